From an optimization exercise on the open Yosys and OpenROAD flow, aimed at small area, a short achievable clock period and few clock cycles; shortcuts taken in it are not production practice.
At most, simulation tests tie the RTL to the original design; equivalence was not proved.
Order is by start time. A run may have started before the one above it ended, and the first run may already hold edits.
Some runs may be left out. An edit can pass the tests and still lose a function that they never use.
For runs 5, 7, 8, 10, 15, 16 and 19, only the layout was checked, not whether the RTL still works.

==> flow/design.v <==
module vrrp_codec (
    input  wire        clk,
    input  wire        rst,
    input  wire        host_valid,
    input  wire        host_we,
    input  wire [4:0]  host_addr,
    input  wire [31:0] host_wdata,
    output reg  [31:0] host_rdata,
    output wire        busy,
    output reg         pb_en,
    output reg         pb_we,
    output reg  [3:0]  pb_be,
    output reg  [9:0]  pb_addr,
    output reg  [31:0] pb_wdata,
    input  wire [31:0] pb_rdata,
    output reg         at_en,
    output reg         at_we,
    output reg  [9:0]  at_addr,
    output reg  [31:0] at_wdata,
    input  wire [31:0] at_rdata
);
    localparam [16:0] PBUF_CAP = 17'd4096;
    localparam [4:0] A_CMD    = 5'd0,
                     A_STATUS = 5'd1,
                     A_RESULT = 5'd2,
                     A_IPVER  = 5'd3,
                     A_PLEN   = 5'd4,
                     A_VER    = 5'd8,
                     A_TYPE   = 5'd9,
                     A_VRID   = 5'd10,
                     A_PRIO   = 5'd11,
                     A_COUNT  = 5'd12,
                     A_ADVINT = 5'd13,
                     A_CKSUM  = 5'd14,
                     A_PH0    = 5'd16;
    localparam [7:0] OP_NOP    = 8'h00,
                     OP_ENCODE = 8'h01,
                     OP_DECODE = 8'h02,
                     OP_CKCOMP = 8'h03,
                     OP_CKVAL  = 8'h04,
                     OP_ADVERT = 8'h05,
                     OP_SRST   = 8'h7F;
    localparam [3:0] E_NONE     = 4'd0,
                     E_TOOSHORT = 4'd1,
                     E_IPVER    = 4'd2,
                     E_LENGTH   = 4'd3,
                     E_VERSION  = 4'd4,
                     E_TYPE     = 4'd5,
                     E_ILLEGAL  = 4'd6,
                     E_OVERRUN  = 4'd7;
    localparam [4:0] S_IDLE     = 5'd0,
                     S_ENC_H0   = 5'd1,
                     S_ENC_H1   = 5'd2,
                     S_ENC_RD   = 5'd3,
                     S_ENC_WR   = 5'd4,
                     S_ENC_END  = 5'd5,
                     S_CK_PH    = 5'd6,
                     S_CK_RD    = 5'd7,
                     S_CK_ACC   = 5'd8,
                     S_CK_END   = 5'd9,
                     S_ADV_WCK  = 5'd10,
                     S_DEC_RD0  = 5'd11,
                     S_DEC_W0   = 5'd12,
                     S_DEC_W1   = 5'd13,
                     S_DEC_CHK  = 5'd14,
                     S_DEC_RD   = 5'd15,
                     S_DEC_WR   = 5'd16,
                     S_DEC_END  = 5'd17,
                     S_ACC_RD   = 5'd18,
                     S_ACC_DO   = 5'd19;
    reg [3:0]  r_ver;
    reg [3:0]  r_type;
    reg [7:0]  r_vrid;
    reg [7:0]  r_prio;
    reg [7:0]  r_count;
    reg [11:0] r_advint;
    reg [15:0] r_cksum;
    reg [7:0]  r_ipver;
    reg [15:0] r_plen;
    reg [31:0] r_cmd;
    reg [3:0]  r_err;
    reg        r_ckok;
    reg [15:0] r_result;
    reg [31:0] r_ph [0:8];
    reg [4:0]  state;
    reg [7:0]  op;           
    reg [15:0] imm;          
    reg [10:0] idx;          
    reg [10:0] nch;          
    reg [31:0] acc;          
    reg [31:0] hdr0;         
    assign busy = (state != S_IDLE);
    wire [7:0]  w_op  = host_wdata[31:24];
    wire [7:0]  w_z   = host_wdata[23:16];
    wire [15:0] w_imm = host_wdata[15:0];
    wire w_is_set = (w_op >= 8'h20) && (w_op <= 8'h26);
    wire w_is_get = (w_op >= 8'h10) && (w_op <= 8'h16);
    wire w_is_cmd = (w_op <= 8'h05) || w_is_get || (w_op == OP_SRST);
    wire w_legal  = (w_z == 8'h00) && (w_is_set || (w_is_cmd && (w_imm == 16'h0000)));
    wire ipver_ok   = (r_ipver == 8'd4) || (r_ipver == 8'd6);
    wire plen_over  = ({1'b0, r_plen} > PBUF_CAP);
    wire plen_short = (r_plen < 16'd8);
    wire [10:0] reg_nch  = (r_ipver == 8'd4) ? {3'b000, r_count} : {1'b0, r_count, 2'b00};
    wire [7:0]  rx_cnt   = hdr0[7:0];
    wire [10:0] rx_nch   = (r_ipver == 8'd4) ? {3'b000, rx_cnt} : {1'b0, rx_cnt, 2'b00};
    wire [12:0] rx_slen  = 13'd8 + {rx_nch, 2'b00};
    wire [16:0] word_base = {4'b0000, idx, 2'b00};
    wire [16:0] bytes_left = {1'b0, r_plen} - word_base;
    reg  [16:0] word_sum;
    always @(*) begin
        if (bytes_left >= 17'd4)
            word_sum = {1'b0, pb_rdata[31:16]} + {1'b0, pb_rdata[15:0]};
        else if (bytes_left == 17'd3)
            word_sum = {1'b0, pb_rdata[31:16]} + {9'b0, pb_rdata[15:8]};
        else if (bytes_left == 17'd2)
            word_sum = {1'b0, pb_rdata[31:16]};
        else
            word_sum = {9'b0, pb_rdata[31:24]};
    end
    wire [31:0] ph_word = r_ph[idx[3:0]];
    wire [16:0] ph_sum  = {1'b0, ph_word[31:16]} + {1'b0, ph_word[15:0]};
    wire [16:0] fold1 = {1'b0, acc[15:0]} + {1'b0, acc[31:16]};
    wire [15:0] fold2 = fold1[15:0] + {15'b0, fold1[16]};
    always @(*) begin
        case (host_addr)
            A_CMD:    host_rdata = r_cmd;
            A_STATUS: host_rdata = {27'b0, r_ckok, r_err};
            A_RESULT: host_rdata = {16'b0, r_result};
            A_IPVER:  host_rdata = {24'b0, r_ipver};
            A_PLEN:   host_rdata = {16'b0, r_plen};
            A_VER:    host_rdata = {28'b0, r_ver};
            A_TYPE:   host_rdata = {28'b0, r_type};
            A_VRID:   host_rdata = {24'b0, r_vrid};
            A_PRIO:   host_rdata = {24'b0, r_prio};
            A_COUNT:  host_rdata = {24'b0, r_count};
            A_ADVINT: host_rdata = {20'b0, r_advint};
            A_CKSUM:  host_rdata = {16'b0, r_cksum};
            5'd16, 5'd17, 5'd18, 5'd19, 5'd20,
            5'd21, 5'd22, 5'd23, 5'd24:
                      host_rdata = r_ph[host_addr - A_PH0];
            default:  host_rdata = 32'h0000_0000;
        endcase
    end
    always @(*) begin
        pb_en    = 1'b0;
        pb_we    = 1'b0;
        pb_be    = 4'b0000;
        pb_addr  = 10'd0;
        pb_wdata = 32'h0000_0000;
        at_en    = 1'b0;
        at_we    = 1'b0;
        at_addr  = 10'd0;
        at_wdata = 32'h0000_0000;
        case (state)
            S_ENC_H0: begin
                pb_en    = 1'b1;
                pb_we    = 1'b1;
                pb_be    = 4'b1111;
                pb_addr  = 10'd0;
                pb_wdata = {r_ver, r_type, r_vrid, r_prio, r_count};
            end
            S_ENC_H1: begin
                pb_en    = 1'b1;
                pb_we    = 1'b1;
                pb_be    = 4'b1111;
                pb_addr  = 10'd1;
                pb_wdata = {4'b0000, r_advint, r_cksum};
            end
            S_ENC_RD: begin
                at_en   = 1'b1;
                at_addr = idx[9:0];
            end
            S_ENC_WR: begin
                pb_en    = 1'b1;
                pb_we    = 1'b1;
                pb_be    = 4'b1111;
                pb_addr  = idx[9:0] + 10'd2;
                pb_wdata = at_rdata;
            end
            S_CK_RD: begin
                pb_en   = 1'b1;
                pb_addr = idx[9:0];
            end
            S_ADV_WCK: begin
                pb_en    = 1'b1;
                pb_we    = 1'b1;
                pb_be    = 4'b0011;
                pb_addr  = 10'd1;
                pb_wdata = {16'h0000, ~fold2};
            end
            S_DEC_RD0: begin
                pb_en   = 1'b1;
                pb_addr = 10'd0;
            end
            S_DEC_W0: begin
                pb_en   = 1'b1;
                pb_addr = 10'd1;
            end
            S_DEC_RD: begin
                pb_en   = 1'b1;
                pb_addr = idx[9:0] + 10'd2;
            end
            S_DEC_WR: begin
                at_en    = 1'b1;
                at_we    = 1'b1;
                at_addr  = idx[9:0];
                at_wdata = pb_rdata;
            end
            S_ACC_RD: begin
                pb_en   = 1'b1;
                pb_addr = (op[2:0] >= 3'd5) ? 10'd1 : 10'd0;
            end
            S_ACC_DO: begin
                if (op[5]) begin
                    pb_en   = 1'b1;
                    pb_we   = 1'b1;
                    pb_be   = 4'b1111;
                    pb_addr = (op[2:0] >= 3'd5) ? 10'd1 : 10'd0;
                    case (op[2:0])
                        3'd0: pb_wdata = {imm[3:0], pb_rdata[27:0]};
                        3'd1: pb_wdata = {pb_rdata[31:28], imm[3:0], pb_rdata[23:0]};
                        3'd2: pb_wdata = {pb_rdata[31:24], imm[7:0], pb_rdata[15:0]};
                        3'd3: pb_wdata = {pb_rdata[31:16], imm[7:0], pb_rdata[7:0]};
                        3'd4: pb_wdata = {pb_rdata[31:8], imm[7:0]};
                        3'd5: pb_wdata = {4'b0000, imm[11:0], pb_rdata[15:0]};
                        default: pb_wdata = {pb_rdata[31:16], imm[15:0]};
                    endcase
                end
            end
            default: ;
        endcase
    end
    reg [15:0] get_val;
    always @(*) begin
        case (op[2:0])
            3'd0:    get_val = {12'b0, pb_rdata[31:28]};
            3'd1:    get_val = {12'b0, pb_rdata[27:24]};
            3'd2:    get_val = {8'b0, pb_rdata[23:16]};
            3'd3:    get_val = {8'b0, pb_rdata[15:8]};
            3'd4:    get_val = {8'b0, pb_rdata[7:0]};
            3'd5:    get_val = {4'b0, pb_rdata[27:16]};
            default: get_val = pb_rdata[15:0];
        endcase
    end
    integer i;
    always @(posedge clk) begin
        if (rst) begin
            r_ver    <= 4'd3;
            r_type   <= 4'd1;
            r_vrid   <= 8'd0;
            r_prio   <= 8'd0;
            r_count  <= 8'd0;
            r_advint <= 12'd0;
            r_cksum  <= 16'd0;
            r_ipver  <= 8'd0;
            r_plen   <= 16'd0;
            r_cmd    <= 32'd0;
            r_err    <= 4'd0;
            r_ckok   <= 1'b0;
            r_result <= 16'd0;
            for (i = 0; i < 9; i = i + 1)
                r_ph[i] <= (i == 8) ? 32'h0070_0000 : 32'h0000_0000;
            state    <= S_IDLE;
            op       <= 8'd0;
            imm      <= 16'd0;
            idx      <= 11'd0;
            nch      <= 11'd0;
            acc      <= 32'd0;
            hdr0     <= 32'd0;
        end else begin
            case (state)
            S_IDLE: begin
                if (host_valid && host_we) begin
                    case (host_addr)
                        A_IPVER:  r_ipver  <= host_wdata[7:0];
                        A_PLEN:   r_plen   <= host_wdata[15:0];
                        A_VER:    r_ver    <= host_wdata[3:0];
                        A_TYPE:   r_type   <= host_wdata[3:0];
                        A_VRID:   r_vrid   <= host_wdata[7:0];
                        A_PRIO:   r_prio   <= host_wdata[7:0];
                        A_COUNT:  r_count  <= host_wdata[7:0];
                        A_ADVINT: r_advint <= host_wdata[11:0];
                        A_CKSUM:  r_cksum  <= host_wdata[15:0];
                        5'd16, 5'd17, 5'd18, 5'd19, 5'd20,
                        5'd21, 5'd22, 5'd23, 5'd24:
                                  r_ph[host_addr - A_PH0] <= host_wdata;
                        A_CMD: begin
                            r_cmd  <= host_wdata;
                            op     <= w_op;
                            imm    <= w_imm;
                            idx    <= 11'd0;
                            acc    <= 32'd0;
                            r_ckok <= 1'b0;
                            if (!w_legal) begin
                                r_err    <= E_ILLEGAL;
                                r_result <= 16'd0;
                            end else if (w_op == OP_NOP) begin
                                r_err    <= E_NONE;
                                r_result <= 16'd0;
                            end else if (w_op == OP_SRST) begin
                                r_ver    <= 4'd3;
                                r_type   <= 4'd1;
                                r_vrid   <= 8'd0;
                                r_prio   <= 8'd0;
                                r_count  <= 8'd0;
                                r_advint <= 12'd0;
                                r_cksum  <= 16'd0;
                                r_ipver  <= 8'd0;
                                r_plen   <= 16'd0;
                                r_err    <= E_NONE;
                                r_result <= 16'd0;
                                for (i = 0; i < 9; i = i + 1)
                                    r_ph[i] <= (i == 8) ? 32'h0070_0000 : 32'h0000_0000;
                            end else if (w_op == OP_ENCODE) begin
                                if (!ipver_ok) begin
                                    r_err    <= E_IPVER;
                                    r_result <= 16'd0;
                                end else begin
                                    nch   <= reg_nch;
                                    state <= S_ENC_H0;
                                end
                            end else if (w_op == OP_ADVERT) begin
                                if (!ipver_ok) begin
                                    r_err    <= E_IPVER;
                                    r_result <= 16'd0;
                                end else begin
                                    r_ver   <= 4'd3;
                                    r_type  <= 4'd1;
                                    r_cksum <= 16'd0;
                                    nch     <= reg_nch;
                                    state   <= S_ENC_H0;
                                end
                            end else if (w_op == OP_CKCOMP || w_op == OP_CKVAL) begin
                                if (plen_over) begin
                                    r_err    <= E_OVERRUN;
                                    r_result <= 16'd0;
                                end else begin
                                    state <= S_CK_PH;
                                end
                            end else if (w_op == OP_DECODE) begin
                                if (plen_over) begin
                                    r_err    <= E_OVERRUN;
                                    r_result <= 16'd0;
                                end else if (plen_short) begin
                                    r_err    <= E_TOOSHORT;
                                    r_result <= 16'd0;
                                end else if (!ipver_ok) begin
                                    r_err    <= E_IPVER;
                                    r_result <= 16'd0;
                                end else begin
                                    state <= S_DEC_RD0;
                                end
                            end else begin
                                if (plen_over) begin
                                    r_err    <= E_OVERRUN;
                                    r_result <= 16'd0;
                                end else if (plen_short) begin
                                    r_err    <= E_TOOSHORT;
                                    r_result <= 16'd0;
                                end else begin
                                    state <= S_ACC_RD;
                                end
                            end
                        end
                        default: ;
                    endcase
                end
            end
            S_ENC_H0: state <= S_ENC_H1;
            S_ENC_H1: state <= (nch == 11'd0) ? S_ENC_END : S_ENC_RD;
            S_ENC_RD: state <= S_ENC_WR;
            S_ENC_WR: begin
                idx   <= idx + 11'd1;
                state <= (idx + 11'd1 == nch) ? S_ENC_END : S_ENC_RD;
            end
            S_ENC_END: begin
                r_plen <= {3'b000, 13'd8 + {nch, 2'b00}};
                if (op == OP_ADVERT) begin
                    r_ph[8] <= {8'h00, 8'h70, 3'b000, 13'd8 + {nch, 2'b00}};
                    idx     <= 11'd0;
                    acc     <= 32'd0;
                    state   <= S_CK_PH;
                end else begin
                    r_err    <= E_NONE;
                    r_result <= {3'b000, 13'd8 + {nch, 2'b00}};
                    state    <= S_IDLE;
                end
            end
            S_CK_PH: begin
                acc <= acc + {15'b0, ph_sum};
                if (idx == 11'd8) begin
                    idx   <= 11'd0;
                    state <= (r_plen == 16'd0) ? S_CK_END : S_CK_RD;
                end else begin
                    idx <= idx + 11'd1;
                end
            end
            S_CK_RD: state <= S_CK_ACC;
            S_CK_ACC: begin
                acc <= acc + {15'b0, word_sum};
                idx <= idx + 11'd1;
                if (bytes_left <= 17'd4)
                    state <= S_CK_END;
                else
                    state <= S_CK_RD;
            end
            S_CK_END: begin
                if (op == OP_CKVAL) begin
                    r_err    <= E_NONE;
                    r_ckok   <= (fold2 == 16'hFFFF);
                    r_result <= fold2;
                    state    <= S_IDLE;
                end else if (op == OP_CKCOMP) begin
                    r_err    <= E_NONE;
                    r_result <= ~fold2;
                    state    <= S_IDLE;
                end else begin
                    state <= S_ADV_WCK;
                end
            end
            S_ADV_WCK: begin
                r_cksum  <= ~fold2;
                r_err    <= E_NONE;
                r_result <= ~fold2;
                state    <= S_IDLE;
            end
            S_DEC_RD0: state <= S_DEC_W0;
            S_DEC_W0: begin
                hdr0  <= pb_rdata;
                state <= S_DEC_W1;
            end
            S_DEC_W1: begin
                acc   <= pb_rdata;
                state <= S_DEC_CHK;
            end
            S_DEC_CHK: begin
                if ({3'b000, rx_slen} > r_plen) begin
                    r_err    <= E_LENGTH;
                    r_result <= 16'd0;
                    state    <= S_IDLE;
                end else if (hdr0[31:28] != 4'd3) begin
                    r_err    <= E_VERSION;
                    r_result <= 16'd0;
                    state    <= S_IDLE;
                end else if (hdr0[27:24] != 4'd1) begin
                    r_err    <= E_TYPE;
                    r_result <= 16'd0;
                    state    <= S_IDLE;
                end else begin
                    r_ver    <= hdr0[31:28];
                    r_type   <= hdr0[27:24];
                    r_vrid   <= hdr0[23:16];
                    r_prio   <= hdr0[15:8];
                    r_count  <= hdr0[7:0];
                    r_advint <= acc[27:16];
                    r_cksum  <= acc[15:0];
                    nch      <= rx_nch;
                    idx      <= 11'd0;
                    state    <= (rx_nch == 11'd0) ? S_DEC_END : S_DEC_RD;
                end
            end
            S_DEC_RD: state <= S_DEC_WR;
            S_DEC_WR: begin
                idx   <= idx + 11'd1;
                state <= (idx + 11'd1 == nch) ? S_DEC_END : S_DEC_RD;
            end
            S_DEC_END: begin
                r_err    <= E_NONE;
                r_result <= {3'b000, 13'd8 + {nch, 2'b00}};
                state    <= S_IDLE;
            end
            S_ACC_RD: state <= S_ACC_DO;
            S_ACC_DO: begin
                r_err    <= E_NONE;
                r_result <= op[5] ? 16'd0 : get_val;
                state    <= S_IDLE;
            end
            default: state <= S_IDLE;
            endcase
        end
    end
endmodule
==> flow/run.sh <==
#!/bin/bash
# synth_recipe.tcl (not shown) runs the flow's synth.tcl, then flattens the netlist and writes it again
# the make line also repeats each setting of config.mk as NAME=value (left out here)
make -C /OpenROAD-flow-scripts/flow DESIGN_CONFIG=/design/flow/config.mk WORK_HOME=/design/flow/orfs CLKGATE_MAP_FILE= SYNTH_SCRIPT=/design/flow/synth_recipe.tcl finish
==> flow/config.mk <==
export PLATFORM = sky130hd
export DESIGN_NAME = vrrp_codec
export DESIGN_NICKNAME = vrrp_codec
export VERILOG_FILES = /design/flow/design.v
export SDC_FILE = /design/flow/constraint.sdc
export NUM_CORES = 4
export LEC_CHECK = 0
export CAP_MARGIN = 20
export CORE_MARGIN = 2
export CORE_UTILIZATION = 40
export PLACE_DENSITY = 0.6
export SLEW_MARGIN = 20
==> flow/constraint.sdc <==
create_clock -name core_clock -period 10.0 [get_ports {clk}]
set_input_delay 2.0000 -clock core_clock [delete_from_list [all_inputs] [get_ports {clk}]]
set_output_delay 2.0000 -clock core_clock [all_outputs]
set_load 0.01 [all_outputs]
==> summary.txt, run 1 <==
Outcome -> finished clean
Worst-path cell chain -> clkdlybuf4s50_1, buf_4, inv_2, or2_2, nor3b_2, a221oi_1, o21ai_0, nor2_1, o21ai_0, clkdlybuf4s50_1
Overall global routing resource usage -> 31.98%
Cell accounting for the most synthesized area -> edfxtp_1
Global route overflow -> 0
Wire length per cell -> 30.75 um
WP data arrival -> 6080 ps
Post-route ant nets -> 0
IO Pins -> 230
Worst hold slack -> 456.7 ps
Drt pass-1 iters -> 6
Row cnt -> 123
Worst Setup Path Type -> in2out
Clk buf depth -> 3
CTS tree -> done
Via density -> 6.311
Worst-margin pin slew -> 1230 ps
Number of port buffers -> 229
Worst Hold Class -> reg2reg
Count of max-cap constraint violations -> 0
Min Tclk post-route -> 8076 ps
Fillers -> 10,430
Flop2flop setup slack -> 3040 ps
Worst endpoint required time -> 8000 ps
Largest fanout on the critical path -> 22
Overall via count from detail_route -> 38,810
Share of cells above drive strength 1 -> 13.45%
Post-synth EDFFs -> 512
Clock Tree Root -> clkbuf_16
Nets -> 4,810
Skew-Pair Late Insertion Delay -> 690 ps
Final wirelength -> 189.1 mm
Main synth FF type -> edfxtp_1
Synthesized area -> 0.04517 mm2
Area Overhead vs Synth -> 17.13%
GPL Wtd Cong -> 1.029
Setup Skew -> 26.90 ps
Fin Setup TNS -> 0 ps
First-pass GRT wire length -> 266.4 mm
Flops & latches, synth -> 743
Dpl cell area -> 0.04996 mm2
Slew Limit Fails -> 0
Full die area -> 0.1156 mm2
Chip Width -> 340.0 um
Synth unique cells -> 94
# setup viols final -> 0
Htree depth -> 3
DR iter-0 viols -> 5,491
Initial Util -> 40.26%
Reg clk slew, reported paths -> 60 ps
DRC Markers -> 0
Delay of the slowest critical-path stage -> 950 ps
Crit-path slowest cell -> nor3b_2
RSZ-0062 raised after global routing -> false
Share of the synthesized area in the top cell type -> 34.04%
Crit path launch type -> input pin
# hold bufs at CTS -> 0
Ys async rst share -> 0%
Vias in the first global route -> 36,580
Clk sink count -> 743
Max-slew headroom -> 18.03%
Synth top area cells -> edfxtp_1 34%, mux4_2 14%, dfxtp_1 10%
Syn Area/Cell -> 10.66 um2
Largest net degree at the start of global routing -> 70
Final count of hold timing violations -> 0
Sequential fraction of the synthesis area -> 44.28%
Highest clock rate -> 0.1238 GHz
Final critical-path share of the clock period -> 80.76%
Resize count post-CTS -> 0
Post-DP HPWL -> 133.3 mm
Final design utilization -> 47.15%
Cells after synthesis -> 4,239
Core ar. -> 0.1122 mm2
Crit end category -> output port
Post-CTS setup repair buffer count -> 0
Synth warn -> 1
Initial antenna violation count -> 11
Final instance area -> 0.05290 mm2
CTS buffer count -> 86
Die Y -> 340.0 um
flip-flops by register name, indices dropped and copies added, names as in the netlist, named ones only:
name / flops
r_err: 4
r_ph: 512
r_result: 16
state: 5
op: 8
r_vrid: 8
r_type: 4
r_prio: 8
r_cksum: 16
hdr0: 32
r_cmd: 9
idx: 11
r_advint: 12
r_count: 8
acc: 32
r_plen: 16
r_ver: 4
r_ckok: 1
nch: 10
imm: 15
r_ipver: 8
per-layer routing:
metal  vias to the layer above  wire, um  global-route usage, %
li1                      16570         -                      -
met1                     19190     73040                  43.10
met2                      2562     81810                  47.45
met3                       472     22550                  7.708
met4                        12     11580                  17.55
met5                         -        78                      0
cells by family (layout without fill, tap and decap cells):
| logic type | after synthesis | in the layout | share of synthesized area (%) |
|---|---|---|---|
| simple gates | 1385 | 1385 | 14.40 |
| mux | 385 | 385 | 16.32 |
| flops | 743 | 743 | 44.28 |
| xor+xnor | 100 | 100 | 2.000 |
| fa+ha+maj | 129 | 129 | 3.939 |
| buf+inv | 512 | 695 | 4.396 |
| compound gates | 984 | 984 | 14.65 |
| other cells | 1 | 228 | 0.008303 |
cells in the final DEF, fill, tap and decap left out, drive strengths merged, types with 26 or more instances in the layout:
cell type,count
xnor2,50
conb,225
clkinv,34
nand4,37
o21ai,193
or3,33
dfxtp,231
xor2,48
a21o,43
a21oi,254
a22oi,60
o22ai,31
nor4,40
nand2,388
nor2b,35
nor3,79
clkdlybuf4s50,225
inv,192
a31oi,26
nand3,89
clkbuf,115
a22o,28
nand2b,26
nor2,463
edfxtp,512
a211oi,60
mux4,280
mux2i,93
buf,117
and2,96
a221oi,52
ha,107
a222oi,50
cell usage after synthesis, types with 43 or more instances:
master / instances
mux2i_1: 93
o21ai_0: 181
mux4_2: 280
xnor2_1: 50
nand3_1: 89
dfxtp_1: 231
a21o_1: 43
xor2_1: 48
inv_1: 190
nor3_1: 73
a21oi_1: 254
a22oi_1: 58
and2_1: 96
nand2_1: 388
a221oi_1: 52
a222oi_1: 50
nor2_1: 462
clkbuf_1: 254
ha_1: 107
edfxtp_1: 512
a211oi_1: 57
per-stage QoR:
step	worst slack [ps]	instances
final	1924	6149
after global routing	1832	6146
after CTS	1911	6144
after detailed placement	1942	5986
after global placement	2065	5985
after floorplan	3874	4463
area by class of cell:
type / instances / area (um2) / share of cell area [%]
well taps: 1500 / 1877 / 3.548
clock buffers: 112 / 2351 / 4.444
clock inverters: 46 / 555.5 / 1.050
flip-flops and latches: 743 / 20010 / 37.82
inverters: 192 / 720.7 / 1.362
repair buffers: 345 / 3218 / 6.083
diodes: 3 / 7.507 / 0.01419
multi-input cells: 3208 / 24160 / 45.68
critical path, delay by kind of cell:
family / cells / cell delay, ps
buffers and inverters: 4 / 1880
AND/OR/NAND/NOR: 3 / 1550
AO/OA/AOI/OAI: 3 / 590
worst paths after layout:
path | start | cells after the start | to
worst max-delay path | host_addr[2] | 10 | host_rdata[2]
worst min-delay path | hdr0[14]$_SDFFE_PP0P_ | 2 | hdr0[14]$_SDFFE_PP0P_
worst max register to register | r_plen[2]$_SDFFE_PP0P_ | 22 | acc[18]$_SDFFE_PP0P_
worst min register to register | hdr0[14]$_SDFFE_PP0P_ | 2 | hdr0[14]$_SDFFE_PP0P_
Testbench counts, summed over its fixed seeds: cycles 44,027.
Power of run 1 is not shown: the default activity estimate is doubtful for this run.
==> run 2, diff against run 1 <==
==> flow/design.v (replaced) <==
module vrrp_codec (
    input  wire        clk,
    input  wire        rst,
    input  wire        host_valid,
    input  wire        host_we,
    input  wire [4:0]  host_addr,
    input  wire [31:0] host_wdata,
    output reg  [31:0] host_rdata,
    output wire        busy,
    output reg         pb_en,
    output reg         pb_we,
    output reg  [3:0]  pb_be,
    output reg  [9:0]  pb_addr,
    output reg  [31:0] pb_wdata,
    input  wire [31:0] pb_rdata,
    output reg         at_en,
    output reg         at_we,
    output reg  [9:0]  at_addr,
    output wire [31:0] at_wdata,
    input  wire [31:0] at_rdata
);
    localparam [4:0] A_CMD    = 5'd0,
                     A_STATUS = 5'd1,
                     A_RESULT = 5'd2,
                     A_IPVER  = 5'd3,
                     A_PLEN   = 5'd4,
                     A_VER    = 5'd8,
                     A_TYPE   = 5'd9,
                     A_VRID   = 5'd10,
                     A_PRIO   = 5'd11,
                     A_COUNT  = 5'd12,
                     A_ADVINT = 5'd13,
                     A_CKSUM  = 5'd14;
    localparam [2:0] E_NONE     = 3'd0,
                     E_TOOSHORT = 3'd1,
                     E_IPVER    = 3'd2,
                     E_LENGTH   = 3'd3,
                     E_VERSION  = 3'd4,
                     E_TYPE     = 3'd5,
                     E_ILLEGAL  = 3'd6,
                     E_OVERRUN  = 3'd7;
    localparam [3:0] S_IDLE = 4'd0,
                     S_CK   = 4'd1,    
                     S_ENC  = 4'd2,    
                     S_FOLD = 4'd3,    
                     S_W1   = 4'd4,    
                     S_D0   = 4'd5,    
                     S_D1   = 4'd6,    
                     S_D2   = 4'd7,    
                     S_DCH  = 4'd8,    
                     S_AR   = 4'd9,    
                     S_AW   = 4'd10,   
                     S_AG   = 4'd11,   
                     S_CKF  = 4'd12;   
    reg [3:0]  r_ver;
    reg [3:0]  r_type;
    reg [7:0]  r_vrid;
    reg [7:0]  r_prio;
    reg [7:0]  r_count;
    reg [11:0] r_advint;
    reg [15:0] r_cksum;
    reg [7:0]  r_ipver;
    reg [15:0] r_plen;
    reg [31:0] r_cmd;
    reg [2:0]  r_err;
    reg        r_ckok;
    reg [15:0] r_result;
    reg [31:0] r_ph [0:8];
    reg [3:0]  state;
    reg [10:0] idx;       
    reg        rd_on;     
    reg        dv;        
    reg        dlast;     
    reg [18:0] acc;       
    assign busy = (state != S_IDLE);
    wire [7:0] op = r_cmd[31:24];
    wire [15:0] imm = r_cmd[15:0];
    wire [7:0]  w_op  = host_wdata[31:24];
    wire [7:0]  w_z   = host_wdata[23:16];
    wire [15:0] w_imm = host_wdata[15:0];
    wire w_is_set = (w_op[7:3] == 5'b00100) && (w_op[2:0] != 3'd7);
    wire w_is_get = (w_op[7:3] == 5'b00010) && (w_op[2:0] != 3'd7);
    wire w_is_cmd = (w_op <= 8'h05) || w_is_get || (w_op == 8'h7F);
    wire w_legal  = (w_z == 8'h00) && (w_is_set || (w_is_cmd && (w_imm == 16'h0000)));
    wire ipver_ok   = (r_ipver == 8'd4) || (r_ipver == 8'd6);
    wire plen_over  = r_plen[15:12] != 4'd0 && r_plen != 16'h1000;
    wire plen_short = (r_plen[15:3] == 13'd0);
    wire [9:0]  reg_nch  = r_ipver[1] ? {r_count, 2'b00} : {2'b00, r_count};
    wire [11:0] reg_slen = {reg_nch, 2'b00} + 12'd8;
    wire [11:0] plen_m1  = r_plen[11:0] - 12'd1;
    wire [9:0]  last_idx = (state == S_CK) ? plen_m1[11:2] : (reg_nch - 10'd1);
    wire        at_last  = (idx[9:0] == last_idx);
    wire [1:0]  tail = r_plen[1:0];
    wire        part = dlast && (tail != 2'd0);
    wire [31:0] ck_word;
    assign ck_word[31:24] = (part && tail == 2'd1) ? 8'h00 : pb_rdata[31:24];
    assign ck_word[23:16] = (part && tail == 2'd1) ? pb_rdata[31:24] : pb_rdata[23:16];
    assign ck_word[15:8]  = part ? 8'h00 : pb_rdata[15:8];
    assign ck_word[7:0]   = part ? ((tail == 2'd3) ? pb_rdata[15:8] : 8'h00) : pb_rdata[7:0];
    wire [31:0] d_word  = (state == S_CK) ? (dv ? ck_word : 32'h0)
                                          : (pb_we ? pb_wdata : 32'h0);
    wire [31:0] ph_word = (idx[10:4] == 7'd0 && idx[3:0] <= 4'd8) ? r_ph[idx[3:0]] : 32'h0;
    wire [18:0] acc_next = {3'b000, acc[15:0]} + {16'h0000, acc[18:16]}
                         + {3'b000, d_word[31:16]} + {3'b000, d_word[15:0]}
                         + {3'b000, ph_word[31:16]} + {3'b000, ph_word[15:0]};
    wire [16:0] fold1 = {1'b0, acc[15:0]} + {14'b0, acc[18:16]};
    wire [15:0] fold2 = fold1[15:0] + {15'b0, fold1[16]};
    always @(*) begin
        case (host_addr)
            A_CMD:    host_rdata = r_cmd;
            A_STATUS: host_rdata = {27'b0, r_ckok, 1'b0, r_err};
            A_RESULT: host_rdata = {16'b0, r_result};
            A_IPVER:  host_rdata = {24'b0, r_ipver};
            A_PLEN:   host_rdata = {16'b0, r_plen};
            A_VER:    host_rdata = {28'b0, r_ver};
            A_TYPE:   host_rdata = {28'b0, r_type};
            A_VRID:   host_rdata = {24'b0, r_vrid};
            A_PRIO:   host_rdata = {24'b0, r_prio};
            A_COUNT:  host_rdata = {24'b0, r_count};
            A_ADVINT: host_rdata = {20'b0, r_advint};
            A_CKSUM:  host_rdata = {16'b0, r_cksum};
            5'd16:    host_rdata = r_ph[0];
            5'd17:    host_rdata = r_ph[1];
            5'd18:    host_rdata = r_ph[2];
            5'd19:    host_rdata = r_ph[3];
            5'd20:    host_rdata = r_ph[4];
            5'd21:    host_rdata = r_ph[5];
            5'd22:    host_rdata = r_ph[6];
            5'd23:    host_rdata = r_ph[7];
            5'd24:    host_rdata = r_ph[8];
            default:  host_rdata = 32'h0000_0000;
        endcase
    end
    assign at_wdata = pb_rdata;
    wire [2:0] fld = op[2:0];
    wire       fld_w1 = fld[2] & (fld[1] | fld[0]);    
    always @(*) begin
        pb_en    = 1'b0;
        pb_we    = 1'b0;
        pb_be    = 4'b1111;
        pb_addr  = idx[9:0];
        pb_wdata = {r_ver, r_type, r_vrid, r_prio, r_count};
        at_en    = 1'b0;
        at_we    = 1'b0;
        at_addr  = idx[9:0];
        case (state)
            S_CK: begin
                pb_en = rd_on;
            end
            S_ENC: begin
                at_en = rd_on;
                pb_en = 1'b1;
                pb_we = dv | (idx == 11'd0);
                if (dv) begin
                    pb_addr  = idx[9:0] + 10'd1;
                    pb_wdata = at_rdata;
                end
            end
            S_W1: begin
                pb_en    = 1'b1;
                pb_we    = 1'b1;
                pb_addr  = 10'd1;
                pb_wdata = {4'b0000, r_advint, r_cksum};
            end
            S_D0, S_D1, S_D2, S_DCH: begin
                pb_en   = 1'b1;
                pb_addr = idx[9:0] + 10'd3;
                at_en   = (state == S_DCH);
                at_we   = 1'b1;
            end
            S_AR: begin
                pb_en   = 1'b1;
                pb_addr = {9'b0, fld_w1};
            end
            S_AW: begin
                pb_en   = 1'b1;
                pb_we   = 1'b1;
                pb_addr = {9'b0, fld_w1};
                case (fld)
                    3'd0: begin pb_be = 4'b1000; pb_wdata = {imm[3:0], pb_rdata[27:24], 24'h0}; end
                    3'd1: begin pb_be = 4'b1000; pb_wdata = {pb_rdata[31:28], imm[3:0], 24'h0}; end
                    3'd2: begin pb_be = 4'b0100; pb_wdata = {8'h0, imm[7:0], 16'h0}; end
                    3'd3: begin pb_be = 4'b0010; pb_wdata = {16'h0, imm[7:0], 8'h0}; end
                    3'd4: begin pb_be = 4'b0001; pb_wdata = {24'h0, imm[7:0]}; end
                    3'd5: begin pb_be = 4'b1100; pb_wdata = {4'b0000, imm[11:0], 16'h0}; end
                    default: begin pb_be = 4'b0011; pb_wdata = {16'h0, imm[15:0]}; end
                endcase
            end
            default: ;
        endcase
    end
    reg [15:0] get_val;
    always @(*) begin
        case (fld)
            3'd0:    get_val = {12'b0, pb_rdata[31:28]};
            3'd1:    get_val = {12'b0, pb_rdata[27:24]};
            3'd2:    get_val = {8'b0, pb_rdata[23:16]};
            3'd3:    get_val = {8'b0, pb_rdata[15:8]};
            3'd4:    get_val = {8'b0, pb_rdata[7:0]};
            3'd5:    get_val = {4'b0, pb_rdata[27:16]};
            default: get_val = pb_rdata[15:0];
        endcase
    end
    wire [7:0]  rx_cnt  = pb_rdata[7:0];
    wire [9:0]  rx_nch  = r_ipver[1] ? {rx_cnt, 2'b00} : {2'b00, rx_cnt};
    wire [11:0] rx_slen = {rx_nch, 2'b00} + 12'd8;
    integer i;
    always @(posedge clk) begin
        if (rst) begin
            r_ver    <= 4'd3;
            r_type   <= 4'd1;
            r_vrid   <= 8'd0;
            r_prio   <= 8'd0;
            r_count  <= 8'd0;
            r_advint <= 12'd0;
            r_cksum  <= 16'd0;
            r_ipver  <= 8'd0;
            r_plen   <= 16'd0;
            r_cmd    <= 32'd0;
            r_err    <= 3'd0;
            r_ckok   <= 1'b0;
            r_result <= 16'd0;
            for (i = 0; i < 9; i = i + 1)
                r_ph[i] <= (i == 8) ? 32'h0070_0000 : 32'h0000_0000;
            state    <= S_IDLE;
        end else begin
            idx   <= idx + 11'd1;
            rd_on <= rd_on && !at_last;
            dv    <= rd_on;
            dlast <= rd_on && at_last;
            acc   <= acc_next;
            case (state)
            S_IDLE: begin
                if (host_valid && host_we) begin
                    case (host_addr)
                        A_IPVER:  r_ipver  <= host_wdata[7:0];
                        A_PLEN:   r_plen   <= host_wdata[15:0];
                        A_VER:    r_ver    <= host_wdata[3:0];
                        A_TYPE:   r_type   <= host_wdata[3:0];
                        A_VRID:   r_vrid   <= host_wdata[7:0];
                        A_PRIO:   r_prio   <= host_wdata[7:0];
                        A_COUNT:  r_count  <= host_wdata[7:0];
                        A_ADVINT: r_advint <= host_wdata[11:0];
                        A_CKSUM:  r_cksum  <= host_wdata[15:0];
                        5'd16:    r_ph[0]  <= host_wdata;
                        5'd17:    r_ph[1]  <= host_wdata;
                        5'd18:    r_ph[2]  <= host_wdata;
                        5'd19:    r_ph[3]  <= host_wdata;
                        5'd20:    r_ph[4]  <= host_wdata;
                        5'd21:    r_ph[5]  <= host_wdata;
                        5'd22:    r_ph[6]  <= host_wdata;
                        5'd23:    r_ph[7]  <= host_wdata;
                        5'd24:    r_ph[8]  <= host_wdata;
                        A_CMD: begin
                            r_cmd    <= host_wdata;
                            r_ckok   <= 1'b0;
                            r_err    <= E_NONE;
                            r_result <= 16'd0;
                            idx      <= 11'd0;
                            acc      <= 19'd0;
                            dv       <= 1'b0;
                            dlast    <= 1'b0;
                            rd_on    <= 1'b1;
                            if (!w_legal) begin
                                r_err <= E_ILLEGAL;
                            end else if (w_op == 8'h00) begin
                            end else if (w_op == 8'h7F) begin
                                r_ver    <= 4'd3;
                                r_type   <= 4'd1;
                                r_vrid   <= 8'd0;
                                r_prio   <= 8'd0;
                                r_count  <= 8'd0;
                                r_advint <= 12'd0;
                                r_cksum  <= 16'd0;
                                r_ipver  <= 8'd0;
                                r_plen   <= 16'd0;
                                for (i = 0; i < 9; i = i + 1)
                                    r_ph[i] <= (i == 8) ? 32'h0070_0000 : 32'h0000_0000;
                            end else if (w_op == 8'h01 || w_op == 8'h05) begin
                                if (!ipver_ok) begin
                                    r_err <= E_IPVER;
                                end else begin
                                    rd_on    <= (r_count != 8'd0);
                                    r_plen   <= {4'b0000, reg_slen};
                                    r_result <= {4'b0000, reg_slen};
                                    state    <= S_ENC;
                                    if (w_op[2]) begin
                                        r_ver   <= 4'd3;
                                        r_type  <= 4'd1;
                                        r_ph[8] <= {16'h0070, 4'b0000, reg_slen};
                                        acc     <= {7'b0, r_advint};
                                    end
                                end
                            end else if (w_op == 8'h03 || w_op == 8'h04) begin
                                if (plen_over) begin
                                    r_err <= E_OVERRUN;
                                end else begin
                                    rd_on <= (r_plen != 16'd0);
                                    state <= S_CK;
                                end
                            end else if (w_op == 8'h02) begin
                                if (plen_over) begin
                                    r_err <= E_OVERRUN;
                                end else if (plen_short) begin
                                    r_err <= E_TOOSHORT;
                                end else if (!ipver_ok) begin
                                    r_err <= E_IPVER;
                                end else begin
                                    idx   <= 11'd1021;
                                    state <= S_D0;
                                end
                            end else begin
                                if (plen_over) begin
                                    r_err <= E_OVERRUN;
                                end else if (plen_short) begin
                                    r_err <= E_TOOSHORT;
                                end else begin
                                    state <= (w_op[5] && w_op[2:1] != 2'b00) ? S_AW : S_AR;
                                end
                            end
                        end
                        default: ;
                    endcase
                end
            end
            S_CK: begin
                if (!rd_on && idx[10:3] != 8'd0)
                    state <= S_CKF;
            end
            S_CKF: begin
                r_ckok   <= !op[0] && (fold2 == 16'hFFFF);
                r_result <= op[0] ? ~fold2 : fold2;
                state    <= S_IDLE;
            end
            S_ENC: begin
                if (!rd_on && (!op[2] || idx[10:3] != 8'd0))
                    state <= op[2] ? S_FOLD : S_W1;
            end
            S_FOLD: begin
                r_cksum  <= ~fold2;
                r_result <= ~fold2;
                state    <= S_W1;
            end
            S_W1: begin
                state <= S_IDLE;
            end
            S_D0: state <= S_D1;
            S_D1: begin
                if ({4'b0000, rx_slen} > r_plen) begin
                    r_err <= E_LENGTH;
                    state <= S_IDLE;
                end else if (pb_rdata[31:28] != 4'd3) begin
                    r_err <= E_VERSION;
                    state <= S_IDLE;
                end else if (pb_rdata[27:24] != 4'd1) begin
                    r_err <= E_TYPE;
                    state <= S_IDLE;
                end else begin
                    r_ver    <= pb_rdata[31:28];
                    r_type   <= pb_rdata[27:24];
                    r_vrid   <= pb_rdata[23:16];
                    r_prio   <= pb_rdata[15:8];
                    r_count  <= pb_rdata[7:0];
                    r_result <= {4'b0000, rx_slen};
                    state    <= S_D2;
                end
            end
            S_D2: begin
                r_advint <= pb_rdata[27:16];
                r_cksum  <= pb_rdata[15:0];
                state    <= (r_count == 8'd0) ? S_IDLE : S_DCH;
            end
            S_DCH: begin
                if (idx[9:0] == reg_nch - 10'd1)
                    state <= S_IDLE;
            end
            S_AR: state <= op[5] ? S_AW : S_AG;
            S_AW: state <= S_IDLE;
            S_AG: begin
                r_result <= get_val;
                state    <= S_IDLE;
            end
            default: state <= S_IDLE;
            endcase
        end
    end
endmodule
==> summary.txt, run 2 <==
Outcome -> finished clean
Flops & latches, synth -> 461
Largest net degree at the start of global routing -> 160
Final design utilization -> 46.83%
Reg clk slew, reported paths -> 60 ps
GPL Wtd Cong -> 1.104
Footprint of the multi-input gates -> 0.01805 mm2
Synth top area cells -> dfxtp_1 29%, nor2_1 9.4%, a21oi_1 7.5%
CTS tree -> done
Met2 Use GR -> 56.46%
Most frequent cells in the layout -> 729 x nor2_1, 440 x a21oi_1, 427 x dfxtp_1
WP data arrival -> 8170 ps
RSZ-0062 raised after global routing -> false
Largest regs -> r_ph: 288 flops, r_cmd: 32 flops, acc: 19 flops
Clk buf depth -> 3
Post-route ant nets -> 0
Worst-margin pin slew -> 1222 ps
Met3 usage -> 13.55%
First-pass GRT wire length -> 218.7 mm
Fin Setup TNS -> 0 ps
Bufs and invs on worst path -> 4
Count leader, synth -> nor2_1
Cell accounting for the most synthesized area -> dfxtp_1
Via density -> 6.730
Final critical-path share of the clock period -> 78.06%
Top cell family by delay on the critical path -> compound AO/OA/AOI/OAI gates
Ys async rst share -> 0%
Overall global routing resource usage -> 39.90%
Delay of the slowest critical-path stage -> 930 ps
Largest reg by FF count -> r_ph
Resize count post-CTS -> 0
Number of port buffers -> 229
DRC Markers -> 0
Core ar. -> 0.07296 mm2
Synth unique cells -> 92
Initial Util -> 40.43%
Worst Setup Path Type -> reg2reg
Slew Limit Fails -> 0
Cells after synthesis -> 3,909
DR iter-0 viols -> 5,921
Highest clock rate -> 0.1281 GHz
Die Y -> 275.6 um
Main synth FF type -> dfxtp_1
Htree depth -> 2
Xor-xnor portion of the synthesized cell area -> 2.371%
Synth warn -> 2
Setup Skew -> 27.78 ps
Worst-path cell chain -> inv_1, ha_1, a2111oi_0, nor2_1, nor2_4, buf_4, nand2_1, a31oi_1, ha_1, fa_1, inv_1, fa_1, inv_1, fa_1, a21o_1, a21oi_1, o21ai_0, a2111oi_0, o31ai_1, o41ai_1, xor2_1, nor2_1
Dpl ws -> 1933 ps
Largest fanout on the critical path -> 15
Sequential fraction of the synthesis area -> 32.41%
Main combinational cell family by area after synthesis -> compound AO/OA/AOI/OAI gates
Min Tclk post-route -> 7806 ps
Compound-gate portion of the synthesized area -> 29.96%
Final count of hold timing violations -> 0
Post-synth EDFFs -> 33
Commonest non-fill, non-tap cell in the layout -> nor2_1
CTS buffer count -> 53
Synthesized area -> 0.02950 mm2
Drt pass-1 iters -> 9
Crit end category -> flop
Clock Tree Root -> clkbuf_16
Max reg flops -> 288
Global route hottest layer -> met2
Wire length per cell -> 31.72 um
Share of cells above drive strength 1 -> 6.646%
Most instantiated cells after synthesis -> 742 x nor2_1, 442 x a21oi_1, 428 x dfxtp_1, 328 x nand2_1, 282 x clkbuf_1
Skew-Pair Late Insertion Delay -> 640 ps
Nets -> 4,121
Worst Hold Class -> reg2reg
Global route overflow -> 0
Final wirelength -> 156.2 mm
Syn Area/Cell -> 7.546 um2
Crit path launch type -> flop
Simple-Gate Fraction of Synth Area -> 20.56%
Register Area -> 0.009560 mm2
Area Overhead vs Synth -> 15.83%
Adder-cell share of the synthesized area -> 5.735%
Initial antenna violation count -> 11
Count of max-cap constraint violations -> 0
Worst endpoint required time -> 10,370 ps
Post-DP HPWL -> 110.7 mm
Multiplexer share of the synthesized area -> 1.824%
Vias in the first global route -> 29,260
Share of the synthesized area in the top cell type -> 29.05%
Fillers -> 7,245
Crit-path slowest cell -> a2111oi_0
Clk sink count -> 461
Chip Width -> 275.6 um
# setup viols final -> 0
Grt met1 use -> 52.07%
IO Pins -> 230
Post-CTS setup repair buffer count -> 0
Row cnt -> 99
Final setup margin -> 2194 ps
Max-slew headroom -> 18.50%
Overall via count from detail_route -> 33,140
Full die area -> 0.07593 mm2
# hold bufs at CTS -> 0
-- run 2: changes by cell type in the layout (fill, tap and decap cells not counted), moves of 190 or more --
cell | previous run | this run
edfxtp_1 | 512 | 33
conb_1 | 225 | 0
nor2_1 | 456 | 729
dfxtp_1 | 227 | 427
mux4_2 | 280 | 0
a21oi_1 | 250 | 440
-- run 2: per-layer routing --
layer  vias up  part of all wire (%)
met4        16                   7.5
li1      14110                     -
met5         -                  0.13
met2      2726                    40
met1     15680                    38
met3       618                    15
-- run 2: logic make-up (layout without fill, tap and decap cells) --
family          after synthesis  in the layout
buf+inv                     507            555
compound gates             1301           1301
simple gates               1404           1404
mux                          53             53
fa+ha+maj                   104            104
xor+xnor                     79             79
flops                       461            461
other cells                   0              9
-- run 2: path summary, 6_finish.rpt --
kind / end / cells after the start / slack, ps / startpoint
worst max-delay path: acc[16]$_DFFE_PN_ / 22 / 2190 / idx[0]$_DFFE_PN_
worst max register to register: acc[16]$_DFFE_PN_ / 22 / 2190 / idx[0]$_DFFE_PN_
worst min-delay path: r_cmd[18]$_SDFFE_PP0P_ / 2 / 460 / r_cmd[18]$_SDFFE_PP0P_
worst min register to register: r_cmd[18]$_SDFFE_PP0P_ / 2 / 460 / r_cmd[18]$_SDFFE_PP0P_
-- run 2: layout make-up --
class / instances / area share, %
sequential: 461 / 27.98
clock buffer: 76 / 4.519
multi-input combinational: 2941 / 52.84
clock inverter: 24 / 0.7251
inverter: 128 / 1.410
tap: 959 / 3.512
antenna: 9 / 0.06591
timing repair buffer: 327 / 8.950
-- run 2: per-stage QoR --
stage / hold slack, ps / instances / area, um2
floorplan: 436.0 / 3909 / 29500
finish: 457.6 / 4925 / 34170
CTS: 456.6 / 4915 / 34120
global route: 475.0 / 4916 / 34150
global placement: 443.8 / 4815 / 32330
detailed placement: 447.9 / 4815 / 32330
-- run 2: worst reg2reg max path, delay by kind of cell (launching register included) --
family | cells | cell delay [ps]
xor+xnor | 1 | 180
compound gates | 8 | 3180
flops | 1 | 520
simple gates | 4 | 690
fa+ha+maj | 5 | 2260
buf+inv | 4 | 720
Testbench counts for the RTL of run 2, summed over its fixed seeds: cycles 22,758.
Power of run 2 is not shown: the default activity estimate is doubtful for this run.
==> run 3, diff against run 2 <==
==> flow/design.v (replaced) <==
module vrrp_codec (
    input  wire        clk,
    input  wire        rst,
    input  wire        host_valid,
    input  wire        host_we,
    input  wire [4:0]  host_addr,
    input  wire [31:0] host_wdata,
    output reg  [31:0] host_rdata,
    output wire        busy,
    output reg         pb_en,
    output reg         pb_we,
    output reg  [3:0]  pb_be,
    output reg  [9:0]  pb_addr,
    output reg  [31:0] pb_wdata,
    input  wire [31:0] pb_rdata,
    output reg         at_en,
    output reg         at_we,
    output reg  [9:0]  at_addr,
    output wire [31:0] at_wdata,
    input  wire [31:0] at_rdata
);
    localparam [4:0] A_CMD    = 5'd0,
                     A_IPVER  = 5'd3,
                     A_PLEN   = 5'd4,
                     A_VER    = 5'd8,
                     A_TYPE   = 5'd9,
                     A_VRID   = 5'd10,
                     A_PRIO   = 5'd11,
                     A_COUNT  = 5'd12,
                     A_ADVINT = 5'd13,
                     A_CKSUM  = 5'd14;
    localparam [2:0] E_NONE     = 3'd0,
                     E_TOOSHORT = 3'd1,
                     E_IPVER    = 3'd2,
                     E_LENGTH   = 3'd3,
                     E_VERSION  = 3'd4,
                     E_TYPE     = 3'd5,
                     E_ILLEGAL  = 3'd6,
                     E_OVERRUN  = 3'd7;
    localparam [3:0] S_IDLE = 4'd0,
                     S_CK   = 4'd1,    
                     S_CKF  = 4'd2,    
                     S_ENC  = 4'd3,    
                     S_FOLD = 4'd4,    
                     S_W1   = 4'd5,    
                     S_D0   = 4'd6,    
                     S_D1   = 4'd7,    
                     S_D2   = 4'd8,    
                     S_DCH  = 4'd9,    
                     S_AR   = 4'd10,   
                     S_AW   = 4'd11,   
                     S_AG   = 4'd12;   
    reg [3:0]  r_ver;
    reg [3:0]  r_type;
    reg [7:0]  r_vrid;
    reg [7:0]  r_prio;
    reg [7:0]  r_count;
    reg [11:0] r_advint;
    reg [15:0] r_cksum;
    reg [7:0]  r_ipver;
    reg [15:0] r_plen;
    reg [31:0] r_cmd;
    reg [2:0]  r_err;
    reg        r_ckok;
    reg [15:0] r_result;
    reg [31:0] r_ph [0:8];
    reg [3:0]  state;
    reg [10:0] idx;       
    reg        rd_on;     
    reg        dv;        
    reg        dlast;     
    reg [15:0] acc_s;     
    reg [15:0] acc_c;     
    wire idle = (state == S_IDLE);
    assign busy = !idle;
    wire [7:0]  op  = r_cmd[31:24];
    wire [15:0] imm = r_cmd[15:0];
    wire [2:0]  fld = op[2:0];
    wire [7:0]  w_op  = host_wdata[31:24];
    wire [7:0]  w_z   = host_wdata[23:16];
    wire [15:0] w_imm = host_wdata[15:0];
    wire w_is_set = (w_op[7:3] == 5'b00100) && (w_op[2:0] != 3'd7);
    wire w_is_get = (w_op[7:3] == 5'b00010) && (w_op[2:0] != 3'd7);
    wire w_is_cmd = (w_op <= 8'h05) || w_is_get || (w_op == 8'h7F);
    wire w_legal  = (w_z == 8'h00) && (w_is_set || (w_is_cmd && (w_imm == 16'h0000)));
    wire ipver_ok   = (r_ipver == 8'd4) || (r_ipver == 8'd6);
    wire plen_over  = r_plen[15:12] != 4'd0 && r_plen != 16'h1000;
    wire plen_short = (r_plen[15:3] == 13'd0);
    wire [9:0]  reg_nch  = r_ipver[1] ? {r_count, 2'b00} : {2'b00, r_count};
    wire [11:0] reg_slen = {reg_nch, 2'b00} + 12'd8;
    wire [11:0] plen_m1  = r_plen[11:0] - 12'd1;
    wire [9:0]  last_idx = (state == S_CK) ? plen_m1[11:2] : (reg_nch - 10'd1);
    wire        at_last  = (idx[9:0] == last_idx);
    wire host_wr  = host_valid && host_we && idle;
    wire cmd_wr   = host_wr && (host_addr == A_CMD);
    wire go       = cmd_wr && w_legal;
    wire srst_go  = go && (w_op == 8'h7F);
    wire enc_go   = go && (w_op == 8'h01 || w_op == 8'h05) && ipver_ok;
    wire adv_go   = enc_go && w_op[2];
    wire regs_rst = rst || srst_go;
    wire [1:0]  tail = r_plen[1:0];
    wire        part = dlast && (tail != 2'd0);
    wire [31:0] ck_word;
    assign ck_word[31:24] = (part && tail == 2'd1) ? 8'h00 : pb_rdata[31:24];
    assign ck_word[23:16] = (part && tail == 2'd1) ? pb_rdata[31:24] : pb_rdata[23:16];
    assign ck_word[15:8]  = part ? 8'h00 : pb_rdata[15:8];
    assign ck_word[7:0]   = part ? ((tail == 2'd3) ? pb_rdata[15:8] : 8'h00) : pb_rdata[7:0];
    wire [31:0] d_word  = (state == S_CK) ? (dv ? ck_word : 32'h0)
                                          : (pb_we ? pb_wdata : 32'h0);
    wire        ph_on   = (idx[10:4] == 7'd0 && idx[3:0] <= 4'd8);
    wire [31:0] ph_word = ph_on ? host_rdata : 32'h0;
    wire [15:0] x1 = d_word[31:16], x2 = d_word[15:0];
    wire [15:0] x3 = ph_word[31:16], x4 = ph_word[15:0];
    wire [15:0] s1 = acc_s ^ acc_c ^ x1;
    wire [15:0] c1 = (acc_s & acc_c) | (acc_s & x1) | (acc_c & x1);
    wire [15:0] s2 = x2 ^ x3 ^ x4;
    wire [15:0] c2 = (x2 & x3) | (x2 & x4) | (x3 & x4);
    wire [15:0] c1r = {c1[14:0], c1[15]};
    wire [15:0] c2r = {c2[14:0], c2[15]};
    wire [15:0] s3 = s1 ^ c1r ^ s2;
    wire [15:0] c3 = (s1 & c1r) | (s1 & s2) | (c1r & s2);
    wire [15:0] c3r = {c3[14:0], c3[15]};
    wire [15:0] s_next = s3 ^ c3r ^ c2r;
    wire [15:0] c4 = (s3 & c3r) | (s3 & c2r) | (c3r & c2r);
    wire [15:0] c_next = {c4[14:0], c4[15]};
    wire [16:0] fold1 = {1'b0, acc_s} + {1'b0, acc_c};
    wire [15:0] fold2 = fold1[15:0] + {15'b0, fold1[16]};
    wire [4:0] rd_sel = busy ? {1'b1, idx[3:0]} : host_addr;
    always @(*) begin
        case (rd_sel)
            5'd0:     host_rdata = r_cmd;
            5'd1:     host_rdata = {27'b0, r_ckok, 1'b0, r_err};
            5'd2:     host_rdata = {16'b0, r_result};
            A_IPVER:  host_rdata = {24'b0, r_ipver};
            A_PLEN:   host_rdata = {16'b0, r_plen};
            A_VER:    host_rdata = {28'b0, r_ver};
            A_TYPE:   host_rdata = {28'b0, r_type};
            A_VRID:   host_rdata = {24'b0, r_vrid};
            A_PRIO:   host_rdata = {24'b0, r_prio};
            A_COUNT:  host_rdata = {24'b0, r_count};
            A_ADVINT: host_rdata = {20'b0, r_advint};
            A_CKSUM:  host_rdata = {16'b0, r_cksum};
            5'd16:    host_rdata = r_ph[0];
            5'd17:    host_rdata = r_ph[1];
            5'd18:    host_rdata = r_ph[2];
            5'd19:    host_rdata = r_ph[3];
            5'd20:    host_rdata = r_ph[4];
            5'd21:    host_rdata = r_ph[5];
            5'd22:    host_rdata = r_ph[6];
            5'd23:    host_rdata = r_ph[7];
            5'd24:    host_rdata = r_ph[8];
            default:  host_rdata = 32'h0000_0000;
        endcase
    end
    assign at_wdata = pb_rdata;
    wire fld_w1 = fld[2] & (fld[1] | fld[0]);    
    always @(*) begin
        pb_en    = 1'b0;
        pb_we    = 1'b0;
        pb_be    = 4'b1111;
        pb_addr  = idx[9:0];
        pb_wdata = {r_ver, r_type, r_vrid, r_prio, r_count};
        at_en    = 1'b0;
        at_we    = 1'b0;
        at_addr  = idx[9:0];
        case (state)
            S_CK: begin
                pb_en = rd_on;
            end
            S_ENC: begin
                at_en = rd_on;
                pb_en = 1'b1;
                pb_we = dv | (idx == 11'd0);
                if (dv) begin
                    pb_addr  = idx[9:0] + 10'd1;
                    pb_wdata = at_rdata;
                end
            end
            S_W1: begin
                pb_en    = 1'b1;
                pb_we    = 1'b1;
                pb_addr  = 10'd1;
                pb_wdata = {4'b0000, r_advint, r_cksum};
            end
            S_D0, S_D1, S_D2, S_DCH: begin
                pb_en   = 1'b1;
                pb_addr = idx[9:0] + 10'd3;
                at_en   = (state == S_DCH);
                at_we   = 1'b1;
            end
            S_AR: begin
                pb_en   = 1'b1;
                pb_addr = {9'b0, fld_w1};
            end
            S_AW: begin
                pb_en   = 1'b1;
                pb_we   = 1'b1;
                pb_addr = {9'b0, fld_w1};
                case (fld)
                    3'd0: begin pb_be = 4'b1000; pb_wdata = {imm[3:0], pb_rdata[27:24], 24'h0}; end
                    3'd1: begin pb_be = 4'b1000; pb_wdata = {pb_rdata[31:28], imm[3:0], 24'h0}; end
                    3'd2: begin pb_be = 4'b0100; pb_wdata = {8'h0, imm[7:0], 16'h0}; end
                    3'd3: begin pb_be = 4'b0010; pb_wdata = {16'h0, imm[7:0], 8'h0}; end
                    3'd4: begin pb_be = 4'b0001; pb_wdata = {24'h0, imm[7:0]}; end
                    3'd5: begin pb_be = 4'b1100; pb_wdata = {4'b0000, imm[11:0], 16'h0}; end
                    default: begin pb_be = 4'b0011; pb_wdata = {16'h0, imm[15:0]}; end
                endcase
            end
            default: ;
        endcase
    end
    reg [15:0] get_val;
    always @(*) begin
        case (fld)
            3'd0:    get_val = {12'b0, pb_rdata[31:28]};
            3'd1:    get_val = {12'b0, pb_rdata[27:24]};
            3'd2:    get_val = {8'b0, pb_rdata[23:16]};
            3'd3:    get_val = {8'b0, pb_rdata[15:8]};
            3'd4:    get_val = {8'b0, pb_rdata[7:0]};
            3'd5:    get_val = {4'b0, pb_rdata[27:16]};
            default: get_val = pb_rdata[15:0];
        endcase
    end
    wire [7:0]  rx_cnt   = pb_rdata[7:0];
    wire [10:0] rx_nch2  = (r_ipver[1] ? {1'b0, rx_cnt, 2'b00} : {3'b000, rx_cnt}) + 11'd2;
    wire        rx_short = {3'b000, rx_nch2} > r_plen[15:2];
    wire [2:0]  rx_err   = rx_short                  ? E_LENGTH  :
                           (pb_rdata[31:28] != 4'd3) ? E_VERSION :
                           (pb_rdata[27:24] != 4'd1) ? E_TYPE    : E_NONE;
    wire        dec_ok   = (state == S_D1) && (rx_err == E_NONE);
    wire        dec_w1   = (state == S_D2);
    wire [31:0] ph_d  = regs_rst ? 32'h0000_0000 : host_wdata;
    wire [31:0] ph8_d = regs_rst ? 32'h0070_0000 :
                        adv_go   ? {16'h0070, 4'b0000, reg_slen} : host_wdata;
    genvar gj;
    generate
        for (gj = 0; gj < 8; gj = gj + 1) begin : g_ph
            always @(posedge clk)
                if (regs_rst || (host_wr && host_addr == 5'd16 + gj))
                    r_ph[gj] <= ph_d;
        end
    endgenerate
    always @(posedge clk)
        if (regs_rst || adv_go || (host_wr && host_addr == 5'd24))
            r_ph[8] <= ph8_d;
    always @(posedge clk)
        if (regs_rst || adv_go || dec_ok || (host_wr && host_addr == A_VER))
            r_ver <= (regs_rst || busy || adv_go) ? 4'd3 : host_wdata[3:0];
    always @(posedge clk)
        if (regs_rst || adv_go || dec_ok || (host_wr && host_addr == A_TYPE))
            r_type <= (regs_rst || busy || adv_go) ? 4'd1 : host_wdata[3:0];
    always @(posedge clk)
        if (regs_rst || dec_ok || (host_wr && host_addr == A_VRID))
            r_vrid <= regs_rst ? 8'd0 : busy ? pb_rdata[23:16] : host_wdata[7:0];
    always @(posedge clk)
        if (regs_rst || dec_ok || (host_wr && host_addr == A_PRIO))
            r_prio <= regs_rst ? 8'd0 : busy ? pb_rdata[15:8] : host_wdata[7:0];
    always @(posedge clk)
        if (regs_rst || dec_ok || (host_wr && host_addr == A_COUNT))
            r_count <= regs_rst ? 8'd0 : busy ? pb_rdata[7:0] : host_wdata[7:0];
    always @(posedge clk)
        if (regs_rst || dec_w1 || (host_wr && host_addr == A_ADVINT))
            r_advint <= regs_rst ? 12'd0 : busy ? pb_rdata[27:16] : host_wdata[11:0];
    always @(posedge clk)
        if (regs_rst || dec_w1 || (state == S_FOLD) || (host_wr && host_addr == A_CKSUM))
            r_cksum <= regs_rst ? 16'd0 : (state == S_FOLD) ? ~fold2 :
                       busy ? pb_rdata[15:0] : host_wdata[15:0];
    always @(posedge clk)
        if (regs_rst || (host_wr && host_addr == A_IPVER))
            r_ipver <= regs_rst ? 8'd0 : host_wdata[7:0];
    always @(posedge clk)
        if (regs_rst || enc_go || (host_wr && host_addr == A_PLEN))
            r_plen <= regs_rst ? 16'd0 : enc_go ? {4'b0000, reg_slen} : host_wdata[15:0];
    always @(posedge clk)
        if (rst || cmd_wr)
            r_cmd <= rst ? 32'd0 : host_wdata;
    always @(posedge clk) begin
        if (cmd_wr) begin
            idx   <= (w_op[1:0] == 2'b10) ? 11'd1021 : 11'd0;    
            acc_s <= (w_op[2] && w_op[0]) ? {4'b0, r_advint} : 16'd0;
            acc_c <= 16'd0;
            dv    <= 1'b0;
            dlast <= 1'b0;
            rd_on <= (w_op[1:0] == 2'b01) ? (r_count != 8'd0) : (r_plen != 16'd0);
        end else begin
            idx   <= idx + 11'd1;
            rd_on <= rd_on && !at_last;
            dv    <= rd_on;
            dlast <= rd_on && at_last;
            acc_s <= s_next;
            acc_c <= c_next;
        end
    end
    always @(posedge clk) begin
        if (rst) begin
            r_err    <= 3'd0;
            r_ckok   <= 1'b0;
            r_result <= 16'd0;
            state    <= S_IDLE;
        end else begin
            case (state)
            S_IDLE: begin
                if (cmd_wr) begin
                    r_ckok   <= 1'b0;
                    r_err    <= E_NONE;
                    r_result <= 16'd0;
                    if (!w_legal) begin
                        r_err <= E_ILLEGAL;
                    end else if (w_op == 8'h00 || w_op == 8'h7F) begin
                    end else if (w_op == 8'h01 || w_op == 8'h05) begin
                        if (!ipver_ok) begin
                            r_err <= E_IPVER;
                        end else begin
                            r_result <= {4'b0000, reg_slen};
                            state    <= S_ENC;
                        end
                    end else if (w_op == 8'h03 || w_op == 8'h04) begin
                        if (plen_over) begin
                            r_err <= E_OVERRUN;
                        end else begin
                            state <= S_CK;
                        end
                    end else if (w_op == 8'h02) begin
                        if (plen_over) begin
                            r_err <= E_OVERRUN;
                        end else if (plen_short) begin
                            r_err <= E_TOOSHORT;
                        end else if (!ipver_ok) begin
                            r_err <= E_IPVER;
                        end else begin
                            state <= S_D0;
                        end
                    end else begin
                        if (plen_over) begin
                            r_err <= E_OVERRUN;
                        end else if (plen_short) begin
                            r_err <= E_TOOSHORT;
                        end else begin
                            state <= (w_op[5] && w_op[2:1] != 2'b00) ? S_AW : S_AR;
                        end
                    end
                end
            end
            S_CK: begin
                if (!rd_on && idx[10:3] != 8'd0)
                    state <= S_CKF;
            end
            S_CKF: begin
                r_ckok   <= !op[0] && (fold2 == 16'hFFFF);
                r_result <= op[0] ? ~fold2 : fold2;
                state    <= S_IDLE;
            end
            S_ENC: begin
                if (!rd_on && (!op[2] || idx[10:3] != 8'd0))
                    state <= op[2] ? S_FOLD : S_W1;
            end
            S_FOLD: begin
                r_result <= ~fold2;
                state    <= S_W1;
            end
            S_W1: begin
                state <= S_IDLE;
            end
            S_D0: state <= S_D1;
            S_D1: begin
                r_err <= rx_err;
                if (rx_err != E_NONE) begin
                    state <= S_IDLE;
                end else begin
                    r_result <= {3'b000, rx_nch2, 2'b00};
                    state    <= S_D2;
                end
            end
            S_D2: begin
                state <= (r_count == 8'd0) ? S_IDLE : S_DCH;
            end
            S_DCH: begin
                if (idx[9:0] == reg_nch - 10'd1)
                    state <= S_IDLE;
            end
            S_AR: state <= op[5] ? S_AW : S_AG;
            S_AW: state <= S_IDLE;
            S_AG: begin
                r_result <= get_val;
                state    <= S_IDLE;
            end
            default: state <= S_IDLE;
            endcase
        end
    end
endmodule
==> summary.txt, run 3 <==
Post-DP HPWL -> 87.53 mm
Share of cells above drive strength 1 -> 7.822%
Bufs and invs on worst path -> 3
Drt pass-1 iters -> 13
CTS buffer count -> 50
# hold bufs at CTS -> 0
Max-slew headroom -> 21.87%
Clk sink count -> 474
Synth top area cells -> edfxtp_1 46%, dfxtp_1 5.3%, fa_1 4.9%
Ys async rst share -> 0%
Count of max-cap constraint violations -> 0
Crit-path slowest cell -> nor2_2
Synth warn -> 2
Overall via count from detail_route -> 23,390
Crit end category -> output port
Die Y -> 262.2 um
Top cell family by delay on the critical path -> buffers and inverters
Share of the synthesized area in the top cell type -> 45.50%
Worst Setup Path Type -> in2out
Syn Area/Cell -> 10.56 um2
CTS tree -> done
Wire length per cell -> 33.61 um
Overall global routing resource usage -> 34.61%
Most frequent cells in the layout -> 404 x edfxtp_1, 260 x nand2_1, 228 x clkdlybuf4s50_1
Worst-margin pin slew -> 1172 ps
Fin Setup TNS -> 0 ps
Most frequent CP cell -> clkdlybuf4s50_1
Synth unique cells -> 83
Global route overflow -> 0
Sequential fraction of the synthesis area -> 50.76%
Clk buf depth -> 3
Commonest non-fill, non-tap cell in the layout -> edfxtp_1
Largest fanout on the critical path -> 13
WP data arrival -> 5660 ps
Setup Skew -> 52.94 ps
Highest clock rate -> 0.1306 GHz
Worst Hold Class -> reg2reg
Worst-path cell chain -> clkdlybuf4s50_1, mux2i_1, o211a_1, nand2_1, nor2_2, buf_4, a22o_1, a221o_1, a221oi_1, nand4_1, clkdlybuf4s50_1
Largest regs -> r_ph: 288 flops, r_cmd: 32 flops
Register Area -> 0.01353 mm2
Final wirelength -> 120.6 mm
Synthesized area -> 0.02666 mm2
Count leader, synth -> edfxtp_1
DR iter-0 viols -> 3,865
Reg clk slew, reported paths -> 60 ps
Delay of the slowest critical-path stage -> 840 ps
Skew-Pair Late Insertion Delay -> 640 ps
Initial Util -> 40.48%
Htree depth -> 2
IO Pins -> 230
Nets -> 2,891
Most instantiated cells after synthesis -> 404 x edfxtp_1, 261 x nand2_1, 167 x nor2_1, 137 x clkbuf_1, 133 x nor2b_1
Fillers -> 5,997
Post-CTS setup repair buffer count -> 0
Area Overhead vs Synth -> 18.39%
Number of port buffers -> 229
Chip Width -> 262.2 um
Clock Tree Root -> clkbuf_16
Initial antenna violation count -> 3
Outcome -> finished clean
Flops & latches, synth -> 474
Cells after synthesis -> 2,524
Min Tclk post-route -> 7656 ps
Post-synth EDFFs -> 404
Largest net degree at the start of global routing -> 61
# setup viols final -> 0
Row cnt -> 94
Cell accounting for the most synthesized area -> edfxtp_1
DRC Markers -> 0
Full die area -> 0.06874 mm2
Via density -> 6.517
Max reg flops -> 288
Core ar. -> 0.06586 mm2
Final critical-path share of the clock period -> 76.56%
Footprint of the multi-input gates -> 0.01190 mm2
Largest reg by FF count -> r_ph
Vias in the first global route -> 21,640
Slew Limit Fails -> 0
Worst endpoint required time -> 8000 ps
GPL Wtd Cong -> 1.001
Final count of hold timing violations -> 0
Post-route ant nets -> 0
Crit path launch type -> input pin
First-pass GRT wire length -> 166.1 mm
Resize count post-CTS -> 0
Main synth FF type -> edfxtp_1
RSZ-0062 raised after global routing -> false
Flop2flop setup slack -> 3660 ps
-- run 3: cell count changes after synthesis, sizes merged, moves of 84 or more --
cell,previous run,this run
clkbuf,283,141
a221oi,111,27
nor2b,21,133
nor2,743,167
a21oi,443,113
dfxtp,428,70
edfxtp,33,404
-- run 3: area by class of cell --
class,instances,area share [%]
clock inverters,27,1.146
flip-flops and latches,474,42.87
clock buffers,62,4.170
well taps,864,3.425
multi-input cells,1727,37.71
repair buffers,311,9.204
inverters,122,1.451
diodes,2,0.01586
-- run 3: logic make-up (layout without fill, tap and decap cells) --
group | Yosys count | in the layout | share of synthesized area, %
adders and majority gates | 100 | 100 | 6.523
xor gates and xnor gates | 70 | 70 | 2.299
and+or+nand+nor | 869 | 869 | 16.11
AOI/OAI and AO/OA | 633 | 633 | 16.91
DFF | 474 | 474 | 50.76
buffers and inverters | 323 | 522 | 5.303
other | 1 | 3 | 0.01407
muxes | 54 | 54 | 2.088
-- run 3: per-layer routing --
metal  routed length [um]  GRT usage (%)
met1                46210          46.79
met5                   38              0
met4                 6831          16.37
met3                15820          9.134
met2                51740          51.81
-- run 3: per-stage QoR --
| step | cell area [um2] | hold WS, ps | cells | util (%) | setup slack (ps) |
|---|---|---|---|---|---|
| detailed placement | 29880 | 466.1 | 3498 | 45.37 | 2409 |
| CTS | 31560 | 473.6 | 3587 | 47.92 | 2410 |
| finish | 31560 | 488.9 | 3589 | 47.92 | 2344 |
| global route | 31560 | 490.6 | 3587 | 47.92 | 2120 |
| floorplan | 26660 | 446.6 | 2524 | - | 4107 |
| global placement | 29880 | 467.4 | 3498 | 45.37 | 2434 |
-- run 3: path summary, 6_finish.rpt --
path | startpoint | end | cells after the start
setup / recovery | host_addr[2] | host_rdata[14] | 11
hold / removal | r_result[7]$_SDFFE_PP0P_ | r_result[7]$_SDFFE_PP0P_ | 2
setup reg to reg | state[0]$_SDFFE_PP0P_ | acc_s[1]$_DFF_P_ | 16
hold reg to reg | r_result[7]$_SDFFE_PP0P_ | r_result[7]$_SDFFE_PP0P_ | 2
-- run 3: tightest hold or removal path, cell delays in order, from the launching register on --
cell and delay (ps):
dfxtp_1 310, nand2_1 50, a31oi_1 70
Testbench counts for the RTL of run 3, summed over its fixed seeds: cycles 22,758.
Power of run 3 is not shown: the default activity estimate is doubtful for this run.
==> run 4, diff against run 3 <==
--- a/flow/config.mk
+++ b/flow/config.mk
@@ -9,4 +9,5 @@
 export CORE_MARGIN = 2
 export CORE_UTILIZATION = 40
 export PLACE_DENSITY = 0.6
+export SETUP_SLACK_MARGIN = 5
 export SLEW_MARGIN = 20
==> summary.txt, run 4 <==
Outcome -> finished clean
Worst Setup Path Type -> in2out
DR iter-0 viols -> 4,153
Skew-Pair Late Insertion Delay -> 640 ps
Worst-margin pin slew -> 1148 ps
Most instantiated cells after synthesis -> 404 x edfxtp_1, 261 x nand2_1, 167 x nor2_1, 137 x clkbuf_1, 133 x nor2b_1
Row cnt -> 94
RSZ-0062 raised after global routing -> true
Final wirelength -> 133.0 mm
Initial antenna violation count -> 5
Final count of hold timing violations -> 0
IO Pins -> 230
Delay of the slowest critical-path stage -> 430 ps
Fillers -> 5,663
Sequential fraction of the synthesis area -> 50.76%
GPL Wtd Cong -> 1.033
Largest fanout on the critical path -> 6
Count leader, synth -> edfxtp_1
Synthesized area -> 0.02666 mm2
Number of port buffers -> 229
Synth top area cells -> edfxtp_1 46%, dfxtp_1 5.3%, fa_1 4.9%
Max reg flops -> 288
Crit-path slowest cell -> a222oi_1
Main synth FF type -> edfxtp_1
Min Tclk post-route -> 6038 ps
Crit end category -> output port
Post-DP HPWL -> 89.33 mm
Most frequent cells in the layout -> 404 x edfxtp_1, 243 x nand2_1, 218 x buf_4
Setup Skew -> 24.12 ps
Post-synth EDFFs -> 404
Initial Util -> 40.48%
Ys async rst share -> 0%
Clock Tree Root -> clkbuf_16
Fin Setup TNS -> 0 ps
CP endpoint -> host_rdata[7]
Worst reg2reg path depth -> 31
Share of the synthesized area in the top cell type -> 45.50%
CTS tree -> done
Core ar. -> 0.06586 mm2
Share of cells above drive strength 1 -> 27.05%
Nets -> 3,157
DRC Markers -> 0
First-pass GRT wire length -> 180.1 mm
CTS buffer count -> 51
Synth unique cells -> 83
R2R Path Start -> state[0]$_SDFFE_PP0P_
Wire length per cell -> 34.44 um
Crit path launch type -> input pin
Post-route ant nets -> 0
Clk buf depth -> 3
CP startpoint -> host_addr[2]
Full die area -> 0.06874 mm2
Final critical-path share of the clock period -> 60.38%
Syn Area/Cell -> 10.56 um2
Synth warn -> 2
Largest regs -> r_ph: 288 flops, r_cmd: 32 flops
Cell accounting for the most synthesized area -> edfxtp_1
WP data arrival -> 4040 ps
Worst endpoint required time -> 8000 ps
Die Y -> 262.2 um
Clk sink count -> 474
Drt pass-1 iters -> 9
Cells after synthesis -> 2,524
Overall via count from detail_route -> 25,100
Dpl ws -> 2432 ps
Overall global routing resource usage -> 37.66%
Flop2flop setup slack -> 4310 ps
Reg-to-reg endpoint -> acc_s[5]$_DFF_P_
Most frequent CP cell -> buf_6
Via density -> 6.501
Largest net degree at the start of global routing -> 61
Count of max-cap constraint violations -> 0
Worst-path cell chain -> buf_8, mux2i_4, or2_4, buf_6, nor3_4, buf_12, a222oi_1, nand4_1, nor2_2, nand3_2, buf_6
Highest clock rate -> 0.1656 GHz
Global route overflow -> 0
# setup viols final -> 0
Worst Hold Class -> reg2reg
Reg clk slew, reported paths -> 60 ps
Final setup margin -> 3962 ps
Max-slew headroom -> 23.03%
Largest reg by FF count -> r_ph
Chip Width -> 262.2 um
Area Overhead vs Synth -> 34.18%
Vias in the first global route -> 23,600
Htree depth -> 2
Commonest non-fill, non-tap cell in the layout -> edfxtp_1
Flops & latches, synth -> 474
Slew Limit Fails -> 0
# hold bufs at CTS -> 0
run 4: cell counts after synthesis:
Identical to the previous run, type by type.
run 4: layout make-up:
type / instances / area [um2] / area share (%)
sequential: 474 / 13550 / 37.87
inverter: 122 / 471.7 / 1.319
tap: 864 / 1081 / 3.022
clock buffer: 62 / 1318 / 3.683
antenna: 3 / 7.507 / 0.02098
timing repair buffer: 575 / 5769 / 16.13
clock inverter: 33 / 340.3 / 0.9513
multi-input combinational: 1728 / 13240 / 37.00
run 4: kinds of logic after synthesis:
family	Yosys count	synth area share, %
mux	54	2.088
flops	474	50.76
fa+ha+maj	100	6.523
xor+xnor	70	2.299
other cells	1	0.01407
simple gates	869	16.11
compound gates	633	16.91
buf+inv	323	5.303
run 4: worst max-delay path: cells and delay by family:
family | cells | cell delay, ps
and+or+nand+nor | 5 | 830
buffers and inverters | 4 | 540
AOI/OAI and AO/OA | 1 | 430
muxes | 1 | 230
run 4: repair_timing:
| item | CTS | global route |
|---|---|---|
| setup buffers | 194 | 70 |
| pin swaps | 161 | 124 |
| endpoints found under the setup margin | 681 | 452 |
| cloned | 13 | 1 |
| resized for setup | 661 | 196 |
run 4: how the worst min path moves through the flow:
stage / from / endpoint / cells past startpoint
after global routing: r_result[5]$_SDFFE_PP0P_ / r_result[5]$_SDFFE_PP0P_ / 2
final: r_result[9]$_SDFFE_PP0P_ / r_result[9]$_SDFFE_PP0P_ / 2
after CTS: r_result[9]$_SDFFE_PP0P_ / r_result[9]$_SDFFE_PP0P_ / 2
after detailed placement: r_result[9]$_SDFFE_PP0P_ / r_result[9]$_SDFFE_PP0P_ / 2
after global placement: r_result[6]$_SDFFE_PP0P_ / r_result[6]$_SDFFE_PP0P_ / 2
after floorplan: r_result[10]$_SDFFE_PP0P_ / r_result[10]$_SDFFE_PP0P_ / 2
run 4: per-stage QoR:
step / hold slack [ps] / utilization (%) / cell area, um2 / cells
floorplan: 446.6 / - / 27410 / 2524
global placement: 469.0 / 45.91 / 30240 / 3485
detailed placement: 477.1 / 45.91 / 30240 / 3485
CTS: 484.1 / 52.72 / 34730 / 3787
global route: 518.4 / 54.31 / 35770 / 3859
finish: 488.7 / 54.32 / 35770 / 3861
run 4: layer usage:
layer	vias to the layer above	global-route usage (%)	wire (um)
li1	10290	-	-
met3	455	10.35	17260
met5	-	0	149
met4	2	23.84	10450
met2	2025	56.28	56790
met1	12330	48.32	48330
Power of run 4 is not shown: the default activity estimate is doubtful for this run.
==> run 5, diff against run 4 <==
--- a/flow/design.v
+++ b/flow/design.v
@@ -108,7 +108,7 @@
     wire [31:0] d_word  = (state == S_CK) ? (dv ? ck_word : 32'h0)
                                           : (pb_we ? pb_wdata : 32'h0);
     wire        ph_on   = (idx[10:4] == 7'd0 && idx[3:0] <= 4'd8);
-    wire [31:0] ph_word = ph_on ? host_rdata : 32'h0;
+    wire [31:0] ph_word = ph_on ? r_ph[idx[3:0]] : 32'h0;
     wire [15:0] x1 = d_word[31:16], x2 = d_word[15:0];
     wire [15:0] x3 = ph_word[31:16], x4 = ph_word[15:0];
     wire [15:0] s1 = acc_s ^ acc_c ^ x1;
@@ -125,7 +125,7 @@
     wire [15:0] c_next = {c4[14:0], c4[15]};
     wire [16:0] fold1 = {1'b0, acc_s} + {1'b0, acc_c};
     wire [15:0] fold2 = fold1[15:0] + {15'b0, fold1[16]};
-    wire [4:0] rd_sel = busy ? {1'b1, idx[3:0]} : host_addr;
+    wire [4:0] rd_sel = host_addr;
     always @(*) begin
         case (rd_sel)
             5'd0:     host_rdata = r_cmd;
--- a/flow/config.mk
+++ b/flow/config.mk
@@ -9,5 +9,5 @@
 export CORE_MARGIN = 2
 export CORE_UTILIZATION = 40
 export PLACE_DENSITY = 0.6
-export SETUP_SLACK_MARGIN = 5
+export SETUP_SLACK_MARGIN = 4
 export SLEW_MARGIN = 20
==> summary.txt, run 5 <==
Outcome -> finished clean
Most frequent cells in the layout -> 404 x edfxtp_1, 266 x nand2_1, 186 x clkdlybuf4s50_1
Synthesized area -> 0.02826 mm2
Wire length per cell -> 37.62 um
Sequential fraction of the synthesis area -> 47.89%
RSZ-0062 raised after global routing -> true
Number of port buffers -> 229
Top cell family by delay on the critical path -> buffers and inverters
Fillers -> 6,406
Main synth FF type -> edfxtp_1
Skew-Pair Late Insertion Delay -> 640 ps
IO Pins -> 230
Register Area -> 0.01354 mm2
Largest regs -> r_ph: 288 flops, r_cmd: 32 flops
Ys async rst share -> 0%
CTS buffer count -> 53
Worst-path cell chain -> clkdlybuf4s50_1, nand2_1, o21ai_0, a222oi_1, nand2_1, clkdlybuf4s50_1
Final design utilization -> 48.06%
WP data arrival -> 3990 ps
Via density -> 6.969
Min Tclk post-route -> 5992 ps
Commonest non-fill, non-tap cell in the layout -> edfxtp_1
Synth warn -> 2
Global route overflow -> 0
Most instantiated cells after synthesis -> 404 x edfxtp_1, 271 x nand2_1, 179 x nor2_1, 176 x clkbuf_1, 134 x a22oi_1
Overall via count from detail_route -> 27,010
Flop2flop setup slack -> 4280 ps
Area Overhead vs Synth -> 19.11%
Delay of the slowest critical-path stage -> 680 ps
Footprint of the multi-input gates -> 0.01348 mm2
Dpl cell area -> 0.03130 mm2
Final wirelength -> 145.8 mm
Final instance area -> 0.03366 mm2
Largest net degree at the start of global routing -> 45
Count leader, synth -> edfxtp_1
Bufs and invs on worst path -> 2
Crit-path slowest cell -> clkdlybuf4s50_1
GPL Wtd Cong -> 1.058
Clk buf depth -> 3
CTS tree -> done
Row cnt -> 97
Final critical-path share of the clock period -> 59.92%
Worst endpoint required time -> 8000 ps
Syn Area/Cell -> 10.32 um2
Chip Width -> 269.8 um
Overall global routing resource usage -> 38.65%
# setup viols final -> 0
Synth top area cells -> edfxtp_1 43%, dfxtp_1 5.0%, fa_1 4.6%
Share of cells above drive strength 1 -> 10.01%
Drt pass-1 iters -> 10
Worst Hold Class -> reg2reg
Post-DP HPWL -> 101.3 mm
Slew Limit Fails -> 0
ANT cells -> 0
Crit end category -> output port
Largest reg by FF count -> r_ph
Largest fanout on the critical path -> 7
Met3 wire len -> 20.11 mm
Post-synth EDFFs -> 404
Worst Setup Path Type -> in2out
Htree depth -> 2
Initial antenna violation count -> 13
Cell accounting for the most synthesized area -> edfxtp_1
First-pass GRT wire length -> 199.0 mm
Highest clock rate -> 0.1669 GHz
Post-route ant nets -> 0
DR iter-0 viols -> 5,051
Reg clk slew, reported paths -> 60 ps
Worst-margin pin slew -> 1228 ps
DRC Markers -> 0
Count of max-cap constraint violations -> 0
DR WL met2 -> 61.43 mm
Clk sink count -> 474
Share of the synthesized area in the top cell type -> 42.93%
Max-slew headroom -> 17.40%
Synth unique cells -> 84
Highest metal used -> met5
Final count of hold timing violations -> 0
Flops & latches, synth -> 474
Max reg flops -> 288
Vias in the first global route -> 25,020
Initial Util -> 40.35%
Cells after synthesis -> 2,738
Fin Setup TNS -> 0 ps
Core ar. -> 0.07003 mm2
Die Y -> 269.8 um
Nets -> 3,100
Setup Skew -> 28.72 ps
Met1 wire length -> 55.09 mm
Crit path launch type -> input pin
# hold bufs at CTS -> 0
Clock Tree Root -> clkbuf_16
Full die area -> 0.07279 mm2
[run 5: changes by cell type after synthesis, sizes merged, moves of 13 or more]
cell	delta
mux2i	-13
and2	+26
o21ai	-23
a222oi	-42
a221oi	+107
nand3	-42
a22oi	+28
clkbuf	+35
a22o	+76
nand4	+31
nor2b	-34
[run 5: cell families after synthesis]
logic type,after synthesis,share of synthesized area [%]
simple gates,853,14.67
compound gates,822,21.84
flops,474,47.89
buf+inv,371,5.530
fa+ha+maj,102,6.243
xor+xnor,76,2.382
mux,39,1.430
other cells,1,0.01327
[run 5: final timing paths]
path                                               start                       end  cells after the start
worst max register to register          acc_s[0]$_DFF_P_       r_ckok$_SDFFE_PP0P_                     18
worst max-delay path                        pb_rdata[26]              pb_wdata[26]                      6
worst min-delay path            r_result[4]$_SDFFE_PP0P_  r_result[4]$_SDFFE_PP0P_                      2
worst min register to register  r_result[4]$_SDFFE_PP0P_  r_result[4]$_SDFFE_PP0P_                      2
[run 5: area by class of cell]
| cell class | instances | area share (%) |
|---|---|---|
| Multi-Input combinational cell | 1893 | 40.04 |
| Tap cell | 940 | 3.494 |
| Inverter | 127 | 1.424 |
| Timing Repair Buffer | 344 | 9.803 |
| Sequential cell | 474 | 40.21 |
| Clock inverter | 32 | 0.9442 |
| Clock buffer | 66 | 4.085 |
[run 5: layer usage]
metal  global-route usage [%]  vias to the layer above
li1                         -                    10750
met2                    57.15                     2407
met5                        0                        -
met3                    11.63                      467
met1                    51.53                    13380
met4                    19.12                       12
[run 5: tightest hold or removal path: cells and delay by family (launching register included)]
kind	cells	cell delay, ps
flops	1	320
simple gates	1	100
compound gates	1	50
[run 5: through the flow]
step / hold slack, ps / std cells / setup slack (ps)
global placement: 486.5 / 3734 / 2519
finish: 511.7 / 3876 / 4008
detailed placement: 492.0 / 3734 / 2477
floorplan: 468.3 / 2738 / 4212
CTS: 510.3 / 3866 / 4006
global route: 539.0 / 3876 / 3985
[run 5: timing repair]
action,CTS,global route
endpoints found under the setup margin,222,95
endpoints found under the hold margin,0,0
cloned,3,1
setup buffers,31,9
pin swaps,13,7
gates resized for setup,136,30
Power of run 5 is not shown: the default activity estimate is doubtful for this run.
==> run 6, diff against run 5 <==
--- a/flow/design.v
+++ b/flow/design.v
@@ -108,7 +108,7 @@
     wire [31:0] d_word  = (state == S_CK) ? (dv ? ck_word : 32'h0)
                                           : (pb_we ? pb_wdata : 32'h0);
     wire        ph_on   = (idx[10:4] == 7'd0 && idx[3:0] <= 4'd8);
-    wire [31:0] ph_word = ph_on ? r_ph[idx[3:0]] : 32'h0;
+    wire [31:0] ph_word = ph_on ? host_rdata : 32'h0;
     wire [15:0] x1 = d_word[31:16], x2 = d_word[15:0];
     wire [15:0] x3 = ph_word[31:16], x4 = ph_word[15:0];
     wire [15:0] s1 = acc_s ^ acc_c ^ x1;
@@ -125,7 +125,7 @@
     wire [15:0] c_next = {c4[14:0], c4[15]};
     wire [16:0] fold1 = {1'b0, acc_s} + {1'b0, acc_c};
     wire [15:0] fold2 = fold1[15:0] + {15'b0, fold1[16]};
-    wire [4:0] rd_sel = host_addr;
+    wire [4:0] rd_sel = busy ? {1'b1, idx[3:0]} : host_addr;
     always @(*) begin
         case (rd_sel)
             5'd0:     host_rdata = r_cmd;
==> summary.txt, run 6 <==
Sequential fraction of the synthesis area -> 50.76%
Syn Area/Cell -> 10.56 um2
Skew-Pair Late Insertion Delay -> 660 ps
Xor-xnor portion of the synthesized cell area -> 2.299%
Synth warn -> 2
Post-DP HPWL -> 87.53 mm
Initial antenna violation count -> 4
Core ar. -> 0.06586 mm2
WP data arrival -> 4080 ps
Clk sink count -> 474
Chip Width -> 262.2 um
Post-route ant nets -> 0
Ys async rst share -> 0%
DR iter-0 viols -> 3,879
Most frequent cells in the layout -> 404 x edfxtp_1, 251 x nand2_1, 184 x clkdlybuf4s50_1
Vias in the first global route -> 22,220
Worst endpoint required time -> 8000 ps
Number of port buffers -> 229
Worst-path cell chain -> buf_12, mux2i_4, buf_6, or2_4, nor3_4, buf_6, buf_12, a22o_1, a221o_1, a221oi_2, nand2_1, buf_2
GPL Wtd Cong -> 1.001
Worst Setup Path Type -> in2out
Clock Tree Root -> clkbuf_16
Via density -> 6.514
Cell accounting for the most synthesized area -> edfxtp_1
Largest fanout on the critical path -> 8
Fillers -> 5,871
RSZ-0062 raised after global routing -> true
Post-synth EDFFs -> 404
Final critical-path share of the clock period -> 60.82%
Main combinational cell family by area after synthesis -> compound AO/OA/AOI/OAI gates
Worst Hold Class -> reg2reg
Top cell family by delay on the critical path -> buffers and inverters
CTS buffer count -> 50
Bufs and invs on worst path -> 5
Initial Util -> 40.48%
Delay of the slowest critical-path stage -> 270 ps
Share of cells above drive strength 1 -> 13.42%
Max-slew headroom -> 23.23%
Outcome -> finished clean
Crit end category -> output port
Wire length per cell -> 34.18 um
Compound-gate portion of the synthesized area -> 16.91%
Largest regs -> r_ph: 288 flops, r_cmd: 32 flops
Largest reg by FF count -> r_ph
Main synth FF type -> edfxtp_1
Full die area -> 0.06874 mm2
Area Overhead vs Synth -> 23.13%
Multiplexer share of the synthesized area -> 2.088%
Most instantiated cells after synthesis -> 404 x edfxtp_1, 261 x nand2_1, 167 x nor2_1, 137 x clkbuf_1, 133 x nor2b_1
Count of max-cap constraint violations -> 0
Min Tclk post-route -> 6082 ps
Nets -> 2,955
IO Pins -> 230
Max reg flops -> 288
Crit-path slowest cell -> a221o_1
Synth top area cells -> edfxtp_1 46%, dfxtp_1 5.3%, fa_1 4.9%
First-pass GRT wire length -> 170.8 mm
Htree depth -> 2
Simple-Gate Fraction of Synth Area -> 16.11%
Cells after synthesis -> 2,524
DRC Markers -> 0
# setup viols final -> 0
Largest net degree at the start of global routing -> 61
Share of the synthesized area in the top cell type -> 45.50%
Synth unique cells -> 83
Slew Limit Fails -> 0
Overall via count from detail_route -> 23,800
CTS tree -> done
Count leader, synth -> edfxtp_1
Final wirelength -> 124.9 mm
Commonest non-fill, non-tap cell in the layout -> edfxtp_1
Highest clock rate -> 0.1644 GHz
Worst-margin pin slew -> 1146 ps
Final count of hold timing violations -> 0
Drt pass-1 iters -> 9
Fin Setup TNS -> 0 ps
Adder-cell share of the synthesized area -> 6.523%
Reg clk slew, reported paths -> 60 ps
Crit path launch type -> input pin
Setup Skew -> 56.23 ps
Synthesized area -> 0.02666 mm2
Clk buf depth -> 3
Global route overflow -> 0
Flops & latches, synth -> 474
Overall global routing resource usage -> 35.70%
Die Y -> 262.2 um
Row cnt -> 94
## run 6: final timing paths
check	from	endpoint	slack, ps	cells after the start
worst min-delay path	r_result[10]$_SDFFE_PP0P_	r_result[10]$_SDFFE_PP0P_	480	2
worst max register to register	state[1]$_SDFFE_PP0P_	acc_s[1]$_DFF_P_	4510	19
worst max-delay path	host_addr[2]	host_rdata[5]	3920	12
worst min register to register	r_result[10]$_SDFFE_PP0P_	r_result[10]$_SDFFE_PP0P_	480	2
## run 6: area by class of cell
cell class | instances | area (um2) | area share, %
Sequential cell | 474 | 13540 | 41.25
Multi-Input combinational cell | 1727 | 12330 | 37.56
Timing Repair Buffer | 374 | 3724 | 11.34
Clock buffer | 62 | 1316 | 4.010
Tap cell | 864 | 1081 | 3.293
Inverter | 122 | 461.7 | 1.406
Clock inverter | 27 | 361.6 | 1.101
Antenna cell | 3 | 7.507 | 0.02287
Timing Repair inverter | 1 | 5.005 | 0.01525
## run 6: kinds of logic (layout without fill, tap and decap cells)
| kind of cell | after synthesis | after routing |
|---|---|---|
| fa+ha+maj | 100 | 100 |
| mux | 54 | 54 |
| buf+inv | 323 | 586 |
| xor+xnor | 70 | 70 |
| compound gates | 633 | 633 |
| flops | 474 | 474 |
| simple gates | 869 | 869 |
| other cells | 1 | 4 |
## run 6: worst reg2reg max path, cell delays in order (launching register included)
cell       delay [ps]
dfxtp_4           430
nor4_4            390
buf_12            220
clkinv_1          140
buf_8             220
nand2_1           180
o21ai_4            90
or2_4             290
nor2_4            230
bufbuf_16         370
a22oi_1           110
and4_1            240
a31oi_1           780
fa_1              610
inv_1             100
fa_1              410
inv_1             100
fa_1              400
nand2_1            70
nand2_1            50
## run 6: through the flow
| stage | util, % | worst slack [ps] | std cells | cell area (um2) | hold slack (ps) |
|---|---|---|---|---|---|
| after detailed placement | 45.37 | 2409 | 3498 | 29880 | 466.1 |
| after global routing | 49.83 | 3888 | 3651 | 32820 | 490.5 |
| after global placement | 45.37 | 2434 | 3498 | 29880 | 467.4 |
| after CTS | 49.50 | 3964 | 3638 | 32600 | 473.6 |
| after floorplan | - | 4107 | 2524 | 26660 | 446.6 |
| final | 49.84 | 3918 | 3654 | 32830 | 484.6 |
## run 6: routing by layer
| metal | track usage, % | part of all wire [%] |
|---|---|---|
| met5 | 0 | 0.046 |
| met4 | 18.96 | 6.4 |
| met3 | 10.57 | 14 |
| met2 | 53.53 | 43 |
| met1 | 46.63 | 37 |
## run 6: what timing repair did
| action | in CTS | in global routing |
|---|---|---|
| setup endpoints to repair | 170 | 77 |
| resized for setup | 220 | 68 |
| setup buffers | 43 | 11 |
| pin swaps | 35 | 32 |
| hold buffers | 0 | 0 |
| gates cloned | 8 | 2 |
Testbench counts for the RTL of run 6, summed over its fixed seeds: cycles 22,758.
Power of run 6 is not shown: the default activity estimate is doubtful for this run.
==> run 7, diff against run 6 <==
--- a/flow/design.v
+++ b/flow/design.v
@@ -39,9 +39,7 @@
                      E_OVERRUN  = 3'd7;
     localparam [3:0] S_IDLE = 4'd0,
                      S_CK   = 4'd1,    
-                     S_CKF  = 4'd2,    
                      S_ENC  = 4'd3,    
-                     S_FOLD = 4'd4,    
                      S_W1   = 4'd5,    
                      S_D0   = 4'd6,    
                      S_D1   = 4'd7,    
@@ -61,16 +59,15 @@
     reg [15:0] r_plen;
     reg [31:0] r_cmd;
     reg [2:0]  r_err;
-    reg        r_ckok;
     reg [15:0] r_result;
+    reg        res_ck;    
     reg [31:0] r_ph [0:8];
     reg [3:0]  state;
     reg [10:0] idx;       
     reg        rd_on;     
     reg        dv;        
     reg        dlast;     
-    reg [15:0] acc_s;     
-    reg [15:0] acc_c;     
+    reg [15:0] acc;       
     wire idle = (state == S_IDLE);
     assign busy = !idle;
     wire [7:0]  op  = r_cmd[31:24];
@@ -105,32 +102,31 @@
     assign ck_word[23:16] = (part && tail == 2'd1) ? pb_rdata[31:24] : pb_rdata[23:16];
     assign ck_word[15:8]  = part ? 8'h00 : pb_rdata[15:8];
     assign ck_word[7:0]   = part ? ((tail == 2'd3) ? pb_rdata[15:8] : 8'h00) : pb_rdata[7:0];
-    wire [31:0] d_word  = (state == S_CK) ? (dv ? ck_word : 32'h0)
-                                          : (pb_we ? pb_wdata : 32'h0);
-    wire        ph_on   = (idx[10:4] == 7'd0 && idx[3:0] <= 4'd8);
+    wire [31:0] d_word  = (state == S_CK)  ? (dv ? ck_word : 32'h0) :
+                          (state == S_ENC) ? (pb_we ? pb_wdata : 32'h0) : 32'h0;
+    wire        ph_on   = busy && (idx[10:4] == 7'd0 && idx[3:0] <= 4'd8);
     wire [31:0] ph_word = ph_on ? host_rdata : 32'h0;
     wire [15:0] x1 = d_word[31:16], x2 = d_word[15:0];
     wire [15:0] x3 = ph_word[31:16], x4 = ph_word[15:0];
-    wire [15:0] s1 = acc_s ^ acc_c ^ x1;
-    wire [15:0] c1 = (acc_s & acc_c) | (acc_s & x1) | (acc_c & x1);
-    wire [15:0] s2 = x2 ^ x3 ^ x4;
-    wire [15:0] c2 = (x2 & x3) | (x2 & x4) | (x3 & x4);
-    wire [15:0] c1r = {c1[14:0], c1[15]};
-    wire [15:0] c2r = {c2[14:0], c2[15]};
-    wire [15:0] s3 = s1 ^ c1r ^ s2;
-    wire [15:0] c3 = (s1 & c1r) | (s1 & s2) | (c1r & s2);
-    wire [15:0] c3r = {c3[14:0], c3[15]};
-    wire [15:0] s_next = s3 ^ c3r ^ c2r;
-    wire [15:0] c4 = (s3 & c3r) | (s3 & c2r) | (c3r & c2r);
-    wire [15:0] c_next = {c4[14:0], c4[15]};
-    wire [16:0] fold1 = {1'b0, acc_s} + {1'b0, acc_c};
-    wire [15:0] fold2 = fold1[15:0] + {15'b0, fold1[16]};
+    wire [15:0] sa  = acc ^ x1 ^ x2;
+    wire [15:0] ca  = (acc & x1) | (acc & x2) | (x1 & x2);
+    wire [15:0] car = {ca[14:0], ca[15]};
+    wire [15:0] sb  = sa ^ car ^ x3;
+    wire [15:0] cb  = (sa & car) | (sa & x3) | (car & x3);
+    wire [15:0] cbr = {cb[14:0], cb[15]};
+    wire [15:0] sc  = sb ^ cbr ^ x4;
+    wire [15:0] cc  = (sb & cbr) | (sb & x4) | (cbr & x4);
+    wire [15:0] ccr = {cc[14:0], cc[15]};
+    wire [16:0] t   = {1'b0, sc} + {1'b0, ccr};
+    wire [15:0] acc_next = t[15:0] + {15'b0, t[16]};
+    wire [15:0] result = res_ck ? (op[0] ? ~acc : acc) : r_result;
+    wire        ckok   = res_ck && !op[0] && (acc == 16'hFFFF);
     wire [4:0] rd_sel = busy ? {1'b1, idx[3:0]} : host_addr;
     always @(*) begin
         case (rd_sel)
             5'd0:     host_rdata = r_cmd;
-            5'd1:     host_rdata = {27'b0, r_ckok, 1'b0, r_err};
-            5'd2:     host_rdata = {16'b0, r_result};
+            5'd1:     host_rdata = {27'b0, ckok, 1'b0, r_err};
+            5'd2:     host_rdata = {16'b0, result};
             A_IPVER:  host_rdata = {24'b0, r_ipver};
             A_PLEN:   host_rdata = {16'b0, r_plen};
             A_VER:    host_rdata = {28'b0, r_ver};
@@ -180,7 +176,7 @@
                 pb_en    = 1'b1;
                 pb_we    = 1'b1;
                 pb_addr  = 10'd1;
-                pb_wdata = {4'b0000, r_advint, r_cksum};
+                pb_wdata = {4'b0000, r_advint, op[2] ? ~acc : r_cksum};
             end
             S_D0, S_D1, S_D2, S_DCH: begin
                 pb_en   = 1'b1;
@@ -229,6 +225,7 @@
                            (pb_rdata[27:24] != 4'd1) ? E_TYPE    : E_NONE;
     wire        dec_ok   = (state == S_D1) && (rx_err == E_NONE);
     wire        dec_w1   = (state == S_D2);
+    wire        adv_w1   = (state == S_W1) && op[2];
     wire [31:0] ph_d  = regs_rst ? 32'h0000_0000 : host_wdata;
     wire [31:0] ph8_d = regs_rst ? 32'h0070_0000 :
                         adv_go   ? {16'h0070, 4'b0000, reg_slen} : host_wdata;
@@ -262,8 +259,8 @@
         if (regs_rst || dec_w1 || (host_wr && host_addr == A_ADVINT))
             r_advint <= regs_rst ? 12'd0 : busy ? pb_rdata[27:16] : host_wdata[11:0];
     always @(posedge clk)
-        if (regs_rst || dec_w1 || (state == S_FOLD) || (host_wr && host_addr == A_CKSUM))
-            r_cksum <= regs_rst ? 16'd0 : (state == S_FOLD) ? ~fold2 :
+        if (regs_rst || dec_w1 || adv_w1 || (host_wr && host_addr == A_CKSUM))
+            r_cksum <= regs_rst ? 16'd0 : adv_w1 ? ~acc :
                        busy ? pb_rdata[15:0] : host_wdata[15:0];
     always @(posedge clk)
         if (regs_rst || (host_wr && host_addr == A_IPVER))
@@ -277,8 +274,7 @@
     always @(posedge clk) begin
         if (cmd_wr) begin
             idx   <= (w_op[1:0] == 2'b10) ? 11'd1021 : 11'd0;    
-            acc_s <= (w_op[2] && w_op[0]) ? {4'b0, r_advint} : 16'd0;
-            acc_c <= 16'd0;
+            acc   <= (w_op[2] && w_op[0]) ? {4'b0, r_advint} : 16'd0;
             dv    <= 1'b0;
             dlast <= 1'b0;
             rd_on <= (w_op[1:0] == 2'b01) ? (r_count != 8'd0) : (r_plen != 16'd0);
@@ -287,21 +283,20 @@
             rd_on <= rd_on && !at_last;
             dv    <= rd_on;
             dlast <= rd_on && at_last;
-            acc_s <= s_next;
-            acc_c <= c_next;
+            acc   <= acc_next;
         end
     end
     always @(posedge clk) begin
         if (rst) begin
             r_err    <= 3'd0;
-            r_ckok   <= 1'b0;
+            res_ck   <= 1'b0;
             r_result <= 16'd0;
             state    <= S_IDLE;
         end else begin
             case (state)
             S_IDLE: begin
                 if (cmd_wr) begin
-                    r_ckok   <= 1'b0;
+                    res_ck   <= 1'b0;
                     r_err    <= E_NONE;
                     r_result <= 16'd0;
                     if (!w_legal) begin
@@ -342,24 +337,18 @@
                 end
             end
             S_CK: begin
-                if (!rd_on && idx[10:3] != 8'd0)
-                    state <= S_CKF;
-            end
-            S_CKF: begin
-                r_ckok   <= !op[0] && (fold2 == 16'hFFFF);
-                r_result <= op[0] ? ~fold2 : fold2;
-                state    <= S_IDLE;
+                if (!rd_on && idx[10:3] != 8'd0) begin
+                    res_ck <= 1'b1;
+                    state  <= S_IDLE;
+                end
             end
             S_ENC: begin
                 if (!rd_on && (!op[2] || idx[10:3] != 8'd0))
-                    state <= op[2] ? S_FOLD : S_W1;
-            end
-            S_FOLD: begin
-                r_result <= ~fold2;
-                state    <= S_W1;
+                    state <= S_W1;
             end
             S_W1: begin
-                state <= S_IDLE;
+                res_ck <= op[2];
+                state  <= S_IDLE;
             end
             S_D0: state <= S_D1;
             S_D1: begin
==> flow/flow/run.sh (new file) <==
#!/bin/bash
# The standard layout (standard.sh: the standard flow's own ORFS flow, unchanged
# synthesis), except that the ports are buffered with the smallest plain
# buffer (buf_1) instead of the default delay-cell buffers. ORFS writes each
# step's full log under orfs/logs/; make's own output goes to standard.log.
set -o pipefail
export BUFFER_PORTS_ARGS="-buffer_cell sky130_fd_sc_hd__buf_1"
bash standard.sh > standard.log 2>&1
==> flow/standard.sh (new file) <==
#!/bin/bash
# synth_recipe.tcl (not shown) runs the flow's synth.tcl, then flattens the netlist and writes it again
# the make line also repeats each setting of config.mk as NAME=value (left out here)
make -C /OpenROAD-flow-scripts/flow DESIGN_CONFIG=/design/flow/config.mk WORK_HOME=/design/flow/orfs CLKGATE_MAP_FILE= SYNTH_SCRIPT=/design/flow/synth_recipe.tcl "${@:-finish}"
removed: flow/run.sh
==> summary.txt, run 7 <==
Fillers -> 5,956
Most frequent cells in the layout -> 404 x edfxtp_1, 214 x nand2_1, 207 x buf_4
Cell accounting for the most synthesized area -> edfxtp_1
# setup viols final -> 0
Worst-margin pin slew -> 1075 ps
CTS buffer count -> 50
Post-DP HPWL -> 86.69 mm
Sequential fraction of the synthesis area -> 49.80%
Min Tclk post-route -> 7159 ps
Worst Hold Class -> reg2reg
Share of the synthesized area in the top cell type -> 45.72%
Core ar. -> 0.06575 mm2
Reg clk slew, reported paths -> 60 ps
Crit end category -> flop
Global route overflow -> 0
Setup Skew -> 57.55 ps
Overall global routing resource usage -> 36.06%
Commonest non-fill, non-tap cell in the layout -> edfxtp_1
Largest net degree at the start of global routing -> 67
Synth unique cells -> 96
Overall via count from detail_route -> 24,820
Syn Area/Cell -> 10.63 um2
Ys async rst share -> 0%
Full die area -> 0.06841 mm2
Htree depth -> 2
Register Area -> 0.01323 mm2
# hold bufs at CTS -> 0
Flops & latches, synth -> 458
DR iter-0 viols -> 4,280
Final wirelength -> 126.5 mm
Most instantiated cells after synthesis -> 404 x edfxtp_1, 220 x nand2_1, 164 x a22oi_1, 157 x nor2_1, 145 x a21oi_1
CTS tree -> done
Nets -> 3,024
Clock Tree Root -> clkbuf_16
Share of cells above drive strength 1 -> 20.89%
Synth top area cells -> edfxtp_1 46%, a22oi_1 4.6%, dfxtp_1 4.1%
Footprint of the multi-input gates -> 0.01304 mm2
Worst endpoint required time -> 10,550 ps
Cells after synthesis -> 2,495
Fin Setup TNS -> 0 ps
Worst Setup Path Type -> reg2reg
Drt pass-1 iters -> 8
RSZ-0062 raised after global routing -> true
Wire length per cell -> 33.80 um
Max reg flops -> 288
Final count of hold timing violations -> 0
Largest regs -> r_ph: 288 flops, r_cmd: 32 flops
Initial Util -> 40.36%
Initial antenna violation count -> 6
DRC Markers -> 0
Crit path launch type -> flop
Clk sink count -> 458
Clk buf depth -> 3
Count leader, synth -> edfxtp_1
Chip Width -> 261.6 um
Max-slew headroom -> 28.20%
Largest reg by FF count -> r_ph
Vias in the first global route -> 22,630
Synth warn -> 2
Count of max-cap constraint violations -> 0
Final critical-path share of the clock period -> 71.59%
WP data arrival -> 7710 ps
GPL Wtd Cong -> 1.024
Synthesized area -> 0.02653 mm2
Outcome -> finished clean
Skew-Pair Late Insertion Delay -> 660 ps
Row cnt -> 94
IO Pins -> 230
Die Y -> 261.6 um
Post-synth EDFFs -> 404
First-pass GRT wire length -> 173.7 mm
Slew Limit Fails -> 0
Largest fanout on the critical path -> 5
Highest clock rate -> 0.1397 GHz
Main synth FF type -> edfxtp_1
Post-route ant nets -> 0
Via density -> 6.631
Number of port buffers -> 229
Area Overhead vs Synth -> 23.59%
==> run 7: routing by layer <==
metal | vias to the layer above | part of all wire, % | GRT usage [%]
met3 | 367 | 13 | 8.391
met2 | 1913 | 43 | 53.63
met5 | - | 0.017 | 0
li1 | 10170 | - | -
met1 | 12360 | 38 | 49.02
met4 | 4 | 6.4 | 18.92
==> run 7: stage by stage <==
step                area, um2  worst slack [ps]  hold slack (ps)  instances  utilization (%)
global placement        28390             993.6            486.5       3453            43.18
CTS                     31840              3000            487.9       3685            48.44
detailed placement      28390             863.1            479.2       3453            43.19
finish                  32790              2841            494.4       3743            49.88
global route            32780              2736            537.4       3737            49.86
floorplan               26770              2719            451.3       2495                -
==> run 7: logic make-up (layout without fill, tap and decap cells) <==
| kind of cell | Yosys count | count (layout) | synth area share (%) |
|---|---|---|---|
| compound gates | 683 | 683 | 18.33 |
| xor+xnor | 77 | 77 | 2.542 |
| fa+ha+maj | 84 | 84 | 5.348 |
| buf+inv | 311 | 675 | 5.319 |
| flops | 458 | 458 | 49.80 |
| mux | 55 | 56 | 2.471 |
| other cells | 1 | 8 | 0.01413 |
| simple gates | 826 | 838 | 16.17 |
==> run 7: final cells by class <==
type	instances	share of cell area, %
inverters	90	1.030
multi-input cells	1739	39.76
diodes	7	0.05342
repair buffers	496	10.57
clock inverters	27	0.9272
clock buffers	62	4.014
flip-flops and latches	458	40.35
well taps	864	3.297
==> run 7: path summary, 6_finish.rpt <==
path | from | slack (ps) | depth (start not counted) | endpoint
max reg2reg | idx[5]$_DFF_P_ | 2840 | 22 | acc[14]$_SDFF_PP0_
min reg2reg | idx[10]$_SDFF_PP0_ | 490 | 2 | idx[10]$_SDFF_PP0_
max | idx[5]$_DFF_P_ | 2840 | 22 | acc[14]$_SDFF_PP0_
min | idx[10]$_SDFF_PP0_ | 490 | 2 | idx[10]$_SDFF_PP0_
==> run 7: critical path, stage by stage, from the launching register on <==
cell,delay (ps)
dfxtp_1,300
buf_6,120
or4_1,480
or4_4,560
or3_4,350
a21oi_4,190
buf_6,130
buf_12,130
buf_4,140
a21oi_1,90
fa_1,740
fa_1,480
fa_1,580
inv_1,60
ha_1,320
a211o_1,320
a211o_1,290
xnor2_1,190
a31oi_2,250
nor4b_4,330
nand4_1,260
or4_1,600
a21oi_1,190
==> run 7: timing repair <==
item,CTS,global route
pin swaps,88,65
endpoints found under the setup margin,69,78
setup buffers,128,51
resized for setup,173,123
cloned,15,0
hold endpoints to repair,0,0
Power of run 7 is not shown: the default activity estimate is doubtful for this run.
==> run 8, diff against run 7 <==
--- a/flow/design.v
+++ b/flow/design.v
@@ -67,7 +67,8 @@
     reg        rd_on;     
     reg        dv;        
     reg        dlast;     
-    reg [15:0] acc;       
+    reg [15:0] acc_s;     
+    reg [15:0] acc_c;     
     wire idle = (state == S_IDLE);
     assign busy = !idle;
     wire [7:0]  op  = r_cmd[31:24];
@@ -102,25 +103,33 @@
     assign ck_word[23:16] = (part && tail == 2'd1) ? pb_rdata[31:24] : pb_rdata[23:16];
     assign ck_word[15:8]  = part ? 8'h00 : pb_rdata[15:8];
     assign ck_word[7:0]   = part ? ((tail == 2'd3) ? pb_rdata[15:8] : 8'h00) : pb_rdata[7:0];
-    wire [31:0] d_word  = (state == S_CK)  ? (dv ? ck_word : 32'h0) :
-                          (state == S_ENC) ? (pb_we ? pb_wdata : 32'h0) : 32'h0;
+    wire        hdr0_wr = (state == S_ENC) && (idx == 11'd0);
+    wire [31:0] hdr0    = {r_ver, r_type, r_vrid, r_prio, r_count};
+    wire [31:0] d_word  = ((state == S_CK || state == S_ENC) && dv) ?
+                              ((state == S_CK) ? ck_word : at_rdata) :
+                          hdr0_wr ? hdr0 : 32'h0;
     wire        ph_on   = busy && (idx[10:4] == 7'd0 && idx[3:0] <= 4'd8);
     wire [31:0] ph_word = ph_on ? host_rdata : 32'h0;
     wire [15:0] x1 = d_word[31:16], x2 = d_word[15:0];
     wire [15:0] x3 = ph_word[31:16], x4 = ph_word[15:0];
-    wire [15:0] sa  = acc ^ x1 ^ x2;
-    wire [15:0] ca  = (acc & x1) | (acc & x2) | (x1 & x2);
-    wire [15:0] car = {ca[14:0], ca[15]};
-    wire [15:0] sb  = sa ^ car ^ x3;
-    wire [15:0] cb  = (sa & car) | (sa & x3) | (car & x3);
-    wire [15:0] cbr = {cb[14:0], cb[15]};
-    wire [15:0] sc  = sb ^ cbr ^ x4;
-    wire [15:0] cc  = (sb & cbr) | (sb & x4) | (cbr & x4);
-    wire [15:0] ccr = {cc[14:0], cc[15]};
-    wire [16:0] t   = {1'b0, sc} + {1'b0, ccr};
-    wire [15:0] acc_next = t[15:0] + {15'b0, t[16]};
-    wire [15:0] result = res_ck ? (op[0] ? ~acc : acc) : r_result;
-    wire        ckok   = res_ck && !op[0] && (acc == 16'hFFFF);
+    wire [15:0] s1 = acc_s ^ acc_c ^ x1;
+    wire [15:0] c1 = (acc_s & acc_c) | (acc_s & x1) | (acc_c & x1);
+    wire [15:0] s2 = x2 ^ x3 ^ x4;
+    wire [15:0] c2 = (x2 & x3) | (x2 & x4) | (x3 & x4);
+    wire [15:0] c1r = {c1[14:0], c1[15]};
+    wire [15:0] c2r = {c2[14:0], c2[15]};
+    wire [15:0] s3 = s1 ^ c1r ^ s2;
+    wire [15:0] c3 = (s1 & c1r) | (s1 & s2) | (c1r & s2);
+    wire [15:0] c3r = {c3[14:0], c3[15]};
+    wire [15:0] s_next = s3 ^ c3r ^ c2r;
+    wire [15:0] c4 = (s3 & c3r) | (s3 & c2r) | (c3r & c2r);
+    wire [15:0] c_next = {c4[14:0], c4[15]};
+    wire [16:0] fold1 = {1'b0, acc_s} + {1'b0, acc_c};
+    wire [15:0] fold1p = acc_s + acc_c + 16'd1;
+    wire [15:0] fold2 = fold1[16] ? fold1p : fold1[15:0];
+    wire        fold_ones = ((acc_s ^ acc_c) == 16'hFFFF) || ((acc_s & acc_c) == 16'hFFFF);
+    wire [15:0] result = res_ck ? (op[0] ? ~fold2 : fold2) : r_result;
+    wire        ckok   = res_ck && !op[0] && fold_ones;
     wire [4:0] rd_sel = busy ? {1'b1, idx[3:0]} : host_addr;
     always @(*) begin
         case (rd_sel)
@@ -176,7 +185,7 @@
                 pb_en    = 1'b1;
                 pb_we    = 1'b1;
                 pb_addr  = 10'd1;
-                pb_wdata = {4'b0000, r_advint, op[2] ? ~acc : r_cksum};
+                pb_wdata = {4'b0000, r_advint, op[2] ? ~fold2 : r_cksum};
             end
             S_D0, S_D1, S_D2, S_DCH: begin
                 pb_en   = 1'b1;
@@ -260,7 +269,7 @@
             r_advint <= regs_rst ? 12'd0 : busy ? pb_rdata[27:16] : host_wdata[11:0];
     always @(posedge clk)
         if (regs_rst || dec_w1 || adv_w1 || (host_wr && host_addr == A_CKSUM))
-            r_cksum <= regs_rst ? 16'd0 : adv_w1 ? ~acc :
+            r_cksum <= regs_rst ? 16'd0 : adv_w1 ? ~fold2 :
                        busy ? pb_rdata[15:0] : host_wdata[15:0];
     always @(posedge clk)
         if (regs_rst || (host_wr && host_addr == A_IPVER))
@@ -274,7 +283,8 @@
     always @(posedge clk) begin
         if (cmd_wr) begin
             idx   <= (w_op[1:0] == 2'b10) ? 11'd1021 : 11'd0;    
-            acc   <= (w_op[2] && w_op[0]) ? {4'b0, r_advint} : 16'd0;
+            acc_s <= (w_op[2] && w_op[0]) ? {4'b0, r_advint} : 16'd0;
+            acc_c <= 16'd0;
             dv    <= 1'b0;
             dlast <= 1'b0;
             rd_on <= (w_op[1:0] == 2'b01) ? (r_count != 8'd0) : (r_plen != 16'd0);
@@ -283,7 +293,8 @@
             rd_on <= rd_on && !at_last;
             dv    <= rd_on;
             dlast <= rd_on && at_last;
-            acc   <= acc_next;
+            acc_s <= s_next;
+            acc_c <= c_next;
         end
     end
     always @(posedge clk) begin
==> summary.txt, run 8 <==
Outcome -> finished clean
Clock Tree Root -> clkbuf_16
# setup viols final -> 0
Synthesized area -> 0.02788 mm2
Crit-path slowest cell -> or4_4
Reg-to-reg endpoint -> acc_s[15]$_SDFF_PP0_
Chip Width -> 268.0 um
Main synth FF type -> edfxtp_1
Number of port buffers -> 229
DR iter-0 viols -> 4,186
Overall global routing resource usage -> 36.80%
Cells after synthesis -> 2,734
Sequential fraction of the synthesis area -> 48.55%
Worst hold slack -> 521.6 ps
Core ar. -> 0.06883 mm2
# hold bufs at CTS -> 0
Compound-gate portion of the synthesized area -> 18.80%
Overall via count from detail_route -> 25,720
Post-synth EDFFs -> 404
Most frequent cells in the layout -> 404 x edfxtp_1, 268 x nand2_1, 203 x buf_1
Top cell family by delay on the critical path -> buffers and inverters
First-pass GRT wire length -> 185.4 mm
Largest fanout on the critical path -> 8
Multiplexer share of the synthesized area -> 1.997%
Global route overflow -> 0
Clk buf depth -> 3
Area Overhead vs Synth -> 19.78%
Syn Area/Cell -> 10.20 um2
Post-DP HPWL -> 95.30 mm
Main combinational cell family by area after synthesis -> compound AO/OA/AOI/OAI gates
Slew Limit Fails -> 0
Full die area -> 0.07182 mm2
Final wirelength -> 134.1 mm
Clk sink count -> 474
Worst endpoint required time -> 8000 ps
Crit end category -> output port
Largest regs -> r_ph: 288 flops, r_cmd: 32 flops
Largest reg by FF count -> r_ph
Flops & latches, synth -> 474
Initial antenna violation count -> 7
Hold Path Sink -> idx[10]$_SDFF_PP0_
Highest clock rate -> 0.1620 GHz
Max reg flops -> 288
WHS Path Cells -> 2
Cell accounting for the most synthesized area -> edfxtp_1
Worst-margin pin slew -> 1282 ps
Die Y -> 268.0 um
Wire length per cell -> 34.09 um
Final critical-path share of the clock period -> 61.74%
Min Tclk post-route -> 6174 ps
Share of cells above drive strength 1 -> 15.06%
Simple-Gate Fraction of Synth Area -> 16.63%
Synth top area cells -> edfxtp_1 44%, dfxtp_1 5.0%, fa_1 4.7%
Count leader, synth -> edfxtp_1
Setup Skew -> 39.86 ps
Vias in the first global route -> 24,020
Drt pass-1 iters -> 8
Initial Util -> 40.50%
Final count of hold timing violations -> 0
Post-route ant nets -> 0
RSZ-0062 raised after global routing -> true
Synth warn -> 2
Worst Setup Path Type -> in2out
Flop2flop setup slack -> 4520 ps
Crit path launch type -> input pin
Synth unique cells -> 95
CTS tree -> done
Nets -> 3,166
Ys async rst share -> 0%
Largest net degree at the start of global routing -> 62
Skew-Pair Late Insertion Delay -> 650 ps
Min-Delay Startpoint -> idx[10]$_SDFF_PP0_
Most instantiated cells after synthesis -> 404 x edfxtp_1, 276 x nand2_1, 192 x a21oi_1, 156 x a22oi_1
Worst reg2reg path depth -> 18
Max-slew headroom -> 13.19%
Count of max-cap constraint violations -> 0
Via density -> 6.536
GPL Wtd Cong -> 1.018
Worst Hold Class -> reg2reg
WP data arrival -> 4170 ps
CTS buffer count -> 54
Htree depth -> 2
Adder-cell share of the synthesized area -> 6.302%
Worst-path cell chain -> buf_6, buf_12, mux2_4, nand3_4, nor3_4, buf_6, buf_12, a22o_4, or4_4, a211o_1, buf_2
Share of the synthesized area in the top cell type -> 43.52%
Row cnt -> 96
Delay of the slowest critical-path stage -> 420 ps
Commonest non-fill, non-tap cell in the layout -> edfxtp_1
Xor-xnor portion of the synthesized cell area -> 2.051%
IO Pins -> 230
Fin Setup TNS -> 0 ps
Bufs and invs on worst path -> 5
R2R Path Start -> state[3]$_SDFFE_PP0P_
DRC Markers -> 0
Reg clk slew, reported paths -> 60 ps
[run 8: cell types whose count changed after synthesis, sizes merged, moves of 24 or more]
| cell | change |
|---|---|
| o21ai | +26 |
| a22o | -25 |
| nand3 | +42 |
| mux2i | +24 |
| clkbuf | +32 |
| inv | +34 |
| nand2 | +56 |
| a21oi | +47 |
[run 8: area by class of cell]
cell class,instances,area [um2]
timing repair buffer,408,2740
multi-input combinational,1897,13680
antenna,3,7.507
tap,931,1165
clock inverter,33,345.3
sequential,474,13540
fill,6324,35440
clock buffer,63,1436
inverter,126,478.0
[run 8: tightest hold or removal path, cell delays in order, from the launching register on]
cell and delay (ps):
dfxtp_1 340, xnor2_1 80, nor2_1 70
[run 8: kinds of logic (layout without fill, tap and decap cells)]
kind of cell | after synthesis | after routing
AO/OA/AOI/OAI | 762 | 762
XOR/XNOR | 59 | 59
adder cells (fa/ha/maj) | 101 | 101
multiplexers | 53 | 54
flip-flops | 474 | 474
AND/OR/NAND/NOR | 920 | 920
buffers and inverters | 364 | 630
other | 1 | 4
[run 8: routing by layer]
| metal | GRT usage (%) | vias up | wire length (um) |
|---|---|---|---|
| met4 | 21.18 | 8 | 9253 |
| met5 | 0 | - | 54 |
| met2 | 54.80 | 1941 | 57290 |
| met3 | 7.395 | 391 | 15330 |
| li1 | - | 10670 | - |
| met1 | 49.99 | 12710 | 52220 |
[run 8: how the worst max path moves through the flow]
stage            startpoint          endpoint  slack [ps]  cells past startpoint
2_1_floorplan  host_addr[0]     host_rdata[5]        4120                      9
3_3_place_gp   host_addr[0]  acc_s[3]$_DFF_P_        2500                     16
3_5_place_dp   host_addr[0]    host_rdata[22]        2360                      9
4_1_cts        host_addr[3]     host_rdata[7]        3900                     13
5_1_grt        host_addr[1]     host_rdata[3]        3830                     11
6_report       host_addr[1]     host_rdata[3]        3830                     11
[run 8: stage by stage]
| step | instance area [um2] | setup slack (ps) | instances | utilization, % |
|---|---|---|---|---|
| floorplan | 27880 | 4121 | 2734 | - |
| CTS | 32920 | 3902 | 3910 | 47.84 |
| global route | 33380 | 3833 | 3933 | 48.51 |
| detailed placement | 29630 | 2364 | 3734 | 43.06 |
| global placement | 29610 | 2496 | 3732 | 43.02 |
| finish | 33390 | 3826 | 3935 | 48.51 |
[run 8: what timing repair did]
item                                    CTS  global route
gates resized for setup                 153            75
gates cloned                              7             0
endpoints found under the setup margin   72            48
setup buffers                            73            22
pin swaps                                39            33
Power of run 8 is not shown: the default activity estimate is doubtful for this run.
==> run 9, diff against run 8 <==
==> flow/design.v: back to that of run 3 <==
--- a/flow/config.mk
+++ b/flow/config.mk
@@ -7,7 +7,7 @@
 export LEC_CHECK = 0
 export CAP_MARGIN = 20
 export CORE_MARGIN = 2
-export CORE_UTILIZATION = 40
-export PLACE_DENSITY = 0.6
+export CORE_UTILIZATION = 55
+export PLACE_DENSITY = 0.7
 export SETUP_SLACK_MARGIN = 4
 export SLEW_MARGIN = 20
==> summary.txt, run 9 <==
Most instantiated cells after synthesis -> 404 x edfxtp_1, 261 x nand2_1, 167 x nor2_1, 137 x clkbuf_1, 133 x nor2b_1
Clock Tree Root -> clkbuf_16
Drt pass-1 iters -> 8
Number of port buffers -> 229
Worst reg2reg path depth -> 28
Full die area -> 0.05025 mm2
WP data arrival -> 4080 ps
Wire length per cell -> 36.55 um
DRC Markers -> 0
Largest net degree at the start of global routing -> 71
Cell accounting for the most synthesized area -> edfxtp_1
Final critical-path share of the clock period -> 60.80%
Area Overhead vs Synth -> 16.34%
Cells after synthesis -> 2,524
Synth top area cells -> edfxtp_1 46%, dfxtp_1 5.3%, fa_1 4.9%
Highest clock rate -> 0.1645 GHz
CTS buffer count -> 49
Slew Limit Fails -> 0
Crit end category -> output port
Largest fanout on the critical path -> 7
Fillers -> 3,773
Count of max-cap constraint violations -> 0
Worst-margin pin slew -> 1283 ps
Register Area -> 0.01354 mm2
Via density -> 7.202
Initial antenna violation count -> 11
# setup viols final -> 0
Most frequent cells in the layout -> 404 x edfxtp_1, 252 x nand2_1, 205 x buf_1
Footprint of the multi-input gates -> 0.01229 mm2
Main synth FF type -> edfxtp_1
Htree depth -> 2
Crit path launch type -> input pin
Global route overflow -> 0
Overall via count from detail_route -> 24,490
Vias in the first global route -> 22,340
Reg clk slew, reported paths -> 60 ps
Min Tclk post-route -> 6080 ps
GPL Wtd Cong -> 1.075
Post-route ant nets -> 0
Fin Setup TNS -> 0 ps
Post-DP HPWL -> 85.73 mm
Commonest non-fill, non-tap cell in the layout -> edfxtp_1
Final wirelength -> 124.3 mm
Sequential fraction of the synthesis area -> 50.76%
Flops & latches, synth -> 474
Largest regs -> r_ph: 288 flops, r_cmd: 32 flops
Core ar. -> 0.04775 mm2
Share of cells above drive strength 1 -> 12.99%
Worst Hold Class -> reg2reg
Largest reg by FF count -> r_ph
Hold Path Sink -> r_result[8]$_SDFFE_PP0P_
Clk sink count -> 474
Worst endpoint required time -> 8000 ps
RSZ-0062 raised after global routing -> true
First-pass GRT wire length -> 167.2 mm
CTS tree -> done
Row cnt -> 80
Min-Delay Startpoint -> r_result[8]$_SDFFE_PP0P_
Flop2flop setup slack -> 4050 ps
WHS Path Cells -> 2
Skew-Pair Late Insertion Delay -> 640 ps
Outcome -> finished clean
Die Y -> 224.2 um
Clk buf depth -> 3
Synthesized area -> 0.02666 mm2
Overall global routing resource usage -> 47.79%
DR iter-0 viols -> 4,835
Nets -> 2,944
Worst Setup Path Type -> in2out
Synth unique cells -> 83
R2R Path Start -> state[0]$_SDFFE_PP0P_
Initial Util -> 55.84%
Reg-to-reg endpoint -> acc_s[2]$_DFF_P_
Final count of hold timing violations -> 0
Chip Width -> 224.2 um
Syn Area/Cell -> 10.56 um2
Post-synth EDFFs -> 404
Ys async rst share -> 0%
Max-slew headroom -> 13.58%
# hold bufs at CTS -> 0
Share of the synthesized area in the top cell type -> 45.50%
Count leader, synth -> edfxtp_1
IO Pins -> 230
Max reg flops -> 288
Synth warn -> 2
Setup Skew -> 33.98 ps
-- run 9: changes by cell type in the layout (fill, tap and decap cells not counted), moves of 33 or more --
cell | previous run | this run
a21oi_1 | 183 | 112
buf_4 | 139 | 101
and3_1 | 61 | 22
a222oi_1 | 45 | 78
a22o_1 | 6 | 41
a22oi_1 | 147 | 104
-- run 9: per-layer routing --
| layer | part of all wire [%] | global-route usage, % |
|---|---|---|
| met5 | 0.0097 | 0 |
| met4 | 7.0 | 26.55 |
| met3 | 17 | 18.52 |
| met2 | 40 | 66.70 |
| met1 | 35 | 63.88 |
-- run 9: how the worst max path moves through the flow --
| stage | startpoint | to | depth (start not counted) |
|---|---|---|---|
| 3_3_place_gp | host_addr[3] | acc_s[3]$_DFF_P_ | 15 |
| 3_5_place_dp | host_addr[3] | acc_s[3]$_DFF_P_ | 15 |
| 2_1_floorplan | host_addr[3] | host_rdata[0] | 9 |
| 5_1_grt | host_addr[1] | host_rdata[3] | 11 |
| 4_1_cts | host_addr[2] | host_rdata[14] | 12 |
| 6_report | host_addr[4] | host_rdata[2] | 11 |
-- run 9: worst max-delay path: stages --
cell	delay, ps
buf_12	110
nor2b_4	110
o21ai_2	140
buf_6	140
nor2_4	50
buf_12	140
a222oi_1	620
nand3_1	170
a211oi_2	220
nand3b_1	180
buf_2	200
-- run 9: stage by stage --
stage | std cells | setup WS, ps | hold WS [ps] | area [um2] | util, %
final | 3401 | 3920 | 486.8 | 31020 | 64.97
after global routing | 3396 | 3884 | 500.1 | 31010 | 64.94
after CTS | 3366 | 3984 | 481.4 | 30440 | 63.76
after detailed placement | 3230 | 2990 | 470.5 | 28030 | 58.70
after global placement | 3230 | 3036 | 456.3 | 28030 | 58.70
after floorplan | 2524 | 4107 | 446.6 | 26660 | -
-- run 9: final cells by class --
cell class	instances	area share, %
Sequential cell	474	43.64
Multi-Input combinational cell	1728	39.63
Timing Repair Buffer	364	7.458
Clock buffer	59	4.139
Tap cell	615	2.481
Inverter	122	1.476
Clock inverter	31	1.105
Antenna cell	8	0.06454
-- run 9: logic make-up after synthesis --
logic type,Yosys count,synth area share (%)
xor gates and xnor gates,70,2.299
buffers and inverters,323,5.303
adders and majority gates,100,6.523
AOI/OAI and AO/OA,633,16.91
other,1,0.01407
and+or+nand+nor,869,16.11
muxes,54,2.088
DFF,474,50.76
-- run 9: repair_timing --
item                                    4_1_cts  5_1_grt
gates resized for setup                      85       77
setup buffers                                44       21
gates cloned                                  2        5
pin swaps                                    21       27
endpoints found under the setup margin      108      108
Testbench counts for the RTL of run 9, summed over its fixed seeds: cycles 22,758.
Power of run 9 is not shown: the default activity estimate is doubtful for this run.
==> run 10, diff against run 9 <==
--- a/flow/design.v
+++ b/flow/design.v
@@ -49,7 +49,8 @@
                      S_DCH  = 4'd9,    
                      S_AR   = 4'd10,   
                      S_AW   = 4'd11,   
-                     S_AG   = 4'd12;   
+                     S_AG   = 4'd12,   
+                     S_SRST = 4'd13;   
     reg [3:0]  r_ver;
     reg [3:0]  r_type;
     reg [7:0]  r_vrid;
@@ -94,10 +95,9 @@
     wire host_wr  = host_valid && host_we && idle;
     wire cmd_wr   = host_wr && (host_addr == A_CMD);
     wire go       = cmd_wr && w_legal;
-    wire srst_go  = go && (w_op == 8'h7F);
-    wire enc_go   = go && (w_op == 8'h01 || w_op == 8'h05) && ipver_ok;
-    wire adv_go   = enc_go && w_op[2];
-    wire regs_rst = rst || srst_go;
+    wire enc_go   = (state == S_ENC) && (idx == 11'd0);
+    wire adv_go   = enc_go && op[2];
+    wire regs_rst = rst || (state == S_SRST);
     wire [1:0]  tail = r_plen[1:0];
     wire        part = dlast && (tail != 2'd0);
     wire [31:0] ck_word;
@@ -159,7 +159,7 @@
         pb_we    = 1'b0;
         pb_be    = 4'b1111;
         pb_addr  = idx[9:0];
-        pb_wdata = {r_ver, r_type, r_vrid, r_prio, r_count};
+        pb_wdata = {op[2] ? 8'h31 : {r_ver, r_type}, r_vrid, r_prio, r_count};
         at_en    = 1'b0;
         at_we    = 1'b0;
         at_addr  = idx[9:0];
@@ -245,10 +245,10 @@
             r_ph[8] <= ph8_d;
     always @(posedge clk)
         if (regs_rst || adv_go || dec_ok || (host_wr && host_addr == A_VER))
-            r_ver <= (regs_rst || busy || adv_go) ? 4'd3 : host_wdata[3:0];
+            r_ver <= (regs_rst || busy) ? 4'd3 : host_wdata[3:0];
     always @(posedge clk)
         if (regs_rst || adv_go || dec_ok || (host_wr && host_addr == A_TYPE))
-            r_type <= (regs_rst || busy || adv_go) ? 4'd1 : host_wdata[3:0];
+            r_type <= (regs_rst || busy) ? 4'd1 : host_wdata[3:0];
     always @(posedge clk)
         if (regs_rst || dec_ok || (host_wr && host_addr == A_VRID))
             r_vrid <= regs_rst ? 8'd0 : busy ? pb_rdata[23:16] : host_wdata[7:0];
@@ -306,7 +306,9 @@
                     r_result <= 16'd0;
                     if (!w_legal) begin
                         r_err <= E_ILLEGAL;
-                    end else if (w_op == 8'h00 || w_op == 8'h7F) begin
+                    end else if (w_op == 8'h7F) begin
+                        state <= S_SRST;
+                    end else if (w_op == 8'h00) begin
                     end else if (w_op == 8'h01 || w_op == 8'h05) begin
                         if (!ipver_ok) begin
                             r_err <= E_IPVER;
@@ -380,6 +382,7 @@
             end
             S_AR: state <= op[5] ? S_AW : S_AG;
             S_AW: state <= S_IDLE;
+            S_SRST: state <= S_IDLE;
             S_AG: begin
                 r_result <= get_val;
                 state    <= S_IDLE;
==> summary.txt, run 10 <==
Largest reg by FF count -> r_ph
CTS tree -> done
Htree depth -> 2
Die Y -> 227.2 um
Wire length per cell -> 34.43 um
Skew-Pair Late Insertion Delay -> 630 ps
Outcome -> finished clean
Slew Limit Fails -> 0
Worst-margin pin slew -> 1301 ps
Chip Width -> 227.2 um
Count of max-cap constraint violations -> 0
Main combinational cell family by area after synthesis -> compound AO/OA/AOI/OAI gates
Largest fanout on the critical path -> 6
Count leader, synth -> edfxtp_1
IO Pins -> 230
Final critical-path share of the clock period -> 60.81%
Final wirelength -> 121.6 mm
Row cnt -> 81
Synthesized area -> 0.02739 mm2
Synth top area cells -> edfxtp_1 44%, dfxtp_1 5.1%, fa_1 4.8%
# setup viols final -> 0
Cells after synthesis -> 2,624
R2R Path Start -> state[3]$_SDFFE_PP0P_
Flop2flop setup slack -> 4500 ps
Commonest non-fill, non-tap cell in the layout -> edfxtp_1
Fillers -> 3,927
Core ar. -> 0.04905 mm2
Reg clk slew, reported paths -> 70 ps
CTS buffer count -> 50
Crit end category -> output port
Final instance area -> 0.03164 mm2
Post-route ant nets -> 0
Fin Setup TNS -> 0 ps
First-pass GRT wire length -> 167.0 mm
Adder-cell share of the synthesized area -> 6.350%
Hold Path Sink -> r_result[2]$_SDFFE_PP0P_
Global route overflow -> 0
Cell accounting for the most synthesized area -> edfxtp_1
Clk sink count -> 474
Setup Skew -> 30.10 ps
Worst endpoint required time -> 8000 ps
Flops & latches, synth -> 474
Final count of hold timing violations -> 0
Number of port buffers -> 229
Overall global routing resource usage -> 46.26%
WP data arrival -> 4080 ps
GPL Wtd Cong -> 1.040
Multiplexer share of the synthesized area -> 2.526%
Area Overhead vs Synth -> 15.51%
Via density -> 7.052
Worst reg2reg path depth -> 20
Synth unique cells -> 91
Xor-xnor portion of the synthesized cell area -> 2.398%
Nets -> 3,030
Sequential fraction of the synthesis area -> 49.41%
# hold bufs at CTS -> 0
Synth warn -> 2
Share of cells above drive strength 1 -> 12.21%
Highest clock rate -> 0.1644 GHz
Most instantiated cells after synthesis -> 404 x edfxtp_1, 256 x nand2_1, 177 x nor2_1, 156 x a22oi_1, 128 x o21ai_0
Clock Tree Root -> clkbuf_16
Drt pass-1 iters -> 10
Ys async rst share -> 0%
Min Tclk post-route -> 6081 ps
Vias in the first global route -> 22,690
Largest regs -> r_ph: 288 flops, r_cmd: 32 flops
Max-slew headroom -> 12.37%
Worst Hold Class -> reg2reg
Post-synth EDFFs -> 404
DR iter-0 viols -> 4,550
Min-Delay Startpoint -> r_result[2]$_SDFFE_PP0P_
Largest net degree at the start of global routing -> 70
DRC Markers -> 0
Max reg flops -> 288
Main synth FF type -> edfxtp_1
Dpl cell area -> 0.02873 mm2
Full die area -> 0.05160 mm2
WHS Path Cells -> 2
Share of the synthesized area in the top cell type -> 44.29%
Overall via count from detail_route -> 24,910
Simple-Gate Fraction of Synth Area -> 16.04%
Most frequent cells in the layout -> 404 x edfxtp_1, 254 x nand2_1, 214 x buf_1
Compound-gate portion of the synthesized area -> 17.71%
Syn Area/Cell -> 10.44 um2
Worst Setup Path Type -> in2out
RSZ-0062 raised after global routing -> true
Reg-to-reg endpoint -> acc_s[3]$_DFF_P_
Post-DP HPWL -> 84.96 mm
Initial Util -> 55.84%
Clk buf depth -> 3
Initial antenna violation count -> 3
Crit path launch type -> input pin
==> run 10: worst max-delay path, stage by stage <==
cell,delay [ps]
buf_6,110
mux2i_4,230
buf_6,150
nand3b_1,270
nor2_4,150
a222oi_1,470
nand3_1,160
nor2_1,140
nand4_1,110
buf_6,170
buf_6,110
==> run 10: metal layers <==
layer | GRT usage (%) | part of all wire, %
met1 | 61.51 | 35
met2 | 65.96 | 41
met3 | 14.79 | 16
met4 | 28.36 | 8.1
met5 | 0 | 0.014
==> run 10: worst max path at each step <==
stage / startpoint / end / slack (ps) / cells after the start
after floorplan: host_addr[1] / host_rdata[19] / 4380 / 9
after global placement: host_addr[1] / host_rdata[1] / 3040 / 11
after detailed placement: host_addr[1] / host_rdata[1] / 2950 / 11
after CTS: host_addr[1] / host_rdata[2] / 3900 / 12
after global routing: host_addr[3] / host_rdata[2] / 3900 / 12
final: host_addr[3] / host_rdata[1] / 3920 / 11
==> run 10: final cells by class <==
cell class	instances	area [um2]	share of cell area, %
sequential	474	13540	42.79
timing repair buffer	364	2178	6.886
inverter	126	484.2	1.531
multi-input combinational	1809	12840	40.60
clock inverter	37	479.2	1.515
clock buffer	56	1274	4.026
antenna	3	7.507	0.02373
tap	664	830.8	2.626
==> run 10: metrics by stage <==
step	cells	setup slack [ps]	util, %	hold slack (ps)
final	3533	3919	64.50	516.7
after global routing	3530	3898	64.48	542.1
after CTS	3502	3898	63.47	509.8
after detailed placement	3366	2947	58.56	491.3
after global placement	3364	3040	58.49	476.8
after floorplan	2624	4379	-	443.4
==> run 10: kinds of logic (layout without fill, tap and decap cells) <==
family,after synthesis,count (layout)
mux,59,59
compound gates,693,693
other cells,1,4
flops,474,474
simple gates,881,881
xor+xnor,75,75
buf+inv,341,583
fa+ha+maj,100,100
==> run 10: timing repair <==
item / CTS / global route
pin swaps: 23 / 25
endpoints found under the setup margin: 76 / 80
resized for setup: 59 / 65
cloned: 0 / 2
setup buffers: 43 / 25
Power of run 10 is not shown: the default activity estimate is doubtful for this run.
==> run 11, diff against run 10 <==
==> flow/design.v: back to that of run 3 <==
==> flow/flow/run.sh (replaced) <==
#!/bin/bash
# The standard layout (standard.sh: the standard flow's own ORFS flow, unchanged
# synthesis) with two changes: the ports are buffered with the smallest
# plain buffer (buf_1) instead of the default delay-cell buffers, and the
# clock tree uses larger sink clusters and no dummy loads. ORFS writes each
# step's full log under orfs/logs/; make's own output goes to standard.log.
set -o pipefail
export BUFFER_PORTS_ARGS="-buffer_cell sky130_fd_sc_hd__buf_1"
export CTS_ARGS="-sink_clustering_enable -repair_clock_nets -sink_clustering_size 22 -sink_clustering_max_diameter 100 -dont_use_dummy_load"
bash standard.sh > standard.log 2>&1
--- a/flow/config.mk
+++ b/flow/config.mk
@@ -9,5 +9,5 @@
 export CORE_MARGIN = 2
 export CORE_UTILIZATION = 55
 export PLACE_DENSITY = 0.7
-export SETUP_SLACK_MARGIN = 4
+export SETUP_SLACK_MARGIN = 3.85
 export SLEW_MARGIN = 20
==> summary.txt, run 11 <==
Crit path launch type -> input pin
Die Y -> 224.2 um
Share of the synthesized area in the top cell type -> 45.50%
Main synth FF type -> edfxtp_1
Global route overflow -> 0
Setup Skew -> 113.0 ps
Count of max-cap constraint violations -> 0
Largest reg by FF count -> r_ph
Overall global routing resource usage -> 46.83%
Overall via count from detail_route -> 23,670
Highest clock rate -> 0.1622 GHz
Outcome -> finished clean
Commonest non-fill, non-tap cell in the layout -> edfxtp_1
Max reg flops -> 288
# hold bufs at CTS -> 0
Delay of the slowest critical-path stage -> 410 ps
Largest net degree at the start of global routing -> 71
Post-synth EDFFs -> 404
Most frequent cells in the layout -> 404 x edfxtp_1, 256 x nand2_1, 219 x buf_1
GPL Wtd Cong -> 1.075
Slew Limit Fails -> 0
Final count of hold timing violations -> 0
Htree depth -> 1
Final design utilization -> 61.57%
Cell accounting for the most synthesized area -> edfxtp_1
DR iter-0 viols -> 4,811
# setup viols final -> 0
Vias in the first global route -> 21,890
Share of cells above drive strength 1 -> 8.728%
IO Pins -> 230
Ys async rst share -> 0%
Crit end category -> output port
Min-Delay Startpoint -> r_result[10]$_SDFFE_PP0P_
Reg clk slew, reported paths -> 90 ps
Min Tclk post-route -> 6165 ps
Worst reg2reg path depth -> 26
Worst-path cell chain -> buf_4, mux2i_4, nand2b_2, nor2_2, buf_6, a222oi_1, and3_1, nand3_1, buf_1
Worst-margin pin slew -> 1194 ps
Clk sink count -> 474
Full die area -> 0.05025 mm2
Count leader, synth -> edfxtp_1
Post-route ant nets -> 0
Crit-path slowest cell -> a222oi_1
Bufs and invs on worst path -> 3
Via density -> 7.169
Max-slew headroom -> 19.58%
Most instantiated cells after synthesis -> 404 x edfxtp_1, 261 x nand2_1, 167 x nor2_1, 137 x clkbuf_1, 133 x nor2b_1
Post-DP HPWL -> 85.73 mm
Wire length per cell -> 36.11 um
Drt pass-1 iters -> 10
Initial antenna violation count -> 8
Sequential fraction of the synthesis area -> 50.76%
First-pass GRT wire length -> 164.7 mm
Final critical-path share of the clock period -> 61.65%
Row cnt -> 80
Final wirelength -> 119.2 mm
Worst endpoint required time -> 8000 ps
WHS Path Cells -> 2
Clk buf depth -> 3
Synth unique cells -> 83
Top cell family by delay on the critical path -> simple AND/OR/NAND/NOR gates
Cells after synthesis -> 2,524
Synth top area cells -> edfxtp_1 46%, dfxtp_1 5.3%, fa_1 4.9%
Initial Util -> 55.84%
Synth warn -> 2
Fillers -> 3,993
Flops & latches, synth -> 474
R2R Path Start -> state[0]$_SDFFE_PP0P_
Core ar. -> 0.04775 mm2
WP data arrival -> 4160 ps
Number of port buffers -> 229
Skew-Pair Late Insertion Delay -> 630 ps
Worst Hold Class -> reg2reg
Largest regs -> r_ph: 288 flops, r_cmd: 32 flops
CTS buffer count -> 27
Clock Tree Root -> clkbuf_16
Hold Path Sink -> r_result[10]$_SDFFE_PP0P_
Flop2flop setup slack -> 4050 ps
Chip Width -> 224.2 um
DRC Markers -> 0
Fin Setup TNS -> 0 ps
Nets -> 2,888
CTS tree -> done
Syn Area/Cell -> 10.56 um2
Largest fanout on the critical path -> 32
RSZ-0062 raised after global routing -> false
Area Overhead vs Synth -> 10.25%
Reg-to-reg endpoint -> acc_s[2]$_DFF_P_
Worst Setup Path Type -> in2out
Synthesized area -> 0.02666 mm2
[run 11: cell types whose count changed after synthesis, sizes merged, moves of 19 or more]
cell | previous run | this run
a222oi | 17 | 78
and2 | 60 | 19
a22oi | 156 | 106
clkbuf | 119 | 141
nor2 | 189 | 167
nor2b | 72 | 133
a31oi | 19 | 38
o21ai | 130 | 105
buf | 96 | 60
[run 11: stage by stage]
stage	area (um2)	worst slack (ps)	instances	hold slack (ps)
2_1_floorplan	26660	4107	2524	446.6
3_3_place_gp	28030	3036	3230	456.3
3_5_place_dp	28030	2990	3230	470.5
4_1_cts	29240	3849	3291	484.5
5_1_grt	29380	3845	3296	506.4
6_report	29400	3835	3302	489.8
[run 11: worst min-delay path, stage by stage, from the launching register on]
cell	delay (ps)
dfxtp_1	330
nand2_1	50
a31oi_1	60
[run 11: repair_timing]
| action | CTS | global route |
|---|---|---|
| endpoints found under the setup margin | 76 | 94 |
| gates cloned | 1 | 0 |
| pin swaps | 12 | 11 |
| setup buffers | 33 | 5 |
| resized for setup | 49 | 25 |
[run 11: final cells by class]
| class | count | area, um2 | area share (%) |
|---|---|---|---|
| antenna | 6 | 15.01 | 0.05108 |
| clock buffer | 27 | 675.6 | 2.298 |
| inverter | 122 | 457.9 | 1.558 |
| multi-input combinational | 1727 | 12100 | 41.17 |
| sequential | 474 | 13540 | 46.05 |
| tap | 615 | 769.5 | 2.618 |
| timing repair buffer | 331 | 1839 | 6.257 |
[run 11: layer usage]
metal / GRT usage (%) / wire (um)
met1: 63.38 / 43310
met2: 65.93 / 48640
met3: 18.11 / 19770
met4: 22.94 / 7441
met5: 0 / 54
[run 11: cells by family after synthesis]
| logic type | count (synthesis) | share of synthesized area, % |
|---|---|---|
| multiplexers | 54 | 2.088 |
| AO/OA/AOI/OAI | 633 | 16.91 |
| AND/OR/NAND/NOR | 869 | 16.11 |
| adder cells (fa/ha/maj) | 100 | 6.523 |
| buffers and inverters | 323 | 5.303 |
| flip-flops | 474 | 50.76 |
| other | 1 | 0.01407 |
| XOR/XNOR | 70 | 2.299 |
[run 11: how the worst max path moves through the flow]
stage                     slack, ps          from                       to  cells after the start
after global routing           3850  host_addr[1]            host_rdata[3]                     11
final                          3840  host_addr[2]           host_rdata[25]                      9
after floorplan                4110  host_addr[3]            host_rdata[0]                      9
after global placement         3040  host_addr[3]         acc_s[3]$_DFF_P_                     15
after CTS                      3850   pb_rdata[1]  r_prio[1]$_SDFFCE_PP0P_                     17
after detailed placement       2990  host_addr[3]         acc_s[3]$_DFF_P_                     15
Testbench counts for the RTL of run 11, summed over its fixed seeds: cycles 22,758.
Power of run 11 is not shown: the default activity estimate is doubtful for this run.
==> run 12, diff against run 11 <==
--- a/flow/config.mk
+++ b/flow/config.mk
@@ -9,5 +9,5 @@
 export CORE_MARGIN = 2
 export CORE_UTILIZATION = 55
 export PLACE_DENSITY = 0.7
-export SETUP_SLACK_MARGIN = 3.85
+export SETUP_SLACK_MARGIN = 4
 export SLEW_MARGIN = 20
==> summary.txt, run 12 <==
Largest fanout on the critical path -> 5
Vias in the first global route -> 21,970
CP startpoint -> host_addr[4]
Final wirelength -> 121.1 mm
Min Tclk post-route -> 6054 ps
R2R Path Start -> state[3]$_SDFFE_PP0P_
Reg-to-reg endpoint -> acc_s[2]$_DFF_P_
Final cell count without fillers -> 3,328
Main synth FF type -> edfxtp_1
Worst endpoint required time -> 8000 ps
# hold bufs at CTS -> 0
Min-Delay Startpoint -> r_result[8]$_SDFFE_PP0P_
Overall via count from detail_route -> 24,070
Initial Util -> 55.84%
Ys async rst share -> 0%
# setup viols final -> 0
CTS buffer count -> 27
Synth warn -> 2
Met2 Use GR -> 66.45%
Post-synth EDFFs -> 404
Placed insts -> 3,230
Flops & latches, synth -> 474
Htree depth -> 1
Area Overhead vs Synth -> 12.15%
WP data arrival -> 4050 ps
Fillers -> 3,907
Worst Setup Path Type -> in2out
Worst-margin pin slew -> 1290 ps
Cell accounting for the most synthesized area -> edfxtp_1
Synth top area cells -> edfxtp_1 46%, dfxtp_1 5.3%, fa_1 4.9%
Final instance area -> 0.02990 mm2
Reg clk slew, reported paths -> 90 ps
Core ar. -> 0.04775 mm2
Highest clock rate -> 0.1652 GHz
Crit path launch type -> input pin
Most frequent cells in the layout -> 404 x edfxtp_1, 253 x nand2_1, 212 x buf_1
Die Y -> 224.2 um
Drt pass-1 iters -> 9
Share of the synthesized area in the top cell type -> 45.50%
Worst reg2reg path depth -> 26
Dpl cell area -> 0.02803 mm2
Synth unique cells -> 83
CP endpoint -> host_rdata[2]
Outcome -> finished clean
Global route hottest layer -> met2
Largest net degree at the start of global routing -> 71
First-pass GRT wire length -> 166.0 mm
Worst Hold Class -> reg2reg
Post-route ant nets -> 0
Clock Tree Root -> clkbuf_16
Count of max-cap constraint violations -> 0
DR iter-0 viols -> 4,988
Wire length per cell -> 36.39 um
Overall global routing resource usage -> 47.29%
Initial antenna violation count -> 8
Crit end category -> output port
CTS tree -> done
Number of port buffers -> 229
Sequential fraction of the synthesis area -> 50.76%
Fin Setup TNS -> 0 ps
Share of cells above drive strength 1 -> 10.78%
Clk sink count -> 474
Met3 usage -> 17.16%
Final critical-path share of the clock period -> 60.54%
Clk buf depth -> 3
Row cnt -> 80
Slew Limit Fails -> 0
Most instantiated cells after synthesis -> 404 x edfxtp_1, 261 x nand2_1, 167 x nor2_1, 137 x clkbuf_1, 133 x nor2b_1
Flop2flop setup slack -> 4080 ps
Synthesized area -> 0.02666 mm2
Max reg flops -> 288
Largest reg by FF count -> r_ph
Post-DP HPWL -> 85.73 mm
Largest regs -> r_ph: 288 flops, r_cmd: 32 flops
Count leader, synth -> edfxtp_1
Max-slew headroom -> 13.08%
Cells after synthesis -> 2,524
Setup Skew -> 120.4 ps
IO Pins -> 230
Chip Width -> 224.2 um
GPL Wtd Cong -> 1.075
Syn Area/Cell -> 10.56 um2
Via density -> 7.233
Full die area -> 0.05025 mm2
RSZ-0062 raised after global routing -> true
Nets -> 2,916
Grt met1 use -> 64.69%
Skew-Pair Late Insertion Delay -> 630 ps
Global route overflow -> 0
DRC Markers -> 0
Commonest non-fill, non-tap cell in the layout -> edfxtp_1
Final count of hold timing violations -> 0
run 12: cell counts after synthesis:
Identical to the previous run, type by type.
run 12: worst min path at each step:
stage                                            to  slack (ps)  cells past startpoint
final                      r_result[8]$_SDFFE_PP0P_         490                      2
after CTS                 r_result[10]$_SDFFE_PP0P_         480                      2
after floorplan           r_result[10]$_SDFFE_PP0P_         450                      2
after global routing       r_result[6]$_SDFFE_PP0P_         510                      2
after detailed placement  r_result[10]$_SDFFE_PP0P_         470                      2
after global placement    r_result[10]$_SDFFE_PP0P_         460                      2
run 12: area by class of cell:
type                       count  area [um2]  area share (%)
inverter                     122       457.9           1.532
multi-input combinational   1727       12250           40.96
sequential                   474       13540           45.28
tap                          615       769.5           2.573
timing repair buffer         359        2202           7.365
clock buffer                  27       675.6           2.260
antenna                        4       10.01         0.03348
run 12: metrics by stage:
stage          worst slack [ps]  util [%]  hold slack [ps]
2_1_floorplan              4107         -            446.6
3_3_place_gp               3036     58.70            456.3
6_report                   3946     62.63            490.3
5_1_grt                    3925     62.60            506.4
4_1_cts                    3933     61.86            484.5
3_5_place_dp               2990     58.70            470.5
run 12: metal layers:
layer  up-vias  wire length, um
met5         -               41
li1       9722                -
met4         6             7556
met1     11650            43440
met2      2291            49380
met3       408            20690
run 12: logic make-up after synthesis:
logic type	Yosys count	synth area share [%]
flops	474	50.76
compound gates	633	16.91
simple gates	869	16.11
other cells	1	0.01407
buf+inv	323	5.303
fa+ha+maj	100	6.523
xor+xnor	70	2.299
mux	54	2.088
run 12: timing repair:
| action | in CTS | in global routing |
|---|---|---|
| pin swaps | 20 | 21 |
| gates cloned | 2 | 2 |
| endpoints found under the setup margin | 110 | 108 |
| gates resized for setup | 85 | 50 |
| endpoints found under the hold margin | 0 | 0 |
| setup buffers | 47 | 16 |
run 12: worst max-delay path, stage by stage:
cell and delay [ps]:
buf_12 100, buf_4 120, or3_4 410, nand2b_2 250, nor2_2 360, a222oi_1 250, nand3_1 150, a211oi_2 50
nand3b_1 190, buf_2 160
Power of run 12 is not shown: the default activity estimate is doubtful for this run.
==> run 13, diff against run 12 <==
--- a/flow/config.mk
+++ b/flow/config.mk
@@ -11,3 +11,4 @@
 export PLACE_DENSITY = 0.7
 export SETUP_SLACK_MARGIN = 4
 export SLEW_MARGIN = 20
+export TNS_END_PERCENT = 5
==> summary.txt, run 13 <==
Crit path launch type -> input pin
Register Area -> 0.01354 mm2
Slew Limit Fails -> 0
Die Y -> 224.2 um
Final critical-path share of the clock period -> 61.05%
Largest reg by FF count -> r_ph
Most frequent cells in the layout -> 404 x edfxtp_1, 254 x nand2_1, 214 x buf_1
Core ar. -> 0.04775 mm2
First-pass GRT wire length -> 164.7 mm
Post-synth EDFFs -> 404
# setup viols final -> 0
DRC Markers -> 0
Reg clk slew, reported paths -> 90 ps
Full die area -> 0.05025 mm2
IO Pins -> 230
Via density -> 7.244
Fin Setup TNS -> 0 ps
# hold bufs at CTS -> 0
Vias in the first global route -> 21,840
Final setup margin -> 3895 ps
R2R Path Start -> state[0]$_SDFFE_PP0P_
Area Overhead vs Synth -> 11.83%
Initial antenna violation count -> 10
Most instantiated cells after synthesis -> 404 x edfxtp_1, 261 x nand2_1, 167 x nor2_1, 137 x clkbuf_1, 133 x nor2b_1
CTS tree -> done
Largest net degree at the start of global routing -> 71
Synth warn -> 2
RSZ-0062 raised after global routing -> true
CTS buffer count -> 27
Commonest non-fill, non-tap cell in the layout -> edfxtp_1
Share of cells above drive strength 1 -> 10.03%
Min Tclk post-route -> 6105 ps
Count of max-cap constraint violations -> 0
Clock Tree Root -> clkbuf_16
Chip Width -> 224.2 um
Footprint of the multi-input gates -> 0.01219 mm2
Row cnt -> 80
Worst-margin pin slew -> 1192 ps
Fillers -> 3,930
Worst Hold Class -> reg2reg
Drt pass-1 iters -> 10
Outcome -> finished clean
Setup Skew -> 118.1 ps
Skew-Pair Late Insertion Delay -> 630 ps
Wire length per cell -> 36.37 um
Cell accounting for the most synthesized area -> edfxtp_1
Sequential fraction of the synthesis area -> 50.76%
Overall via count from detail_route -> 24,080
Final instance area -> 0.02982 mm2
Worst hold slack -> 485.1 ps
Highest clock rate -> 0.1638 GHz
Initial Util -> 55.84%
Dpl ws -> 2990 ps
Synth top area cells -> edfxtp_1 46%, dfxtp_1 5.3%, fa_1 4.9%
Final count of hold timing violations -> 0
Share of the synthesized area in the top cell type -> 45.50%
Synth unique cells -> 83
Largest fanout on the critical path -> 7
Min-Delay Startpoint -> r_result[10]$_SDFFE_PP0P_
Count leader, synth -> edfxtp_1
Crit-path slowest cell -> or3_4
Overall global routing resource usage -> 46.93%
Flops & latches, synth -> 474
Cells after synthesis -> 2,524
Synthesized area -> 0.02666 mm2
Crit end category -> output port
Global route overflow -> 0
Largest regs -> r_ph: 288 flops, r_cmd: 32 flops
Post-DP HPWL -> 85.73 mm
Main synth FF type -> edfxtp_1
Worst endpoint required time -> 8000 ps
Worst Setup Path Type -> in2out
WP data arrival -> 4100 ps
Delay of the slowest critical-path stage -> 430 ps
Worst-path cell chain -> buf_12, buf_4, or3_4, nand2b_2, nor2_2, a222oi_1, nand3_1, a211oi_2, nand3b_1, buf_2
DR iter-0 viols -> 4,450
Final wirelength -> 120.9 mm
Post-route ant nets -> 0
Htree depth -> 1
Nets -> 2,909
Syn Area/Cell -> 10.56 um2
Dpl cell area -> 0.02803 mm2
Clk sink count -> 474
CP startpoint -> host_addr[4]
Number of port buffers -> 229
GPL Wtd Cong -> 1.075
Max reg flops -> 288
Ys async rst share -> 0%
Max-slew headroom -> 19.71%
Clk buf depth -> 3
## run 13: repair_timing
item,4_1_cts,5_1_grt
setup endpoints to repair,110,110
cloned,1,5
pin swaps,15,20
setup buffers,29,24
endpoints found under the hold margin,0,0
gates resized for setup,56,67
## run 13: routing by layer
| layer | up-vias | GRT usage, % | part of all wire, % |
|---|---|---|---|
| met5 | - | 0 | 0.063 |
| met1 | 11610 | 63.71 | 36 |
| li1 | 9741 | - | - |
| met4 | 6 | 22.45 | 6.7 |
| met3 | 438 | 17.84 | 17 |
| met2 | 2283 | 66.35 | 40 |
## run 13: per-stage QoR
step	utilization, %	instances
after floorplan	-	2524
after global placement	58.70	3230
after detailed placement	58.70	3230
after CTS	61.24	3287
after global routing	62.41	3317
final	62.45	3324
## run 13: layout make-up
type	count	share of cell area [%]
clock buffers	27	2.266
inverters	122	1.536
well taps	615	2.581
flip-flops and latches	474	45.41
multi-input cells	1727	40.89
diodes	7	0.05875
repair buffers	352	7.256
## run 13: critical path: cells and delay by family
| kind | cells | cell delay (ps) |
|---|---|---|
| buf+inv | 3 | 390 |
| compound gates | 2 | 300 |
| simple gates | 5 | 1410 |
## run 13: logic make-up (layout without fill, tap and decap cells)
family / Yosys count / after routing / share of synthesized area (%)
mux: 54 / 54 / 2.088
compound gates: 633 / 633 / 16.91
buf+inv: 323 / 501 / 5.303
simple gates: 869 / 869 / 16.11
flops: 474 / 474 / 50.76
other cells: 1 / 8 / 0.01407
xor+xnor: 70 / 70 / 2.299
fa+ha+maj: 100 / 100 / 6.523
## run 13: path summary, 6_finish.rpt
| kind | endpoint | slack [ps] | cells past startpoint |
|---|---|---|---|
| worst min register to register | r_result[10]$_SDFFE_PP0P_ | 490 | 2 |
| worst max register to register | acc_s[3]$_DFF_P_ | 4390 | 17 |
| worst min-delay path | r_result[10]$_SDFFE_PP0P_ | 490 | 2 |
| worst max-delay path | host_rdata[2] | 3900 | 10 |
Power of run 13 is not shown: the default activity estimate is doubtful for this run.
==> run 14, diff against run 13 <==
--- a/flow/flow/run.sh
+++ b/flow/flow/run.sh
@@ -6,5 +6,5 @@
 # step's full log under orfs/logs/; make's own output goes to standard.log.
 set -o pipefail
 export BUFFER_PORTS_ARGS="-buffer_cell sky130_fd_sc_hd__buf_1"
-export CTS_ARGS="-sink_clustering_enable -repair_clock_nets -sink_clustering_size 22 -sink_clustering_max_diameter 100 -dont_use_dummy_load"
+export CTS_ARGS="-sink_clustering_enable -repair_clock_nets -sink_clustering_size 30 -sink_clustering_max_diameter 120 -dont_use_dummy_load"
 bash standard.sh > standard.log 2>&1
--- a/flow/config.mk
+++ b/flow/config.mk
@@ -11,4 +11,3 @@
 export PLACE_DENSITY = 0.7
 export SETUP_SLACK_MARGIN = 4
 export SLEW_MARGIN = 20
-export TNS_END_PERCENT = 5
==> summary.txt, run 14 <==
Core ar. -> 0.04775 mm2
Clk buf depth -> 3
Row cnt -> 80
Worst reg2reg path depth -> 26
Final critical-path share of the clock period -> 60.61%
Area Overhead vs Synth -> 11.95%
Clock Tree Root -> clkbuf_16
Placed insts -> 3,230
Most frequent cells in the layout -> 404 x edfxtp_1, 252 x nand2_1, 215 x buf_1
Most instantiated cells after synthesis -> 404 x edfxtp_1, 261 x nand2_1, 167 x nor2_1, 137 x clkbuf_1, 133 x nor2b_1
Largest reg by FF count -> r_ph
Worst endpoint required time -> 8000 ps
DR iter-0 viols -> 4,661
Worst Setup Path Type -> in2out
Syn Area/Cell -> 10.56 um2
Post-synth EDFFs -> 404
CTS tree -> done
Largest regs -> r_ph: 288 flops, r_cmd: 32 flops
Setup Skew -> 77.98 ps
Worst-margin pin slew -> 1201 ps
Cell accounting for the most synthesized area -> edfxtp_1
Die Y -> 224.2 um
Overall via count from detail_route -> 24,130
IO Pins -> 230
Initial antenna violation count -> 9
Synthesized area -> 0.02666 mm2
Worst Hold Class -> reg2reg
Sequential fraction of the synthesis area -> 50.76%
Post-DP HPWL -> 85.73 mm
Crit-path slowest cell -> or3_4
Count leader, synth -> edfxtp_1
Clk sink count -> 474
First-pass GRT wire length -> 164.2 mm
Slew Limit Fails -> 0
Synth unique cells -> 83
Delay of the slowest critical-path stage -> 470 ps
RSZ-0062 raised after global routing -> true
Fillers -> 3,899
Cells after synthesis -> 2,524
Drt pass-1 iters -> 10
Crit end category -> output port
Wire length per cell -> 36.27 um
Largest net degree at the start of global routing -> 71
Max-slew headroom -> 19.08%
Flops & latches, synth -> 474
Overall global routing resource usage -> 46.76%
Top cell family by delay on the critical path -> simple AND/OR/NAND/NOR gates
Stages on worst setup path -> 9
Share of cells above drive strength 1 -> 10.58%
Commonest non-fill, non-tap cell in the layout -> edfxtp_1
GPL Wtd Cong -> 1.075
Synth warn -> 2
# setup viols final -> 0
Outcome -> finished clean
Post-route ant nets -> 0
Share of the synthesized area in the top cell type -> 45.50%
Fin Setup TNS -> 0 ps
Footprint of the multi-input gates -> 0.01223 mm2
Crit path launch type -> input pin
Full die area -> 0.05025 mm2
Highest clock rate -> 0.1650 GHz
Final cell count without fillers -> 3,332
Bufs and invs on worst path -> 2
Initial Util -> 55.84%
WHS Path Cells -> 2
Max reg flops -> 288
Worst-path cell chain -> buf_6, or3_4, nand2b_2, nor2_2, a222oi_1, nand3_1, a211oi_2, nand3b_1, buf_2
Ys async rst share -> 0%
Reg clk slew, reported paths -> 120 ps
Count of max-cap constraint violations -> 0
Largest fanout on the critical path -> 11
Via density -> 7.242
Vias in the first global route -> 21,890
Main synth FF type -> edfxtp_1
Min Tclk post-route -> 6061 ps
DRC Markers -> 0
Nets -> 2,919
Global route overflow -> 0
Final wirelength -> 120.8 mm
Register Area -> 0.01354 mm2
Htree depth -> 1
Chip Width -> 224.2 um
WP data arrival -> 4060 ps
Final count of hold timing violations -> 0
CTS buffer count -> 21
Synth top area cells -> edfxtp_1 46%, dfxtp_1 5.3%, fa_1 4.9%
Skew-Pair Late Insertion Delay -> 610 ps
Number of port buffers -> 229
-- run 14: cell counts after synthesis --
Identical to the previous run, type by type.
-- run 14: cell families after synthesis --
logic type                 share of synthesized area, %
DFF                                               50.76
buffers and inverters                             5.303
xor gates and xnor gates                          2.299
adders and majority gates                         6.523
muxes                                             2.088
AOI/OAI and AO/OA                                 16.91
and+or+nand+nor                                   16.11
other                                           0.01407
-- run 14: metrics by stage --
step           cell area, um2  setup WS [ps]  hold WS (ps)  util, %
4_1_cts                 29210           3864         488.0    61.17
3_3_place_gp            28030           3036         456.3    58.70
5_1_grt                 29840           3942         508.5    62.49
6_report                29850           3939         494.6    62.52
2_1_floorplan           26660           4107         446.6        -
3_5_place_dp            28030           2990         470.5    58.70
-- run 14: worst reg2reg max path, delay by kind of cell (launching register included) --
kind	cells	cell delay [ps]
buffers and inverters	12	1750
adders and majority gates	3	1580
and+or+nand+nor	8	1040
AOI/OAI and AO/OA	3	830
DFF	1	680
-- run 14: area by class of cell --
type                       count  share of cell area [%]
sequential                   474                   45.36
multi-input combinational   1727                   40.98
timing repair buffer         368                   7.742
antenna                        5                 0.04192
inverter                     122                   1.534
tap                          615                   2.578
clock buffer                  21                   1.761
-- run 14: what timing repair did --
item                                   CTS  global route
hold buffers                             0             0
resized for setup                       69            64
setup buffers                           37            33
endpoints found under the hold margin    0             0
setup endpoints to repair              111           113
gates cloned                             1             4
pin swaps                               16            21
-- run 14: path summary, 6_finish.rpt --
kind	slack [ps]	end	startpoint
max reg2reg	4120	acc_s[2]$_DFF_P_	state[3]$_SDFFE_PP0P_
min	490	r_result[10]$_SDFFE_PP0P_	r_result[10]$_SDFFE_PP0P_
max	3940	host_rdata[2]	host_addr[0]
min reg2reg	490	r_result[10]$_SDFFE_PP0P_	r_result[10]$_SDFFE_PP0P_
-- run 14: routing by layer --
metal  global-route usage, %  vias up  routed length, um
met1                   63.08    11760              43390
met3                   18.42      416              20400
met4                   24.57        6               8299
met5                       0        -                 41
li1                        -     9739                  -
met2                   65.06     2212              48710
Power of run 14 is not shown: the default activity estimate is doubtful for this run.
==> run 15, diff against run 14 <==
--- a/flow/design.v
+++ b/flow/design.v
@@ -108,7 +108,7 @@
     wire [31:0] d_word  = (state == S_CK) ? (dv ? ck_word : 32'h0)
                                           : (pb_we ? pb_wdata : 32'h0);
     wire        ph_on   = (idx[10:4] == 7'd0 && idx[3:0] <= 4'd8);
-    wire [31:0] ph_word = ph_on ? host_rdata : 32'h0;
+    wire [31:0] ph_word = ph_on ? r_ph[idx[3:0]] : 32'h0;
     wire [15:0] x1 = d_word[31:16], x2 = d_word[15:0];
     wire [15:0] x3 = ph_word[31:16], x4 = ph_word[15:0];
     wire [15:0] s1 = acc_s ^ acc_c ^ x1;
@@ -125,7 +125,7 @@
     wire [15:0] c_next = {c4[14:0], c4[15]};
     wire [16:0] fold1 = {1'b0, acc_s} + {1'b0, acc_c};
     wire [15:0] fold2 = fold1[15:0] + {15'b0, fold1[16]};
-    wire [4:0] rd_sel = busy ? {1'b1, idx[3:0]} : host_addr;
+    wire [4:0] rd_sel = host_addr;
     always @(*) begin
         case (rd_sel)
             5'd0:     host_rdata = r_cmd;
--- a/flow/flow/run.sh
+++ b/flow/flow/run.sh
@@ -6,5 +6,5 @@
 # step's full log under orfs/logs/; make's own output goes to standard.log.
 set -o pipefail
 export BUFFER_PORTS_ARGS="-buffer_cell sky130_fd_sc_hd__buf_1"
-export CTS_ARGS="-sink_clustering_enable -repair_clock_nets -sink_clustering_size 30 -sink_clustering_max_diameter 120 -dont_use_dummy_load"
+export CTS_ARGS="-sink_clustering_enable -repair_clock_nets -sink_clustering_size 22 -sink_clustering_max_diameter 100 -dont_use_dummy_load"
 bash standard.sh > standard.log 2>&1
==> summary.txt, run 15 <==
Outcome -> finished clean
Overall via count from detail_route -> 26,740
Overall global routing resource usage -> 48.73%
Synthesized area -> 0.02826 mm2
Skew-Pair Late Insertion Delay -> 650 ps
Most frequent CP cell -> nand4_1
Worst Hold Class -> reg2reg
Clock Tree Root -> clkbuf_16
Fin Setup TNS -> 0 ps
DR iter-0 viols -> 5,481
Largest reg by FF count -> r_ph
Share of cells above drive strength 1 -> 6.325%
Via density -> 7.588
IO Pins -> 230
Worst-margin pin slew -> 1221 ps
Largest net degree at the start of global routing -> 60
Max reg flops -> 288
Clk buf depth -> 3
Synth unique cells -> 84
CTS tree -> done
Initial Util -> 55.31%
Synth warn -> 2
Bufs and invs on worst path -> 3
Drt pass-1 iters -> 11
Share of the synthesized area in the top cell type -> 42.93%
Delay of the slowest critical-path stage -> 550 ps
Initial antenna violation count -> 13
Final critical-path share of the clock period -> 60.56%
Most instantiated cells after synthesis -> 404 x edfxtp_1, 271 x nand2_1, 179 x nor2_1, 176 x clkbuf_1, 134 x a22oi_1
Commonest non-fill, non-tap cell in the layout -> edfxtp_1
GPL Wtd Cong -> 1.098
Core ar. -> 0.05109 mm2
Final count of hold timing violations -> 0
Clk sink count -> 474
Worst endpoint required time -> 8000 ps
Chip Width -> 230.7 um
Global route overflow -> 0
Ys async rst share -> 0%
Largest fanout on the critical path -> 8
First-pass GRT wire length -> 183.3 mm
Cells after synthesis -> 2,738
Synth top area cells -> edfxtp_1 43%, dfxtp_1 5.0%, fa_1 4.6%
Crit-path slowest cell -> nor3_2
CTS buffer count -> 28
Count of max-cap constraint violations -> 0
Htree depth -> 1
Sequential fraction of the synthesis area -> 47.89%
Highest clock rate -> 0.1651 GHz
Main synth FF type -> edfxtp_1
Dpl cell area -> 0.02952 mm2
Slew Limit Fails -> 0
Syn Area/Cell -> 10.32 um2
Post-route ant nets -> 0
Max-slew headroom -> 18.20%
Count leader, synth -> edfxtp_1
Worst reg2reg path depth -> 16
RSZ-0062 raised after global routing -> true
Row cnt -> 83
WHS Path Cells -> 2
Number of port buffers -> 229
Crit end category -> output port
Wire length per cell -> 37.55 um
Stages on worst setup path -> 9
Crit path launch type -> input pin
# setup viols final -> 0
DRC Markers -> 0
Footprint of the multi-input gates -> 0.01334 mm2
Post-synth EDFFs -> 404
Area Overhead vs Synth -> 7.926%
Top cell family by delay on the critical path -> simple AND/OR/NAND/NOR gates
Post-DP HPWL -> 94.06 mm
Flops & latches, synth -> 474
Final wirelength -> 132.3 mm
Largest regs -> r_ph: 288 flops, r_cmd: 32 flops
WP data arrival -> 4060 ps
Worst Setup Path Type -> in2out
Reg clk slew, reported paths -> 90 ps
Worst-path cell chain -> buf_2, inv_1, or3_1, nor3_2, a22oi_1, nand4_1, nor2_1, nand4_1, buf_1
Die Y -> 230.7 um
Setup Skew -> 107.1 ps
Full die area -> 0.05321 mm2
Vias in the first global route -> 24,190
Fillers -> 4,339
Nets -> 3,039
Most frequent cells in the layout -> 404 x edfxtp_1, 269 x nand2_1, 223 x buf_1
Min Tclk post-route -> 6056 ps
Final instance area -> 0.03050 mm2
Cell accounting for the most synthesized area -> edfxtp_1
Register Area -> 0.01353 mm2
==> run 15: cell count changes after synthesis, moves of 10 or more <==
cell / change
a22oi_1: +28
a222oi_1: -42
mux2i_1: -13
nor2_1: +12
o21ai_0: -23
nand2_1: +10
nand3_1: -42
nand4_1: +31
a221oi_1: +106
a22o_1: +76
and2_1: +26
clkbuf_1: +39
nor2b_1: -34
==> run 15: final timing paths <==
check	startpoint	end	slack, ps
worst max-delay path	host_addr[0]	host_rdata[0]	3940
worst min-delay path	r_result[11]$_SDFFE_PP0P_	r_result[11]$_SDFFE_PP0P_	510
worst max register to register	idx[0]$_DFF_P_	acc_s[5]$_DFF_P_	4550
worst min register to register	r_result[11]$_SDFFE_PP0P_	r_result[11]$_SDFFE_PP0P_	510
==> run 15: timing repair <==
action | 4_1_cts | 5_1_grt
gates resized for setup | 22 | 11
hold buffers | 0 | 0
setup buffers | 7 | 5
pin swaps | 4 | 1
cloned | 0 | 0
endpoints found under the setup margin | 32 | 20
==> run 15: layer usage <==
| layer | wire length [um] | global-route usage, % | vias to the layer above |
|---|---|---|---|
| met2 | 54020 | 69.77 | 2769 |
| met1 | 45520 | 64.01 | 12820 |
| met4 | 9169 | 25.08 | 12 |
| met3 | 23540 | 19.16 | 560 |
| li1 | - | - | 10580 |
| met5 | 83 | 0 | - |
==> run 15: layout make-up <==
class | count | share of cell area, %
diodes | 14 | 0.1149
well taps | 680 | 2.790
repair buffers | 308 | 5.120
flip-flops and latches | 474 | 44.37
multi-input cells | 1893 | 43.73
clock buffers | 28 | 2.297
inverters | 127 | 1.575
==> run 15: cells by family after synthesis <==
kind of cell	count (synthesis)	synth area share, %
other	1	0.01327
adder cells (fa/ha/maj)	102	6.243
XOR/XNOR	76	2.382
flip-flops	474	47.89
AO/OA/AOI/OAI	822	21.84
buffers and inverters	371	5.530
multiplexers	39	1.430
AND/OR/NAND/NOR	853	14.67
==> run 15: through the flow <==
step	cells	utilization [%]	hold slack [ps]	setup slack, ps
2_1_floorplan	2738	-	468.3	4212
3_3_place_gp	3469	57.73	495.2	3417
3_5_place_dp	3470	57.77	495.5	3345
4_1_cts	3505	59.43	509.7	3989
5_1_grt	3510	59.62	529.6	3947
6_report	3524	59.69	514.3	3944
==> run 15: tightest hold or removal path: stages, from the launching register on <==
cell      delay (ps)
dfxtp_1          330
nor2_1           100
a311oi_1          50
Power of run 15 is not shown: the default activity estimate is doubtful for this run.
==> run 16, diff against run 15 <==
--- a/flow/design.v
+++ b/flow/design.v
@@ -41,7 +41,6 @@
                      S_CK   = 4'd1,    
                      S_CKF  = 4'd2,    
                      S_ENC  = 4'd3,    
-                     S_FOLD = 4'd4,    
                      S_W1   = 4'd5,    
                      S_D0   = 4'd6,    
                      S_D1   = 4'd7,    
@@ -108,7 +107,7 @@
     wire [31:0] d_word  = (state == S_CK) ? (dv ? ck_word : 32'h0)
                                           : (pb_we ? pb_wdata : 32'h0);
     wire        ph_on   = (idx[10:4] == 7'd0 && idx[3:0] <= 4'd8);
-    wire [31:0] ph_word = ph_on ? r_ph[idx[3:0]] : 32'h0;
+    wire [31:0] ph_word = ph_on ? host_rdata : 32'h0;
     wire [15:0] x1 = d_word[31:16], x2 = d_word[15:0];
     wire [15:0] x3 = ph_word[31:16], x4 = ph_word[15:0];
     wire [15:0] s1 = acc_s ^ acc_c ^ x1;
@@ -125,7 +124,7 @@
     wire [15:0] c_next = {c4[14:0], c4[15]};
     wire [16:0] fold1 = {1'b0, acc_s} + {1'b0, acc_c};
     wire [15:0] fold2 = fold1[15:0] + {15'b0, fold1[16]};
-    wire [4:0] rd_sel = host_addr;
+    wire [4:0] rd_sel = busy ? {1'b1, idx[3:0]} : host_addr;
     always @(*) begin
         case (rd_sel)
             5'd0:     host_rdata = r_cmd;
@@ -180,7 +179,7 @@
                 pb_en    = 1'b1;
                 pb_we    = 1'b1;
                 pb_addr  = 10'd1;
-                pb_wdata = {4'b0000, r_advint, r_cksum};
+                pb_wdata = {4'b0000, r_advint, op[2] ? ~fold2 : r_cksum};
             end
             S_D0, S_D1, S_D2, S_DCH: begin
                 pb_en   = 1'b1;
@@ -229,6 +228,7 @@
                            (pb_rdata[27:24] != 4'd1) ? E_TYPE    : E_NONE;
     wire        dec_ok   = (state == S_D1) && (rx_err == E_NONE);
     wire        dec_w1   = (state == S_D2);
+    wire        adv_w1   = (state == S_W1) && op[2];
     wire [31:0] ph_d  = regs_rst ? 32'h0000_0000 : host_wdata;
     wire [31:0] ph8_d = regs_rst ? 32'h0070_0000 :
                         adv_go   ? {16'h0070, 4'b0000, reg_slen} : host_wdata;
@@ -262,8 +262,8 @@
         if (regs_rst || dec_w1 || (host_wr && host_addr == A_ADVINT))
             r_advint <= regs_rst ? 12'd0 : busy ? pb_rdata[27:16] : host_wdata[11:0];
     always @(posedge clk)
-        if (regs_rst || dec_w1 || (state == S_FOLD) || (host_wr && host_addr == A_CKSUM))
-            r_cksum <= regs_rst ? 16'd0 : (state == S_FOLD) ? ~fold2 :
+        if (regs_rst || dec_w1 || adv_w1 || (host_wr && host_addr == A_CKSUM))
+            r_cksum <= regs_rst ? 16'd0 : adv_w1 ? ~fold2 :
                        busy ? pb_rdata[15:0] : host_wdata[15:0];
     always @(posedge clk)
         if (regs_rst || (host_wr && host_addr == A_IPVER))
@@ -352,13 +352,11 @@
             end
             S_ENC: begin
                 if (!rd_on && (!op[2] || idx[10:3] != 8'd0))
-                    state <= op[2] ? S_FOLD : S_W1;
-            end
-            S_FOLD: begin
-                r_result <= ~fold2;
-                state    <= S_W1;
+                    state <= S_W1;
             end
             S_W1: begin
+                if (op[2])
+                    r_result <= ~fold2;
                 state <= S_IDLE;
             end
             S_D0: state <= S_D1;
==> summary.txt, run 16 <==
Synthesized area -> 0.02772 mm2
Slew Limit Fails -> 0
DRC Markers -> 0
Syn Area/Cell -> 10.34 um2
Reg clk slew, reported paths -> 100 ps
Setup Skew -> 61.63 ps
RSZ-0062 raised after global routing -> true
Area Overhead vs Synth -> 19.70%
Cells after synthesis -> 2,680
Largest fanout on the critical path -> 3
Outcome -> finished clean
Count leader, synth -> edfxtp_1
Final count of hold timing violations -> 0
CTS tree -> done
Final critical-path share of the clock period -> 66.73%
Post-DP HPWL -> 85.37 mm
Share of the synthesized area in the top cell type -> 43.76%
WP data arrival -> 4670 ps
Overall via count from detail_route -> 25,730
Worst Hold Class -> reg2reg
Worst endpoint required time -> 8000 ps
Ys async rst share -> 0%
Htree depth -> 1
Fin Setup TNS -> 0 ps
IO Pins -> 230
Dpl ws -> 2665 ps
Share of cells above drive strength 1 -> 19.45%
Initial antenna violation count -> 2
DR iter-0 viols -> 4,814
Chip Width -> 228.5 um
Crit path launch type -> flop
Min Tclk post-route -> 6673 ps
Nets -> 3,184
Most frequent cells in the layout -> 404 x edfxtp_1, 248 x nand2_1, 191 x buf_4
Worst Setup Path Type -> reg2out
Overall global routing resource usage -> 45.78%
Global route overflow -> 0
Sequential fraction of the synthesis area -> 48.82%
# setup viols final -> 0
Via density -> 7.042
Number of port buffers -> 229
Final wirelength -> 124.7 mm
# hold bufs at CTS -> 0
Die Y -> 228.5 um
Post-route ant nets -> 0
Final setup margin -> 3327 ps
Core ar. -> 0.04997 mm2
Cell accounting for the most synthesized area -> edfxtp_1
Highest clock rate -> 0.1499 GHz
Met3 usage -> 13.21%
Post-synth EDFFs -> 404
Wire length per cell -> 34.14 um
Final design utilization -> 66.41%
Most instantiated cells after synthesis -> 404 x edfxtp_1, 258 x nand2_1, 184 x nor2_1, 134 x o21ai_0, 132 x a22oi_1
Grt met1 use -> 62.87%
Largest net degree at the start of global routing -> 66
Fillers -> 3,918
Main synth FF type -> edfxtp_1
Synth warn -> 2
CTS buffer count -> 27
Skew-Pair Late Insertion Delay -> 620 ps
Count of max-cap constraint violations -> 0
Clock Tree Root -> clkbuf_16
First-pass GRT wire length -> 171.1 mm
Global route hottest layer -> met2
Initial Util -> 55.48%
Drt pass-1 iters -> 8
Max-slew headroom -> 18.71%
Clk buf depth -> 3
Synth unique cells -> 96
Clk sink count -> 474
Commonest non-fill, non-tap cell in the layout -> edfxtp_1
Max reg flops -> 288
Met2 Use GR -> 66.04%
Register Area -> 0.01355 mm2
Crit end category -> output port
Largest regs -> r_ph: 288 flops, r_cmd: 32 flops
Vias in the first global route -> 23,170
Worst-margin pin slew -> 1211 ps
GPL Wtd Cong -> 1.023
Largest reg by FF count -> r_ph
Full die area -> 0.05221 mm2
Flops & latches, synth -> 474
Row cnt -> 82
Synth top area cells -> edfxtp_1 44%, dfxtp_1 5.1%, fa_1 4.7%
Footprint of the multi-input gates -> 0.01400 mm2
==> run 16: cell types whose count changed in the layout (fill, tap and decap cells not counted), moves of 28 or more <==
cell	delta
buf_4	+123
a221oi_1	-109
a22o_1	-78
buf_6	+49
mux2i_1	+49
buf_1	-41
nand4_1	-29
o21ai_0	+29
a221oi_2	+28
a31oi_1	-28
==> run 16: critical path, cell delays in order (launching register included) <==
cell and delay, ps:
dfxtp_2 370, ha_4 140, inv_2 30, fa_2 330, nand2b_4 160, a21oi_4 180, o211a_1 220, or2_4 130
o21ai_2 60, a21oi_2 170, o21ai_2 70, nand2b_1 130, ha_4 170, ha_4 150, nand2_4 40, or4_4 450
nor4_4 160, buf_6 180, nand4_1 150, xnor2_2 260, o21ai_2 190, o21a_1 190, buf_2 150
==> run 16: logic make-up after synthesis <==
logic type	Yosys count	share of synthesized area, %
AO/OA/AOI/OAI	702	17.64
XOR/XNOR	68	2.148
adder cells (fa/ha/maj)	100	6.274
buffers and inverters	344	5.434
flip-flops	474	48.82
multiplexers	93	3.507
other	1	0.01353
AND/OR/NAND/NOR	898	16.16
==> run 16: stage by stage <==
| stage | instance area, um2 | hold slack, ps | instances |
|---|---|---|---|
| after floorplan | 27720 | 431.7 | 2680 |
| after global placement | 29180 | 452.1 | 3442 |
| after detailed placement | 29180 | 451.5 | 3443 |
| after CTS | 31810 | 474.5 | 3575 |
| after global routing | 33170 | 535.9 | 3649 |
| final | 33180 | 504.3 | 3653 |
==> run 16: layer usage <==
metal  part of all wire (%)  routed length (um)
met1                     36               45500
met2                     41               51580
met3                     15               18880
met4                    7.0                8777
met5                      0                   0
==> run 16: path summary, 6_finish.rpt <==
check                                 from                       end  slack (ps)  cells after the start
setup / recovery          acc_s[0]$_DFF_P_              pb_wdata[14]        3330                     22
hold / removal    r_result[1]$_SDFFE_PP0P_  r_result[1]$_SDFFE_PP0P_         500                      2
setup reg to reg          acc_s[0]$_DFF_P_          acc_s[9]$_DFF_P_        3920                     29
hold reg to reg   r_result[1]$_SDFFE_PP0P_  r_result[1]$_SDFFE_PP0P_         500                      2
==> run 16: area by class of cell <==
| type | count | share of cell area [%] |
|---|---|---|
| inverters | 126 | 1.437 |
| flip-flops and latches | 474 | 40.84 |
| repair buffers | 488 | 10.93 |
| well taps | 672 | 2.534 |
| clock buffers | 27 | 2.036 |
| diodes | 4 | 0.03017 |
| multi-input cells | 1862 | 42.19 |
==> run 16: repair_timing <==
| action | CTS | global route |
|---|---|---|
| endpoints found under the hold margin | 0 | 0 |
| endpoints found under the setup margin | 90 | 110 |
| setup buffers | 97 | 71 |
| gates cloned | 8 | 3 |
| gates resized for setup | 236 | 171 |
| pin swaps | 68 | 102 |
Power of run 16 is not shown: the default activity estimate is doubtful for this run.
==> run 17, diff against run 16 <==
--- a/flow/design.v
+++ b/flow/design.v
@@ -41,6 +41,7 @@
                      S_CK   = 4'd1,    
                      S_CKF  = 4'd2,    
                      S_ENC  = 4'd3,    
+                     S_FOLD = 4'd4,    
                      S_W1   = 4'd5,    
                      S_D0   = 4'd6,    
                      S_D1   = 4'd7,    
@@ -179,7 +180,7 @@
                 pb_en    = 1'b1;
                 pb_we    = 1'b1;
                 pb_addr  = 10'd1;
-                pb_wdata = {4'b0000, r_advint, op[2] ? ~fold2 : r_cksum};
+                pb_wdata = {4'b0000, r_advint, r_cksum};
             end
             S_D0, S_D1, S_D2, S_DCH: begin
                 pb_en   = 1'b1;
@@ -228,7 +229,6 @@
                            (pb_rdata[27:24] != 4'd1) ? E_TYPE    : E_NONE;
     wire        dec_ok   = (state == S_D1) && (rx_err == E_NONE);
     wire        dec_w1   = (state == S_D2);
-    wire        adv_w1   = (state == S_W1) && op[2];
     wire [31:0] ph_d  = regs_rst ? 32'h0000_0000 : host_wdata;
     wire [31:0] ph8_d = regs_rst ? 32'h0070_0000 :
                         adv_go   ? {16'h0070, 4'b0000, reg_slen} : host_wdata;
@@ -262,8 +262,8 @@
         if (regs_rst || dec_w1 || (host_wr && host_addr == A_ADVINT))
             r_advint <= regs_rst ? 12'd0 : busy ? pb_rdata[27:16] : host_wdata[11:0];
     always @(posedge clk)
-        if (regs_rst || dec_w1 || adv_w1 || (host_wr && host_addr == A_CKSUM))
-            r_cksum <= regs_rst ? 16'd0 : adv_w1 ? ~fold2 :
+        if (regs_rst || dec_w1 || (state == S_FOLD) || (host_wr && host_addr == A_CKSUM))
+            r_cksum <= regs_rst ? 16'd0 : (state == S_FOLD) ? ~fold2 :
                        busy ? pb_rdata[15:0] : host_wdata[15:0];
     always @(posedge clk)
         if (regs_rst || (host_wr && host_addr == A_IPVER))
@@ -352,11 +352,13 @@
             end
             S_ENC: begin
                 if (!rd_on && (!op[2] || idx[10:3] != 8'd0))
-                    state <= S_W1;
+                    state <= op[2] ? S_FOLD : S_W1;
+            end
+            S_FOLD: begin
+                r_result <= ~fold2;
+                state    <= S_W1;
             end
             S_W1: begin
-                if (op[2])
-                    r_result <= ~fold2;
                 state <= S_IDLE;
             end
             S_D0: state <= S_D1;
--- a/flow/config.mk
+++ b/flow/config.mk
@@ -9,5 +9,5 @@
 export CORE_MARGIN = 2
 export CORE_UTILIZATION = 55
 export PLACE_DENSITY = 0.7
-export SETUP_SLACK_MARGIN = 4
+export SETUP_SLACK_MARGIN = 4.2
 export SLEW_MARGIN = 20
==> summary.txt, run 17 <==
Outcome -> finished clean
Final wirelength -> 125.4 mm
IO Pins -> 230
Xor-xnor portion of the synthesized cell area -> 2.299%
Full die area -> 0.05025 mm2
Setup Skew -> 83.97 ps
Commonest non-fill, non-tap cell in the layout -> edfxtp_1
Flops & latches, synth -> 474
Crit end category -> output port
Highest clock rate -> 0.1661 GHz
Max-slew headroom -> 14.33%
Count of max-cap constraint violations -> 0
Main combinational cell family by area after synthesis -> compound AO/OA/AOI/OAI gates
Worst reg2reg path depth -> 27
Post-synth EDFFs -> 404
Final setup margin -> 3981 ps
Clk buf depth -> 3
Flop2flop setup slack -> 4390 ps
Row cnt -> 80
Die Y -> 224.2 um
Final cell count without fillers -> 3,391
Synth warn -> 2
CP endpoint -> host_rdata[7]
Placed insts -> 3,228
GPL Wtd Cong -> 1.083
Multiplexer share of the synthesized area -> 2.088%
Share of cells above drive strength 1 -> 14.98%
# setup viols final -> 0
Core ar. -> 0.04775 mm2
CTS tree -> done
Overall via count from detail_route -> 24,950
Largest regs -> r_ph: 288 flops, r_cmd: 32 flops
Chip Width -> 224.2 um
Sequential fraction of the synthesis area -> 50.76%
Overall global routing resource usage -> 46.95%
Synth unique cells -> 83
Ys async rst share -> 0%
Cells after synthesis -> 2,524
Clk sink count -> 474
Initial antenna violation count -> 10
Worst endpoint required time -> 8000 ps
Syn Area/Cell -> 10.56 um2
Final count of hold timing violations -> 0
Clock Tree Root -> clkbuf_16
Worst Setup Path Type -> in2out
Worst Hold Class -> reg2reg
Largest net degree at the start of global routing -> 67
Min Tclk post-route -> 6019 ps
Dpl ws -> 3319 ps
Reg clk slew, reported paths -> 90 ps
Fin Setup TNS -> 0 ps
First-pass GRT wire length -> 165.7 mm
Area Overhead vs Synth -> 17.01%
Vias in the first global route -> 22,230
CP startpoint -> host_addr[2]
Count leader, synth -> edfxtp_1
Skew-Pair Late Insertion Delay -> 630 ps
Cell accounting for the most synthesized area -> edfxtp_1
Main synth FF type -> edfxtp_1
Synthesized area -> 0.02666 mm2
DR iter-0 viols -> 5,358
Adder-cell share of the synthesized area -> 6.523%
Crit path launch type -> input pin
Slew Limit Fails -> 0
CTS buffer count -> 27
Most frequent cells in the layout -> 404 x edfxtp_1, 250 x nand2_1, 192 x buf_1
DRC Markers -> 0
Post-DP HPWL -> 84.33 mm
Number of port buffers -> 229
Final critical-path share of the clock period -> 60.19%
Largest fanout on the critical path -> 5
RSZ-0062 raised after global routing -> true
R2R Path Start -> state[1]$_SDFFE_PP0P_
Worst-margin pin slew -> 1278 ps
Most instantiated cells after synthesis -> 404 x edfxtp_1, 261 x nand2_1, 167 x nor2_1, 137 x clkbuf_1, 133 x nor2b_1
Nets -> 2,977
Reg-to-reg endpoint -> acc_s[2]$_DFF_P_
Via density -> 7.359
Simple-Gate Fraction of Synth Area -> 16.11%
WP data arrival -> 4020 ps
Global route overflow -> 0
Max reg flops -> 288
Htree depth -> 1
Drt pass-1 iters -> 11
Wire length per cell -> 36.98 um
Initial Util -> 55.84%
Compound-gate portion of the synthesized area -> 16.91%
Synth top area cells -> edfxtp_1 46%, dfxtp_1 5.3%, fa_1 4.9%
Fillers -> 3,701
Post-route ant nets -> 0
Share of the synthesized area in the top cell type -> 45.50%
Largest reg by FF count -> r_ph
==> run 17: layout make-up <==
cell class / instances / area, um2 / area share (%)
flip-flops and latches: 474 / 13540 / 43.41
multi-input cells: 1727 / 12500 / 40.05
repair inverters: 1 / 5.005 / 0.01604
repair buffers: 419 / 3227 / 10.34
clock buffers: 27 / 675.6 / 2.166
diodes: 6 / 15.01 / 0.04813
well taps: 615 / 769.5 / 2.467
inverters: 122 / 465.4 / 1.492
==> run 17: critical path, cell delays in order <==
cell and delay (ps):
buf_8 100, mux2i_4 210, buf_4 160, buf_4 140, nand2_2 110, nor3_2 550, a22oi_1 170, nand4_1 230
nor2_1 60, nand3_1 120, buf_2 160
==> run 17: logic make-up after synthesis <==
| kind of cell | Yosys count |
|---|---|
| AO/OA/AOI/OAI | 633 |
| XOR/XNOR | 70 |
| adder cells (fa/ha/maj) | 100 |
| buffers and inverters | 323 |
| flip-flops | 474 |
| multiplexers | 54 |
| other | 1 |
| AND/OR/NAND/NOR | 869 |
==> run 17: metrics by stage <==
| stage | hold WS [ps] | cell area, um2 | util (%) |
|---|---|---|---|
| 2_1_floorplan | 446.6 | 26670 | - |
| 4_1_cts | 485.7 | 30010 | 62.85 |
| 5_1_grt | 519.3 | 31180 | 65.31 |
| 3_3_place_gp | 460.1 | 27990 | 58.62 |
| 3_5_place_dp | 473.8 | 27990 | 58.62 |
| 6_report | 498.0 | 31200 | 65.34 |
==> run 17: what timing repair did <==
| action | in CTS | in global routing |
|---|---|---|
| pin swaps | 43 | 67 |
| resized for setup | 169 | 100 |
| endpoints found under the setup margin | 85 | 80 |
| gates cloned | 9 | 13 |
| setup buffers | 57 | 49 |
| hold buffers | 0 | 0 |
==> run 17: how the worst min path moves through the flow <==
stage,start,to,cells after the start,slack [ps]
6_report,r_result[10]$_SDFFE_PP0P_,r_result[10]$_SDFFE_PP0P_,2,500
2_1_floorplan,r_result[10]$_SDFFE_PP0P_,r_result[10]$_SDFFE_PP0P_,2,450
4_1_cts,r_result[9]$_SDFFE_PP0P_,r_result[9]$_SDFFE_PP0P_,2,490
5_1_grt,r_result[10]$_SDFFE_PP0P_,r_result[10]$_SDFFE_PP0P_,2,520
3_5_place_dp,r_result[10]$_SDFFE_PP0P_,r_result[10]$_SDFFE_PP0P_,2,470
3_3_place_gp,r_result[10]$_SDFFE_PP0P_,r_result[10]$_SDFFE_PP0P_,2,460
==> run 17: metal layers <==
layer  track usage [%]  vias to the layer above  routed length (um)
met1             63.89                    11960               43540
li1                  -                     9850                   -
met2             65.26                     2583               49850
met4             23.99                        6                9418
met5                 0                        -                  46
met3             18.14                      555               22540
Testbench counts for the RTL of run 17, summed over its fixed seeds: cycles 22,758.
Power of run 17 is not shown: the default activity estimate is doubtful for this run.
==> run 18, diff against run 17 <==
--- a/flow/config.mk
+++ b/flow/config.mk
@@ -7,7 +7,7 @@
 export LEC_CHECK = 0
 export CAP_MARGIN = 20
 export CORE_MARGIN = 2
-export CORE_UTILIZATION = 55
-export PLACE_DENSITY = 0.7
-export SETUP_SLACK_MARGIN = 4.2
+export CORE_UTILIZATION = 62
+export PLACE_DENSITY = 0.75
+export SETUP_SLACK_MARGIN = 4
 export SLEW_MARGIN = 20
==> summary.txt, run 18 <==
Wire length per cell -> 35.83 um
Nets -> 2,884
Post-route ant nets -> 0
Reg clk slew, reported paths -> 90 ps
DRC Markers -> 0
Final critical-path share of the clock period -> 61.70%
Crit-path slowest cell -> a222oi_1
Worst Setup Path Type -> in2out
Initial antenna violation count -> 11
Most frequent CP cell -> buf_4
Largest reg by FF count -> r_ph
Largest fanout on the critical path -> 4
Worst-path cell chain -> buf_12, mux2i_4, buf_4, buf_4, nand2_4, nor2_2, a222oi_1, nand3_1, a211oi_2, nand3b_1, buf_2
Global route overflow -> 0
Max-slew headroom -> 16.79%
Global route hottest layer -> met2
CTS tree -> done
Count of max-cap constraint violations -> 0
Largest net degree at the start of global routing -> 67
Final design utilization -> 69.40%
Slew Limit Fails -> 0
Commonest non-fill, non-tap cell in the layout -> edfxtp_1
Crit path launch type -> input pin
Clock Tree Root -> clkbuf_16
Most instantiated cells after synthesis -> 404 x edfxtp_1, 261 x nand2_1, 167 x nor2_1, 137 x clkbuf_1, 133 x nor2b_1
Vias in the first global route -> 22,280
Grt met1 use -> 66.31%
Worst Hold Class -> reg2reg
Top cell family by delay on the critical path -> compound AO/OA/AOI/OAI gates
Via density -> 7.580
Max reg flops -> 288
Core ar. -> 0.04223 mm2
Share of cells above drive strength 1 -> 9.488%
Share of the synthesized area in the top cell type -> 45.50%
IO Pins -> 230
Die Y -> 211.4 um
Crit end category -> output port
Post-synth EDFFs -> 404
# hold bufs at CTS -> 0
Syn Area/Cell -> 10.56 um2
Post-DP HPWL -> 82.27 mm
Final wirelength -> 115.4 mm
Count leader, synth -> edfxtp_1
Flops & latches, synth -> 474
Number of port buffers -> 229
RSZ-0062 raised after global routing -> true
Min Tclk post-route -> 6170 ps
Worst endpoint required time -> 8000 ps
Chip Width -> 211.4 um
Drt pass-1 iters -> 13
WP data arrival -> 4170 ps
Skew-Pair Late Insertion Delay -> 610 ps
Fin Setup TNS -> 0 ps
Met2 Use GR -> 71.02%
Ys async rst share -> 0%
Most frequent cells in the layout -> 404 x edfxtp_1, 253 x nand2_1, 214 x buf_1
Final cell count without fillers -> 3,220
Outcome -> finished clean
Setup Skew -> 75.09 ps
Overall via count from detail_route -> 24,410
Synth warn -> 2
Full die area -> 0.04468 mm2
First-pass GRT wire length -> 160.5 mm
Highest clock rate -> 0.1621 GHz
Synthesized area -> 0.02666 mm2
Clk sink count -> 474
Sequential fraction of the synthesis area -> 50.76%
Area Overhead vs Synth -> 9.925%
Synth top area cells -> edfxtp_1 46%, dfxtp_1 5.3%, fa_1 4.9%
Met3 usage -> 24.36%
Cells after synthesis -> 2,524
Largest regs -> r_ph: 288 flops, r_cmd: 32 flops
Final count of hold timing violations -> 0
Worst-margin pin slew -> 1235 ps
Initial Util -> 63.14%
Clk buf depth -> 3
Htree depth -> 1
Main synth FF type -> edfxtp_1
Cell accounting for the most synthesized area -> edfxtp_1
Overall global routing resource usage -> 51.18%
DR iter-0 viols -> 5,872
# setup viols final -> 0
CTS buffer count -> 26
Bufs and invs on worst path -> 4
GPL Wtd Cong -> 1.104
Delay of the slowest critical-path stage -> 640 ps
Placed insts -> 3,154
Row cnt -> 75
Synth unique cells -> 83
-- run 18: kinds of logic (layout without fill, tap and decap cells) --
group                      after synthesis  in the layout  synth area share [%]
and+or+nand+nor                        869            869                 16.11
AOI/OAI and AO/OA                      633            633                 16.91
DFF                                    474            474                 50.76
buffers and inverters                  323            476                 5.303
adders and majority gates              100            100                 6.523
xor gates and xnor gates                70             70                 2.299
muxes                                   54             54                 2.088
other                                    1              5               0.01407
-- run 18: cell type report --
| class | count | area [um2] |
|---|---|---|
| multi-input cells | 1727 | 12160 |
| inverters | 122 | 457.9 |
| diodes | 4 | 10.01 |
| repair buffers | 328 | 1814 |
| well taps | 539 | 674.4 |
| fillers | 3165 | 12920 |
| clock buffers | 26 | 650.6 |
| flip-flops and latches | 474 | 13540 |
-- run 18: metrics by stage --
| stage | hold slack [ps] | setup slack [ps] | cell area [um2] |
|---|---|---|---|
| detailed placement | 461.1 | 2746 | 27890 |
| CTS | 494.4 | 3982 | 29020 |
| finish | 500.3 | 3830 | 29310 |
| floorplan | 446.6 | 4107 | 26660 |
| global placement | 456.7 | 2669 | 27870 |
| global route | 516.5 | 3903 | 29300 |
-- run 18: layer usage --
layer | wire length (um) | vias to the layer above | share of wire [%]
met4 | 8847 | 14 | 7.7
met2 | 45690 | 2616 | 40
li1 | - | 9662 | -
met3 | 22370 | 593 | 19
met5 | 184 | - | 0.16
met1 | 38280 | 11520 | 33
-- run 18: what timing repair did --
action | in CTS | in global routing
endpoints found under the setup margin | 137 | 106
setup buffers | 24 | 10
cloned | 1 | 0
hold endpoints to repair | 0 | 0
gates resized for setup | 63 | 61
pin swaps | 12 | 17
-- run 18: worst reg2reg max path, cell delays in order (launching register included) --
cell,delay [ps]
dfxtp_2,460
nor4_4,390
buf_12,260
inv_1,100
buf_6,220
nand2_1,160
nand2_4,90
nand2_2,110
nor2_4,50
buf_12,130
a222oi_1,670
nand3_1,180
a211oi_2,340
nand3b_1,160
buf_4,170
buf_6,110
buf_6,100
buf_4,120
nor2b_4,130
fa_2,690
inv_2,70
fa_1,530
inv_2,40
fa_1,490
nand2_1,40
nand2_1,70
-- run 18: worst paths after layout --
path / start / to / slack, ps / cells after the start
max: host_addr[2] / host_rdata[2] / 3830 / 11
min: r_result[7]$_SDFFE_PP0P_ / r_result[7]$_SDFFE_PP0P_ / 500 / 2
max reg2reg: state[0]$_SDFFE_PP0P_ / acc_s[2]$_DFF_P_ / 4110 / 25
min reg2reg: r_result[7]$_SDFFE_PP0P_ / r_result[7]$_SDFFE_PP0P_ / 500 / 2
Power of run 18 is not shown: the default activity estimate is doubtful for this run.
==> run 19, diff against run 18 <==
--- a/flow/design.v
+++ b/flow/design.v
@@ -108,7 +108,7 @@
     wire [31:0] d_word  = (state == S_CK) ? (dv ? ck_word : 32'h0)
                                           : (pb_we ? pb_wdata : 32'h0);
     wire        ph_on   = (idx[10:4] == 7'd0 && idx[3:0] <= 4'd8);
-    wire [31:0] ph_word = ph_on ? host_rdata : 32'h0;
+    wire [31:0] ph_word = host_rdata;
     wire [15:0] x1 = d_word[31:16], x2 = d_word[15:0];
     wire [15:0] x3 = ph_word[31:16], x4 = ph_word[15:0];
     wire [15:0] s1 = acc_s ^ acc_c ^ x1;
@@ -125,7 +125,7 @@
     wire [15:0] c_next = {c4[14:0], c4[15]};
     wire [16:0] fold1 = {1'b0, acc_s} + {1'b0, acc_c};
     wire [15:0] fold2 = fold1[15:0] + {15'b0, fold1[16]};
-    wire [4:0] rd_sel = busy ? {1'b1, idx[3:0]} : host_addr;
+    wire [4:0] rd_sel = !busy ? host_addr : ph_on ? {1'b1, idx[3:0]} : 5'd31;
     always @(*) begin
         case (rd_sel)
             5'd0:     host_rdata = r_cmd;
--- a/flow/config.mk
+++ b/flow/config.mk
@@ -7,7 +7,7 @@
 export LEC_CHECK = 0
 export CAP_MARGIN = 20
 export CORE_MARGIN = 2
-export CORE_UTILIZATION = 62
-export PLACE_DENSITY = 0.75
+export CORE_UTILIZATION = 55
+export PLACE_DENSITY = 0.7
 export SETUP_SLACK_MARGIN = 4
 export SLEW_MARGIN = 20
==> summary.txt, run 19 <==
Highest clock rate -> 0.1608 GHz
Post-synth EDFFs -> 404
Final critical-path share of the clock period -> 62.18%
Htree depth -> 1
Final wirelength -> 123.4 mm
Outcome -> finished clean
CTS tree -> done
Synth warn -> 2
Register Area -> 0.01354 mm2
Synth top area cells -> edfxtp_1 45%, dfxtp_1 5.2%, fa_1 4.8%
Final count of hold timing violations -> 0
Synthesized area -> 0.02714 mm2
Sequential fraction of the synthesis area -> 49.87%
Largest reg by FF count -> r_ph
Initial Util -> 55.56%
Count leader, synth -> edfxtp_1
CTS buffer count -> 27
Largest fanout on the critical path -> 6
Footprint of the multi-input gates -> 0.01298 mm2
Crit path launch type -> input pin
Vias in the first global route -> 22,290
Via density -> 7.094
Min Tclk post-route -> 6218 ps
Drt pass-1 iters -> 10
Synth unique cells -> 96
Crit end category -> output port
Share of cells above drive strength 1 -> 14.84%
Row cnt -> 81
Main synth FF type -> edfxtp_1
Cell accounting for the most synthesized area -> edfxtp_1
Nets -> 3,071
WP data arrival -> 4220 ps
Flops & latches, synth -> 474
Placed insts -> 3,366
Syn Area/Cell -> 10.40 um2
Largest regs -> r_ph: 288 flops, r_cmd: 32 flops
Max-slew headroom -> 13.79%
Core ar. -> 0.04885 mm2
Area Overhead vs Synth -> 16.34%
Ys async rst share -> 0%
Final cell count without fillers -> 3,538
Worst Setup Path Type -> in2out
Chip Width -> 226.1 um
Max reg flops -> 288
RSZ-0062 raised after global routing -> true
Worst endpoint required time -> 8000 ps
Share of the synthesized area in the top cell type -> 44.70%
Cells after synthesis -> 2,609
Full die area -> 0.05113 mm2
Overall via count from detail_route -> 25,100
GPL Wtd Cong -> 1.070
Setup Skew -> 74.45 ps
Wire length per cell -> 34.89 um
Largest net degree at the start of global routing -> 60
Commonest non-fill, non-tap cell in the layout -> edfxtp_1
Initial antenna violation count -> 9
Die Y -> 226.1 um
First-pass GRT wire length -> 167.5 mm
Global route overflow -> 0
IO Pins -> 230
Worst Hold Class -> reg2reg
Clk sink count -> 474
Post-DP HPWL -> 85.81 mm
Clock Tree Root -> clkbuf_16
Slew Limit Fails -> 0
Post-route ant nets -> 0
Worst-margin pin slew -> 1276 ps
Fin Setup TNS -> 0 ps
Most frequent cells in the layout -> 404 x edfxtp_1, 303 x nand2_1, 202 x buf_1
Skew-Pair Late Insertion Delay -> 620 ps
Number of port buffers -> 229
DRC Markers -> 0
Reg clk slew, reported paths -> 80 ps
Count of max-cap constraint violations -> 0
Most instantiated cells after synthesis -> 404 x edfxtp_1, 314 x nand2_1, 157 x inv_1, 144 x nor2_1, 130 x a21oi_1
# setup viols final -> 0
Fillers -> 3,908
Clk buf depth -> 3
Overall global routing resource usage -> 46.96%
DR iter-0 viols -> 4,867
[run 19: changes by cell type in the layout (fill, tap and decap cells not counted), sizes merged, moves of 26 or more]
cell / previous run / this run
nand2: 262 / 316
buf: 317 / 412
and2: 19 / 45
inv: 120 / 160
nor2b: 133 / 95
a222oi: 78 / 33
[run 19: worst paths after layout]
kind,startpoint,endpoint,slack [ps],cells after the start
worst max-delay path,host_addr[2],host_rdata[2],3780,12
worst min-delay path,r_result[2]$_SDFFE_PP0P_,r_result[2]$_SDFFE_PP0P_,490,2
worst max register to register,state[1]$_SDFFE_PP0P_,acc_s[2]$_DFF_P_,4060,20
worst min register to register,r_result[2]$_SDFFE_PP0P_,r_result[2]$_SDFFE_PP0P_,490,2
[run 19: logic make-up after synthesis]
family | after synthesis | synth area share [%]
and+or+nand+nor | 883 | 16.17
muxes | 55 | 2.098
adders and majority gates | 100 | 6.408
AOI/OAI and AO/OA | 657 | 17.04
buffers and inverters | 362 | 5.864
xor gates and xnor gates | 77 | 2.536
other | 1 | 0.01382
DFF | 474 | 49.87
[run 19: metal layers]
layer	vias to the layer above	share of wire, %	global-route usage, %
li1	10060	-	-
met2	2335	41	66.00
met5	-	0.041	0
met1	12140	35	62.20
met3	552	16	16.50
met4	8	8.2	28.82
[run 19: worst max-delay path: stages]
cell and delay [ps]:
buf_8 80, nor2_4 40, a21o_4 250, buf_4 160
nand2_4 70, nor3_1 50, buf_4 190, a22o_1 200
a221oi_1 410, nand3_1 220, a2111o_1 380, buf_1 150
[run 19: area by class of cell]
cell class | instances | area share, %
multi-input cells | 1776 | 41.12
clock buffers | 27 | 2.140
well taps | 664 | 2.631
repair buffers | 424 | 9.174
inverters | 163 | 1.954
flip-flops and latches | 474 | 42.90
diodes | 10 | 0.07926
[run 19: per-stage QoR]
step	util (%)	instance area (um2)	worst slack (ps)	hold slack, ps
2_1_floorplan	-	27140	4233	431.7
3_3_place_gp	58.31	28490	2427	443.4
3_5_place_dp	58.33	28490	2360	454.8
4_1_cts	63.10	30820	3875	466.6
5_1_grt	64.58	31550	3755	508.8
6_report	64.63	31570	3782	487.7
[run 19: what timing repair did]
item	CTS	global route
hold buffers	0	0
pin swaps	46	66
endpoints found under the setup margin	108	80
resized for setup	184	100
setup buffers	83	40
cloned	9	3
Power of run 19 is not shown: the default activity estimate is doubtful for this run.

==> re-timing with driven ports <==
In the flow no input, the clock included, has a driving cell. The finished layouts below were timed again as built, in two steps. Step 1 assumes that a clkbuf_16 drives the clock port and a buf_2 every other input. Step 2, shift: input delay + t, output delay - t, t = (earliest + latest rising clock arrival at the registers) / 2. This alone moves slack from input paths to output paths. Slacks: no drivers / after step 1 / after step 2; pairs: no drivers / after step 1.
run	t (ns)	slack for setup (ns)	clock arrival spread, ns	worst data-port slew with drivers (ns)
run 1	0.748	1.924 / 1.902 / 1.902	0.027 / 0.027	0.17
run 2	0.698	2.194 / 2.194 / 1.778	0.028 / 0.028	0.06
run 3	0.682	2.344 / 2.313 / 2.313	0.054 / 0.055	0.05
run 4	0.695	3.962 / 3.906 / 3.418	0.025 / 0.025	0.09
run 5	0.697	4.008 / 3.962 / 3.465	0.033 / 0.032	0.06
run 6	0.695	3.918 / 3.866 / 3.419	0.058 / 0.057	0.07
run 7	0.695	2.841 / 2.841 / 2.178	0.061 / 0.061	0.13
run 8	0.698	3.826 / 3.762 / 3.438	0.041 / 0.041	0.10
run 9	0.683	3.920 / 3.871 / 3.306	0.039 / 0.039	0.10
run 10	0.679	3.919 / 3.882 / 3.491	0.031 / 0.031	0.07
run 11	0.634	3.835 / 3.812 / 3.362	0.113 / 0.113	0.09
run 12	0.632	3.946 / 3.868 / 3.448	0.121 / 0.120	0.11
run 13	0.632	3.895 / 3.823 / 3.431	0.118 / 0.119	0.10
run 14	0.631	3.939 / 3.909 / 3.413	0.080 / 0.080	0.11
run 15	0.656	3.944 / 3.922 / 3.606	0.107 / 0.108	0.05
run 16	0.645	3.327 / 3.263 / 3.222	0.073 / 0.073	0.08
run 17	0.651	3.981 / 3.941 / 3.568	0.084 / 0.085	0.10
run 18	0.632	3.830 / 3.760 / 3.353	0.075 / 0.076	0.10
run 19	0.641	3.782 / 3.720 / 3.354	0.074 / 0.075	0.08
After both steps every run listed still meets setup and hold. The setup slack of run 7, which loses most, moves by 0.000 ns with the drivers and by -0.663 ns with both steps.
